Context: an optimization exercise on an open-source flow, tuned for small area. The choices shown serve that exercise and are no tape-out recipe. Where RTL was checked, it was by simulation tests only, not by an equivalence proof against the original. Runs are listed by start time; runs that overlapped did not see each other's results, and the first one shown may already differ from the original design. Not every run is shown, and edits may drop behaviour that the tests do not exercise. No functional check of the RTL was part of runs 1, 12 and 18. In runs 9 to 27 the design's own scripts or RTL, not TritonCTS, make the clock network. The clock port is modelled as an ideal driver, which makes a skipped or thinned clock tree look cheaper than it is; a real chip needs a root buffer or a tree.

File: design/flow/config.mk
export PLATFORM = sky130hd
export DESIGN_NAME = gnx_link
export DESIGN_NICKNAME = gnx_link
export VERILOG_FILES = /design/flow/design.v
export SDC_FILE = /design/flow/constraint.sdc
export NUM_CORES = 4
export LEC_CHECK = 0
export CAP_MARGIN = 20
export CORE_MARGIN = 2
export CORE_UTILIZATION = 40
export SLEW_MARGIN = 20
File: design/flow/design.v
module gnx_tx (
    input  wire       clk,
    input  wire       rst,
    input  wire       in_valid,
    output wire       in_ready,
    input  wire [7:0] in_data,
    input  wire       in_last,
    output reg        out_valid,
    input  wire       out_ready,
    output reg  [7:0] out_data,
    output reg        out_last
);
    localparam S_CH      = 3'd0;
    localparam S_CMD     = 3'd1;
    localparam S_PRE     = 3'd2;
    localparam S_COLLECT = 3'd3;
    localparam S_GRP     = 3'd4;
    localparam S_CKS     = 3'd5;
    localparam S_END     = 3'd6;
    localparam S_DROP    = 3'd7;
    reg [2:0] state;
    reg [7:0] ch;
    reg [7:0] cmd;
    reg [7:0] grp [0:6];    
    reg [3:0] cnt;          
    reg [3:0] idx;          
    reg       last_seen;    
    reg [7:0] cks;
    wire slot_free = !out_valid || out_ready;
    reg [7:0] hdr;
    integer j;
    always @(*) begin
        hdr = 8'h00;
        for (j = 0; j < 7; j = j + 1)
            if (j < cnt)
                hdr[6-j] = grp[j][7];
    end
    reg [7:0] pre_byte;
    always @(*) begin
        case (idx)
            4'd0:    pre_byte = 8'hF0;
            4'd1:    pre_byte = 8'h00;
            4'd2:    pre_byte = 8'h00;
            4'd3:    pre_byte = 8'h10;
            4'd4:    pre_byte = ch;
            4'd5:    pre_byte = 8'h56;
            default: pre_byte = cmd;
        endcase
    end
    wire [7:0] grp_byte = (idx == 4'd0) ? hdr : {1'b0, grp[idx-1][6:0]};
    assign in_ready = (state == S_CH) || (state == S_CMD) ||
                      (state == S_COLLECT) || (state == S_DROP);
    wire take = in_valid && in_ready;
    always @(posedge clk) begin
        if (rst) begin
            state     <= S_CH;
            out_valid <= 1'b0;
            out_data  <= 8'h00;
            out_last  <= 1'b0;
            ch        <= 8'h00;
            cmd       <= 8'h00;
            cnt       <= 4'd0;
            idx       <= 4'd0;
            last_seen <= 1'b0;
            cks       <= 8'h00;
        end else begin
            if (out_valid && out_ready)
                out_valid <= 1'b0;
            case (state)
                S_CH: if (take) begin
                    ch <= in_data;
                    if (!in_last)
                        state <= S_CMD;
                end
                S_CMD: if (take) begin
                    cmd <= in_data;
                    if (ch[7] || in_data[7]) begin
                        state <= in_last ? S_CH : S_DROP;
                    end else begin
                        state     <= S_PRE;
                        idx       <= 4'd0;
                        cks       <= 8'h00;
                        last_seen <= in_last;
                    end
                end
                S_PRE: if (slot_free) begin
                    out_valid <= 1'b1;
                    out_data  <= pre_byte;
                    out_last  <= 1'b0;
                    if (idx != 4'd0)
                        cks <= cks ^ pre_byte;
                    if (idx == 4'd6) begin
                        cnt   <= 4'd0;
                        state <= last_seen ? S_CKS : S_COLLECT;
                    end else begin
                        idx <= idx + 4'd1;
                    end
                end
                S_COLLECT: if (take) begin
                    grp[cnt[2:0]] <= in_data;
                    cnt           <= cnt + 4'd1;
                    if (in_last || cnt == 4'd6) begin
                        last_seen <= in_last;
                        idx       <= 4'd0;
                        state     <= S_GRP;
                    end
                end
                S_GRP: if (slot_free) begin
                    out_valid <= 1'b1;
                    out_data  <= grp_byte;
                    out_last  <= 1'b0;
                    cks       <= cks ^ grp_byte;
                    if (idx == cnt) begin
                        cnt   <= 4'd0;
                        state <= last_seen ? S_CKS : S_COLLECT;
                    end else begin
                        idx <= idx + 4'd1;
                    end
                end
                S_CKS: if (slot_free) begin
                    out_valid <= 1'b1;
                    out_data  <= cks;
                    out_last  <= 1'b0;
                    state     <= S_END;
                end
                S_END: if (slot_free) begin
                    out_valid <= 1'b1;
                    out_data  <= 8'hF7;
                    out_last  <= 1'b1;
                    state     <= S_CH;
                end
                S_DROP: if (take && in_last)
                    state <= S_CH;
                default: state <= S_CH;
            endcase
        end
    end
endmodule
module gnx_rx (
    input  wire       clk,
    input  wire       rst,
    input  wire       in_valid,
    output wire       in_ready,
    input  wire [7:0] in_data,
    input  wire       in_last,
    output reg        out_valid,
    input  wire       out_ready,
    output reg  [7:0] out_data,
    output reg        out_last,
    output reg  [2:0] out_status
);
    localparam ST_OK        = 3'd0;
    localparam ST_MALFORMED = 3'd1;
    localparam ST_CHECKSUM  = 3'd2;
    localparam ST_NOTDEV    = 3'd3;
    localparam ST_PACK      = 3'd4;
    reg       fin;           
    reg [3:0] idx;           
    reg [7:0] d1, d2;        
    reg       bad;           
    reg       idbad;         
    reg       packbad;       
    reg [7:0] cks;           
    reg [3:0] gpos;          
    reg [6:0] hdr;           
    reg [7:0] pend;          
    wire slot_free = !out_valid || out_ready;
    assign in_ready = !fin && slot_free;
    wire take = in_valid && in_ready;
    wire       wire_now = take && (idx == 4'd9);
    wire       is_hdr   = (gpos == 4'd0);
    wire [2:0] lane     = gpos[2:0] - 3'd1;
    wire [7:0] raw      = {hdr[3'd6 - lane], d2[6:0]};
    reg tail_bad;
    always @(*) begin
        case (gpos)
            4'd0: tail_bad = 1'b0;
            4'd1: tail_bad = 1'b1;
            4'd2: tail_bad = hdr[5:0] != 6'd0;
            4'd3: tail_bad = hdr[4:0] != 5'd0;
            4'd4: tail_bad = hdr[3:0] != 4'd0;
            4'd5: tail_bad = hdr[2:0] != 3'd0;
            4'd6: tail_bad = hdr[1:0] != 2'd0;
            4'd7: tail_bad = hdr[0]   != 1'b0;
            default: tail_bad = 1'b0;
        endcase
    end
    reg [2:0] status;
    always @(*) begin
        if (bad)
            status = ST_MALFORMED;
        else if (cks != 8'h00)
            status = ST_CHECKSUM;
        else if (idbad)
            status = ST_NOTDEV;
        else if (packbad || tail_bad)
            status = ST_PACK;
        else
            status = ST_OK;
    end
    always @(posedge clk) begin
        if (rst) begin
            fin        <= 1'b0;
            idx        <= 4'd0;
            d1         <= 8'h00;
            d2         <= 8'h00;
            bad        <= 1'b0;
            idbad      <= 1'b0;
            packbad    <= 1'b0;
            cks        <= 8'h00;
            gpos       <= 4'd0;
            hdr        <= 7'h00;
            pend       <= 8'h00;
            out_valid  <= 1'b0;
            out_data   <= 8'h00;
            out_last   <= 1'b0;
            out_status <= 3'd0;
        end else begin
            if (out_valid && out_ready)
                out_valid <= 1'b0;
            if (fin) begin
                if (slot_free) begin
                    out_valid  <= 1'b1;
                    out_data   <= pend;
                    out_last   <= 1'b1;
                    out_status <= status;
                    fin        <= 1'b0;
                    idx        <= 4'd0;
                    bad        <= 1'b0;
                    idbad      <= 1'b0;
                    packbad    <= 1'b0;
                    cks        <= 8'h00;
                    gpos       <= 4'd0;
                end
            end else if (take) begin
                d1 <= in_data;
                d2 <= d1;
                if (idx != 4'd9)
                    idx <= idx + 4'd1;
                if (in_last) begin
                    fin <= 1'b1;
                    if (idx < 4'd8 || in_data != 8'hF7)
                        bad <= 1'b1;
                end else begin
                    if (idx == 4'd0) begin
                        if (in_data != 8'hF0)
                            bad <= 1'b1;
                    end else begin
                        if (in_data[7])
                            bad <= 1'b1;
                        cks <= cks ^ in_data;
                    end
                    case (idx)
                        4'd1, 4'd2: if (in_data != 8'h00) idbad <= 1'b1;
                        4'd3:       if (in_data != 8'h10) idbad <= 1'b1;
                        4'd4:       pend <= in_data;
                        4'd5:       if (in_data != 8'h56) idbad <= 1'b1;
                        4'd6: begin
                            out_valid  <= 1'b1;
                            out_data   <= pend;
                            out_last   <= 1'b0;
                            out_status <= ST_OK;
                            pend       <= in_data;
                        end
                        default: ;
                    endcase
                end
                if (wire_now) begin
                    if (is_hdr) begin
                        hdr  <= d2[6:0];
                        gpos <= 4'd1;
                    end else begin
                        out_valid  <= 1'b1;
                        out_data   <= pend;
                        out_last   <= 1'b0;
                        out_status <= ST_OK;
                        pend       <= raw;
                        gpos       <= (gpos == 4'd7) ? 4'd0 : gpos + 4'd1;
                    end
                end
            end
        end
    end
endmodule
module gnx_link (
    input  wire       clk,
    input  wire       rst,
    input  wire       tx_in_valid,
    output wire       tx_in_ready,
    input  wire [7:0] tx_in_data,
    input  wire       tx_in_last,
    output wire       tx_out_valid,
    input  wire       tx_out_ready,
    output wire [7:0] tx_out_data,
    output wire       tx_out_last,
    input  wire       rx_in_valid,
    output wire       rx_in_ready,
    input  wire [7:0] rx_in_data,
    input  wire       rx_in_last,
    output wire       rx_out_valid,
    input  wire       rx_out_ready,
    output wire [7:0] rx_out_data,
    output wire       rx_out_last,
    output wire [2:0] rx_out_status
);
    gnx_tx u_tx (
        .clk(clk), .rst(rst),
        .in_valid(tx_in_valid), .in_ready(tx_in_ready), .in_data(tx_in_data), .in_last(tx_in_last),
        .out_valid(tx_out_valid), .out_ready(tx_out_ready), .out_data(tx_out_data),
        .out_last(tx_out_last)
    );
    gnx_rx u_rx (
        .clk(clk), .rst(rst),
        .in_valid(rx_in_valid), .in_ready(rx_in_ready), .in_data(rx_in_data), .in_last(rx_in_last),
        .out_valid(rx_out_valid), .out_ready(rx_out_ready), .out_data(rx_out_data),
        .out_last(rx_out_last), .out_status(rx_out_status)
    );
endmodule
File: design/flow/constraint.sdc
create_clock -name core_clock -period 5.0 [get_ports {clk}]
set_input_delay 1.0000 -clock core_clock [delete_from_list [all_inputs] [get_ports {clk}]]
set_output_delay 1.0000 -clock core_clock [all_outputs]
set_load 0.01 [all_outputs]
File: design/flow/run.sh
#!/bin/bash
# synth_recipe.tcl (not shown) runs the flow's synth.tcl, then flattens the netlist and writes it again
# the make line also repeats each setting of config.mk as NAME=value (left out here)
make -C /OpenROAD-flow-scripts/flow DESIGN_CONFIG=/design/flow/config.mk WORK_HOME=/design/flow/orfs CLKGATE_MAP_FILE= SYNTH_SCRIPT=/design/flow/synth_recipe.tcl finish
==> results of run 1 <==
==> cell families after synthesis <==
kind of cell | synth area share, %
AND/OR/NAND/NOR | 19.3
AO/OA/AOI/OAI | 16.9
flip-flops | 48.5
buffers and inverters | 4.23
multiplexers | 7.00
adder cells (fa/ha/maj) | 2.41
XOR/XNOR | 1.58
==> worst paths after layout <==
path	start	endpoint	slack [ns]
max	rx_out_ready	rx_in_ready	1.78
min	u_tx.ch[0]	u_tx.ch[0]	0.45
min reg2reg	u_tx.ch[0]	u_tx.ch[0]	0.45
max reg2reg	u_tx.idx[0]	u_tx.cks[5]	1.83
==> per-stage QoR <==
| stage | std cells | hold WS (ns) | setup WS, ns | utilization (%) | area (µm²) |
|---|---|---|---|---|---|
| floorplan | 869 | 0.431 | 2.34 | - | 8310 |
| global placement | 1141 | 0.439 | 1.61 | 44.1 | 8950 |
| detailed placement | 1141 | 0.444 | 1.54 | 44.1 | 8950 |
| CTS | 1173 | 0.452 | 1.77 | 47.0 | 9550 |
| global route | 1173 | 0.468 | 1.61 | 47.0 | 9550 |
| finish | 1173 | 0.454 | 1.78 | 47.0 | 9550 |
==> layer usage <==
layer | wire length, µm | vias up
met4 | 412 | 0
li1 | - | 3208
met5 | 0 | -
met1 | 9370 | 3137
met2 | 9950 | 206
met3 | 1060 | 24
==> cell type report <==
type	count	area (µm²)
clock buffer	18	450
clock inverter	14	150
fill	1919	10700
inverter	25	93.8
multi-input combinational	617	3920
sequential	170	4030
tap	270	338
timing repair buffer	59	561
==> sequential cells by signal, indices dropped and copies added (netlist names), 3 cells and up <==
register and flops:
u_rx.out_status 3, u_tx.grp 63, u_rx.idx 4, u_rx.d1 7, u_rx.cks 8, u_tx.cnt 4, u_tx.ch 8, u_tx.idx 4
u_rx.gpos 4, u_rx.d2 7, u_tx.cks 8, u_rx.hdr 7, u_tx.cmd 8, u_tx.out_data 8, u_tx.state 3, u_rx.out_data 8
u_rx.pend 8
==> cell usage in the layout, fill, tap and decap left out, types with 16 or more instances in the layout <==
master                            instances
sky130_fd_sc_hd__clkbuf_16               18
sky130_fd_sc_hd__o21ai_0                 33
sky130_fd_sc_hd__nand3_1                 26
sky130_fd_sc_hd__ha_1                    16
sky130_fd_sc_hd__a211oi_1                16
sky130_fd_sc_hd__clkdlybuf4s50_1         47
sky130_fd_sc_hd__edfxtp_1                63
sky130_fd_sc_hd__nor2_1                  86
sky130_fd_sc_hd__nand2_1                130
sky130_fd_sc_hd__mux2i_1                 21
sky130_fd_sc_hd__dfxtp_1                107
sky130_fd_sc_hd__inv_1                   22
sky130_fd_sc_hd__a21oi_1                 79
==> tightest hold or removal path: stages (launching register included) <==
cell and delay, ns:
sky130_fd_sc_hd__dfxtp_1 0.31, sky130_fd_sc_hd__nand2_1 0.05, sky130_fd_sc_hd__a21oi_1 0.05
==> flow_summary_export.csv, run 1 <==
group,metric,value,unit
sta,rsz_0062_raised_after_global_routing,"false",
status,status,"timing/DRC/antenna clean",
setup_path,max_stage_delay,0.55,ns
clocking,cts-root-buf,"sky130_fd_sc_hd__clkbuf_16",
sta,worst_slew_margin_rel,33.7,%
sta,timing.final.setup_violations,0,
sta,max_freq,310,MHz
synth,yosys.cell_types.count,87,
sta,period_share,64.4,%
synth,synth_enable_flop_cells,63,
synth,synth_ff_type,"sky130_fd_sc_hd__dfxtp_1",
route,drt_iter0_markers,632,
clocking,post-cts-setup-buffers,0,
synth,ys_seq_area_share,48.5,%
clocking,postCtsHoldBufs,0,
sta,final-max-slew-violation-count,0,
floorplanning,die-height,148,µm
global_routing,groute.layer.met2.usage,31.2,%
floorplanning,core-area,20300,µm²
route,drt-pass1-iter-count,5,
synth,synth-seq-cells,170,
route,drt_wl_total,20800,µm
sta,worst-slew-pin-transition,0.987,ns
clocking,clock_latency,0.43,ns
sta,final_count_of_hold_timing_violations,0,
global_routing,met3_usage,4.39,%
synth,yosys_warnings,2,
setup_path,crit_fanout,3,
worst_hold_path,worst_hold_path_type,"flop to flop",
setup_path,crit_top_cell,"sky130_fd_sc_hd__clkdlybuf4s50_1",
global_routing,groute.usage.overall,19.4,%
clocking,htree_num_levels,4,
setup_path,critical_path_cell_count,4,
global_routing,grt_pass1_vias,6164,
route,detail_route.drc_violations,0,
synth,ys_top_cells_by_count,"sky130_fd_sc_hd__nand2_1, sky130_fd_sc_hd__dfxtp_1, sky130_fd_sc_hd__nor2_1, sky130_fd_sc_hd__a21oi_1, sky130_fd_sc_hd__edfxtp_1",
synth,synthesis.area_per_instance,9.56,µm²
synth,synthesis.area,8310,µm²
synth,synthCells,869,
synth,yosysTopAreaCell,"sky130_fd_sc_hd__dfxtp_1",
finish,design.final.nets,930,
finish,post_route_cells_drive_above_1_share,8.08,%
clocking,clk_pin_slew,0.07,ns
sta,finClkSkew,0.0123,ns
clocking,postCtsResizedCells,0,
floorplanning,dieWidth,148,µm
worst_hold_path,hold_path_cell_cnt,2,
global_routing,antenna_found_initial,0,
route,detail_route.vias_per_cell,5.61,
place,port-buffer-count,48,
synth,synth.top_cells.by_area,"sky130_fd_sc_hd__dfxtp_1, sky130_fd_sc_hd__edfxtp_1, sky130_fd_sc_hd__nand2_1",
floorplanning,total_die_area,21900,µm²
route,route.vias.total,6575,
global_routing,globalRoute.totalOverflow,0,
synth,yosysMostFrequentCell,"sky130_fd_sc_hd__nand2_1",
global_routing,grt_first_pass_wirelength,33400,µm
clocking,cts_tree,"done",
job,drv_cap,0,
sta,timing.setup.tns,0,ns
setup_path,crit_slowest_cell,"sky130_fd_sc_hd__clkdlybuf4s50_1",
setup_path,timing.critical_path.buf_inv,2,
synth,nets_in_the_synthesized_netlist,909,
setup_path,timing.critical_path.from_type,"input port",
floorplanning,initial_utilization,40.9,%
floorplanning,i_o_pins,49,
setup_path,worstPathRequired,4.00,ns
setup_path,worst-r2r-cell-count,8,
route,avgRoutedWirePerCell,17.7,µm
finish,area_growth,14.9,%
setup_path,family_with_the_most_delay_on_the_worst_path,"buffers and inverters",
route,antenna_violating_nets_post_route,0,
setup_path,series_of_cell_instances_along_the_critical_path,"clkdlybuf4s50_1 > nor2b_1 > nor2_1 > clkdlybuf4s50_1",
setup_path,timing.critical_path.to_type,"primary output",
setup_path,path_class,"input port to primary output",
sta,fin_crit,3.22,ns
place,dp.final_hpwl,14400,µm
place,gp_congestion,0.866,
synth,synth.top_cell.area_share,25.8,%
floorplanning,core.rowCount,52,
global_routing,maximum_number_of_pins_on_one_net_before_global_route_repair,78,
global_routing,busiest_layer,"met2",
setup_path,cp_data_arrival_time,2.22,ns
clocking,clock_sinks,170,
finish,antenna_cells_inserted,0,
synth,ys_async_sr_fraction,0,%
clocking,cts-buffers-inserted,17,
clocking,clk_path_buf_depth,2,
global_routing,groute.layer.met1.usage,25.8,%
Power of run 1 is not shown: the default activity estimate is doubtful for this run.
==> run 2, diff against run 1 <==
==> design/flow/design.v (replaced) <==
module gnx_tx (
    input  wire       clk,
    input  wire       rst,
    input  wire       in_valid,
    output wire       in_ready,
    input  wire [7:0] in_data,
    input  wire       in_last,
    output wire       out_valid,
    input  wire       out_ready,
    output reg  [7:0] out_data,
    output wire       out_last
);
    localparam T_CH    = 3'd0;
    localparam T_CMD   = 3'd1;
    localparam T_ALIGN = 3'd2;    
    localparam T_PRE   = 3'd3;    
    localparam T_COL   = 3'd4;    
    localparam T_HDR   = 3'd5;
    localparam T_DATA  = 3'd6;
    localparam T_TAIL  = 3'd7;    
    reg [2:0] state;
    reg [2:0] c;          
    reg [2:0] n;          
    reg       last_seen;  
    reg       drop;       
    reg [6:0] cks;
    reg [7:0] b0, b1, b2, b3, b4, b5;
    wire full = (n == 3'd7);
    assign out_valid = (state == T_PRE) || (state == T_DATA) || (state == T_TAIL) ||
                       (state == T_HDR && (!full || in_valid));
    assign out_last  = (state == T_TAIL) && c[0];
    wire cmd_bad = b5[7] || in_data[7];
    assign in_ready = (state == T_CH) || (state == T_COL) || (state == T_CMD) ||
                      (state == T_DATA && full && out_ready);
    wire take = in_valid && in_ready;
    wire xfer = out_valid && out_ready;
    always @(*) begin
        case (state)
            T_PRE: case (c)
                3'd0:    out_data = 8'hF0;
                3'd1:    out_data = 8'h00;
                3'd2:    out_data = 8'h00;
                3'd3:    out_data = 8'h10;
                3'd5:    out_data = 8'h56;
                default: out_data = {1'b0, b0[6:0]};
            endcase
            T_HDR:   out_data = {1'b0, b0[7], b1[7], b2[7], b3[7], b4[7], b5[7], full & in_data[7]};
            T_TAIL:  out_data = c[0] ? 8'hF7 : {1'b0, cks};
            default: out_data = {1'b0, b0[6:0]};
        endcase
    end
    wire shift = (take && !drop && !(state == T_CMD && cmd_bad)) ||
                 (state == T_ALIGN && c != 3'd6) ||
                 (xfer && state == T_PRE && (c == 3'd4 || c == 3'd6)) ||
                 (xfer && state == T_DATA);
    always @(posedge clk) begin
        if (shift) begin
            b0 <= b1;
            b1 <= b2;
            b2 <= b3;
            b3 <= b4;
            b4 <= b5;
            b5 <= {in_data[7] & take, in_data[6:0]};
        end
    end
    always @(posedge clk) begin
        if (rst) begin
            state     <= T_CH;
            c         <= 3'd0;
            n         <= 3'd0;
            last_seen <= 1'b0;
            drop      <= 1'b0;
            cks       <= 7'h70;    
        end else begin
            if (xfer && (state == T_PRE || state == T_HDR || state == T_DATA))
                cks <= cks ^ out_data[6:0];
            case (state)
                T_CH: if (take) begin
                    c <= 3'd1;
                    if (!in_last)
                        state <= T_CMD;
                    else
                        c <= 3'd0;
                end
                T_CMD: if (take) begin
                    c         <= 3'd2;
                    last_seen <= in_last;
                    if (cmd_bad) begin
                        if (in_last) begin
                            state <= T_CH;
                            c     <= 3'd0;
                        end else begin
                            drop  <= 1'b1;
                            state <= T_COL;
                        end
                    end else begin
                        state <= T_ALIGN;
                    end
                end
                T_ALIGN: begin
                    if (c != 3'd6)
                        c <= c + 3'd1;
                    else begin
                        c     <= 3'd0;
                        state <= (n == 3'd0) ? T_PRE : T_HDR;
                    end
                end
                T_PRE: if (xfer) begin
                    if (c == 3'd6) begin
                        c     <= 3'd0;
                        state <= last_seen ? T_TAIL : T_COL;
                    end else
                        c <= c + 3'd1;
                end
                T_COL: if (take) begin
                    if (drop) begin
                        if (in_last) begin
                            drop  <= 1'b0;
                            state <= T_CH;
                        end
                    end else begin
                        c         <= c + 3'd1;
                        last_seen <= in_last;
                        n         <= (n == 3'd5 && !in_last) ? 3'd7 : n + 3'd1;
                        if (in_last || n == 3'd5)
                            state <= T_ALIGN;
                    end
                end
                T_HDR: if (xfer)
                    state <= T_DATA;
                T_DATA: if (xfer) begin
                    n <= n - 3'd1;
                    if (full)
                        last_seen <= in_last;
                    if (n == 3'd1)
                        state <= last_seen ? T_TAIL : T_COL;
                end
                T_TAIL: if (xfer) begin
                    if (c[0]) begin
                        state <= T_CH;
                        c     <= 3'd0;
                        cks   <= 7'h70;
                    end else
                        c <= 3'd1;
                end
                default: state <= T_CH;
            endcase
        end
    end
endmodule
module gnx_rx (
    input  wire       clk,
    input  wire       rst,
    input  wire       in_valid,
    output wire       in_ready,
    input  wire [7:0] in_data,
    input  wire       in_last,
    output wire       out_valid,
    input  wire       out_ready,
    output wire [7:0] out_data,
    output wire       out_last,
    output wire [2:0] out_status
);
    reg [3:0] cnt;       
    reg [6:0] d1;        
    reg [7:0] pend;      
    reg [7:0] sh;        
    reg [6:0] cks;       
    reg       bad;       
    reg       idbad;     
    wire in_pay = cnt[3];                         
    wire is_hdr = (sh[6:0] == 7'd0);
    wire emit   = (cnt == 4'd7) || (in_pay && !is_hdr);    
    assign out_valid = in_valid && (in_last || emit);
    assign in_ready  = (in_last || emit) ? out_ready : 1'b1;
    assign out_data  = pend;
    assign out_last  = in_last;
    wire take = in_valid && in_ready;
    wire pack_ok = !sh[0] && ((sh & (sh - 8'd1)) == 8'd0);
    assign out_status = (bad || !in_pay || in_data != 8'hF7) ? 3'd1 :
                        (cks != 7'd0)                        ? 3'd2 :
                        idbad                                ? 3'd3 :
                        !pack_ok                             ? 3'd4 : 3'd0;
    always @(posedge clk) begin
        if (take)
            d1 <= in_data[6:0];
        if (take && !in_last && (cnt == 4'd5 || emit))
            pend <= {sh[7] & in_pay, d1};
    end
    always @(posedge clk) begin
        if (rst || (take && in_last)) begin
            cnt   <= 4'd0;
            sh    <= 8'h80;
            cks   <= 7'd0;
            bad   <= 1'b0;
            idbad <= 1'b0;
        end else if (take) begin
            if (!in_pay)
                cnt <= cnt + 4'd1;
            if (cnt == 4'd0) begin
                if (in_data != 8'hF0)
                    bad <= 1'b1;
            end else begin
                if (in_data[7])
                    bad <= 1'b1;
                cks <= cks ^ in_data[6:0];
            end
            case (cnt)
                4'd1, 4'd2: if (in_data[6:0] != 7'h00) idbad <= 1'b1;
                4'd3:       if (in_data[6:0] != 7'h10) idbad <= 1'b1;
                4'd5:       if (in_data[6:0] != 7'h56) idbad <= 1'b1;
                default: ;
            endcase
            if (in_pay)
                sh <= is_hdr ? {d1, 1'b1} : {sh[6:0], 1'b0};
        end
    end
endmodule
module gnx_link (
    input  wire       clk,
    input  wire       rst,
    input  wire       tx_in_valid,
    output wire       tx_in_ready,
    input  wire [7:0] tx_in_data,
    input  wire       tx_in_last,
    output wire       tx_out_valid,
    input  wire       tx_out_ready,
    output wire [7:0] tx_out_data,
    output wire       tx_out_last,
    input  wire       rx_in_valid,
    output wire       rx_in_ready,
    input  wire [7:0] rx_in_data,
    input  wire       rx_in_last,
    output wire       rx_out_valid,
    input  wire       rx_out_ready,
    output wire [7:0] rx_out_data,
    output wire       rx_out_last,
    output wire [2:0] rx_out_status
);
    gnx_tx u_tx (
        .clk(clk), .rst(rst),
        .in_valid(tx_in_valid), .in_ready(tx_in_ready), .in_data(tx_in_data), .in_last(tx_in_last),
        .out_valid(tx_out_valid), .out_ready(tx_out_ready), .out_data(tx_out_data),
        .out_last(tx_out_last)
    );
    gnx_rx u_rx (
        .clk(clk), .rst(rst),
        .in_valid(rx_in_valid), .in_ready(rx_in_ready), .in_data(rx_in_data), .in_last(rx_in_last),
        .out_valid(rx_out_valid), .out_ready(rx_out_ready), .out_data(rx_out_data),
        .out_last(rx_out_last), .out_status(rx_out_status)
    );
endmodule
==> run 2 against run 1 <==
  * Still clean
  * Critical path depth is 1 higher
  * Register-to-register slack better by 0.37 ns
  * Die area is 39% lower
  * Clock skew is 0.0060 ns lower
  * Critical endpoint is now rx_out_status[2]
==> flow_summary_export.csv, run 2 <==
group,metric,value,unit
sta,finClkSkew,0.00630,ns
setup_path,setup.worst_path.start,"rx_in_data[4]",
setup_path,timing.critical_path.from_type,"input port",
route,maxUsedRoutingLayer,"met4",
setup_path,worstReg2RegStart,"u_tx.state[2]",
sta,final_count_of_hold_timing_violations,0,
worst_hold_path,hp-start,"u_tx.b1[0]",
synth,yosysMostFrequentCell,"sky130_fd_sc_hd__edfxtp_1",
floorplanning,dieWidth,115,µm
worst_hold_path,hold_path_cell_cnt,0,
status,status,"timing/DRC/antenna clean",
worst_hold_path,worst_hold_path_type,"flop to flop",
setup_path,worst-r2r-cell-count,7,
setup_path,crit_fanout,6,
synth,synthCells,457,
place,gp_congestion,0.805,
global_routing,maximum_number_of_pins_on_one_net_before_global_route_repair,31,
synth,nets_in_the_synthesized_netlist,494,
sta,final-max-slew-violation-count,0,
sta,max_freq,237,MHz
global_routing,groute.usage.overall,16.7,%
setup_path,reg2reg_setup_slack,2.20,ns
sta,worst-slew-pin-transition,0.672,ns
finish,post_route_cells_drive_above_1_share,8.96,%
global_routing,globalRoute.totalOverflow,0,
synth,yosysTopAreaCell,"sky130_fd_sc_hd__edfxtp_1",
floorplanning,total_die_area,13300,µm²
setup_path,cp_data_arrival_time,3.22,ns
global_routing,antenna_found_initial,0,
sta,timing.final.setup_violations,0,
synth,yosys.cell_types.count,76,
clocking,cts-root-buf,"sky130_fd_sc_hd__clkbuf_16",
floorplanning,i_o_pins,49,
sta,timing.setup.tns,0,ns
global_routing,grt_first_pass_wirelength,17300,µm
place,place.detailed.instances,654,
route,drt-pass1-iter-count,4,
floorplanning,core.rowCount,40,
global_routing,grt_pass1_vias,3457,
place,dp.final_hpwl,7410,µm
finish,area_growth,18.8,%
place,port-buffer-count,48,
finish,n_fill_cell,1096,
job,drv_cap,0,
finish,layout_commonest_cell,"sky130_fd_sc_hd__edfxtp_1",
synth,ys_async_sr_fraction,0,%
setup_path,timing.critical_path.to_type,"primary output",
route,drt-met1-wl,5060,µm
finish,antenna_cells_inserted,0,
synth,synth.top_cells.by_area,"sky130_fd_sc_hd__edfxtp_1, sky130_fd_sc_hd__dfxtp_1, sky130_fd_sc_hd__a21oi_1",
route,avgRoutedWirePerCell,15.9,µm
synth,synthesis.area_per_instance,10.8,µm²
route,met2_length,5000,µm
route,antenna_violating_nets_post_route,0,
clocking,cts-buffers-inserted,9,
floorplanning,die-height,115,µm
clocking,clock_latency,0.35,ns
synth,synth.top_cell.area_share,38.2,%
sta,fin_crit,4.22,ns
route,route.vias.total,3673,
synth,synth_enable_flop_cells,63,
finish,layout_common_cells,"sky130_fd_sc_hd__edfxtp_1, sky130_fd_sc_hd__clkdlybuf4s50_1, sky130_fd_sc_hd__a21oi_1",
clocking,clk_path_buf_depth,2,
finish,design.final.nets,534,
sta,rsz_0062_raised_after_global_routing,"false",
setup_path,path_class,"input port to primary output",
finish,post_layout_nonfiller_instances,670,
clocking,clock_sinks,102,
route,drt_wl_total,10700,µm
synth,synth_ff_type,"sky130_fd_sc_hd__edfxtp_1",
floorplanning,initial_utilization,41.1,%
synth,ys_seq_area_share,54.0,%
route,detail_route.vias_per_cell,5.48,
clocking,clk_pin_slew,0.07,ns
clocking,htree_num_levels,3,
route,routed-wl-met3,482,µm
synth,synth-seq-cells,102,
clocking,postCtsResizedCells,0,
clocking,postCtsHoldBufs,0,
synth,ys_top_cells_by_count,"sky130_fd_sc_hd__edfxtp_1, sky130_fd_sc_hd__a21oi_1, sky130_fd_sc_hd__dfxtp_1, sky130_fd_sc_hd__nor2_1, sky130_fd_sc_hd__nand2_1",
route,drt_iter0_markers,334,
setup_path,worstPathRequired,4.00,ns
synth,yosys_warnings,2,
route,detail_route.drc_violations,0,
sta,period_share,84.4,%
synth,synthesis.area,4950,µm²
sta,worst_slew_margin_rel,55.1,%
clocking,cts_tree,"done",
clocking,post-cts-setup-buffers,0,
floorplanning,core-area,12100,µm²
run 2: worst paths after layout:
path	endpoint
max	rx_out_status[2]
min	u_tx.b0[0]
max reg2reg	u_tx.b1[4]
min reg2reg	u_tx.b0[0]
run 2: layer usage:
layer	vias to the layer above	track usage [%]
li1	1803	-
met1	1775	22.8
met2	83	25.9
met3	12	4.38
met4	0	5.30
met5	-	0
run 2: logic make-up after synthesis:
kind of cell	share of synthesized area, %
simple gates	14.6
xor+xnor	1.95
mux	2.25
flops	54.0
compound gates	19.5
fa+ha+maj	3.51
buf+inv	4.24
run 2: cell type report:
| cell class | count | area (µm²) | area share (%) |
|---|---|---|---|
| clock inverters | 6 | 77.6 | 1.32 |
| multi-input cells | 309 | 2080 | 35.4 |
| well taps | 168 | 210 | 3.57 |
| clock buffers | 10 | 229 | 3.89 |
| flip-flops and latches | 102 | 2670 | 45.4 |
| inverters | 22 | 82.6 | 1.40 |
| repair buffers | 53 | 531 | 9.01 |
run 2: worst max-delay path, stage by stage:
cell and delay (ns):
sky130_fd_sc_hd__clkdlybuf4s50_1 0.58, sky130_fd_sc_hd__nand4_1 0.17, sky130_fd_sc_hd__or4_1 0.60, sky130_fd_sc_hd__a2111oi_2 0.27, sky130_fd_sc_hd__clkdlybuf4s50_1 0.60
run 2: metrics by stage:
step	utilization (%)	cell area, µm²	hold slack (ns)	setup WS (ns)
final	48.8	5890	0.420	0.782
after global routing	48.8	5890	0.427	0.668
after CTS	48.8	5880	0.422	0.796
after global placement	46.2	5570	0.401	0.874
after detailed placement	46.2	5570	0.405	0.803
after floorplan	-	4950	0.400	0.473
Power of run 2 is not shown: the default activity estimate is doubtful for this run.
==> run 3, diff against run 2 <==
==> design/flow/flow/run.sh (new file) <==
#!/bin/bash
# The standard layout with two changes:
#  - after the standard synthesis, the combinational logic is mapped again with an area-oriented
#    ABC script (flip-flops, their names and cell types are kept exactly as synthesis made them);
#  - the port buffers are the smallest buffer cell.
set -euo pipefail
export BUFFER_PORTS_ARGS="-buffer_cell sky130_fd_sc_hd__buf_1"
R=orfs/results/sky130hd/gnx_link/base
LIB=$FLOW_HOME/platforms/sky130hd/lib/sky130_fd_sc_hd__tt_025C_1v80.lib

bash standard.sh synth > synth.log 2>&1
cp $R/1_2_yosys.v $R/1_2_yosys_std.v

yosys -p "read_liberty -ignore_miss_func $LIB; read_verilog $R/1_2_yosys_std.v; hierarchy -top $FLOW_TOP;
  setattr -mod -set keep_hierarchy 1 sky130_fd_sc_hd__*df* sky130_fd_sc_hd__conb_*; flatten; opt_clean;
  abc -script flow/area.abc -liberty $LIB -dont_use *lpflow* -dont_use *probe*; opt_clean -purge;
  hilomap -singleton -hicell sky130_fd_sc_hd__conb_1 HI -locell sky130_fd_sc_hd__conb_1 LO;
  insbuf -buf sky130_fd_sc_hd__buf_1 A X; splitnets; opt_clean -purge; stat -liberty $LIB;
  select $FLOW_TOP; write_verilog -noattr -nohex -nodec -selected $R/1_2_yosys_remap.v" > remap.log 2>&1
cp $R/1_2_yosys_remap.v $R/1_2_yosys.v
rm -f $R/1_synth.odb $R/1_synth.sdc

bash standard.sh > standard.log 2>&1
==> design/flow/flow/area.abc (new file) <==
strash
dch
map -a
==> design/flow/standard.sh (new file) <==
#!/bin/bash
# synth_recipe.tcl (not shown) runs the flow's synth.tcl, then flattens the netlist and writes it again
# the make line also repeats each setting of config.mk as NAME=value (left out here)
make -C /OpenROAD-flow-scripts/flow DESIGN_CONFIG=/design/flow/config.mk WORK_HOME=/design/flow/orfs CLKGATE_MAP_FILE= SYNTH_SCRIPT=/design/flow/synth_recipe.tcl "${@:-finish}"
removed: design/flow/run.sh
==> run 3 against run 2 <==
  * Non-clock buffer count is 4 lower
  * Sequential share of layout area grew 8.6 points
  * Synthesized cell count shrank 2.0%
  * First-iteration DRC count down 33%
  * Via count decreased by 5.7%
  * Die area shrank 11%
  * Clock skew is 0.0091 ns higher
  * Final cell count decreased by 2.7%
  * Routed wire length down 9.4%
  * Still clean
  * Clock-buffer cell count shrank 1
==> flow_summary_export.csv, run 3 <==
group,metric,value,unit
floorplanning,initial_utilization,40.8,%
sta,max_freq,256,MHz
clocking,clk_path_buf_depth,2,
floorplanning,total_die_area,11800,µm²
synth,nets_in_the_synthesized_netlist,472,
route,route.vias.total,3465,
worst_hold_path,worst_hold_path_type,"flop to flop",
route,drt_wl_total,9680,µm
global_routing,globalRoute.totalOverflow,0,
finish,design.final.nets,531,
sta,timing.final.setup_violations,0,
finish,layout_commonest_cell,"sky130_fd_sc_hd__nor2_1",
finish,area_growth,13.0,%
global_routing,grt_pass1_vias,3178,
clocking,cts_tree,"done",
setup_path,crit_fanout,16,
synth,synthesis.area_per_instance,9.78,µm²
sta,timing.setup.tns,0,ns
route,detail_route.vias_per_cell,5.31,
setup_path,timing.critical_path.from_type,"flop",
floorplanning,core.rowCount,38,
finish,n_fill_cell,1057,
synth,yosys_warnings,2,
finish,post_route_cells_drive_above_1_share,4.69,%
clocking,post-cts-setup-buffers,0,
floorplanning,i_o_pins,49,
place,dp.final_hpwl,7150,µm
floorplanning,die-height,109,µm
route,avgRoutedWirePerCell,14.8,µm
synth,synthesis.area,4380,µm²
finish,finalCoreUtilization,46.1,%
route,detail_route.drc_violations,0,
global_routing,antenna_found_initial,0,
sta,worst-slew-pin-transition,1.08,ns
finish,antenna_cells_inserted,0,
clocking,cts-root-buf,"sky130_fd_sc_hd__clkbuf_8",
clocking,postCtsHoldBufs,0,
place,gp_congestion,0.942,
job,drv_cap,0,
place,port-buffer-count,48,
setup_path,worstPathRequired,4.00,ns
global_routing,groute.usage.overall,17.3,%
clocking,clk_pin_slew,0.11,ns
clocking,htree_num_levels,3,
global_routing,maximum_number_of_pins_on_one_net_before_global_route_repair,33,
sta,worst_slew_margin_rel,27.6,%
sta,fin_crit,3.90,ns
sta,finClkSkew,0.0154,ns
status,status,"timing/DRC/antenna clean",
clocking,clock_latency,0.38,ns
floorplanning,dieWidth,109,µm
clocking,clock_sinks,102,
finish,sequential_cell_area,2670,µm²
sta,final-max-slew-violation-count,0,
place,pre_cts_slack,1.60,ns
synth,synthCells,448,
setup_path,timing.critical_path.to_type,"primary output",
setup_path,path_class,"flop to primary output",
sta,period_share,78.1,%
global_routing,grt_first_pass_wirelength,15600,µm
route,antenna_violating_nets_post_route,0,
finish,multi_input_comb_area,1450,µm²
clocking,cts-buffers-inserted,9,
setup_path,cp_data_arrival_time,2.90,ns
sta,final_count_of_hold_timing_violations,0,
sta,layout_setup_ws,1.10,ns
route,drt-pass1-iter-count,5,
clocking,postCtsResizedCells,0,
route,drt_iter0_markers,223,
sta,rsz_0062_raised_after_global_routing,"false",
floorplanning,core-area,10700,µm²
finish,layout_common_cells,"sky130_fd_sc_hd__nor2_1, sky130_fd_sc_hd__clkinv_1, sky130_fd_sc_hd__edfxtp_1",
## run 3: critical path, stage by stage, from the launching register on
cell and delay (ns):
sky130_fd_sc_hd__dfxtp_1 0.66, sky130_fd_sc_hd__clkinv_1 0.43, sky130_fd_sc_hd__nor2_1 0.26, sky130_fd_sc_hd__clkinv_1 0.18, sky130_fd_sc_hd__nor2_1 0.22, sky130_fd_sc_hd__clkinv_1 0.13, sky130_fd_sc_hd__nor2_1 0.14, sky130_fd_sc_hd__o21ai_0 0.10
sky130_fd_sc_hd__a31oi_1 0.23, sky130_fd_sc_hd__buf_1 0.19
## run 3: metal layers
| metal | routed length [µm] | global-route usage [%] |
|---|---|---|
| met1 | 4520 | 24.4 |
| met2 | 4420 | 26.0 |
| met3 | 517 | 3.11 |
| met4 | 212 | 7.60 |
| met5 | 0 | 0 |
## run 3: through the flow
step,instance area (µm²),hold WS [ns],cells
3_3_place_gp,4740,0.400,636
4_1_cts,4950,0.430,652
2_1_floorplan,4380,0.400,448
3_5_place_dp,4740,0.405,636
6_report,4950,0.428,652
5_1_grt,4950,0.438,652
## run 3: cell type report
cell class | count | share of cell area, %
sequential | 102 | 54.0
multi-input combinational | 277 | 29.4
inverter | 68 | 5.16
timing repair buffer | 49 | 3.79
tap | 140 | 3.54
clock buffer | 9 | 2.50
clock inverter | 7 | 1.62
## run 3: final timing paths
kind                                    start             end  slack, ns  cells past startpoint
worst max-delay path            u_tx.state[1]  tx_out_data[1]       1.10                      9
worst min-delay path               u_tx.b1[0]      u_tx.b0[0]       0.43                      0
worst max register to register  u_tx.state[2]      u_tx.b1[2]       1.68                      8
worst min register to register     u_tx.b1[0]      u_tx.b0[0]       0.43                      0
Power of run 3 is not shown: the default activity estimate is doubtful for this run.
==> run 4, diff against run 3 <==
--- a/design/flow/config.mk
+++ b/design/flow/config.mk
@@ -8,4 +8,6 @@
 export CAP_MARGIN = 20
 export CORE_MARGIN = 2
 export CORE_UTILIZATION = 40
+export CTS_CLUSTER_DIAMETER = 200
+export CTS_CLUSTER_SIZE = 50
 export SLEW_MARGIN = 20
==> run 4 against run 3 <==
  * Sequential share of layout area stayed put
  * Critical path depth unchanged
  * Critical endpoint unchanged
  * Final cell count did not move
  * Critical path type unchanged
  * Clock skew did not move
  * Utilization stayed put
  * Via count unchanged
  * Flip-flop and latch count stayed put
  * Fmax unchanged
  * Setup slack is the same
==> flow_summary_export.csv, run 4 <==
group,metric,value,unit
setup_path,timing.critical_path.from_type,"flop",
floorplanning,core.rowCount,38,
finish,multi_input_comb_area,1450,µm²
route,antenna_violating_nets_post_route,0,
sta,final_count_of_hold_timing_violations,0,
sta,rsz_0062_raised_after_global_routing,"false",
sta,max_freq,256,MHz
job,drv_cap,0,
finish,antenna_cells_inserted,0,
clocking,post-cts-setup-buffers,0,
clocking,clock_latency,0.38,ns
floorplanning,dieWidth,109,µm
global_routing,grt_pass1_vias,3178,
synth,synthesis.area_per_instance,9.78,µm²
finish,layout_common_cells,"sky130_fd_sc_hd__nor2_1, sky130_fd_sc_hd__clkinv_1, sky130_fd_sc_hd__edfxtp_1",
sta,finClkSkew,0.0154,ns
place,place.detailed.instances,636,
route,avgRoutedWirePerCell,14.8,µm
global_routing,grt_first_pass_wirelength,15600,µm
route,detail_route.vias_per_cell,5.31,
sta,worst_slew_margin_rel,27.6,%
floorplanning,die-height,109,µm
floorplanning,i_o_pins,49,
clocking,clock_sinks,102,
route,detail_route.drc_violations,0,
place,gp_congestion,0.942,
worst_hold_path,hold_path_cell_cnt,0,
finish,layout_commonest_cell,"sky130_fd_sc_hd__nor2_1",
status,status,"timing/DRC/antenna clean",
global_routing,globalRoute.totalOverflow,0,
sta,final-max-slew-violation-count,0,
global_routing,antenna_found_initial,0,
setup_path,path_class,"flop to primary output",
sta,worst-slew-pin-transition,1.08,ns
finish,post_route_cells_drive_above_1_share,4.69,%
finish,post_layout_nonfiller_instances,652,
finish,area_growth,13.0,%
clocking,cts_tree,"done",
sta,hold_ws,0.428,ns
global_routing,groute.usage.overall,17.3,%
global_routing,maximum_number_of_pins_on_one_net_before_global_route_repair,33,
floorplanning,initial_utilization,40.8,%
floorplanning,total_die_area,11800,µm²
synth,yosys_warnings,2,
clocking,clk_pin_slew,0.11,ns
clocking,cts-buffers-inserted,9,
synth,synthesis.area,4380,µm²
clocking,clk_path_buf_depth,2,
finish,n_fill_cell,1057,
synth,nets_in_the_synthesized_netlist,472,
sta,timing.final.setup_violations,0,
clocking,cts-root-buf,"sky130_fd_sc_hd__clkbuf_8",
floorplanning,core-area,10700,µm²
setup_path,crit_fanout,16,
finish,sequential_cell_area,2670,µm²
clocking,postCtsHoldBufs,0,
synth,synthCells,448,
setup_path,worst-r2r-cell-count,8,
route,drt_wl_total,9680,µm
route,route.vias.total,3465,
setup_path,cp_data_arrival_time,2.90,ns
finish,design.final.nets,531,
worst_hold_path,worst_hold_path_type,"flop to flop",
setup_path,timing.critical_path.to_type,"primary output",
sta,fin_crit,3.90,ns
sta,period_share,78.1,%
place,dp.final_hpwl,7150,µm
route,drt-pass1-iter-count,5,
clocking,postCtsResizedCells,0,
place,port-buffer-count,48,
sta,timing.setup.tns,0,ns
route,drt_iter0_markers,223,
setup_path,worstPathRequired,4.00,ns
clocking,htree_num_levels,3,
==> run 4: per-layer routing <==
metal	vias up	GRT usage [%]	part of all wire (%)
li1	1727	-	-
met1	1617	24.4	47
met2	102	26.0	46
met3	19	3.11	5.3
met4	0	7.60	2.2
met5	-	0	0
==> run 4: final timing paths <==
path / end / slack (ns) / startpoint
worst max-delay path: tx_out_data[1] / 1.10 / u_tx.state[1]
worst min-delay path: u_tx.b0[0] / 0.43 / u_tx.b1[0]
worst min register to register: u_tx.b0[0] / 0.43 / u_tx.b1[0]
worst max register to register: u_tx.b1[2] / 1.68 / u_tx.state[2]
==> run 4: worst max-delay path: stages, from the launching register on <==
cell,delay (ns)
sky130_fd_sc_hd__dfxtp_1,0.66
sky130_fd_sc_hd__clkinv_1,0.43
sky130_fd_sc_hd__nor2_1,0.26
sky130_fd_sc_hd__clkinv_1,0.18
sky130_fd_sc_hd__nor2_1,0.22
sky130_fd_sc_hd__clkinv_1,0.13
sky130_fd_sc_hd__nor2_1,0.14
sky130_fd_sc_hd__o21ai_0,0.10
sky130_fd_sc_hd__a31oi_1,0.23
sky130_fd_sc_hd__buf_1,0.19
==> run 4: area by class of cell <==
class | instances | area share [%]
Timing Repair Buffer | 49 | 3.79
Multi-Input combinational cell | 277 | 29.4
Clock buffer | 9 | 2.50
Sequential cell | 102 | 54.0
Clock inverter | 7 | 1.62
Inverter | 68 | 5.16
Tap cell | 140 | 3.54
==> run 4: per-stage QoR <==
stage                     instance area [µm²]  util [%]  setup slack [ns]
after floorplan                          4380         -              1.57
after CTS                                4950      46.1              1.15
after detailed placement                 4740      44.2              1.60
after global placement                   4740      44.1              1.59
after global routing                     4950      46.1             0.802
final                                    4950      46.1              1.10
Power of run 4 is not shown: the default activity estimate is doubtful for this run.
==> run 5, diff against run 4 <==
--- a/design/flow/config.mk
+++ b/design/flow/config.mk
@@ -7,7 +7,8 @@
 export LEC_CHECK = 0
 export CAP_MARGIN = 20
 export CORE_MARGIN = 2
-export CORE_UTILIZATION = 40
-export CTS_CLUSTER_DIAMETER = 200
-export CTS_CLUSTER_SIZE = 50
+export CORE_UTILIZATION = 70
+export CTS_BUF_LIST = sky130_fd_sc_hd__clkbuf_16
+export CTS_CLUSTER_DIAMETER = 500
+export CTS_CLUSTER_SIZE = 100
 export SLEW_MARGIN = 20
==> run 5 against run 4 <==
  * Still clean on timing, DRC and antenna
  * Clock-buffer cell count stayed put
  * Critical path depth stayed put
  * Largest cell class unchanged
  * Setup slack worse by 0.060 ns
  * Fmax is 1.5% lower
==> flow_summary_export.csv, run 5 <==
group,metric,value,unit
status,status,"timing/DRC/antenna clean",
clocking,htree_num_levels,3,
clocking,clk_path_buf_depth,2,
clocking,postCtsHoldBufs,0,
global_routing,grt_first_pass_wirelength,19100,µm
global_routing,maximum_number_of_pins_on_one_net_before_global_route_repair,49,
floorplanning,dieWidth,83.1,µm
clocking,clock_latency,0.35,ns
setup_path,series_of_cell_instances_along_the_critical_path,"clkinv_1 > nor2_1 > clkinv_1 > nor2_1 > clkinv_1 > nor2_1 > o21ai_0 > a31oi_1 > buf_1",
finish,area_growth,14.0,%
place,gp_congestion,0.965,
floorplanning,i_o_pins,49,
floorplanning,total_die_area,6900,µm²
sta,finClkSkew,0.0109,ns
global_routing,grt_pass1_vias,3848,
finish,multi_input_comb_area,1470,µm²
worst_hold_path,worst_hold_path_type,"flop to flop",
route,drt_iter0_markers,483,
sta,timing.final.setup_violations,0,
floorplanning,die-height,83.1,µm
clocking,cts_tree,"done",
synth,yosys_warnings,2,
floorplanning,initial_utilization,73.1,%
synth,synthesis.area,4380,µm²
sta,period_share,79.3,%
route,route.vias.total,3987,
route,maxUsedRoutingLayer,"met4",
route,drt-pass1-iter-count,7,
clocking,cts-root-buf,"sky130_fd_sc_hd__clkbuf_16",
route,detail_route.vias_per_cell,6.80,
global_routing,antenna_found_initial,0,
clocking,clock_sinks,102,
setup_path,crit_fanout,16,
job,drv_cap,0,
setup_path,timing.critical_path.buf_inv,4,
finish,layout_common_cells,"sky130_fd_sc_hd__nor2_1, sky130_fd_sc_hd__clkinv_1, sky130_fd_sc_hd__edfxtp_1",
route,drt_wl_total,11900,µm
sta,max_freq,252,MHz
sta,worst_slew_margin_rel,39.0,%
synth,synthesis.area_per_instance,9.78,µm²
route,antenna_violating_nets_post_route,0,
setup_path,crit_slowest_cell,"sky130_fd_sc_hd__dfxtp_1",
finish,design.final.nets,530,
clocking,postCtsResizedCells,0,
floorplanning,core.rowCount,28,
route,met2_length,5660,µm
sta,final_count_of_hold_timing_violations,0,
sta,rsz_0062_raised_after_global_routing,"false",
setup_path,timing.critical_path.to_type,"primary output",
route,drt-met1-wl,4120,µm
clocking,cts-buffers-inserted,9,
setup_path,worstPathRequired,4.00,ns
setup_path,timing.critical_path.from_type,"flop",
sta,final-max-slew-violation-count,0,
setup_path,family_with_the_most_delay_on_the_worst_path,"buffers and inverters",
global_routing,groute.usage.overall,35.3,%
place,dp.final_hpwl,7370,µm
floorplanning,core-area,5990,µm²
global_routing,globalRoute.totalOverflow,0,
finish,layout_commonest_cell,"sky130_fd_sc_hd__nor2_1",
setup_path,path_class,"flop to primary output",
sta,worst-slew-pin-transition,0.915,ns
finish,n_fill_cell,312,
finish,antenna_cells_inserted,0,
clocking,clk_pin_slew,0.07,ns
finish,post_route_cells_drive_above_1_share,4.70,%
finish,sequential_cell_area,2670,µm²
sta,timing.setup.tns,0,ns
route,avgRoutedWirePerCell,20.2,µm
synth,nets_in_the_synthesized_netlist,472,
setup_path,max_stage_delay,0.67,ns
route,detail_route.drc_violations,0,
clocking,post-cts-setup-buffers,0,
route,routed-wl-met3,1400,µm
sta,fin_crit,3.96,ns
synth,synthCells,448,
setup_path,cp_data_arrival_time,2.96,ns
place,port-buffer-count,48,
-- run 5: final cells by class --
cell class,count,area share (%)
Clock inverter,7,1.90
Multi-Input combinational cell,277,29.4
Tap cell,75,1.88
Clock buffer,9,4.51
Inverter,68,5.11
Sequential cell,102,53.5
Timing Repair Buffer,48,3.61
-- run 5: metrics by stage --
stage / instance area [µm²] / hold WS [ns] / std cells / worst slack (ns) / util (%)
after CTS: 4970 / 0.422 / 586 / 1.22 / 83.0
after detailed placement: 4650 / 0.405 / 570 / 1.59 / 77.6
after global routing: 4990 / 0.433 / 586 / 0.853 / 83.3
final: 4990 / 0.418 / 586 / 1.04 / 83.3
after global placement: 4650 / 0.400 / 570 / 1.62 / 77.6
after floorplan: 4380 / 0.400 / 448 / 1.57 / -
-- run 5: routing by layer --
metal  GRT usage [%]  vias to the layer above
met5               0                        -
li1                -                     1728
met3            9.84                       89
met4            20.6                        0
met1            42.6                     1785
met2            56.9                      385
-- run 5: final timing paths --
| check | from | endpoint | slack [ns] | cells after the start |
|---|---|---|---|---|
| max | u_tx.state[1] | tx_out_data[2] | 1.04 | 9 |
| min | u_tx.b2[3] | u_tx.b1[3] | 0.42 | 0 |
| max reg2reg | u_rx.cnt[2] | u_rx.cks[3] | 1.61 | 9 |
| min reg2reg | u_tx.b2[3] | u_tx.b1[3] | 0.42 | 0 |
Power of run 5 is not shown: the default activity estimate is doubtful for this run.
==> run 6, diff against run 5 <==
--- a/design/flow/flow/run.sh
+++ b/design/flow/flow/run.sh
@@ -2,7 +2,8 @@
 # The standard layout with two changes:
 #  - after the standard synthesis, the combinational logic is mapped again with an area-oriented
 #    ABC script (flip-flops, their names and cell types are kept exactly as synthesis made them);
-#  - the port buffers are the smallest buffer cell.
+#  - the port buffers are the smallest buffer cell;
+#  - one clkbuf_16 drives the clock of every flip-flop.
 set -euo pipefail
 export BUFFER_PORTS_ARGS="-buffer_cell sky130_fd_sc_hd__buf_1"
 R=orfs/results/sky130hd/gnx_link/base
@@ -17,7 +18,10 @@
   hilomap -singleton -hicell sky130_fd_sc_hd__conb_1 HI -locell sky130_fd_sc_hd__conb_1 LO;
   insbuf -buf sky130_fd_sc_hd__buf_1 A X; splitnets; opt_clean -purge; stat -liberty $LIB;
   select $FLOW_TOP; write_verilog -noattr -nohex -nodec -selected $R/1_2_yosys_remap.v" > remap.log 2>&1
-cp $R/1_2_yosys_remap.v $R/1_2_yosys.v
+# one clock buffer drives every flip-flop
+sed -e 's/\.CLK(clk)/.CLK(clk_root)/' \
+    -e "s/^module $FLOW_TOP(.*/&\n  wire clk_root;\n  sky130_fd_sc_hd__clkbuf_16 clk_root_buf (.A(clk), .X(clk_root));/" \
+    $R/1_2_yosys_remap.v > $R/1_2_yosys.v
 rm -f $R/1_synth.odb $R/1_synth.sdc
 
 bash standard.sh > standard.log 2>&1
==> design/flow/config.mk (replaced) <==
export PLATFORM = sky130hd
export DESIGN_NAME = gnx_link
export DESIGN_NICKNAME = gnx_link
export VERILOG_FILES = /design/flow/design.v
export SDC_FILE = /design/flow/constraint.sdc
export NUM_CORES = 4
export LEC_CHECK = 0
export CAP_MARGIN = 20
export CORE_MARGIN = 2
export CORE_UTILIZATION = 40
export SLEW_MARGIN = 20
==> run 6 against run 5 <==
  * Routed wire length is 19% lower
  * Critical endpoint unchanged
  * Flip-flop and latch count stayed put
  * Still clean on timing, DRC and antenna
  * Synthesized cell count is 0.22% higher
  * First-iteration DRC count is 62% lower
  * Clock skew hardly changed
  * Fmax is 2.5% higher
==> flow_summary_export.csv, run 6 <==
group,metric,value,unit
status,status,"timing/DRC/antenna clean",
sta,period_share,77.3,%
place,place.detailed.instances,636,
route,antenna_violating_nets_post_route,0,
clocking,cts-root-buf,"sky130_fd_sc_hd__clkbuf_8",
clocking,clock_sinks,102,
clocking,cts-buffers-inserted,9,
synth,synthCells,449,
global_routing,grt_first_pass_wirelength,15500,µm
synth,nets_in_the_synthesized_netlist,473,
clocking,cts_tree,"done",
setup_path,cp_data_arrival_time,2.87,ns
finish,design.final.nets,531,
sta,final-max-slew-violation-count,0,
floorplanning,total_die_area,11900,µm²
place,gp_congestion,0.968,
job,drv_cap,0,
clocking,clk_pin_slew,0.11,ns
worst_hold_path,worst_hold_path_type,"flop to flop",
finish,sequential_cell_area,2670,µm²
route,drt-pass1-iter-count,5,
setup_path,endpoint,"tx_out_data[2]",
clocking,postCtsHoldBufs,0,
sta,worst-slew-pin-transition,1.03,ns
sta,finClkSkew,0.0111,ns
clocking,clock_latency,0.38,ns
floorplanning,dieWidth,109,µm
global_routing,groute.usage.overall,16.8,%
setup_path,timing.critical_path.from_type,"flop",
sta,rsz_0062_raised_after_global_routing,"false",
synth,yosys_warnings,2,
sta,timing.setup.tns,0,ns
setup_path,r2r-end,"u_tx.b2[0]",
sta,final_count_of_hold_timing_violations,0,
place,port-buffer-count,48,
sta,timing.final.setup_violations,0,
synth,synthesis.area,4400,µm²
global_routing,maximum_number_of_pins_on_one_net_before_global_route_repair,31,
finish,post_layout_nonfiller_instances,652,
finish,area_growth,11.9,%
synth,synthesis.area_per_instance,9.81,µm²
finish,layout_commonest_cell,"sky130_fd_sc_hd__nor2_1",
finish,post_route_cells_drive_above_1_share,4.49,%
floorplanning,die-height,109,µm
global_routing,grt_pass1_vias,3179,
route,drt_iter0_markers,184,
setup_path,setup.worst_path.start,"u_tx.state[1]",
clocking,post-cts-setup-buffers,0,
sta,fin_crit,3.87,ns
setup_path,crit_fanout,16,
clocking,postCtsResizedCells,0,
finish,multi_input_comb_area,1450,µm²
floorplanning,core-area,10800,µm²
floorplanning,initial_utilization,40.8,%
floorplanning,i_o_pins,49,
place,dp.final_hpwl,6900,µm
finish,layout_common_cells,"sky130_fd_sc_hd__nor2_1, sky130_fd_sc_hd__clkinv_1, sky130_fd_sc_hd__edfxtp_1",
route,drt_wl_total,9560,µm
setup_path,worstReg2RegStart,"u_tx.state[2]",
setup_path,reg2reg_setup_slack,1.59,ns
setup_path,worstPathRequired,4.00,ns
sta,worst_slew_margin_rel,30.8,%
finish,antenna_cells_inserted,0,
sta,max_freq,259,MHz
route,route.vias.total,3520,
route,detail_route.vias_per_cell,5.40,
global_routing,globalRoute.totalOverflow,0,
setup_path,timing.critical_path.to_type,"primary output",
global_routing,antenna_found_initial,0,
route,detail_route.drc_violations,0,
setup_path,worst-r2r-cell-count,8,
clocking,htree_num_levels,3,
route,avgRoutedWirePerCell,14.7,µm
clocking,clk_path_buf_depth,2,
setup_path,path_class,"flop to primary output",
floorplanning,core.rowCount,38,
finish,n_fill_cell,1016,
==> run 6: cell type report <==
class	count	share of cell area [%]
Timing Repair Buffer	49	3.81
Inverter	68	5.18
Multi-Input combinational cell	277	29.5
Clock inverter	6	1.12
Tap cell	140	3.56
Sequential cell	102	54.2
Clock buffer	10	2.59
==> run 6: metal layers <==
layer | wire length (µm) | GRT usage (%)
met2 | 4250 | 24.9
met1 | 4430 | 23.9
met3 | 665 | 3.11
met4 | 212 | 7.51
met5 | 0 | 0
==> run 6: worst min-delay path by stage <==
stage,cells after the start,endpoint,slack (ns),start
final,0,u_tx.b0[6],0.42,u_tx.b1[6]
after global routing,0,u_tx.b0[6],0.44,u_tx.b1[6]
after CTS,0,u_tx.b1[4],0.43,u_tx.b2[4]
after floorplan,0,u_tx.b0[0],0.40,u_tx.b1[0]
after global placement,0,u_tx.b0[1],0.40,u_tx.b1[1]
after detailed placement,0,u_tx.b0[2],0.40,u_tx.b1[2]
==> run 6: per-stage QoR <==
step,hold slack (ns),utilization (%),area (µm²),worst slack [ns]
global route,0.439,45.7,4930,0.836
global placement,0.400,43.9,4740,1.68
detailed placement,0.405,43.9,4740,1.57
finish,0.423,45.7,4930,1.13
floorplan,0.400,-,4400,1.57
CTS,0.430,45.6,4920,1.17
==> run 6: worst max-delay path: stages, from the launching register on <==
cell and delay (ns):
sky130_fd_sc_hd__dfxtp_1 0.65, sky130_fd_sc_hd__clkinv_1 0.43, sky130_fd_sc_hd__nor2_1 0.25, sky130_fd_sc_hd__clkinv_1 0.18, sky130_fd_sc_hd__nor2_1 0.24, sky130_fd_sc_hd__clkinv_1 0.12
sky130_fd_sc_hd__nor2_1 0.15, sky130_fd_sc_hd__o21ai_0 0.11, sky130_fd_sc_hd__a31oi_1 0.19, sky130_fd_sc_hd__buf_1 0.17
Power of run 6 is not shown: the default activity estimate is doubtful for this run.
==> run 7, diff against run 6 <==
==> design/flow/flow/run.sh (replaced) <==
#!/bin/bash
# The standard layout with three changes:
#  - after the standard synthesis, the combinational logic is mapped again with an area-oriented
#    ABC script (flip-flops, their names and cell types are kept exactly as synthesis made them);
#  - the port buffers are the smallest buffer cell;
#  - the clock tree is one clkbuf_16 that drives the clock of every flip-flop, placed at their
#    centre (flow/clock_buffer.tcl runs before CTS and takes the place of clock_tree_synthesis).
set -euo pipefail
export BUFFER_PORTS_ARGS="-buffer_cell sky130_fd_sc_hd__buf_1"
R=orfs/results/sky130hd/gnx_link/base
LIB=$FLOW_HOME/platforms/sky130hd/lib/sky130_fd_sc_hd__tt_025C_1v80.lib

bash standard.sh synth > synth.log 2>&1
cp $R/1_2_yosys.v $R/1_2_yosys_std.v

yosys -p "read_liberty -ignore_miss_func $LIB; read_verilog $R/1_2_yosys_std.v; hierarchy -top $FLOW_TOP;
  setattr -mod -set keep_hierarchy 1 sky130_fd_sc_hd__*df* sky130_fd_sc_hd__conb_*; flatten; opt_clean;
  abc -script flow/area.abc -liberty $LIB -dont_use *lpflow* -dont_use *probe*; opt_clean -purge;
  hilomap -singleton -hicell sky130_fd_sc_hd__conb_1 HI -locell sky130_fd_sc_hd__conb_1 LO;
  insbuf -buf sky130_fd_sc_hd__buf_1 A X; splitnets; opt_clean -purge; stat -liberty $LIB;
  select $FLOW_TOP; write_verilog -noattr -nohex -nodec -selected $R/1_2_yosys_remap.v" > remap.log 2>&1
cp $R/1_2_yosys_remap.v $R/1_2_yosys.v
rm -f $R/1_synth.odb $R/1_synth.sdc

export PRE_CTS_TCL=$PWD/flow/clock_buffer.tcl
bash standard.sh > standard.log 2>&1
==> design/flow/flow/clock_buffer.tcl (new file) <==
# Runs before CTS: one clkbuf_16 between the clock port and every flip-flop clock pin, placed at
# the centre of the flip-flops; TritonCTS is then skipped, and CTS's repair and detailed
# placement that follow in cts.tcl legalize it.
set block [ord::get_db_block]
set clk_net [$block findNet clk]
set pins {}
set sx 0
set sy 0
foreach it [$clk_net getITerms] {
  set inst [$it getInst]
  if { [[$inst getMaster] isSequential] } {
    lappend pins [$inst getName]/[[$it getMTerm] getName]
    set loc [$inst getLocation]
    set sx [expr { $sx + [lindex $loc 0] }]
    set sy [expr { $sy + [lindex $loc 1] }]
  }
}
set n [llength $pins]
set dbu [$block getDbUnitsPerMicron]
set x [expr { double($sx) / $n / $dbu }]
set y [expr { double($sy) / $n / $dbu }]
puts "clock_buffer: $n flip-flops, buffer at $x $y"
insert_buffer -buffer_cell sky130_fd_sc_hd__clkbuf_16 -net clk -load_pins [get_pins $pins] \
  -location [list $x $y] -buffer_name clkbuf_root -net_name clk_root
[$block findNet clk_root] setSigType CLOCK
[$block findNet clk] setSigType CLOCK
proc clock_tree_synthesis { args } { puts "clock_tree_synthesis skipped: $args" }
==> run 7 against run 6 <==
  * The run now fails in clock tree synthesis
  * Area after synthesis decreased by 0.57%
  * Synthesized cell count down 0.22%
==> flow_summary_export.csv, run 7 <==
group,metric,value,unit
status,status,"did not finish",
floorplanning,i_o_pins,49,
floorplanning,initial_utilization,40.8,%
synth,nets_in_the_synthesized_netlist,472,
synth,synthesis.area_per_instance,9.78,µm²
place,dp.final_hpwl,7150,µm
floorplanning,core.rowCount,38,
place,gp_congestion,0.942,
place,port-buffer-count,48,
status,firstError,"Error: cts.tcl, 6 invalid command name \"NULL\"",
synth,synthesis.area,4380,µm²
floorplanning,dieWidth,109,µm
status,exit_stage,"clock tree synthesis",
synth,synthCells,448,
floorplanning,die-height,109,µm
synth,yosys_warnings,2,
==> run 7: how the worst min path moves through the flow <==
stage / startpoint / endpoint / slack [ns] / cells past startpoint
floorplan: u_tx.b1[0] / u_tx.b0[0] / 0.40 / 0
global placement: u_tx.b1[3] / u_tx.b0[3] / 0.40 / 0
detailed placement: u_tx.b1[2] / u_tx.b0[2] / 0.40 / 0
==> run 7: stage by stage <==
stage          instances  setup WS [ns]  instance area [µm²]  util [%]
3_5_place_dp         636           1.60                 4740      44.2
3_3_place_gp         636           1.59                 4740      44.1
2_1_floorplan        448           1.57                 4380         -
==> run 8, diff against run 7 <==
==> design/flow/flow/clock_buffer.tcl (replaced) <==
# Runs before CTS: one clkbuf_16 between the clock port and its loads (only flip-flop clock
# pins), placed at
# the centre of the flip-flops; TritonCTS is then skipped, and CTS's repair and detailed
# placement that follow in cts.tcl legalize it.
set block [ord::get_db_block]
set clk_net [$block findNet clk]
set n 0
set sx 0
set sy 0
foreach it [$clk_net getITerms] {
  set inst [$it getInst]
  if { [[$inst getMaster] isSequential] } {
    incr n
    set loc [$inst getLocation]
    set sx [expr { $sx + [lindex $loc 0] }]
    set sy [expr { $sy + [lindex $loc 1] }]
  }
}
set dbu [$block getDbUnitsPerMicron]
set x [expr { double($sx) / $n / $dbu }]
set y [expr { double($sy) / $n / $dbu }]
puts "clock_buffer: $n flip-flops, buffer at $x $y"
insert_buffer -buffer_cell sky130_fd_sc_hd__clkbuf_16 -net clk -location [list $x $y] -buffer_name clkbuf_root -net_name clk_root
[$block findNet clk_root] setSigType CLOCK
[$block findNet clk] setSigType CLOCK
proc clock_tree_synthesis { args } { puts "clock_tree_synthesis skipped: $args" }
==> run 8 against run 7 <==
  * The flow again stops in clock tree synthesis
  * Synthesized cell count stayed put
  * Area after synthesis stayed put
==> flow_summary_export.csv, run 8 <==
group,metric,value,unit
floorplanning,initial_utilization,40.8,%
synth,synthesis.area_per_instance,9.78,µm²
floorplanning,i_o_pins,49,
floorplanning,die-height,109,µm
synth,synthesis.area,4380,µm²
place,dp.final_hpwl,7150,µm
place,gp_congestion,0.942,
synth,nets_in_the_synthesized_netlist,472,
floorplanning,dieWidth,109,µm
place,port-buffer-count,48,
status,firstError,"Error: cts.tcl, 6 invalid command name \"NULL\"",
status,status,"did not finish",
synth,synthCells,448,
floorplanning,core.rowCount,38,
synth,yosys_warnings,2,
status,exit_stage,"clock tree synthesis",
run 8: worst min-delay path by stage:
stage,startpoint,to,slack [ns],depth (start not counted)
detailed placement,u_tx.b1[2],u_tx.b0[2],0.40,0
floorplan,u_tx.b1[0],u_tx.b0[0],0.40,0
global placement,u_tx.b1[3],u_tx.b0[3],0.40,0
run 8: per-stage QoR:
step,setup slack [ns],instance area [µm²],std cells,utilization (%)
3_5_place_dp,1.60,4740,636,44.2
2_1_floorplan,1.57,4380,448,-
3_3_place_gp,1.59,4740,636,44.1
==> run 9, diff against run 8 <==
--- a/design/flow/flow/run.sh
+++ b/design/flow/flow/run.sh
@@ -3,8 +3,8 @@
 #  - after the standard synthesis, the combinational logic is mapped again with an area-oriented
 #    ABC script (flip-flops, their names and cell types are kept exactly as synthesis made them);
 #  - the port buffers are the smallest buffer cell;
-#  - the clock tree is one clkbuf_16 that drives the clock of every flip-flop, placed at their
-#    centre (flow/clock_buffer.tcl runs before CTS and takes the place of clock_tree_synthesis).
+#  - the clock tree is four clkbuf_16, each driving the clocks of a quarter of the flip-flops
+#    (flow/clock_buffer.tcl runs before CTS and takes the place of clock_tree_synthesis).
 set -euo pipefail
 export BUFFER_PORTS_ARGS="-buffer_cell sky130_fd_sc_hd__buf_1"
 R=orfs/results/sky130hd/gnx_link/base
==> design/flow/flow/clock_buffer.tcl (replaced) <==
# Runs before CTS (PRE_CTS_TCL) in place of TritonCTS: the flip-flops are split by position into
# four groups of about the same size, and each group gets its own clock buffer, driven by the
# clock port and placed at the group's centre. CTS's timing repair and detailed placement that
# follow in cts.tcl legalize the buffers.
# split the clock loads into groups by position, one clock buffer per group at its centre
proc clock_buffers { ngroups cell } {
  set block [ord::get_db_block]
  set dbu [$block getDbUnitsPerMicron]
  set items {}
  foreach p [sta::net_load_pins [get_nets clk]] {
    set loc [[[sta::sta_to_db_pin $p] getInst] getLocation]
    lappend items [list $p [lindex $loc 0] [lindex $loc 1]]
  }
  # four groups: halves by x, each split in halves by y; otherwise columns by x
  set items [lsort -real -index 1 $items]
  set n [llength $items]
  set groups {}
  if { $ngroups == 4 } {
    set half [expr { $n / 2 }]
    foreach part [list [lrange $items 0 [expr {$half-1}]] [lrange $items $half end]] {
      set part [lsort -real -index 2 $part]
      set h2 [expr { [llength $part] / 2 }]
      lappend groups [lrange $part 0 [expr {$h2-1}]] [lrange $part $h2 end]
    }
  } else {
    for {set g 0} {$g < $ngroups} {incr g} {
      lappend groups [lrange $items [expr {$g*$n/$ngroups}] [expr {($g+1)*$n/$ngroups-1}]]
    }
  }
  set k 0
  foreach grp $groups {
    set sx 0; set sy 0; set pins {}
    foreach it $grp { lappend pins [lindex $it 0]; set sx [expr {$sx+[lindex $it 1]}]; set sy [expr {$sy+[lindex $it 2]}] }
    set m [llength $grp]
    set buf [sta::sta_to_db_inst [insert_buffer -buffer_cell $cell -net clk -load_pins $pins \
      -location [list [expr {double($sx)/$m/$dbu}] [expr {double($sy)/$m/$dbu}]] \
      -buffer_name clkbuf_root$k -net_name clk_root$k]]
    foreach it [$buf getITerms] { if { [$it getNet] ne "NULL" } { [$it getNet] setSigType CLOCK } }
    puts "clock_buffer: [$buf getName] drives $m flip-flops"
    incr k
  }
}

clock_buffers 4 sky130_fd_sc_hd__clkbuf_16
proc clock_tree_synthesis { args } { puts "clock_tree_synthesis skipped: $args" }
==> run 9 against run 8 <==
  * The run now finishes clean
  * Synthesized cell count unchanged
  * Area after synthesis is the same
==> flow_summary_export.csv, run 9 <==
group,metric,value,unit
clocking,postCtsHoldBufs,0,
place,port-buffer-count,48,
sta,final_count_of_hold_timing_violations,0,
setup_path,timing.critical_path.from_type,"flop",
setup_path,family_with_the_most_delay_on_the_worst_path,"buffers and inverters",
clocking,postCtsResizedCells,0,
synth,synthesis.area,4380,µm²
finish,layout_commonest_cell,"sky130_fd_sc_hd__nor2_1",
sta,rsz_0062_raised_after_global_routing,"false",
setup_path,worstPathRequired,4.00,ns
place,dp.final_hpwl,7150,µm
global_routing,globalRoute.totalOverflow,0,
clocking,clk_pin_slew,0.10,ns
setup_path,critical_path_cell_count,9,
job,drv_cap,0,
floorplanning,die-height,109,µm
sta,final-max-slew-violation-count,0,
sta,max_freq,270,MHz
finish,layout_common_cells,"sky130_fd_sc_hd__nor2_1, sky130_fd_sc_hd__clkinv_1, sky130_fd_sc_hd__edfxtp_1",
sta,fin_crit,3.70,ns
setup_path,timing.critical_path.buf_inv,4,
place,gp_congestion,0.942,
sta,layout_setup_ws,1.30,ns
route,drt_iter0_markers,264,
synth,synthesis.area_per_instance,9.78,µm²
floorplanning,core-area,10700,µm²
global_routing,antenna_found_initial,0,
setup_path,setup.worst_path.start,"u_tx.state[1]",
route,drt_wl_total,9610,µm
setup_path,series_of_cell_instances_along_the_critical_path,"clkinv_1 > nor2_1 > clkinv_1 > nor2_1 > clkinv_1 > nor2_1 > o21ai_0 > a31oi_1 > buf_1",
setup_path,crit_fanout,16,
worst_hold_path,worst_hold_path_type,"flop to flop",
global_routing,maximum_number_of_pins_on_one_net_before_global_route_repair,33,
setup_path,timing.critical_path.to_type,"primary output",
sta,hold_ws,0.405,ns
floorplanning,initial_utilization,40.8,%
setup_path,crit_slowest_cell,"sky130_fd_sc_hd__dfxtp_1",
route,detail_route.vias_per_cell,5.36,
floorplanning,i_o_pins,49,
global_routing,grt_pass1_vias,3149,
sta,timing.setup.tns,0,ns
floorplanning,dieWidth,109,µm
setup_path,reg2reg_setup_slack,1.62,ns
setup_path,max_stage_delay,0.65,ns
finish,area_growth,10.6,%
setup_path,path_class,"flop to primary output",
sta,worst-slew-pin-transition,1.04,ns
floorplanning,total_die_area,11800,µm²
status,status,"timing/DRC/antenna clean",
finish,post_route_cells_drive_above_1_share,2.40,%
setup_path,worstReg2RegStart,"u_tx.state[2]",
floorplanning,core.rowCount,38,
synth,synthCells,448,
setup_path,worst-r2r-cell-count,8,
sta,finClkSkew,0.0193,ns
setup_path,cp_data_arrival_time,2.70,ns
setup_path,endpoint,"tx_out_data[1]",
synth,nets_in_the_synthesized_netlist,472,
route,avgRoutedWirePerCell,15.0,µm
route,detail_route.drc_violations,0,
clocking,post-cts-setup-buffers,0,
route,route.vias.total,3428,
setup_path,r2r-end,"u_tx.b1[0]",
finish,antenna_cells_inserted,0,
sta,worst_slew_margin_rel,30.2,%
synth,yosys_warnings,2,
route,drt-pass1-iter-count,5,
sta,timing.final.setup_violations,0,
global_routing,groute.usage.overall,16.1,%
global_routing,grt_first_pass_wirelength,15500,µm
route,antenna_violating_nets_post_route,0,
clocking,clock_latency,0.17,ns
finish,design.final.nets,526,
sta,period_share,74.1,%
place,pre_cts_slack,1.60,ns
run 9: final cells by class, clock buffers not listed:
type	count	area [µm²]
Multi-Input combinational cell	277	1450
Sequential cell	102	2670
Inverter	68	255
Fill cell	1062	5900
Tap cell	140	175
Timing Repair Buffer	49	188
run 9: stage by stage:
step / utilization [%] / instances / area (µm²)
4_1_cts: 45.1 / 640 / 4840
5_1_grt: 45.1 / 640 / 4840
6_report: 45.1 / 640 / 4840
2_1_floorplan: - / 448 / 4380
3_3_place_gp: 44.1 / 636 / 4740
3_5_place_dp: 44.2 / 636 / 4740
run 9: worst min path at each step:
stage / start / end / slack (ns) / cells after the start
2_1_floorplan: u_tx.b1[0] / u_tx.b0[0] / 0.40 / 0
3_3_place_gp: u_tx.b1[3] / u_tx.b0[3] / 0.40 / 0
3_5_place_dp: u_tx.b1[2] / u_tx.b0[2] / 0.40 / 0
4_1_cts: u_tx.b1[2] / u_tx.b0[2] / 0.40 / 0
5_1_grt: u_tx.b1[0] / u_tx.b0[0] / 0.42 / 0
6_report: u_tx.b1[0] / u_tx.b0[0] / 0.40 / 0
run 9: metal layers:
| layer | track usage (%) | wire (µm) | vias up |
|---|---|---|---|
| met3 | 0.538 | 435 | 13 |
| li1 | - | - | 1716 |
| met2 | 26.3 | 4430 | 93 |
| met5 | 0 | 0 | - |
| met4 | 2.93 | 193 | 0 |
| met1 | 24.2 | 4550 | 1606 |
Power of run 9 is not shown: the default activity estimate is doubtful for this run.
==> run 10, diff against run 9 <==
--- a/design/flow/flow/run.sh
+++ b/design/flow/flow/run.sh
@@ -1,7 +1,7 @@
 #!/bin/bash
 # The standard layout with three changes:
 #  - after the standard synthesis, the combinational logic is mapped again with an area-oriented
-#    ABC script (flip-flops, their names and cell types are kept exactly as synthesis made them);
+#    ABC script (flow/area.abc: a timed &deepsyn search, then amap; flip-flops, their names and cell types are kept exactly as synthesis made them);
 #  - the port buffers are the smallest buffer cell;
 #  - the clock tree is four clkbuf_16, each driving the clocks of a quarter of the flip-flops
 #    (flow/clock_buffer.tcl runs before CTS and takes the place of clock_tree_synthesis).
==> design/flow/flow/area.abc (replaced) <==
strash
&get -n
&deepsyn -T 30
&put
dch -f
amap
==> run 10 against run 9 <==
  * Still clean
  * First-iteration DRC count shrank 11%
  * Area after synthesis down 6.1%
  * Routed wire length is 16% lower
  * Design area fell by 5.3%
  * Die area shrank 5.8%
  * Final cell count fell by 9.2%
  * Register-to-register slack got worse by 0.22 ns
  * Sequential share of layout area up 3.1 points
  * Critical path depth fell by 3
  * Fmax increased by 1.5%
  * Utilization increased by 0.16 points
  * Setup slack gained 0.056 ns
  * Critical path type is now input port to primary output
==> flow_summary_export.csv, run 10 <==
group,metric,value,unit
status,status,"timing/DRC/antenna clean",
sta,fin_crit,3.65,ns
floorplanning,core.rowCount,37,
job,drv_cap,0,
synth,nets_in_the_synthesized_netlist,416,
route,detail_route.drc_violations,0,
sta,final_count_of_hold_timing_violations,0,
route,maxUsedRoutingLayer,"met4",
route,drt_iter0_markers,234,
finish,layout_commonest_cell,"sky130_fd_sc_hd__nor2_1",
finish,design.final.nets,471,
setup_path,worstPathRequired,4.00,ns
setup_path,timing.critical_path.from_type,"input port",
finish,post_route_cells_drive_above_1_share,1.57,%
floorplanning,total_die_area,11100,µm²
global_routing,globalRoute.totalOverflow,0,
sta,worst-slew-pin-transition,0.987,ns
worst_hold_path,hold-path-endpoint,"u_tx.b0[1]",
sta,max_freq,274,MHz
clocking,post-cts-setup-buffers,0,
route,routed-wl-met3,341,µm
route,antenna_violating_nets_post_route,0,
worst_hold_path,worst_hold_path_type,"flop to flop",
synth,synthCells,392,
floorplanning,i_o_pins,49,
finish,area_growth,11.5,%
setup_path,path_class,"input port to primary output",
floorplanning,dieWidth,105,µm
route,drt-met1-wl,3850,µm
route,met2_length,3680,µm
place,gp_congestion,0.962,
finish,antenna_cells_inserted,0,
floorplanning,core-area,10100,µm²
global_routing,grt_first_pass_wirelength,13500,µm
synth,yosys_warnings,2,
setup_path,cp_data_arrival_time,2.65,ns
floorplanning,die-height,105,µm
setup_path,reg2reg_setup_slack,1.40,ns
sta,final-max-slew-violation-count,0,
clocking,clock_latency,0.16,ns
sta,finClkSkew,0.00782,ns
route,drt_wl_total,8080,µm
sta,timing.setup.tns,0,ns
sta,rsz_0062_raised_after_global_routing,"false",
setup_path,r2r-end,"u_rx.pend[3]",
global_routing,maximum_number_of_pins_on_one_net_before_global_route_repair,49,
sta,timing.final.setup_violations,0,
worst_hold_path,hp-start,"u_tx.b1[1]",
route,drt-pass1-iter-count,4,
synth,synthesis.area_per_instance,10.5,µm²
place,dp.final_hpwl,5960,µm
finish,n_fill_cell,962,
place,port-buffer-count,48,
global_routing,grt_pass1_vias,2870,
synth,synthesis.area,4110,µm²
route,avgRoutedWirePerCell,13.9,µm
finish,layout_common_cells,"sky130_fd_sc_hd__nor2_1, sky130_fd_sc_hd__edfxtp_1, sky130_fd_sc_hd__clkinv_1",
sta,worst_slew_margin_rel,33.5,%
setup_path,worst-r2r-cell-count,11,
setup_path,timing.critical_path.to_type,"primary output",
setup_path,crit_fanout,3,
worst_hold_path,hold_path_cell_cnt,0,
clocking,postCtsHoldBufs,0,
global_routing,antenna_found_initial,0,
global_routing,groute.usage.overall,14.3,%
route,route.vias.total,3062,
floorplanning,initial_utilization,40.6,%
finish,sequential_cell_area,2670,µm²
clocking,clk_pin_slew,0.09,ns
route,detail_route.vias_per_cell,5.27,
clocking,postCtsResizedCells,0,
setup_path,worstReg2RegStart,"u_rx.sh[2]",
sta,period_share,72.9,%
finish,multi_input_comb_area,1220,µm²
-- run 10: area by class of cell, clock buffers not listed --
class                      instances  share of cell area, %
inverter                          57                   4.66
multi-input combinational        232                   26.7
sequential                       102                   58.3
tap                              136                   3.71
timing repair buffer              50                   4.47
-- run 10: metal layers --
layer  vias up  GRT usage (%)
met2        85           23.5
met1      1421           20.4
met4         0           4.10
met5         -              0
li1       1538              -
met3        18          0.928
-- run 10: worst max path at each step --
stage	startpoint	endpoint	cells past startpoint
after floorplan	tx_out_ready	u_tx.b0[0]	5
after global placement	rx_in_data[0]	rx_out_status[2]	6
after detailed placement	rx_in_data[0]	rx_out_status[2]	6
after CTS	u_rx.sh[2]	u_rx.pend[2]	10
after global routing	u_rx.sh[2]	u_rx.pend[2]	11
final	rx_in_data[0]	rx_out_status[2]	6
-- run 10: stage by stage --
stage / setup WS, ns / std cells / cell area [µm²] / utilization [%] / hold WS, ns
after floorplan: 1.65 / 392 / 4110 / - / 0.400
after global placement: 1.38 / 575 / 4460 / 44.0 / 0.401
after detailed placement: 1.32 / 575 / 4460 / 44.0 / 0.405
after CTS: 1.30 / 579 / 4560 / 45.0 / 0.405
after global routing: 1.01 / 581 / 4590 / 45.2 / 0.432
final: 1.35 / 581 / 4590 / 45.2 / 0.425
-- run 10: critical path: stages --
cell and delay, ns:
sky130_fd_sc_hd__buf_1 0.13, sky130_fd_sc_hd__clkinv_1 0.13, sky130_fd_sc_hd__or4_1 0.47, sky130_fd_sc_hd__nor4_1 0.45
sky130_fd_sc_hd__o2111a_1 0.30, sky130_fd_sc_hd__buf_1 0.16
Power of run 10 is not shown: the default activity estimate is doubtful for this run.
==> run 11, diff against run 10 <==
==> design/flow/flow/run.sh (replaced) <==
#!/bin/bash
# The standard layout with three changes:
#  - after the standard synthesis, the combinational logic is mapped again with an area-oriented
#    ABC script (a timed &deepsyn search, then amap, best of four seeds; flip-flops, their names and cell types are kept exactly as synthesis made them);
#  - the port buffers are the smallest buffer cell;
#  - the clock tree is four clkbuf_16, each driving the clocks of a quarter of the flip-flops
#    (flow/clock_buffer.tcl runs before CTS and takes the place of clock_tree_synthesis).
set -euo pipefail
export BUFFER_PORTS_ARGS="-buffer_cell sky130_fd_sc_hd__buf_1"
R=orfs/results/sky130hd/gnx_link/base
LIB=$FLOW_HOME/platforms/sky130hd/lib/sky130_fd_sc_hd__tt_025C_1v80.lib

bash standard.sh synth > synth.log 2>&1
cp $R/1_2_yosys.v $R/1_2_yosys_std.v

# four seeds of the search in parallel; the smallest result is kept
for S in 1 2 3 4; do
  printf 'strash\n&get -n\n&deepsyn -T 30 -S %d\n&put\ndch -f\namap\n' $S > area_$S.abc
  yosys -p "read_liberty -ignore_miss_func $LIB; read_verilog $R/1_2_yosys_std.v; hierarchy -top $FLOW_TOP;
    setattr -mod -set keep_hierarchy 1 sky130_fd_sc_hd__*df* sky130_fd_sc_hd__conb_*; flatten; opt_clean;
    abc -script area_$S.abc -liberty $LIB -dont_use *lpflow* -dont_use *probe*; opt_clean -purge;
    hilomap -singleton -hicell sky130_fd_sc_hd__conb_1 HI -locell sky130_fd_sc_hd__conb_1 LO;
    insbuf -buf sky130_fd_sc_hd__buf_1 A X; splitnets; opt_clean -purge; tee -o remap_$S.stat stat -liberty $LIB;
    select $FLOW_TOP; write_verilog -noattr -nohex -nodec -selected $R/1_2_yosys_remap_$S.v" > remap_$S.log 2>&1 &
done
wait
best=$(for S in 1 2 3 4; do echo "$(grep 'Chip area for top module' remap_$S.stat | awk '{print $NF}') $S"; done | sort -g | head -1 | awk '{print $2}')
echo "remap: seed $best kept" | tee remap.log
cp $R/1_2_yosys_remap_$best.v $R/1_2_yosys_remap.v
cp $R/1_2_yosys_remap.v $R/1_2_yosys.v
rm -f $R/1_synth.odb $R/1_synth.sdc

export PRE_CTS_TCL=$PWD/flow/clock_buffer.tcl
bash standard.sh > standard.log 2>&1
removed: design/flow/flow/area.abc
==> run 11 against run 10 <==
  * Still clean on timing, DRC and antenna
  * Area after synthesis fell by 0.70%
  * Clock skew up 0.0054 ns
  * Die area fell by 0.67%
  * Global-route usage decreased by 0.42 points
  * Flip-flop and latch count did not move
  * Setup slack worse by 0.28 ns
  * Routed wire length down 3.0%
  * Fmax decreased by 7.1%
  * Final cell count fell by 2.4%
==> flow_summary_export.csv, run 11 <==
group,metric,value,unit
status,status,"timing/DRC/antenna clean",
clocking,postCtsResizedCells,0,
floorplanning,initial_utilization,41.4,%
sta,timing.setup.tns,0,ns
global_routing,globalRoute.totalOverflow,0,
sta,period_share,78.5,%
finish,post_route_cells_drive_above_1_share,1.84,%
place,gp_congestion,0.935,
clocking,clock_latency,0.16,ns
floorplanning,dieWidth,105,µm
synth,yosys_warnings,2,
place,pre_cts_slack,0.959,ns
route,drt_wl_total,7840,µm
finish,layout_commonest_cell,"sky130_fd_sc_hd__nor2_1",
route,detail_route.drc_violations,0,
sta,finClkSkew,0.0132,ns
global_routing,grt_first_pass_wirelength,13100,µm
setup_path,worst-r2r-cell-count,11,
synth,nets_in_the_synthesized_netlist,404,
finish,design.final.nets,460,
setup_path,worstReg2RegStart,"u_rx.sh[2]",
setup_path,reg2reg_setup_slack,1.11,ns
global_routing,groute.usage.overall,13.9,%
route,detail_route.vias_per_cell,5.32,
floorplanning,i_o_pins,49,
floorplanning,core.rowCount,36,
finish,finalCoreUtilization,46.1,%
finish,area_growth,11.4,%
finish,layout_common_cells,"sky130_fd_sc_hd__nor2_1, sky130_fd_sc_hd__edfxtp_1, sky130_fd_sc_hd__clkinv_1",
route,drt-pass1-iter-count,5,
sta,worst_slew_margin_rel,36.3,%
worst_hold_path,worst_hold_path_type,"flop to flop",
synth,synthCells,380,
setup_path,timing.critical_path.to_type,"primary output",
setup_path,crit_fanout,10,
place,dp.final_hpwl,5670,µm
finish,final_cell_area,4550,µm²
route,avgRoutedWirePerCell,13.8,µm
global_routing,met3_usage,1.93,%
route,antenna_violating_nets_post_route,0,
floorplanning,die-height,105,µm
sta,rsz_0062_raised_after_global_routing,"false",
route,route.vias.total,3018,
clocking,postCtsHoldBufs,0,
sta,final_count_of_hold_timing_violations,0,
global_routing,grt_pass1_vias,2751,
sta,timing.final.setup_violations,0,
worst_hold_path,hold_path_cell_cnt,0,
sta,final-max-slew-violation-count,0,
floorplanning,total_die_area,11000,µm²
clocking,clk_pin_slew,0.10,ns
place,place_area,4440,µm²
setup_path,cp_data_arrival_time,2.93,ns
setup_path,path_class,"flop to primary output",
global_routing,busiest_layer,"met2",
synth,synthesis.area,4090,µm²
worst_hold_path,hp-start,"u_tx.b3[1]",
sta,fin_crit,3.93,ns
global_routing,groute.layer.met2.usage,21.8,%
sta,worst-slew-pin-transition,0.945,ns
clocking,post-cts-setup-buffers,0,
setup_path,timing.critical_path.from_type,"flop",
sta,max_freq,255,MHz
global_routing,groute.layer.met1.usage,20.5,%
global_routing,antenna_found_initial,0,
setup_path,r2r-end,"u_rx.sh[3]",
synth,synthesis.area_per_instance,10.8,µm²
job,drv_cap,0,
route,drt_iter0_markers,205,
place,port-buffer-count,48,
finish,antenna_cells_inserted,0,
sta,layout_setup_ws,1.07,ns
floorplanning,core-area,9860,µm²
worst_hold_path,hold-path-endpoint,"u_tx.b2[1]",
setup_path,worstPathRequired,4.00,ns
global_routing,maximum_number_of_pins_on_one_net_before_global_route_repair,37,
## run 11: final cells by class, clock buffers not listed
type                    instances  area (µm²)
fillers                       933        5310
flip-flops and latches        102        2670
multi-input cells             223        1210
repair buffers                 51         203
inverters                      54         203
well taps                     133         166
## run 11: through the flow
stage / cells / hold slack [ns]
4_1_cts: 566 / 0.405
3_5_place_dp: 562 / 0.405
2_1_floorplan: 380 / 0.400
3_3_place_gp: 562 / 0.400
5_1_grt: 567 / 0.435
6_report: 567 / 0.416
## run 11: how the worst max path moves through the flow
stage | startpoint | to | slack [ns] | cells past startpoint
2_1_floorplan | u_tx.state[0] | tx_out_data[5] | 1.73 | 11
3_3_place_gp | u_rx.sh[2] | u_rx.cks[1] | 1.10 | 12
3_5_place_dp | u_rx.sh[2] | u_rx.cks[2] | 0.96 | 12
4_1_cts | u_rx.sh[2] | u_rx.cks[2] | 0.93 | 12
5_1_grt | u_tx.state[0] | tx_out_data[5] | 0.76 | 12
6_report | u_tx.state[1] | tx_out_data[5] | 1.07 | 10
## run 11: critical path, stage by stage (launching register included)
cell and delay (ns):
sky130_fd_sc_hd__dfxtp_1 0.52, sky130_fd_sc_hd__clkinv_1 0.30, sky130_fd_sc_hd__nor2_1 0.24, sky130_fd_sc_hd__clkinv_1 0.13, sky130_fd_sc_hd__nor2_1 0.16, sky130_fd_sc_hd__clkinv_1 0.13
sky130_fd_sc_hd__o31ai_1 0.49, sky130_fd_sc_hd__nor2_1 0.14, sky130_fd_sc_hd__a221oi_1 0.36, sky130_fd_sc_hd__o21ai_0 0.14, sky130_fd_sc_hd__buf_1 0.15
## run 11: metal layers
layer  vias to the layer above  share of wire (%)
met2                       112                 43
met3                        30                7.0
met5                         -                  0
li1                       1499                  -
met4                         0                2.4
met1                      1377                 48
Power of run 11 is not shown: the default activity estimate is doubtful for this run.
==> run 12, diff against run 11 <==
--- a/design/flow/design.v
+++ b/design/flow/design.v
@@ -12,9 +12,9 @@
 );
     localparam T_CH    = 3'd0;
     localparam T_CMD   = 3'd1;
-    localparam T_ALIGN = 3'd2;    
-    localparam T_PRE   = 3'd3;    
-    localparam T_COL   = 3'd4;    
+    localparam T_COL   = 3'd2;    
+    localparam T_ALIGN = 3'd3;    
+    localparam T_PRE   = 3'd4;    
     localparam T_HDR   = 3'd5;
     localparam T_DATA  = 3'd6;
     localparam T_TAIL  = 3'd7;    
@@ -22,10 +22,10 @@
     reg [2:0] c;          
     reg [2:0] n;          
     reg       last_seen;  
-    reg       drop;       
-    reg [6:0] cks;
+    reg [6:0] cks;        
     reg [7:0] b0, b1, b2, b3, b4, b5;
     wire full = (n == 3'd7);
+    wire drop = (n == 3'd6);
     assign out_valid = (state == T_PRE) || (state == T_DATA) || (state == T_TAIL) ||
                        (state == T_HDR && (!full || in_valid));
     assign out_last  = (state == T_TAIL) && c[0];
@@ -49,7 +49,7 @@
             default: out_data = {1'b0, b0[6:0]};
         endcase
     end
-    wire shift = (take && !drop && !(state == T_CMD && cmd_bad)) ||
+    wire shift = (take && !(state == T_COL && drop) && !(state == T_CMD && cmd_bad)) ||
                  (state == T_ALIGN && c != 3'd6) ||
                  (xfer && state == T_PRE && (c == 3'd4 || c == 3'd6)) ||
                  (xfer && state == T_DATA);
@@ -65,87 +65,55 @@
     end
     always @(posedge clk) begin
         if (rst) begin
-            state     <= T_CH;
-            c         <= 3'd0;
-            n         <= 3'd0;
-            last_seen <= 1'b0;
-            drop      <= 1'b0;
-            cks       <= 7'h70;    
+            state <= T_CH;
+            cks   <= 7'd0;
         end else begin
-            if (xfer && (state == T_PRE || state == T_HDR || state == T_DATA))
+            if (xfer && !(state == T_PRE && c == 3'd0) && !(state == T_TAIL && c[0]))
                 cks <= cks ^ out_data[6:0];
             case (state)
-                T_CH: if (take) begin
-                    c <= 3'd1;
-                    if (!in_last)
-                        state <= T_CMD;
-                    else
-                        c <= 3'd0;
-                end
-                T_CMD: if (take) begin
-                    c         <= 3'd2;
-                    last_seen <= in_last;
-                    if (cmd_bad) begin
-                        if (in_last) begin
-                            state <= T_CH;
-                            c     <= 3'd0;
-                        end else begin
-                            drop  <= 1'b1;
-                            state <= T_COL;
-                        end
-                    end else begin
-                        state <= T_ALIGN;
-                    end
-                end
-                T_ALIGN: begin
-                    if (c != 3'd6)
-                        c <= c + 3'd1;
-                    else begin
-                        c     <= 3'd0;
-                        state <= (n == 3'd0) ? T_PRE : T_HDR;
-                    end
-                end
-                T_PRE: if (xfer) begin
-                    if (c == 3'd6) begin
-                        c     <= 3'd0;
-                        state <= last_seen ? T_TAIL : T_COL;
-                    end else
-                        c <= c + 3'd1;
-                end
-                T_COL: if (take) begin
-                    if (drop) begin
-                        if (in_last) begin
-                            drop  <= 1'b0;
-                            state <= T_CH;
-                        end
-                    end else begin
-                        c         <= c + 3'd1;
-                        last_seen <= in_last;
-                        n         <= (n == 3'd5 && !in_last) ? 3'd7 : n + 3'd1;
-                        if (in_last || n == 3'd5)
-                            state <= T_ALIGN;
-                    end
-                end
-                T_HDR: if (xfer)
-                    state <= T_DATA;
-                T_DATA: if (xfer) begin
-                    n <= n - 3'd1;
-                    if (full)
-                        last_seen <= in_last;
-                    if (n == 3'd1)
-                        state <= last_seen ? T_TAIL : T_COL;
-                end
-                T_TAIL: if (xfer) begin
-                    if (c[0]) begin
-                        state <= T_CH;
-                        c     <= 3'd0;
-                        cks   <= 7'h70;
-                    end else
-                        c <= 3'd1;
-                end
+                T_CH:    if (take && !in_last) state <= T_CMD;
+                T_CMD:   if (take) state <= !cmd_bad ? T_ALIGN : in_last ? T_CH : T_COL;
+                T_ALIGN: if (c == 3'd6) state <= (n == 3'd0) ? T_PRE : T_HDR;
+                T_PRE:   if (xfer && c == 3'd6) state <= last_seen ? T_TAIL : T_COL;
+                T_COL:   if (take && (drop ? in_last : (in_last || n == 3'd5)))
+                             state <= drop ? T_CH : T_ALIGN;
+                T_HDR:   if (xfer) state <= T_DATA;
+                T_DATA:  if (xfer && n == 3'd1) state <= last_seen ? T_TAIL : T_COL;
+                T_TAIL:  if (xfer && c[0]) state <= T_CH;
                 default: state <= T_CH;
             endcase
         end
+    end
+    always @(posedge clk) begin
+        case (state)
+            T_CH: if (take) begin
+                c <= 3'd1;
+                n <= 3'd0;
+            end
+            T_CMD: if (take) begin
+                c         <= 3'd2;
+                last_seen <= in_last;
+                if (cmd_bad && !in_last)
+                    n <= 3'd6;
+            end
+            T_ALIGN:
+                c <= (c == 3'd6) ? 3'd0 : c + 3'd1;
+            T_PRE: if (xfer)
+                c <= (c == 3'd6) ? 3'd0 : c + 3'd1;
+            T_COL: if (take && !drop) begin
+                c         <= c + 3'd1;
+                last_seen <= in_last;
+                n         <= (n == 3'd5 && !in_last) ? 3'd7 : n + 3'd1;
+            end
+            T_DATA: if (xfer) begin
+                n <= n - 3'd1;
+                if (full)
+                    last_seen <= in_last;
+            end
+            T_TAIL: if (xfer)
+                c <= 3'd1;
+            default: ;
+        endcase
     end
 endmodule
 module gnx_rx (
==> run 12 against run 11 <==
  * Still clean
  * Register-to-register slack better by 0.20 ns
  * Clock skew is 0.0036 ns lower
  * Design area is 0.22% lower
  * Fmax is 11% lower
  * Synthesized cell count is 2.1% lower
  * Flip-flop and latch count is 1 lower
==> flow_summary_export.csv, run 12 <==
group,metric,value,unit
global_routing,maximum_number_of_pins_on_one_net_before_global_route_repair,27,
synth,nets_in_the_synthesized_netlist,396,
setup_path,timing.critical_path.from_type,"flop",
setup_path,worstPathRequired,4.00,ns
setup_path,setup.worst_path.start,"u_tx.state[2]",
synth,synthesis.area,4060,µm²
sta,timing.setup.tns,0,ns
setup_path,endpoint,"tx_out_data[5]",
route,route.vias.total,2942,
synth,yosys_warnings,2,
finish,finalCoreUtilization,46.2,%
sta,max_freq,226,MHz
sta,final-max-slew-violation-count,0,
status,status,"timing/DRC/antenna clean",
clocking,clock_latency,0.16,ns
finish,area_growth,11.9,%
floorplanning,dieWidth,105,µm
route,drt_wl_total,8270,µm
global_routing,groute.usage.overall,14.8,%
floorplanning,i_o_pins,49,
worst_hold_path,worst_hold_path_type,"flop to flop",
sta,finClkSkew,0.00968,ns
setup_path,reg2reg_setup_slack,1.31,ns
route,detail_route.vias_per_cell,5.25,
synth,synthCells,372,
route,detail_route.drc_violations,0,
global_routing,grt_first_pass_wirelength,13700,µm
finish,design.final.nets,453,
clocking,postCtsHoldBufs,0,
setup_path,cp_data_arrival_time,3.43,ns
place,gp_congestion,0.945,
global_routing,antenna_found_initial,0,
floorplanning,initial_utilization,41.3,%
sta,worst-slew-pin-transition,0.769,ns
finish,post_route_cells_drive_above_1_share,2.11,%
floorplanning,total_die_area,11000,µm²
synth,synthesis.area_per_instance,10.9,µm²
global_routing,grt_pass1_vias,2765,
sta,worst_slew_margin_rel,48.6,%
sta,period_share,88.5,%
floorplanning,die-height,105,µm
global_routing,globalRoute.totalOverflow,0,
finish,n_fill_cell,963,
place,dp.final_hpwl,6110,µm
setup_path,worstReg2RegStart,"u_tx.state[2]",
clocking,post-cts-setup-buffers,0,
finish,sequential_cell_area,2720,µm²
floorplanning,core.rowCount,36,
clocking,postCtsResizedCells,0,
floorplanning,core-area,9820,µm²
worst_hold_path,hold_path_cell_cnt,0,
place,port-buffer-count,48,
route,drt-pass1-iter-count,4,
clocking,clk_pin_slew,0.10,ns
finish,multi_input_comb_area,1210,µm²
route,drt_iter0_markers,181,
setup_path,worst-r2r-cell-count,13,
job,drv_cap,0,
route,antenna_violating_nets_post_route,0,
sta,fin_crit,4.43,ns
sta,rsz_0062_raised_after_global_routing,"false",
setup_path,crit_fanout,10,
setup_path,path_class,"flop to primary output",
finish,antenna_cells_inserted,0,
finish,layout_common_cells,"sky130_fd_sc_hd__nor2_1, sky130_fd_sc_hd__edfxtp_1, sky130_fd_sc_hd__buf_1",
sta,final_count_of_hold_timing_violations,0,
setup_path,timing.critical_path.to_type,"primary output",
setup_path,r2r-end,"u_tx.b1[3]",
route,avgRoutedWirePerCell,14.8,µm
sta,timing.final.setup_violations,0,
[run 12: how the worst min path moves through the flow]
stage / to / slack [ns] / startpoint
3_5_place_dp: u_tx.b3[5] / 0.40 / u_tx.b4[5]
2_1_floorplan: u_tx.b0[0] / 0.40 / u_tx.b1[0]
6_report: u_tx.b3[5] / 0.42 / u_tx.b4[5]
5_1_grt: u_tx.b2[2] / 0.44 / u_tx.b3[2]
4_1_cts: u_tx.b3[5] / 0.40 / u_tx.b4[5]
3_3_place_gp: u_tx.b0[3] / 0.40 / u_tx.b1[3]
[run 12: stage by stage]
stage | setup WS (ns) | cell area (µm²) | cells | hold WS, ns
detailed placement | 0.786 | 4440 | 556 | 0.405
global placement | 0.859 | 4440 | 556 | 0.401
global route | 0.0272 | 4540 | 560 | 0.435
finish | 0.573 | 4540 | 560 | 0.415
floorplan | 0.638 | 4060 | 372 | 0.400
CTS | 0.775 | 4540 | 560 | 0.405
[run 12: routing by layer]
| metal | wire length [µm] | track usage [%] | vias up |
|---|---|---|---|
| met3 | 431 | 1.37 | 12 |
| met4 | 153 | 2.67 | 0 |
| met2 | 3740 | 23.3 | 84 |
| met1 | 3950 | 22.5 | 1365 |
| met5 | 0 | 0 | - |
| li1 | - | - | 1481 |
[run 12: final cells by class, clock buffers not listed]
type                            count  area share [%]
Sequential cell                   101            60.0
Multi-Input combinational cell    234            26.6
Timing Repair Buffer               52            4.63
Tap cell                          133            3.66
Inverter                           36            2.98
[run 12: worst max-delay path, stage by stage, from the launching register on]
cell and delay [ns]:
sky130_fd_sc_hd__dfxtp_1 0.52, sky130_fd_sc_hd__clkinv_1 0.10, sky130_fd_sc_hd__buf_4 0.19, sky130_fd_sc_hd__a22oi_1 0.27, sky130_fd_sc_hd__o21ai_0 0.20, sky130_fd_sc_hd__nor2_1 0.24
sky130_fd_sc_hd__nor2_1 0.06, sky130_fd_sc_hd__a21oi_1 0.16, sky130_fd_sc_hd__clkinv_1 0.11, sky130_fd_sc_hd__o311ai_0 0.28, sky130_fd_sc_hd__buf_4 0.22, sky130_fd_sc_hd__clkinv_1 0.13
sky130_fd_sc_hd__o21ai_0 0.13, sky130_fd_sc_hd__nor2_1 0.11, sky130_fd_sc_hd__clkinv_1 0.08, sky130_fd_sc_hd__nor3_1 0.05, sky130_fd_sc_hd__a21oi_1 0.18, sky130_fd_sc_hd__clkinv_1 0.09
sky130_fd_sc_hd__buf_1 0.13
Power of run 12 is not shown: the default activity estimate is doubtful for this run.
==> run 13, diff against run 12 <==
--- a/design/flow/design.v
+++ b/design/flow/design.v
@@ -49,7 +49,7 @@
             default: out_data = {1'b0, b0[6:0]};
         endcase
     end
-    wire shift = (take && !(state == T_COL && drop) && !(state == T_CMD && cmd_bad)) ||
+    wire shift = (take && !drop && !(state == T_CMD && cmd_bad)) ||
                  (state == T_ALIGN && c != 3'd6) ||
                  (xfer && state == T_PRE && (c == 3'd4 || c == 3'd6)) ||
                  (xfer && state == T_DATA);
@@ -65,55 +65,85 @@
     end
     always @(posedge clk) begin
         if (rst) begin
-            state <= T_CH;
-            cks   <= 7'd0;
+            state     <= T_CH;
+            c         <= 3'd0;
+            n         <= 3'd0;
+            last_seen <= 1'b0;
+            cks       <= 7'd0;
         end else begin
             if (xfer && !(state == T_PRE && c == 3'd0) && !(state == T_TAIL && c[0]))
                 cks <= cks ^ out_data[6:0];
             case (state)
-                T_CH:    if (take && !in_last) state <= T_CMD;
-                T_CMD:   if (take) state <= !cmd_bad ? T_ALIGN : in_last ? T_CH : T_COL;
-                T_ALIGN: if (c == 3'd6) state <= (n == 3'd0) ? T_PRE : T_HDR;
-                T_PRE:   if (xfer && c == 3'd6) state <= last_seen ? T_TAIL : T_COL;
-                T_COL:   if (take && (drop ? in_last : (in_last || n == 3'd5)))
-                             state <= drop ? T_CH : T_ALIGN;
-                T_HDR:   if (xfer) state <= T_DATA;
-                T_DATA:  if (xfer && n == 3'd1) state <= last_seen ? T_TAIL : T_COL;
-                T_TAIL:  if (xfer && c[0]) state <= T_CH;
+                T_CH: if (take) begin
+                    c <= 3'd1;
+                    if (!in_last)
+                        state <= T_CMD;
+                    else
+                        c <= 3'd0;
+                end
+                T_CMD: if (take) begin
+                    c         <= 3'd2;
+                    last_seen <= in_last;
+                    if (cmd_bad) begin
+                        if (in_last) begin
+                            state <= T_CH;
+                            c     <= 3'd0;
+                        end else begin
+                            n     <= 3'd6;
+                            state <= T_COL;
+                        end
+                    end else begin
+                        state <= T_ALIGN;
+                    end
+                end
+                T_ALIGN: begin
+                    if (c != 3'd6)
+                        c <= c + 3'd1;
+                    else begin
+                        c     <= 3'd0;
+                        state <= (n == 3'd0) ? T_PRE : T_HDR;
+                    end
+                end
+                T_PRE: if (xfer) begin
+                    if (c == 3'd6) begin
+                        c     <= 3'd0;
+                        state <= last_seen ? T_TAIL : T_COL;
+                    end else
+                        c <= c + 3'd1;
+                end
+                T_COL: if (take) begin
+                    if (drop) begin
+                        if (in_last) begin
+                            n     <= 3'd0;
+                            state <= T_CH;
+                        end
+                    end else begin
+                        c         <= c + 3'd1;
+                        last_seen <= in_last;
+                        n         <= (n == 3'd5 && !in_last) ? 3'd7 : n + 3'd1;
+                        if (in_last || n == 3'd5)
+                            state <= T_ALIGN;
+                    end
+                end
+                T_HDR: if (xfer)
+                    state <= T_DATA;
+                T_DATA: if (xfer) begin
+                    n <= n - 3'd1;
+                    if (full)
+                        last_seen <= in_last;
+                    if (n == 3'd1)
+                        state <= last_seen ? T_TAIL : T_COL;
+                end
+                T_TAIL: if (xfer) begin
+                    if (c[0]) begin
+                        state <= T_CH;
+                        c     <= 3'd0;
+                    end else
+                        c <= 3'd1;
+                end
                 default: state <= T_CH;
             endcase
         end
-    end
-    always @(posedge clk) begin
-        case (state)
-            T_CH: if (take) begin
-                c <= 3'd1;
-                n <= 3'd0;
-            end
-            T_CMD: if (take) begin
-                c         <= 3'd2;
-                last_seen <= in_last;
-                if (cmd_bad && !in_last)
-                    n <= 3'd6;
-            end
-            T_ALIGN:
-                c <= (c == 3'd6) ? 3'd0 : c + 3'd1;
-            T_PRE: if (xfer)
-                c <= (c == 3'd6) ? 3'd0 : c + 3'd1;
-            T_COL: if (take && !drop) begin
-                c         <= c + 3'd1;
-                last_seen <= in_last;
-                n         <= (n == 3'd5 && !in_last) ? 3'd7 : n + 3'd1;
-            end
-            T_DATA: if (xfer) begin
-                n <= n - 3'd1;
-                if (full)
-                    last_seen <= in_last;
-            end
-            T_TAIL: if (xfer)
-                c <= 3'd1;
-            default: ;
-        endcase
     end
 endmodule
 module gnx_rx (
==> run 13 against run 12 <==
  * Still clean
  * Die area stayed put
  * Routed wire length is 1.5% lower
  * Design area stayed put
  * Synthesized cell count is 3.2% higher
  * Global-route usage is 0.59 points lower
  * Critical path depth is 10 lower
  * Clock skew is 0.0020 ns higher
  * Setup slack better by 0.72 ns
  * Final cell count is 2.0% higher
  * Critical path type unchanged
==> flow_summary_export.csv, run 13 <==
group,metric,value,unit
finish,n_fill_cell,947,
sta,finClkSkew,0.0117,ns
global_routing,antenna_found_initial,0,
route,detail_route.drc_violations,0,
global_routing,grt_first_pass_wirelength,13200,µm
sta,rsz_0062_raised_after_global_routing,"false",
sta,timing.setup.tns,0,ns
place,gp_congestion,0.910,
sta,worst_slew_margin_rel,35.8,%
finish,area_growth,11.9,%
route,drt-pass1-iter-count,4,
floorplanning,die-height,105,µm
sta,fin_crit,3.71,ns
synth,synthesis.area_per_instance,10.6,µm²
sta,final-max-slew-violation-count,0,
global_routing,groute.layer.met1.usage,22.0,%
setup_path,worstPathRequired,4.00,ns
sta,worst-slew-pin-transition,0.959,ns
setup_path,cp_data_arrival_time,2.71,ns
finish,sequential_cell_area,2650,µm²
route,route.vias.total,3018,
global_routing,met3_usage,1.50,%
setup_path,reg2reg_setup_slack,1.38,ns
status,status,"timing/DRC/antenna clean",
floorplanning,core-area,9820,µm²
route,avgRoutedWirePerCell,14.3,µm
setup_path,path_class,"flop to primary output",
global_routing,grt_pass1_vias,2642,
global_routing,globalRoute.totalOverflow,0,
setup_path,timing.critical_path.to_type,"primary output",
clocking,clock_latency,0.16,ns
setup_path,timing.critical_path.from_type,"flop",
worst_hold_path,hp-start,"u_tx.b4[5]",
floorplanning,dieWidth,105,µm
job,drv_cap,0,
global_routing,busiest_layer,"met2",
synth,yosys_warnings,2,
route,drt_wl_total,8150,µm
sta,max_freq,270,MHz
finish,antenna_cells_inserted,0,
setup_path,worst-r2r-cell-count,12,
synth,synthesis.area,4060,µm²
setup_path,r2r-end,"u_rx.sh[0]",
finish,post_route_cells_drive_above_1_share,1.83,%
setup_path,crit_fanout,12,
global_routing,groute.usage.overall,14.2,%
setup_path,setup.worst_path.start,"u_tx.state[1]",
floorplanning,core.rowCount,36,
route,detail_route.vias_per_cell,5.29,
worst_hold_path,hold-path-endpoint,"u_tx.b3[5]",
worst_hold_path,worst_hold_path_type,"flop to flop",
sta,timing.final.setup_violations,0,
sta,final_count_of_hold_timing_violations,0,
route,antenna_violating_nets_post_route,0,
route,drt_iter0_markers,158,
finish,design.final.nets,464,
clocking,post-cts-setup-buffers,0,
synth,nets_in_the_synthesized_netlist,408,
global_routing,groute.layer.met2.usage,22.3,%
finish,layout_commonest_cell,"sky130_fd_sc_hd__nor2_1",
floorplanning,i_o_pins,49,
floorplanning,total_die_area,11000,µm²
floorplanning,initial_utilization,41.3,%
clocking,postCtsHoldBufs,0,
setup_path,worstReg2RegStart,"u_rx.sh[2]",
place,dp.final_hpwl,5950,µm
clocking,postCtsResizedCells,0,
finish,multi_input_comb_area,1240,µm²
place,port-buffer-count,48,
worst_hold_path,hold_path_cell_cnt,0,
global_routing,maximum_number_of_pins_on_one_net_before_global_route_repair,49,
finish,layout_common_cells,"sky130_fd_sc_hd__nor2_1, sky130_fd_sc_hd__edfxtp_1, sky130_fd_sc_hd__clkinv_1, sky130_fd_sc_hd__buf_1, sky130_fd_sc_hd__dfxtp_1",
clocking,clk_pin_slew,0.10,ns
synth,synthCells,384,
sta,period_share,74.2,%
[run 13: stage by stage]
stage | utilization [%] | instances | hold WS [ns] | cell area (µm²) | setup WS [ns]
after global routing | 46.2 | 571 | 0.426 | 4540 | 0.951
after CTS | 46.2 | 571 | 0.405 | 4540 | 1.31
after global placement | 45.2 | 567 | 0.401 | 4440 | 1.34
final | 46.2 | 571 | 0.416 | 4540 | 1.29
after floorplan | - | 384 | 0.400 | 4060 | 0.593
after detailed placement | 45.2 | 567 | 0.405 | 4440 | 1.32
[run 13: critical path: stages (launching register included)]
cell	delay, ns
sky130_fd_sc_hd__dfxtp_1	0.43
sky130_fd_sc_hd__clkinv_1	0.27
sky130_fd_sc_hd__nand2_1	0.18
sky130_fd_sc_hd__o21ai_0	0.12
sky130_fd_sc_hd__o21ai_0	0.48
sky130_fd_sc_hd__clkinv_1	0.47
sky130_fd_sc_hd__a21oi_1	0.36
sky130_fd_sc_hd__clkinv_1	0.11
sky130_fd_sc_hd__buf_1	0.13
[run 13: worst max path at each step]
stage | endpoint | slack, ns | cells past startpoint
6_report | tx_out_data[0] | 1.29 | 8
3_5_place_dp | u_rx.sh[0] | 1.32 | 7
5_1_grt | u_rx.sh[0] | 0.95 | 12
3_3_place_gp | u_rx.sh[5] | 1.34 | 7
2_1_floorplan | u_tx.b0[0] | 0.59 | 2
4_1_cts | u_rx.sh[0] | 1.31 | 7
[run 13: final cells by class, clock buffers not listed]
cell class                      instances  share of cell area (%)
Inverter                               48                    3.97
Multi-Input combinational cell        234                    27.3
Sequential cell                       101                    58.4
Tap cell                              133                    3.66
Timing Repair Buffer                   51                    4.46
[run 13: layer usage]
layer	vias to the layer above	part of all wire, %
li1	1512	-
met1	1396	48
met2	92	45
met3	18	5.8
met4	0	1.4
met5	-	0
Power of run 13 is not shown: the default activity estimate is doubtful for this run.
==> run 14, diff against run 13 <==
--- a/design/flow/flow/clock_buffer.tcl
+++ b/design/flow/flow/clock_buffer.tcl
@@ -41,5 +41,5 @@
   }
 }
 
-clock_buffers 4 sky130_fd_sc_hd__clkbuf_16
+clock_buffers 4 sky130_fd_sc_hd__buf_12
 proc clock_tree_synthesis { args } { puts "clock_tree_synthesis skipped: $args" }
==> run 14 against run 13 <==
  * Flip-flop and latch count stayed put
  * Final cell count stayed put
  * Setup slack better by 0.052 ns
  * Area after synthesis stayed put
  * Largest cell class unchanged
  * Clock skew is 0.00054 ns lower
  * First-iteration DRC count is 2.5% lower
  * Design area is 0.44% lower
  * Critical path depth stayed put
  * Sequential share of layout area is 0.26 points higher
  * Synthesized cell count stayed put
  * Die area stayed put
  * Via count is 0.20% higher
  * Still clean on timing, DRC and antenna
  * Critical path type unchanged
  * Highest routed layer unchanged
==> flow_summary_export.csv, run 14 <==
group,metric,value,unit
status,status,"timing/DRC/antenna clean",
sta,period_share,73.1,%
floorplanning,core.rowCount,36,
clocking,postCtsHoldBufs,0,
route,avgRoutedWirePerCell,14.3,µm
finish,antenna_cells_inserted,0,
setup_path,r2r-end,"u_rx.sh[0]",
global_routing,globalRoute.totalOverflow,0,
finish,area_growth,11.4,%
worst_hold_path,worst_hold_path_type,"flop to flop",
sta,timing.final.setup_violations,0,
place,place_area,4440,µm²
route,drt-pass1-iter-count,4,
worst_hold_path,hold_path_cell_cnt,0,
finish,layout_commonest_cell,"sky130_fd_sc_hd__nor2_1",
synth,yosys_warnings,2,
floorplanning,total_die_area,11000,µm²
clocking,clock_latency,0.13,ns
route,detail_route.vias_per_cell,5.30,
synth,synthesis.area_per_instance,10.6,µm²
setup_path,worst-r2r-cell-count,12,
clocking,post-cts-setup-buffers,0,
finish,layout_common_cells,"sky130_fd_sc_hd__nor2_1, sky130_fd_sc_hd__edfxtp_1, sky130_fd_sc_hd__clkinv_1, sky130_fd_sc_hd__buf_1, sky130_fd_sc_hd__dfxtp_1",
global_routing,maximum_number_of_pins_on_one_net_before_global_route_repair,49,
sta,worst-slew-pin-transition,0.949,ns
global_routing,antenna_found_initial,0,
sta,timing.setup.tns,0,ns
floorplanning,i_o_pins,49,
floorplanning,dieWidth,105,µm
sta,worst_slew_margin_rel,36.5,%
synth,nets_in_the_synthesized_netlist,408,
route,drt_wl_total,8170,µm
global_routing,grt_pass1_vias,2657,
finish,post_route_cells_drive_above_1_share,1.83,%
setup_path,reg2reg_setup_slack,1.37,ns
finish,final_cell_area,4520,µm²
setup_path,worstReg2RegStart,"u_rx.sh[4]",
setup_path,worstPathRequired,4.00,ns
sta,rsz_0062_raised_after_global_routing,"false",
global_routing,grt_first_pass_wirelength,13200,µm
place,port-buffer-count,48,
floorplanning,core-area,9820,µm²
worst_hold_path,hp-start,"u_tx.b4[5]",
synth,synthesis.area,4060,µm²
sta,fin_crit,3.66,ns
setup_path,crit_fanout,12,
place,gp_congestion,0.910,
finish,design.final.nets,464,
floorplanning,die-height,105,µm
floorplanning,initial_utilization,41.3,%
setup_path,timing.critical_path.to_type,"primary output",
route,antenna_violating_nets_post_route,0,
route,detail_route.drc_violations,0,
sta,finClkSkew,0.0111,ns
place,dp.final_hpwl,5950,µm
sta,max_freq,273,MHz
route,route.vias.total,3024,
sta,final-max-slew-violation-count,0,
worst_hold_path,hold-path-endpoint,"u_tx.b3[5]",
route,drt_iter0_markers,154,
synth,synthCells,384,
clocking,postCtsResizedCells,0,
global_routing,groute.usage.overall,14.2,%
setup_path,path_class,"flop to primary output",
sta,final_count_of_hold_timing_violations,0,
clocking,clk_pin_slew,0.10,ns
setup_path,cp_data_arrival_time,2.66,ns
job,drv_cap,0,
setup_path,timing.critical_path.from_type,"flop",
## run 14: layout make-up, clock buffers not listed
type / count / area (µm²)
tap: 133 / 166
inverter: 48 / 180
timing repair buffer: 51 / 203
fill: 948 / 5300
multi-input combinational: 234 / 1240
sequential: 101 / 2650
## run 14: how the worst max path moves through the flow
| stage | start | endpoint | cells after the start |
|---|---|---|---|
| after CTS | rx_in_last | u_rx.sh[0] | 7 |
| after floorplan | tx_out_ready | u_tx.b0[0] | 2 |
| final | u_tx.state[1] | tx_out_data[0] | 8 |
| after global routing | u_rx.sh[2] | u_rx.sh[0] | 12 |
| after detailed placement | rx_in_last | u_rx.sh[0] | 7 |
| after global placement | rx_in_last | u_rx.sh[5] | 7 |
## run 14: layer usage
| metal | vias to the layer above | track usage (%) | wire length [µm] |
|---|---|---|---|
| met5 | - | 0 | 0 |
| met1 | 1413 | 22.0 | 3930 |
| met3 | 13 | 1.43 | 482 |
| li1 | 1504 | - | - |
| met2 | 94 | 22.3 | 3630 |
| met4 | 0 | 1.52 | 129 |
## run 14: stage by stage
step | utilization [%] | setup slack, ns | hold WS [ns] | std cells
2_1_floorplan | - | 0.593 | 0.400 | 384
3_3_place_gp | 45.2 | 1.34 | 0.401 | 567
3_5_place_dp | 45.2 | 1.32 | 0.405 | 567
4_1_cts | 46.0 | 1.32 | 0.405 | 571
5_1_grt | 46.0 | 0.961 | 0.427 | 571
6_report | 46.0 | 1.34 | 0.418 | 571
## run 14: critical path, stage by stage (launching register included)
cell and delay [ns]:
sky130_fd_sc_hd__dfxtp_1 0.43, sky130_fd_sc_hd__clkinv_1 0.27, sky130_fd_sc_hd__nand2_1 0.18, sky130_fd_sc_hd__o21ai_0 0.12, sky130_fd_sc_hd__o21ai_0 0.47, sky130_fd_sc_hd__clkinv_1 0.46, sky130_fd_sc_hd__a21oi_1 0.36, sky130_fd_sc_hd__clkinv_1 0.11
sky130_fd_sc_hd__buf_1 0.13
Power of run 14 is not shown: the default activity estimate is doubtful for this run.
==> run 15, diff against run 14 <==
--- a/design/flow/design.v
+++ b/design/flow/design.v
@@ -159,43 +159,41 @@
     output wire       out_last,
     output wire [2:0] out_status
 );
-    reg [3:0] cnt;       
+    reg       in_pay;    
+    reg [7:0] sh;        
     reg [6:0] d1;        
     reg [7:0] pend;      
-    reg [7:0] sh;        
     reg [6:0] cks;       
     reg       bad;       
     reg       idbad;     
-    wire in_pay = cnt[3];                         
+    wire pre    = !in_pay;
     wire is_hdr = (sh[6:0] == 7'd0);
-    wire emit   = (cnt == 4'd7) || (in_pay && !is_hdr);    
+    wire emit   = pre ? sh[7] : !is_hdr;      
     assign out_valid = in_valid && (in_last || emit);
     assign in_ready  = (in_last || emit) ? out_ready : 1'b1;
     assign out_data  = pend;
     assign out_last  = in_last;
     wire take = in_valid && in_ready;
     wire pack_ok = !sh[0] && ((sh & (sh - 8'd1)) == 8'd0);
-    assign out_status = (bad || !in_pay || in_data != 8'hF7) ? 3'd1 :
-                        (cks != 7'd0)                        ? 3'd2 :
-                        idbad                                ? 3'd3 :
-                        !pack_ok                             ? 3'd4 : 3'd0;
+    assign out_status = (bad || pre || in_data != 8'hF7) ? 3'd1 :
+                        (cks != 7'd0)                    ? 3'd2 :
+                        idbad                            ? 3'd3 :
+                        !pack_ok                         ? 3'd4 : 3'd0;
     always @(posedge clk) begin
         if (take)
             d1 <= in_data[6:0];
-        if (take && !in_last && (cnt == 4'd5 || emit))
+        if (take && !in_last && ((pre && sh[5]) || emit))
             pend <= {sh[7] & in_pay, d1};
     end
     always @(posedge clk) begin
         if (rst || (take && in_last)) begin
-            cnt   <= 4'd0;
-            sh    <= 8'h80;
-            cks   <= 7'd0;
-            bad   <= 1'b0;
-            idbad <= 1'b0;
+            in_pay <= 1'b0;
+            sh     <= 8'h01;
+            cks    <= 7'd0;
+            bad    <= 1'b0;
+            idbad  <= 1'b0;
         end else if (take) begin
-            if (!in_pay)
-                cnt <= cnt + 4'd1;
-            if (cnt == 4'd0) begin
+            if (pre && sh[0]) begin
                 if (in_data != 8'hF0)
                     bad <= 1'b1;
             end else begin
@@ -203,14 +201,16 @@
                     bad <= 1'b1;
                 cks <= cks ^ in_data[6:0];
             end
-            case (cnt)
-                4'd1, 4'd2: if (in_data[6:0] != 7'h00) idbad <= 1'b1;
-                4'd3:       if (in_data[6:0] != 7'h10) idbad <= 1'b1;
-                4'd5:       if (in_data[6:0] != 7'h56) idbad <= 1'b1;
-                default: ;
-            endcase
-            if (in_pay)
-                sh <= is_hdr ? {d1, 1'b1} : {sh[6:0], 1'b0};
+            if (pre && (((sh[1] || sh[2]) && in_data[6:0] != 7'h00) ||
+                        (sh[3] && in_data[6:0] != 7'h10) ||
+                        (sh[5] && in_data[6:0] != 7'h56)))
+                idbad <= 1'b1;
+            if (pre && sh[7])
+                in_pay <= 1'b1;
+            else if (!pre && is_hdr)
+                sh <= {d1, 1'b1};
+            else
+                sh <= {sh[6:0], 1'b0};
         end
     end
 endmodule
--- a/design/flow/flow/clock_buffer.tcl
+++ b/design/flow/flow/clock_buffer.tcl
@@ -41,5 +41,5 @@
   }
 }
 
-clock_buffers 4 sky130_fd_sc_hd__buf_12
+clock_buffers 4 sky130_fd_sc_hd__clkbuf_16
 proc clock_tree_synthesis { args } { puts "clock_tree_synthesis skipped: $args" }
==> run 15 against run 14 <==
  * Sequential share of layout area shrank 0.39 points
  * Synthesized cell count shrank 3.6%
  * Final cell count shrank 2.6%
  * Fmax grew 0.27%
  * Area after synthesis shrank 2.1%
  * Highest routed layer unchanged
==> flow_summary_export.csv, run 15 <==
group,metric,value,unit
synth,synthesis.area_per_instance,10.7,µm²
setup_path,cp_data_arrival_time,2.65,ns
synth,nets_in_the_synthesized_netlist,394,
worst_hold_path,worst_hold_path_type,"flop to flop",
sta,period_share,72.9,%
sta,max_freq,274,MHz
synth,synthesis.area,3970,µm²
synth,synthCells,370,
sta,worst_slew_margin_rel,35.0,%
job,drv_cap,0,
setup_path,max_stage_delay,0.53,ns
clocking,post-cts-setup-buffers,0,
setup_path,r2r-end,"u_rx.cks[3]",
finish,antenna_cells_inserted,0,
synth,yosys_warnings,2,
sta,timing.setup.tns,0,ns
finish,post_route_cells_drive_above_1_share,1.89,%
floorplanning,core.rowCount,36,
sta,worst-slew-pin-transition,0.975,ns
route,antenna_violating_nets_post_route,0,
setup_path,reg2reg_setup_slack,1.45,ns
global_routing,antenna_found_initial,0,
setup_path,series_of_cell_instances_along_the_critical_path,"clkinv_1 > nor2_1 > clkinv_1 > nor2_1 > clkinv_1 > nor2_1 > clkinv_1 > o22ai_1 > nor3_1 > or2_0 > buf_1",
route,avgRoutedWirePerCell,14.0,µm
sta,finClkSkew,0.0164,ns
worst_hold_path,hp-start,"u_tx.b1[0]",
setup_path,setup.worst_path.start,"u_tx.state[0]",
setup_path,critical_path_cell_count,11,
route,drt_iter0_markers,115,
finish,design.final.nets,449,
clocking,clock_latency,0.16,ns
floorplanning,total_die_area,10700,µm²
setup_path,timing.critical_path.from_type,"flop",
setup_path,family_with_the_most_delay_on_the_worst_path,"simple AND/OR/NAND/NOR gates",
global_routing,grt_pass1_vias,2738,
route,detail_route.drc_violations,0,
finish,n_fill_cell,925,
route,drt-pass1-iter-count,5,
finish,layout_commonest_cell,"sky130_fd_sc_hd__nor2_1",
clocking,postCtsHoldBufs,0,
global_routing,maximum_number_of_pins_on_one_net_before_global_route_repair,49,
floorplanning,core-area,9680,µm²
finish,layout_common_cells,"sky130_fd_sc_hd__nor2_1, sky130_fd_sc_hd__edfxtp_1, sky130_fd_sc_hd__buf_1",
setup_path,endpoint,"tx_out_data[6]",
global_routing,grt_first_pass_wirelength,13000,µm
setup_path,timing.critical_path.to_type,"primary output",
place,gp_congestion,0.881,
setup_path,worst-r2r-cell-count,13,
route,drt_wl_total,7760,µm
clocking,clk_pin_slew,0.10,ns
route,detail_route.vias_per_cell,5.31,
setup_path,worstReg2RegStart,"u_rx.sh[2]",
sta,rsz_0062_raised_after_global_routing,"false",
sta,final_count_of_hold_timing_violations,0,
setup_path,crit_top_cell,"sky130_fd_sc_hd__clkinv_1",
setup_path,crit_fanout,9,
global_routing,globalRoute.totalOverflow,0,
setup_path,timing.critical_path.buf_inv,5,
floorplanning,die-height,104,µm
sta,fin_crit,3.65,ns
setup_path,crit_slowest_cell,"sky130_fd_sc_hd__dfxtp_1",
floorplanning,i_o_pins,49,
setup_path,path_class,"flop to primary output",
floorplanning,dieWidth,104,µm
sta,final-max-slew-violation-count,0,
place,port-buffer-count,48,
clocking,postCtsResizedCells,0,
setup_path,worstPathRequired,4.00,ns
place,dp.final_hpwl,5600,µm
finish,area_growth,12.0,%
floorplanning,initial_utilization,41.0,%
sta,timing.final.setup_violations,0,
global_routing,groute.usage.overall,13.9,%
status,status,"timing/DRC/antenna clean",
route,route.vias.total,2952,
[run 15: area by class of cell, clock buffers not listed]
cell class	instances	area, µm²	share of cell area (%)
repair buffers	50	195	4.39
inverters	46	173	3.88
multi-input cells	225	1220	27.5
well taps	133	166	3.74
flip-flops and latches	98	2590	58.3
[run 15: worst min-delay path by stage]
stage / end / depth (start not counted) / slack, ns
5_1_grt: u_tx.b1[6] / 0 / 0.43
3_5_place_dp: u_tx.b1[0] / 0 / 0.40
4_1_cts: u_tx.b1[0] / 0 / 0.40
3_3_place_gp: u_tx.b3[2] / 0 / 0.40
6_report: u_tx.b0[0] / 0 / 0.41
2_1_floorplan: u_tx.b0[0] / 0 / 0.40
[run 15: stage by stage]
step	utilization [%]	hold WS (ns)	instance area, µm²	worst slack [ns]	std cells
final	45.9	0.413	4450	1.35	556
after global routing	45.9	0.434	4450	0.924	556
after CTS	45.9	0.405	4440	1.43	556
after detailed placement	44.8	0.405	4340	1.46	552
after global placement	44.8	0.401	4340	1.52	552
after floorplan	-	0.400	3980	1.07	370
[run 15: layer usage]
| layer | part of all wire (%) | GRT usage (%) | vias up |
|---|---|---|---|
| li1 | - | - | 1464 |
| met1 | 48 | 20.3 | 1382 |
| met2 | 45 | 23.0 | 96 |
| met3 | 5.5 | 1.70 | 10 |
| met4 | 1.6 | 2.12 | 0 |
| met5 | 0 | 0 | - |
Power of run 15 is not shown: the default activity estimate is doubtful for this run.
==> run 16, diff against run 15 <==
--- a/design/flow/flow/run.sh
+++ b/design/flow/flow/run.sh
@@ -3,7 +3,7 @@
 #  - after the standard synthesis, the combinational logic is mapped again with an area-oriented
 #    ABC script (a timed &deepsyn search, then amap, best of four seeds; flip-flops, their names and cell types are kept exactly as synthesis made them);
 #  - the port buffers are the smallest buffer cell;
-#  - the clock tree is four clkbuf_16, each driving the clocks of a quarter of the flip-flops
+#  - the clock tree is four buf_12, each driving the clocks of a quarter of the flip-flops
 #    (flow/clock_buffer.tcl runs before CTS and takes the place of clock_tree_synthesis).
 set -euo pipefail
 export BUFFER_PORTS_ARGS="-buffer_cell sky130_fd_sc_hd__buf_1"
--- a/design/flow/flow/clock_buffer.tcl
+++ b/design/flow/flow/clock_buffer.tcl
@@ -41,5 +41,5 @@
   }
 }
 
-clock_buffers 4 sky130_fd_sc_hd__clkbuf_16
+clock_buffers 4 sky130_fd_sc_hd__buf_12
 proc clock_tree_synthesis { args } { puts "clock_tree_synthesis skipped: $args" }
==> run 16 against run 15 <==
  * Still clean
  * Die area rose by 0.37%
  * Setup slack improved by 0.34 ns
  * Register-to-register slack improved by 0.69 ns
  * Synthesized cell count unchanged
  * Final cell count stayed put
  * Sequential share of layout area is 0.13 points higher
  * Fmax rose by 10%
  * First-iteration DRC count is 59% higher
  * Global-route usage up 0.24 points
  * Worst hold slack got worse by 0.0018 ns
  * Design area shrank 0.23%
  * Routed wire length is 4.0% higher
  * Critical path type unchanged
  * Highest routed layer unchanged
==> flow_summary_export.csv, run 16 <==
group,metric,value,unit
finish,area_growth,11.3,%
setup_path,crit_fanout,13,
setup_path,series_of_cell_instances_along_the_critical_path,"clkinv_1 > a31oi_1 > nand3_1 > o41ai_1 > buf_1",
sta,finClkSkew,0.0168,ns
setup_path,max_stage_delay,0.63,ns
global_routing,grt_first_pass_wirelength,13200,µm
global_routing,maximum_number_of_pins_on_one_net_before_global_route_repair,50,
route,detail_route.drc_violations,0,
clocking,postCtsResizedCells,0,
finish,post_layout_nonfiller_instances,556,
place,place.detailed.instances,552,
place,pre_cts_slack,1.78,ns
setup_path,timing.critical_path.from_type,"flop",
global_routing,grt_pass1_vias,2751,
global_routing,groute.usage.overall,14.2,%
sta,worst-slew-pin-transition,0.926,ns
setup_path,crit_slowest_cell,"sky130_fd_sc_hd__o41ai_1",
synth,synthesis.area_per_instance,10.8,µm²
place,gp_congestion,0.893,
finish,post_route_cells_drive_above_1_share,1.65,%
global_routing,globalRoute.totalOverflow,0,
synth,synthCells,370,
setup_path,cp_data_arrival_time,2.30,ns
place,dp.final_hpwl,5820,µm
sta,hold_ws,0.411,ns
setup_path,timing.critical_path.buf_inv,2,
sta,final_count_of_hold_timing_violations,0,
sta,fin_crit,3.30,ns
setup_path,path_class,"flop to primary output",
sta,timing.setup.tns,0,ns
sta,rsz_0062_raised_after_global_routing,"false",
sta,period_share,66.1,%
floorplanning,initial_utilization,41.0,%
floorplanning,dieWidth,104,µm
sta,timing.final.setup_violations,0,
clocking,postCtsHoldBufs,0,
worst_hold_path,worst_hold_path_type,"flop to flop",
synth,yosys_warnings,2,
route,antenna_violating_nets_post_route,0,
floorplanning,i_o_pins,49,
finish,design.final.nets,449,
route,avgRoutedWirePerCell,14.5,µm
route,drt-pass1-iter-count,4,
setup_path,timing.critical_path.to_type,"primary output",
finish,layout_commonest_cell,"sky130_fd_sc_hd__nor2_1",
sta,final-max-slew-violation-count,0,
clocking,clk_pin_slew,0.10,ns
sta,worst_slew_margin_rel,38.1,%
floorplanning,core-area,9730,µm²
place,port-buffer-count,48,
route,detail_route.vias_per_cell,5.42,
synth,synthesis.area,3990,µm²
status,status,"timing/DRC/antenna clean",
floorplanning,core.rowCount,36,
sta,layout_setup_ws,1.70,ns
route,route.vias.total,3015,
sta,max_freq,303,MHz
floorplanning,die-height,104,µm
finish,layout_common_cells,"sky130_fd_sc_hd__nor2_1, sky130_fd_sc_hd__edfxtp_1, sky130_fd_sc_hd__buf_1",
setup_path,family_with_the_most_delay_on_the_worst_path,"compound AO/OA/AOI/OAI gates",
finish,antenna_cells_inserted,0,
global_routing,antenna_found_initial,0,
clocking,post-cts-setup-buffers,0,
synth,nets_in_the_synthesized_netlist,394,
route,drt_wl_total,8070,µm
job,drv_cap,0,
floorplanning,total_die_area,10800,µm²
clocking,clock_latency,0.14,ns
finish,n_fill_cell,960,
route,drt_iter0_markers,183,
setup_path,worstPathRequired,4.00,ns
==> run 16: metrics by stage <==
stage	util, %	instance area, µm²
floorplan	-	3990
global placement	44.8	4360
detailed placement	44.8	4360
CTS	45.6	4440
global route	45.6	4440
finish	45.6	4440
==> run 16: layout make-up, clock buffers not listed <==
type / instances / area, µm² / area share (%)
flip-flops and latches: 98 / 2590 / 58.4
multi-input cells: 230 / 1250 / 28.2
repair buffers: 50 / 195 / 4.40
well taps: 133 / 166 / 3.75
inverters: 41 / 154 / 3.47
==> run 16: metal layers <==
layer | global-route usage [%] | up-vias | routed length (µm)
li1 | - | 1481 | -
met1 | 19.9 | 1420 | 3690
met2 | 24.1 | 103 | 3780
met3 | 1.32 | 11 | 463
met4 | 2.99 | 0 | 140
met5 | 0 | - | 0
==> run 16: worst paths after layout <==
| path | end | slack, ns | cells after the start | start |
|---|---|---|---|---|
| hold / removal | u_tx.b0[0] | 0.41 | 0 | u_tx.b1[0] |
| hold reg to reg | u_tx.b0[0] | 0.41 | 0 | u_tx.b1[0] |
| setup / recovery | tx_out_data[1] | 1.70 | 5 | u_tx.state[0] |
| setup reg to reg | u_tx.b4[0] | 2.14 | 7 | u_tx.state[1] |
Power of run 16 is not shown: the default activity estimate is doubtful for this run.
==> run 17, diff against run 16 <==
--- a/design/flow/design.v
+++ b/design/flow/design.v
@@ -51,7 +51,7 @@
     end
     wire shift = (take && !drop && !(state == T_CMD && cmd_bad)) ||
                  (state == T_ALIGN && c != 3'd6) ||
-                 (xfer && state == T_PRE && (c == 3'd4 || c == 3'd6)) ||
+                 (xfer && state == T_PRE && c != 3'd5) ||
                  (xfer && state == T_DATA);
     always @(posedge clk) begin
         if (shift) begin
@@ -82,7 +82,7 @@
                         c <= 3'd0;
                 end
                 T_CMD: if (take) begin
-                    c         <= 3'd2;
+                    c         <= 3'd0;
                     last_seen <= in_last;
                     if (cmd_bad) begin
                         if (in_last) begin
@@ -93,7 +93,7 @@
                             state <= T_COL;
                         end
                     end else begin
-                        state <= T_ALIGN;
+                        state <= T_PRE;
                     end
                 end
                 T_ALIGN: begin
@@ -101,7 +101,7 @@
                         c <= c + 3'd1;
                     else begin
                         c     <= 3'd0;
-                        state <= (n == 3'd0) ? T_PRE : T_HDR;
+                        state <= T_HDR;
                     end
                 end
                 T_PRE: if (xfer) begin
==> run 17 against run 16 <==
  * Still clean on timing, DRC and antenna
  * Routed wire length is 6.3% lower
  * Design area decreased by 1.8%
  * Setup slack worse by 0.70 ns
  * Register-to-register slack lost 1.1 ns
  * Critical path type is now flop to flop
==> flow_summary_export.csv, run 17 <==
group,metric,value,unit
status,status,"timing/DRC/antenna clean",
sta,worst_slew_margin_rel,44.0,%
setup_path,worstPathRequired,5.02,ns
global_routing,groute.layer.met1.usage,21.7,%
sta,rsz_0062_raised_after_global_routing,"false",
global_routing,maximum_number_of_pins_on_one_net_before_global_route_repair,50,
global_routing,grt_first_pass_wirelength,12400,µm
place,port-buffer-count,48,
clocking,clock_latency,0.13,ns
sta,max_freq,249,MHz
floorplanning,i_o_pins,49,
sta,layout_setup_ws,0.991,ns
place,pre_cts_slack,1.09,ns
synth,nets_in_the_synthesized_netlist,369,
worst_hold_path,hp-start,"u_tx.b3[1]",
route,route.vias.total,2852,
finish,antenna_cells_inserted,0,
global_routing,globalRoute.totalOverflow,0,
sta,period_share,80.2,%
global_routing,busiest_layer,"met2",
place,dp.final_hpwl,5300,µm
route,detail_route.vias_per_cell,5.35,
clocking,postCtsHoldBufs,0,
sta,final_count_of_hold_timing_violations,0,
floorplanning,dieWidth,103,µm
sta,fin_crit,4.01,ns
floorplanning,core-area,9590,µm²
finish,layout_common_cells,"sky130_fd_sc_hd__edfxtp_1, sky130_fd_sc_hd__nor2_1, sky130_fd_sc_hd__buf_1",
floorplanning,core.rowCount,36,
finish,area_growth,12.0,%
place,gp_congestion,0.882,
route,antenna_violating_nets_post_route,0,
synth,synthesis.area_per_instance,11.3,µm²
route,detail_route.drc_violations,0,
setup_path,crit_fanout,9,
route,drt-pass1-iter-count,7,
setup_path,timing.critical_path.from_type,"flop",
global_routing,grt_pass1_vias,2582,
finish,layout_commonest_cell,"sky130_fd_sc_hd__edfxtp_1",
global_routing,met3_usage,0.949,%
synth,yosys_warnings,2,
setup_path,worstReg2RegStart,"u_rx.sh[6]",
setup_path,path_class,"flop to flop",
clocking,post-cts-setup-buffers,0,
setup_path,cp_data_arrival_time,4.03,ns
sta,timing.final.setup_violations,0,
job,drv_cap,0,
floorplanning,initial_utilization,40.6,%
global_routing,groute.usage.overall,14.3,%
sta,final-max-slew-violation-count,0,
worst_hold_path,worst_hold_path_type,"flop to flop",
route,drt_wl_total,7560,µm
sta,timing.setup.tns,0,ns
sta,worst-slew-pin-transition,0.837,ns
global_routing,antenna_found_initial,0,
finish,post_route_cells_drive_above_1_share,2.25,%
setup_path,setup.worst_path.start,"u_rx.sh[6]",
setup_path,timing.critical_path.to_type,"flop",
floorplanning,die-height,103,µm
floorplanning,total_die_area,10500,µm²
sta,finClkSkew,0.0118,ns
global_routing,groute.layer.met2.usage,23.1,%
clocking,postCtsResizedCells,0,
synth,synthesis.area,3890,µm²
finish,n_fill_cell,917,
route,drt_iter0_markers,165,
finish,design.final.nets,426,
clocking,clk_pin_slew,0.10,ns
synth,synthCells,345,
route,avgRoutedWirePerCell,14.2,µm
## run 17: critical path, cell delays in order, from the launching register on
cell,delay [ns]
sky130_fd_sc_hd__dfxtp_1,0.36
sky130_fd_sc_hd__nor4_1,0.39
sky130_fd_sc_hd__nand2_1,0.12
sky130_fd_sc_hd__nor3_1,0.22
sky130_fd_sc_hd__o22ai_1,0.14
sky130_fd_sc_hd__nor2_1,0.17
sky130_fd_sc_hd__nor2_1,0.08
sky130_fd_sc_hd__nor2_1,0.57
sky130_fd_sc_hd__clkinv_1,0.24
sky130_fd_sc_hd__nor2_1,0.19
sky130_fd_sc_hd__clkinv_1,0.13
sky130_fd_sc_hd__a21oi_1,0.50
sky130_fd_sc_hd__nor2_1,0.25
sky130_fd_sc_hd__a222oi_1,0.41
sky130_fd_sc_hd__clkinv_1,0.12
## run 17: final cells by class, clock buffers not listed
cell class | instances | area (µm²) | area share (%)
Inverter | 36 | 135 | 3.10
Tap cell | 133 | 166 | 3.82
Multi-Input combinational cell | 210 | 1170 | 27.0
Timing Repair Buffer | 52 | 210 | 4.82
Sequential cell | 98 | 2590 | 59.5
## run 17: final timing paths
| kind | end | cells after the start | slack [ns] |
|---|---|---|---|
| setup reg to reg | u_rx.sh[1] | 14 | 0.99 |
| setup / recovery | u_rx.sh[1] | 14 | 0.99 |
| hold reg to reg | u_tx.b2[1] | 0 | 0.42 |
| hold / removal | u_tx.b2[1] | 0 | 0.42 |
## run 17: stage by stage
step / hold WS, ns / area, µm² / util, % / std cells
6_report: 0.425 / 4360 / 45.4 / 533
5_1_grt: 0.432 / 4360 / 45.4 / 533
4_1_cts: 0.405 / 4360 / 45.4 / 533
3_5_place_dp: 0.405 / 4280 / 44.6 / 529
3_3_place_gp: 0.400 / 4280 / 44.6 / 529
2_1_floorplan: 0.400 / 3890 / - / 345
## run 17: routing by layer
| layer | routed length [µm] | vias up |
|---|---|---|
| met5 | 0 | - |
| met4 | 138 | 0 |
| met3 | 507 | 11 |
| met2 | 3360 | 114 |
| met1 | 3560 | 1314 |
| li1 | - | 1413 |
Power of run 17 is not shown: the default activity estimate is doubtful for this run.
==> run 18, diff against run 17 <==
--- a/design/flow/design.v
+++ b/design/flow/design.v
@@ -13,9 +13,8 @@
     localparam T_CH    = 3'd0;
     localparam T_CMD   = 3'd1;
     localparam T_COL   = 3'd2;    
-    localparam T_ALIGN = 3'd3;    
     localparam T_PRE   = 3'd4;    
-    localparam T_HDR   = 3'd5;
+    localparam T_HDR   = 3'd3;    
     localparam T_DATA  = 3'd6;
     localparam T_TAIL  = 3'd7;    
     reg [2:0] state;
@@ -26,8 +25,9 @@
     reg [7:0] b0, b1, b2, b3, b4, b5;
     wire full = (n == 3'd7);
     wire drop = (n == 3'd6);
+    wire aligned = (c == 3'd6);
     assign out_valid = (state == T_PRE) || (state == T_DATA) || (state == T_TAIL) ||
-                       (state == T_HDR && (!full || in_valid));
+                       (state == T_HDR && aligned && (!full || in_valid));
     assign out_last  = (state == T_TAIL) && c[0];
     wire cmd_bad = b5[7] || in_data[7];
     assign in_ready = (state == T_CH) || (state == T_COL) || (state == T_CMD) ||
@@ -50,7 +50,7 @@
         endcase
     end
     wire shift = (take && !drop && !(state == T_CMD && cmd_bad)) ||
-                 (state == T_ALIGN && c != 3'd6) ||
+                 (state == T_HDR && !aligned) ||
                  (xfer && state == T_PRE && c != 3'd5) ||
                  (xfer && state == T_DATA);
     always @(posedge clk) begin
@@ -96,14 +96,6 @@
                         state <= T_PRE;
                     end
                 end
-                T_ALIGN: begin
-                    if (c != 3'd6)
-                        c <= c + 3'd1;
-                    else begin
-                        c     <= 3'd0;
-                        state <= T_HDR;
-                    end
-                end
                 T_PRE: if (xfer) begin
                     if (c == 3'd6) begin
                         c     <= 3'd0;
@@ -122,11 +114,15 @@
                         last_seen <= in_last;
                         n         <= (n == 3'd5 && !in_last) ? 3'd7 : n + 3'd1;
                         if (in_last || n == 3'd5)
-                            state <= T_ALIGN;
+                            state <= T_HDR;
                     end
                 end
-                T_HDR: if (xfer)
+                T_HDR: if (!aligned)
+                    c <= c + 3'd1;
+                else if (xfer) begin
+                    c     <= 3'd0;
                     state <= T_DATA;
+                end
                 T_DATA: if (xfer) begin
                     n <= n - 3'd1;
                     if (full)
==> run 18 against run 17 <==
  * Area after synthesis up 1.6%
  * Register-to-register slack better by 0.68 ns
  * Final cell count up 3.9%
  * Die area up 1.5%
  * Utilization up 0.11 points
  * Clock skew down 0.0027 ns
  * Fmax down 7.0%
  * Routed wire length up 7.0%
==> flow_summary_export.csv, run 18 <==
group,metric,value,unit
sta,worst_slew_margin_rel,42.6,%
finish,design.final.nets,447,
floorplanning,dieWidth,103,µm
global_routing,maximum_number_of_pins_on_one_net_before_global_route_repair,43,
place,dp.final_hpwl,5950,µm
clocking,postCtsResizedCells,0,
sta,max_freq,232,MHz
global_routing,grt_pass1_vias,2680,
sta,worst-slew-pin-transition,0.853,ns
clocking,postCtsHoldBufs,0,
sta,timing.setup.tns,0,ns
sta,period_share,86.2,%
setup_path,cp_data_arrival_time,3.31,ns
floorplanning,die-height,103,µm
sta,finClkSkew,0.00911,ns
place,gp_congestion,0.940,
route,detail_route.drc_violations,0,
sta,rsz_0062_raised_after_global_routing,"false",
synth,yosys_warnings,2,
finish,area_growth,11.6,%
floorplanning,core.rowCount,36,
clocking,clock_latency,0.13,ns
finish,antenna_cells_inserted,0,
synth,nets_in_the_synthesized_netlist,391,
finish,layout_commonest_cell,"sky130_fd_sc_hd__nor2_1",
clocking,post-cts-setup-buffers,0,
sta,fin_crit,4.31,ns
sta,final_count_of_hold_timing_violations,0,
route,drt-pass1-iter-count,4,
finish,layout_common_cells,"sky130_fd_sc_hd__nor2_1, sky130_fd_sc_hd__edfxtp_1, sky130_fd_sc_hd__clkinv_1",
job,drv_cap,0,
global_routing,groute.usage.overall,14.7,%
route,drt_iter0_markers,222,
floorplanning,core-area,9680,µm²
status,status,"timing/DRC/antenna clean",
setup_path,path_class,"flop to primary output",
global_routing,antenna_found_initial,0,
floorplanning,total_die_area,10700,µm²
sta,timing.final.setup_violations,0,
route,antenna_violating_nets_post_route,0,
floorplanning,i_o_pins,49,
route,avgRoutedWirePerCell,14.6,µm
route,detail_route.vias_per_cell,5.30,
synth,synthCells,367,
clocking,clk_pin_slew,0.10,ns
synth,synthesis.area,3950,µm²
synth,synthesis.area_per_instance,10.8,µm²
place,port-buffer-count,48,
setup_path,timing.critical_path.to_type,"primary output",
route,drt_wl_total,8090,µm
worst_hold_path,worst_hold_path_type,"flop to flop",
finish,post_route_cells_drive_above_1_share,1.90,%
setup_path,timing.critical_path.from_type,"flop",
global_routing,grt_first_pass_wirelength,12800,µm
setup_path,worstPathRequired,4.00,ns
global_routing,globalRoute.totalOverflow,0,
route,route.vias.total,2935,
setup_path,crit_fanout,13,
sta,final-max-slew-violation-count,0,
floorplanning,initial_utilization,40.8,%
[run 18: cell type report, clock buffers not listed]
class,instances,area [µm²]
Fill cell,953,5270
Inverter,51,191
Multi-Input combinational cell,217,1180
Sequential cell,98,2590
Tap cell,133,166
Timing Repair Buffer,51,203
[run 18: final timing paths]
check	from	end	slack [ns]	cells after the start
min reg2reg	u_tx.b5[6]	u_tx.b4[6]	0.42	0
max reg2reg	u_tx.state[2]	u_tx.cks[6]	1.67	8
max	u_tx.state[2]	tx_out_data[6]	0.69	8
min	u_tx.b5[6]	u_tx.b4[6]	0.42	0
[run 18: critical path: stages, from the launching register on]
cell	delay, ns
sky130_fd_sc_hd__dfxtp_1	0.61
sky130_fd_sc_hd__clkinv_1	0.38
sky130_fd_sc_hd__nor2_1	0.38
sky130_fd_sc_hd__nand2_1	0.14
sky130_fd_sc_hd__o31ai_1	0.46
sky130_fd_sc_hd__nor2_1	0.23
sky130_fd_sc_hd__a2111oi_0	0.65
sky130_fd_sc_hd__clkinv_1	0.16
sky130_fd_sc_hd__buf_1	0.16
[run 18: metrics by stage]
| step | cells | setup slack (ns) | hold WS [ns] | cell area, µm² | util, % |
|---|---|---|---|---|---|
| finish | 554 | 0.689 | 0.424 | 4410 | 45.5 |
| global route | 554 | 0.334 | 0.434 | 4410 | 45.5 |
| CTS | 554 | 0.887 | 0.405 | 4410 | 45.5 |
| detailed placement | 550 | 0.881 | 0.405 | 4330 | 44.7 |
| global placement | 550 | 1.16 | 0.400 | 4330 | 44.7 |
| floorplan | 367 | 1.27 | 0.400 | 3950 | - |
[run 18: layer usage]
layer | vias to the layer above | GRT usage, % | routed length (µm)
li1 | 1451 | - | -
met1 | 1355 | 21.3 | 3690
met2 | 120 | 24.9 | 3750
met3 | 9 | 1.34 | 554
met4 | 0 | 1.52 | 98
met5 | - | 0 | 0
Power of run 18 is not shown: the default activity estimate is doubtful for this run.
==> run 19, diff against run 18 <==
--- a/design/flow/design.v
+++ b/design/flow/design.v
@@ -13,8 +13,9 @@
     localparam T_CH    = 3'd0;
     localparam T_CMD   = 3'd1;
     localparam T_COL   = 3'd2;    
+    localparam T_ALIGN = 3'd3;    
     localparam T_PRE   = 3'd4;    
-    localparam T_HDR   = 3'd3;    
+    localparam T_HDR   = 3'd5;
     localparam T_DATA  = 3'd6;
     localparam T_TAIL  = 3'd7;    
     reg [2:0] state;
@@ -25,9 +26,8 @@
     reg [7:0] b0, b1, b2, b3, b4, b5;
     wire full = (n == 3'd7);
     wire drop = (n == 3'd6);
-    wire aligned = (c == 3'd6);
     assign out_valid = (state == T_PRE) || (state == T_DATA) || (state == T_TAIL) ||
-                       (state == T_HDR && aligned && (!full || in_valid));
+                       (state == T_HDR && (!full || in_valid));
     assign out_last  = (state == T_TAIL) && c[0];
     wire cmd_bad = b5[7] || in_data[7];
     assign in_ready = (state == T_CH) || (state == T_COL) || (state == T_CMD) ||
@@ -50,7 +50,7 @@
         endcase
     end
     wire shift = (take && !drop && !(state == T_CMD && cmd_bad)) ||
-                 (state == T_HDR && !aligned) ||
+                 (state == T_ALIGN && c != 3'd6) ||
                  (xfer && state == T_PRE && c != 3'd5) ||
                  (xfer && state == T_DATA);
     always @(posedge clk) begin
@@ -96,6 +96,14 @@
                         state <= T_PRE;
                     end
                 end
+                T_ALIGN: begin
+                    if (c != 3'd6)
+                        c <= c + 3'd1;
+                    else begin
+                        c     <= 3'd0;
+                        state <= T_HDR;
+                    end
+                end
                 T_PRE: if (xfer) begin
                     if (c == 3'd6) begin
                         c     <= 3'd0;
@@ -114,15 +122,11 @@
                         last_seen <= in_last;
                         n         <= (n == 3'd5 && !in_last) ? 3'd7 : n + 3'd1;
                         if (in_last || n == 3'd5)
-                            state <= T_HDR;
+                            state <= T_ALIGN;
                     end
                 end
-                T_HDR: if (!aligned)
-                    c <= c + 3'd1;
-                else if (xfer) begin
-                    c     <= 3'd0;
+                T_HDR: if (xfer)
                     state <= T_DATA;
-                end
                 T_DATA: if (xfer) begin
                     n <= n - 3'd1;
                     if (full)
==> design/flow/flow/run.sh (replaced) <==
#!/bin/bash
# The standard layout with three changes:
#  - after the standard synthesis, the combinational logic is mapped again with an area-oriented
#    ABC script (a timed &deepsyn search, then amap, best of eight runs; flip-flops, their names and cell types are kept exactly as synthesis made them);
#  - the port buffers are the smallest buffer cell;
#  - the clock tree is four buf_12, each driving the clocks of a quarter of the flip-flops
#    (flow/clock_buffer.tcl runs before CTS and takes the place of clock_tree_synthesis).
set -euo pipefail
export BUFFER_PORTS_ARGS="-buffer_cell sky130_fd_sc_hd__buf_1"
R=orfs/results/sky130hd/gnx_link/base
LIB=$FLOW_HOME/platforms/sky130hd/lib/sky130_fd_sc_hd__tt_025C_1v80.lib

bash standard.sh synth > synth.log 2>&1
cp $R/1_2_yosys.v $R/1_2_yosys_std.v

# eight runs of the search (four seeds, two choice computations), four at a time; the smallest
# result is kept
remap() {
  local S=$1
  if [ $S -le 4 ]; then dch='dch -f'; else dch='dch'; fi
  printf 'strash\n&get -n\n&deepsyn -T 30 -S %d\n&put\n%s\namap\n' $(( (S - 1) % 4 + 1 )) "$dch" > area_$S.abc
  yosys -p "read_liberty -ignore_miss_func $LIB; read_verilog $R/1_2_yosys_std.v; hierarchy -top $FLOW_TOP;
    setattr -mod -set keep_hierarchy 1 sky130_fd_sc_hd__*df* sky130_fd_sc_hd__conb_*; flatten; opt_clean;
    abc -script area_$S.abc -liberty $LIB -dont_use *lpflow* -dont_use *probe*; opt_clean -purge;
    hilomap -singleton -hicell sky130_fd_sc_hd__conb_1 HI -locell sky130_fd_sc_hd__conb_1 LO;
    insbuf -buf sky130_fd_sc_hd__buf_1 A X; splitnets; opt_clean -purge; tee -o remap_$S.stat stat -liberty $LIB;
    select $FLOW_TOP; write_verilog -noattr -nohex -nodec -selected $R/1_2_yosys_remap_$S.v" > remap_$S.log 2>&1
}
for S in 1 2 3 4; do remap $S & done
wait
for S in 5 6 7 8; do remap $S & done
wait
best=$(for S in 1 2 3 4 5 6 7 8; do echo "$(grep 'Chip area for top module' remap_$S.stat | awk '{print $NF}') $S"; done | sort -g | head -1 | awk '{print $2}')
echo "remap: seed $best kept" | tee remap.log
cp $R/1_2_yosys_remap_$best.v $R/1_2_yosys_remap.v
cp $R/1_2_yosys_remap.v $R/1_2_yosys.v
rm -f $R/1_synth.odb $R/1_synth.sdc

export PRE_CTS_TCL=$PWD/flow/clock_buffer.tcl
bash standard.sh > standard.log 2>&1
==> run 19 against run 18 <==
  * Setup slack improved by 0.30 ns
  * Final cell count decreased by 3.8%
  * Worst hold slack improved by 0.00071 ns
  * Sequential share of layout area increased by 0.69 points
  * Design area decreased by 1.2%
==> flow_summary_export.csv, run 19 <==
group,metric,value,unit
worst_hold_path,hp-start,"u_tx.b3[1]",
setup_path,worstPathRequired,5.02,ns
route,route.vias.total,2852,
setup_path,worstReg2RegStart,"u_rx.sh[6]",
floorplanning,i_o_pins,49,
sta,worst_slew_margin_rel,44.0,%
route,detail_route.vias_per_cell,5.35,
clocking,clk_pin_slew,0.10,ns
clocking,postCtsResizedCells,0,
sta,timing.final.setup_violations,0,
sta,fin_crit,4.01,ns
worst_hold_path,hold-path-endpoint,"u_tx.b2[1]",
setup_path,crit_slowest_cell,"sky130_fd_sc_hd__nor2_1",
setup_path,cp_data_arrival_time,4.03,ns
setup_path,crit_fanout,9,
worst_hold_path,worst_hold_path_type,"flop to flop",
clocking,clock_latency,0.13,ns
setup_path,timing.critical_path.buf_inv,3,
route,antenna_violating_nets_post_route,0,
route,drt-pass1-iter-count,7,
floorplanning,initial_utilization,40.6,%
floorplanning,die-height,103,µm
floorplanning,core.rowCount,36,
synth,nets_in_the_synthesized_netlist,369,
place,gp_congestion,0.882,
route,detail_route.drc_violations,0,
status,status,"timing/DRC/antenna clean",
global_routing,grt_pass1_vias,2582,
synth,synthesis.area,3890,µm²
sta,final_count_of_hold_timing_violations,0,
worst_hold_path,hold_path_cell_cnt,0,
sta,timing.setup.tns,0,ns
setup_path,timing.critical_path.from_type,"flop",
floorplanning,dieWidth,103,µm
finish,post_route_cells_drive_above_1_share,2.25,%
synth,synthCells,345,
job,drv_cap,0,
floorplanning,core-area,9590,µm²
sta,period_share,80.2,%
sta,finClkSkew,0.0118,ns
setup_path,series_of_cell_instances_along_the_critical_path,"nor4_1 > nand2_1 > nor3_1 > o22ai_1 > nor2_1 > nor2_1 > nor2_1 > clkinv_1 > nor2_1 > clkinv_1 > a21oi_1 > nor2_1 > a222oi_1 > clkinv_1",
setup_path,path_class,"flop to flop",
sta,worst-slew-pin-transition,0.837,ns
setup_path,timing.critical_path.to_type,"flop",
setup_path,reg2reg_setup_slack,0.99,ns
synth,yosys_warnings,2,
place,dp.final_hpwl,5300,µm
clocking,postCtsHoldBufs,0,
route,drt_iter0_markers,165,
finish,antenna_cells_inserted,0,
route,avgRoutedWirePerCell,14.2,µm
sta,rsz_0062_raised_after_global_routing,"false",
global_routing,antenna_found_initial,0,
setup_path,max_stage_delay,0.57,ns
route,drt_wl_total,7560,µm
finish,design.final.nets,426,
finish,layout_commonest_cell,"sky130_fd_sc_hd__edfxtp_1",
global_routing,groute.usage.overall,14.3,%
global_routing,grt_first_pass_wirelength,12400,µm
sta,final-max-slew-violation-count,0,
global_routing,globalRoute.totalOverflow,0,
sta,max_freq,249,MHz
setup_path,family_with_the_most_delay_on_the_worst_path,"simple AND/OR/NAND/NOR gates",
setup_path,crit_top_cell,"sky130_fd_sc_hd__nor2_1",
clocking,post-cts-setup-buffers,0,
synth,synthesis.area_per_instance,11.3,µm²
place,port-buffer-count,48,
setup_path,r2r-end,"u_rx.sh[1]",
floorplanning,total_die_area,10500,µm²
place,pre_cts_slack,1.09,ns
place,place_area,4280,µm²
global_routing,maximum_number_of_pins_on_one_net_before_global_route_repair,50,
finish,final_cell_area,4360,µm²
setup_path,worst-r2r-cell-count,14,
sta,layout_setup_ws,0.991,ns
finish,layout_common_cells,"sky130_fd_sc_hd__edfxtp_1, sky130_fd_sc_hd__nor2_1, sky130_fd_sc_hd__buf_1",
finish,area_growth,12.0,%
## run 19: changes by cell type in the layout (fill, tap and decap cells not counted), moves of 5 or more
cell / previous run / this run
sky130_fd_sc_hd__a311oi_1: 4 / 14
sky130_fd_sc_hd__a222oi_1: 1 / 7
sky130_fd_sc_hd__a21oi_1: 13 / 23
sky130_fd_sc_hd__a211oi_1: 15 / 1
sky130_fd_sc_hd__clkinv_1: 51 / 36
sky130_fd_sc_hd__nand2_1: 20 / 27
sky130_fd_sc_hd__a22oi_1: 0 / 5
sky130_fd_sc_hd__nor2_1: 75 / 52
## run 19: how the worst max path moves through the flow
stage | start | end | cells after the start
finish | u_rx.sh[6] | u_rx.sh[1] | 14
global route | u_rx.sh[3] | u_rx.sh[7] | 14
CTS | u_rx.sh[6] | u_rx.sh[1] | 14
detailed placement | u_rx.sh[6] | u_rx.sh[1] | 14
global placement | u_rx.sh[6] | u_rx.sh[7] | 14
floorplan | tx_out_ready | u_tx.b0[0] | 4
## run 19: metrics by stage
stage          util [%]  hold WS, ns  instances
3_3_place_gp       44.6        0.400        529
4_1_cts            45.4        0.405        533
2_1_floorplan         -        0.400        345
5_1_grt            45.4        0.432        533
6_report           45.4        0.425        533
3_5_place_dp       44.6        0.405        529
## run 19: layout make-up, clock buffers not listed
type | instances | area [µm²]
Fill cell | 917 | 5240
Sequential cell | 98 | 2590
Multi-Input combinational cell | 210 | 1170
Timing Repair Buffer | 52 | 210
Tap cell | 133 | 166
Inverter | 36 | 135
## run 19: layer usage
| metal | GRT usage (%) | share of wire (%) | up-vias |
|---|---|---|---|
| met5 | 0 | 0 | - |
| met4 | 2.36 | 1.8 | 0 |
| met3 | 0.949 | 6.7 | 11 |
| met2 | 23.1 | 44 | 114 |
| met1 | 21.7 | 47 | 1314 |
| li1 | - | - | 1413 |
Power of run 19 is not shown: the default activity estimate is doubtful for this run.
==> run 20, diff against run 19 <==
--- a/design/flow/design.v
+++ b/design/flow/design.v
@@ -21,14 +21,13 @@
     reg [2:0] state;
     reg [2:0] c;          
     reg [2:0] n;          
-    reg       last_seen;  
     reg [6:0] cks;        
     reg [7:0] b0, b1, b2, b3, b4, b5;
     wire full = (n == 3'd7);
     wire drop = (n == 3'd6);
     assign out_valid = (state == T_PRE) || (state == T_DATA) || (state == T_TAIL) ||
                        (state == T_HDR && (!full || in_valid));
-    assign out_last  = (state == T_TAIL) && c[0];
+    assign out_last  = (state == T_TAIL) && !c[0];
     wire cmd_bad = b5[7] || in_data[7];
     assign in_ready = (state == T_CH) || (state == T_COL) || (state == T_CMD) ||
                       (state == T_DATA && full && out_ready);
@@ -45,7 +44,7 @@
                 default: out_data = {1'b0, b0[6:0]};
             endcase
             T_HDR:   out_data = {1'b0, b0[7], b1[7], b2[7], b3[7], b4[7], b5[7], full & in_data[7]};
-            T_TAIL:  out_data = c[0] ? 8'hF7 : {1'b0, cks};
+            T_TAIL:  out_data = c[0] ? {1'b0, cks} : 8'hF7;
             default: out_data = {1'b0, b0[6:0]};
         endcase
     end
@@ -68,10 +67,9 @@
             state     <= T_CH;
             c         <= 3'd0;
             n         <= 3'd0;
-            last_seen <= 1'b0;
             cks       <= 7'd0;
         end else begin
-            if (xfer && !(state == T_PRE && c == 3'd0) && !(state == T_TAIL && c[0]))
+            if (xfer && !(state == T_PRE && c == 3'd0) && !(state == T_TAIL && !c[0]))
                 cks <= cks ^ out_data[6:0];
             case (state)
                 T_CH: if (take) begin
@@ -83,7 +81,7 @@
                 end
                 T_CMD: if (take) begin
                     c         <= 3'd0;
-                    last_seen <= in_last;
+                    n         <= {2'b00, in_last};
                     if (cmd_bad) begin
                         if (in_last) begin
                             state <= T_CH;
@@ -100,14 +98,14 @@
                     if (c != 3'd6)
                         c <= c + 3'd1;
                     else begin
-                        c     <= 3'd0;
+                        c     <= {2'b00, !full};    
                         state <= T_HDR;
                     end
                 end
                 T_PRE: if (xfer) begin
                     if (c == 3'd6) begin
-                        c     <= 3'd0;
-                        state <= last_seen ? T_TAIL : T_COL;
+                        c     <= {2'b00, n[0]};
+                        state <= n[0] ? T_TAIL : T_COL;
                     end else
                         c <= c + 3'd1;
                 end
@@ -119,7 +117,6 @@
                         end
                     end else begin
                         c         <= c + 3'd1;
-                        last_seen <= in_last;
                         n         <= (n == 3'd5 && !in_last) ? 3'd7 : n + 3'd1;
                         if (in_last || n == 3'd5)
                             state <= T_ALIGN;
@@ -130,16 +127,17 @@
                 T_DATA: if (xfer) begin
                     n <= n - 3'd1;
                     if (full)
-                        last_seen <= in_last;
-                    if (n == 3'd1)
-                        state <= last_seen ? T_TAIL : T_COL;
+                        c <= {2'b00, in_last};
+                    if (n == 3'd1) begin
+                        state <= c[0] ? T_TAIL : T_COL;
+                        if (!c[0])
+                            c <= 3'd0;
+                    end
                 end
                 T_TAIL: if (xfer) begin
-                    if (c[0]) begin
+                    if (!c[0])
                         state <= T_CH;
-                        c     <= 3'd0;
-                    end else
-                        c <= 3'd1;
+                    c <= 3'd0;
                 end
                 default: state <= T_CH;
             endcase
==> run 20 against run 19 <==
  * Critical path type is now flop to primary output
  * Global-route usage rose by 0.87 points
  * Utilization rose by 0.82 points
  * Die area fell by 0.68%
  * Largest cell class unchanged
  * Still clean
  * Worst hold slack barely moved
==> flow_summary_export.csv, run 20 <==
group,metric,value,unit
global_routing,grt_pass1_vias,2631,
finish,antenna_cells_inserted,0,
place,pre_cts_slack,1.38,ns
finish,post_layout_nonfiller_instances,539,
clocking,clk_pin_slew,0.10,ns
route,drt_iter0_markers,204,
floorplanning,initial_utilization,41.4,%
sta,worst_slew_margin_rel,40.3,%
route,drt-pass1-iter-count,4,
sta,worst-slew-pin-transition,0.886,ns
place,gp_congestion,0.889,
status,status,"timing/DRC/antenna clean",
synth,nets_in_the_synthesized_netlist,381,
clocking,clock_latency,0.13,ns
synth,synthesis.area,3860,µm²
setup_path,cp_data_arrival_time,2.82,ns
sta,timing.setup.tns,0,ns
setup_path,path_class,"flop to primary output",
finish,area_growth,11.6,%
setup_path,worstReg2RegStart,"u_rx.sh[2]",
global_routing,grt_first_pass_wirelength,13100,µm
finish,layout_common_cells,"sky130_fd_sc_hd__edfxtp_1, sky130_fd_sc_hd__nor2_1, sky130_fd_sc_hd__buf_1",
floorplanning,core.rowCount,35,
setup_path,crit_fanout,12,
floorplanning,die-height,102,µm
route,detail_route.drc_violations,0,
route,detail_route.vias_per_cell,5.40,
synth,synthCells,357,
setup_path,worstPathRequired,4.00,ns
job,drv_cap,0,
worst_hold_path,hp-start,"u_tx.b1[2]",
setup_path,timing.critical_path.from_type,"flop",
worst_hold_path,worst_hold_path_type,"flop to flop",
clocking,postCtsHoldBufs,0,
sta,timing.final.setup_violations,0,
floorplanning,dieWidth,102,µm
global_routing,maximum_number_of_pins_on_one_net_before_global_route_repair,47,
sta,max_freq,261,MHz
global_routing,globalRoute.totalOverflow,0,
clocking,post-cts-setup-buffers,0,
floorplanning,core-area,9330,µm²
route,route.vias.total,2912,
global_routing,groute.usage.overall,15.2,%
synth,yosys_warnings,2,
place,place.detailed.instances,535,
floorplanning,i_o_pins,49,
sta,period_share,76.5,%
sta,final_count_of_hold_timing_violations,0,
clocking,postCtsResizedCells,0,
sta,final-max-slew-violation-count,0,
sta,layout_setup_ws,1.18,ns
place,dp.final_hpwl,5720,µm
synth,synthesis.area_per_instance,10.8,µm²
sta,fin_crit,3.82,ns
finish,layout_commonest_cell,"sky130_fd_sc_hd__edfxtp_1",
sta,rsz_0062_raised_after_global_routing,"false",
global_routing,antenna_found_initial,0,
setup_path,timing.critical_path.to_type,"primary output",
sta,hold_ws,0.425,ns
route,drt_wl_total,7840,µm
route,antenna_violating_nets_post_route,0,
floorplanning,total_die_area,10500,µm²
setup_path,setup.worst_path.start,"u_tx.state[2]",
finish,design.final.nets,436,
route,avgRoutedWirePerCell,14.5,µm
sta,finClkSkew,0.00709,ns
place,port-buffer-count,48,
finish,post_route_cells_drive_above_1_share,1.95,%
[run 20: metrics by stage]
stage / util [%] / cell area [µm²]
after detailed placement: 45.3 / 4230
after global placement: 45.3 / 4230
after CTS: 46.2 / 4310
final: 46.3 / 4310
after global routing: 46.3 / 4310
after floorplan: - / 3860
[run 20: worst paths after layout]
check | end | slack, ns | cells past startpoint
min | u_tx.b0[2] | 0.43 | 0
max | tx_out_data[6] | 1.18 | 11
min reg2reg | u_tx.b0[2] | 0.43 | 0
max reg2reg | u_rx.cks[3] | 1.77 | 11
[run 20: final cells by class, clock buffers not listed]
| class | instances | area (µm²) |
|---|---|---|
| Sequential cell | 97 | 2570 |
| Fill cell | 912 | 5010 |
| Multi-Input combinational cell | 214 | 1140 |
| Tap cell | 129 | 161 |
| Inverter | 45 | 169 |
| Timing Repair Buffer | 50 | 195 |
[run 20: worst max-delay path, stage by stage (launching register included)]
cell and delay (ns):
sky130_fd_sc_hd__dfxtp_1 0.42, sky130_fd_sc_hd__clkinv_1 0.30, sky130_fd_sc_hd__nor2_1 0.24, sky130_fd_sc_hd__clkinv_1 0.10, sky130_fd_sc_hd__nor2_1 0.13, sky130_fd_sc_hd__a31oi_1 0.16
sky130_fd_sc_hd__o21ai_0 0.16, sky130_fd_sc_hd__clkinv_1 0.30, sky130_fd_sc_hd__or2_0 0.34, sky130_fd_sc_hd__nor3_1 0.25, sky130_fd_sc_hd__nand2b_1 0.15, sky130_fd_sc_hd__buf_1 0.15
[run 20: metal layers]
layer	up-vias	global-route usage [%]	routed length [µm]
li1	1426	-	-
met1	1372	23.4	3750
met2	103	24.0	3490
met3	11	1.44	496
met4	0	2.15	106
met5	-	0	0
Power of run 20 is not shown: the default activity estimate is doubtful for this run.
==> run 21, diff against run 20 <==
==> design/flow/config.mk (replaced) <==
export PLATFORM = sky130hd
export DESIGN_NAME = gnx_link
export DESIGN_NICKNAME = gnx_link
export VERILOG_FILES = /design/flow/design.v
export SDC_FILE = /design/flow/constraint.sdc
export NUM_CORES = 4
export LEC_CHECK = 0
export CAP_MARGIN = 0
export CORE_MARGIN = 2
export CORE_UTILIZATION = 60
export SLEW_MARGIN = 0
==> run 21 against run 20 <==
  * Register-to-register slack lost 0.11 ns
  * Fmax grew 0.54%
  * Sequential share of layout area grew 0.88 points
  * Die area shrank 32%
  * Area after synthesis is the same
  * Global-route usage grew 5.9 points
  * Clock skew grew 0.0079 ns
  * Design area shrank 1.5%
  * Critical path depth is the same
  * Setup slack gained 0.021 ns
  * Largest cell class unchanged
==> flow_summary_export.csv, run 21 <==
group,metric,value,unit
floorplanning,total_die_area,7100,µm²
route,avgRoutedWirePerCell,15.2,µm
floorplanning,core.rowCount,29,
sta,worst_slew_margin_rel,27.6,%
synth,synthesis.area_per_instance,10.8,µm²
global_routing,met3_usage,1.47,%
finish,multi_input_comb_area,1130,µm²
synth,yosys_warnings,2,
route,detail_route.vias_per_cell,5.98,
job,drv_cap,0,
status,status,"timing/DRC/antenna clean",
setup_path,cp_data_arrival_time,2.80,ns
finish,area_growth,10.0,%
place,pre_cts_slack,1.42,ns
finish,design.final.nets,437,
sta,max_freq,263,MHz
worst_hold_path,worst_hold_path_type,"flop to flop",
finish,layout_commonest_cell,"sky130_fd_sc_hd__edfxtp_1",
place,gp_congestion,0.913,
route,drt_wl_total,7430,µm
sta,finClkSkew,0.0150,ns
finish,post_route_cells_drive_above_1_share,1.95,%
finish,sequential_cell_area,2570,µm²
sta,layout_setup_ws,1.20,ns
sta,fin_crit,3.80,ns
sta,rsz_0062_raised_after_global_routing,"false",
global_routing,groute.layer.met2.usage,35.8,%
finish,antenna_cells_inserted,0,
floorplanning,i_o_pins,49,
clocking,post-cts-setup-buffers,0,
sta,final-max-slew-violation-count,0,
setup_path,worstPathRequired,4.00,ns
sta,worst-slew-pin-transition,1.08,ns
finish,n_fill_cell,487,
setup_path,crit_fanout,12,
clocking,postCtsHoldBufs,0,
sta,timing.setup.tns,0,ns
sta,hold_ws,0.418,ns
setup_path,timing.critical_path.to_type,"primary output",
synth,nets_in_the_synthesized_netlist,381,
sta,final_count_of_hold_timing_violations,0,
place,dp.final_hpwl,5450,µm
global_routing,groute.layer.met1.usage,30.3,%
global_routing,antenna_found_initial,0,
floorplanning,dieWidth,84.3,µm
place,port-buffer-count,48,
synth,synthCells,357,
place,place.detailed.instances,484,
route,antenna_violating_nets_post_route,0,
clocking,clock_latency,0.13,ns
route,drt-pass1-iter-count,5,
route,drt_iter0_markers,151,
global_routing,globalRoute.totalOverflow,0,
finish,post_layout_nonfiller_instances,488,
floorplanning,die-height,84.3,µm
clocking,postCtsResizedCells,0,
sta,timing.final.setup_violations,0,
synth,synthesis.area,3860,µm²
finish,layout_common_cells,"sky130_fd_sc_hd__edfxtp_1, sky130_fd_sc_hd__nor2_1, sky130_fd_sc_hd__buf_1",
sta,period_share,76.1,%
setup_path,path_class,"flop to primary output",
global_routing,grt_pass1_vias,2821,
global_routing,grt_first_pass_wirelength,12700,µm
setup_path,timing.critical_path.from_type,"flop",
route,route.vias.total,2916,
global_routing,busiest_layer,"met2",
floorplanning,core-area,6280,µm²
clocking,clk_pin_slew,0.10,ns
global_routing,groute.usage.overall,21.0,%
route,detail_route.drc_violations,0,
global_routing,maximum_number_of_pins_on_one_net_before_global_route_repair,32,
floorplanning,initial_utilization,61.6,%
[run 21: cell types whose count changed in the layout (fill, tap and decap cells not counted), sizes merged]
| cell | delta |
|---|---|
| buf | +1 |
[run 21: stage by stage]
step | util [%] | area, µm²
2_1_floorplan | - | 3860
3_3_place_gp | 66.5 | 4170
3_5_place_dp | 66.5 | 4170
4_1_cts | 67.7 | 4250
5_1_grt | 67.7 | 4250
6_report | 67.7 | 4250
[run 21: path summary, 6_finish.rpt]
check                      from        endpoint  depth (start not counted)  slack [ns]
setup / recovery  u_tx.state[2]  tx_out_data[6]                         11        1.20
hold / removal       u_tx.b2[1]      u_tx.b1[1]                          0        0.42
setup reg to reg     u_rx.sh[2]    u_rx.pend[4]                          9        1.66
hold reg to reg      u_tx.b2[1]      u_tx.b1[1]                          0        0.42
[run 21: layout make-up, clock buffers not listed]
class	count	share of cell area, %
inverters	45	3.97
multi-input cells	214	26.6
flip-flops and latches	97	60.5
well taps	77	2.27
repair buffers	51	4.77
[run 21: per-layer routing]
metal	share of wire, %	vias to the layer above
met1	45	1344
met4	2.3	0
met3	6.1	16
met5	0	-
met2	47	130
li1	-	1426
[run 21: worst max-delay path: stages (launching register included)]
cell                       delay, ns
sky130_fd_sc_hd__dfxtp_1        0.43
sky130_fd_sc_hd__clkinv_1       0.32
sky130_fd_sc_hd__nor2_1         0.24
sky130_fd_sc_hd__clkinv_1       0.10
sky130_fd_sc_hd__nor2_1         0.14
sky130_fd_sc_hd__a31oi_1        0.16
sky130_fd_sc_hd__o21ai_0        0.15
sky130_fd_sc_hd__clkinv_1       0.29
sky130_fd_sc_hd__or2_0          0.32
sky130_fd_sc_hd__nor3_1         0.24
sky130_fd_sc_hd__nand2b_1       0.15
sky130_fd_sc_hd__buf_1          0.14
Power of run 21 is not shown: the default activity estimate is doubtful for this run.
==> run 22, diff against run 21 <==
--- a/design/flow/config.mk
+++ b/design/flow/config.mk
@@ -7,5 +7,5 @@
 export LEC_CHECK = 0
 export CAP_MARGIN = 0
 export CORE_MARGIN = 2
-export CORE_UTILIZATION = 60
+export CORE_UTILIZATION = 40
 export SLEW_MARGIN = 0
==> run 22 against run 21 <==
  * Critical path type unchanged
  * Global-route usage fell by 5.9 points
  * Critical path depth did not move
  * Clock skew fell by 0.0079 ns
  * Worst hold slack improved by 0.0048 ns
  * First-iteration DRC count is 23% higher
  * Register-to-register slack improved by 0.03 ns
  * Still clean on timing, DRC and antenna
  * Final cell count is 10% higher
  * Area after synthesis is the same
  * Largest cell class unchanged
  * Design area grew 1.4%
==> flow_summary_export.csv, run 22 <==
group,metric,value,unit
status,status,"timing/DRC/antenna clean",
synth,nets_in_the_synthesized_netlist,381,
clocking,clk_pin_slew,0.10,ns
sta,max_freq,261,MHz
setup_path,family_with_the_most_delay_on_the_worst_path,"simple AND/OR/NAND/NOR gates",
worst_hold_path,hold_path_cell_cnt,0,
sta,worst-slew-pin-transition,1.06,ns
synth,yosys_warnings,2,
place,gp_congestion,0.889,
route,detail_route.vias_per_cell,5.42,
route,drt_wl_total,7880,µm
finish,antenna_cells_inserted,0,
route,detail_route.drc_violations,0,
global_routing,antenna_found_initial,0,
setup_path,crit_slowest_cell,"sky130_fd_sc_hd__dfxtp_1",
global_routing,maximum_number_of_pins_on_one_net_before_global_route_repair,47,
floorplanning,core-area,9330,µm²
synth,synthesis.area_per_instance,10.8,µm²
clocking,post-cts-setup-buffers,0,
setup_path,timing.critical_path.buf_inv,4,
sta,period_share,76.7,%
sta,fin_crit,3.83,ns
sta,timing.final.setup_violations,0,
sta,final_count_of_hold_timing_violations,0,
floorplanning,total_die_area,10500,µm²
global_routing,groute.usage.overall,15.2,%
job,drv_cap,0,
clocking,postCtsHoldBufs,0,
global_routing,grt_pass1_vias,2631,
setup_path,worstPathRequired,4.00,ns
worst_hold_path,hp-start,"u_tx.b1[2]",
floorplanning,dieWidth,102,µm
route,drt_iter0_markers,185,
sta,layout_setup_ws,1.17,ns
global_routing,grt_first_pass_wirelength,13100,µm
global_routing,globalRoute.totalOverflow,0,
setup_path,series_of_cell_instances_along_the_critical_path,"clkinv_1 > nor2_1 > clkinv_1 > nor2_1 > a31oi_1 > o21ai_0 > clkinv_1 > or2_0 > nor3_1 > nand2b_1 > buf_1",
setup_path,r2r-end,"u_rx.pend[6]",
sta,final-max-slew-violation-count,0,
setup_path,timing.critical_path.from_type,"flop",
setup_path,crit_top_cell,"sky130_fd_sc_hd__clkinv_1",
setup_path,worstReg2RegStart,"u_rx.sh[2]",
sta,timing.setup.tns,0,ns
route,avgRoutedWirePerCell,14.6,µm
place,port-buffer-count,48,
place,pre_cts_slack,1.38,ns
sta,rsz_0062_raised_after_global_routing,"false",
setup_path,cp_data_arrival_time,2.83,ns
setup_path,max_stage_delay,0.42,ns
route,route.vias.total,2919,
clocking,clock_latency,0.13,ns
floorplanning,i_o_pins,49,
finish,layout_commonest_cell,"sky130_fd_sc_hd__edfxtp_1",
setup_path,timing.critical_path.to_type,"primary output",
finish,post_route_cells_drive_above_1_share,1.71,%
synth,synthesis.area,3860,µm²
finish,design.final.nets,436,
finish,area_growth,11.5,%
sta,worst_slew_margin_rel,29.0,%
finish,n_fill_cell,910,
floorplanning,core.rowCount,35,
place,dp.final_hpwl,5720,µm
route,antenna_violating_nets_post_route,0,
floorplanning,initial_utilization,41.4,%
sta,finClkSkew,0.00715,ns
worst_hold_path,hold-path-endpoint,"u_tx.b0[2]",
setup_path,reg2reg_setup_slack,1.69,ns
synth,synthCells,357,
route,drt-pass1-iter-count,4,
setup_path,path_class,"flop to primary output",
setup_path,worst-r2r-cell-count,9,
worst_hold_path,worst_hold_path_type,"flop to flop",
floorplanning,die-height,102,µm
clocking,postCtsResizedCells,0,
setup_path,crit_fanout,12,
finish,layout_common_cells,"sky130_fd_sc_hd__edfxtp_1, sky130_fd_sc_hd__nor2_1, sky130_fd_sc_hd__buf_1",
[run 22: cell count changes in the layout (fill, tap and decap cells not counted)]
| cell | change |
|---|---|
| sky130_fd_sc_hd__buf_4 | -1 |
[run 22: per-stage QoR]
step	util, %	cells	hold WS, ns	instance area, µm²
floorplan	-	357	0.400	3860
global placement	45.3	535	0.400	4230
detailed placement	45.3	535	0.405	4230
CTS	46.2	539	0.405	4310
global route	46.2	539	0.431	4310
finish	46.2	539	0.423	4310
[run 22: layout make-up, clock buffers not listed]
type	count	area (µm²)	share of cell area (%)
well taps	129	161	3.75
inverters	45	169	3.92
repair buffers	50	195	4.53
multi-input cells	214	1130	26.2
flip-flops and latches	97	2570	59.7
[run 22: worst max path at each step]
stage | from | end | slack [ns] | depth (start not counted)
global route | u_tx.state[2] | tx_out_data[6] | 0.89 | 11
CTS | u_tx.state[2] | tx_out_data[6] | 1.37 | 11
finish | u_tx.state[2] | tx_out_data[6] | 1.17 | 11
floorplan | u_tx.state[1] | u_tx.b0[0] | 0.97 | 8
detailed placement | u_tx.state[2] | tx_out_data[6] | 1.38 | 11
global placement | u_tx.state[2] | tx_out_data[6] | 1.56 | 11
[run 22: per-layer routing]
| layer | track usage, % | wire length, µm |
|---|---|---|
| met4 | 2.15 | 129 |
| met2 | 24.0 | 3460 |
| met3 | 1.44 | 438 |
| met5 | 0 | 0 |
| met1 | 23.4 | 3850 |
Power of run 22 is not shown: the default activity estimate is doubtful for this run.
==> run 23, diff against run 22 <==
--- a/design/flow/config.mk
+++ b/design/flow/config.mk
@@ -8,4 +8,5 @@
 export CAP_MARGIN = 0
 export CORE_MARGIN = 2
 export CORE_UTILIZATION = 40
+export GPL_TIMING_DRIVEN = 0
 export SLEW_MARGIN = 0
==> run 23 against run 22 <==
  * Still clean
  * First-iteration DRC count down 18%
  * Die area unchanged
  * Critical path depth unchanged
  * Flip-flop and latch count unchanged
  * Critical endpoint unchanged
  * Utilization up 0.15 points
  * Critical path type unchanged
==> flow_summary_export.csv, run 23 <==
group,metric,value,unit
worst_hold_path,worst_hold_path_type,"flop to flop",
clocking,clock_latency,0.13,ns
synth,nets_in_the_synthesized_netlist,381,
setup_path,timing.critical_path.from_type,"flop",
global_routing,antenna_found_initial,0,
synth,synthesis.area_per_instance,10.8,µm²
clocking,postCtsResizedCells,0,
clocking,post-cts-setup-buffers,0,
global_routing,groute.usage.overall,14.3,%
finish,layout_commonest_cell,"sky130_fd_sc_hd__edfxtp_1",
clocking,clk_pin_slew,0.10,ns
setup_path,path_class,"flop to primary output",
route,drt_iter0_markers,151,
sta,final-max-slew-violation-count,0,
floorplanning,i_o_pins,49,
place,place_area,4240,µm²
place,port-buffer-count,48,
sta,rsz_0062_raised_after_global_routing,"false",
sta,timing.final.setup_violations,0,
synth,synthesis.area,3860,µm²
sta,worst-slew-pin-transition,1.04,ns
sta,period_share,80.2,%
global_routing,grt_pass1_vias,2628,
finish,design.final.nets,437,
route,detail_route.vias_per_cell,5.35,
floorplanning,core.rowCount,35,
route,antenna_violating_nets_post_route,0,
route,drt_wl_total,7540,µm
clocking,postCtsHoldBufs,0,
finish,post_route_cells_drive_above_1_share,1.70,%
setup_path,timing.critical_path.to_type,"primary output",
sta,worst_slew_margin_rel,30.2,%
job,drv_cap,0,
place,gp_congestion,0.929,
global_routing,maximum_number_of_pins_on_one_net_before_global_route_repair,33,
setup_path,cp_data_arrival_time,3.01,ns
sta,finClkSkew,0.00955,ns
setup_path,crit_fanout,12,
floorplanning,initial_utilization,41.4,%
finish,post_layout_nonfiller_instances,540,
finish,antenna_cells_inserted,0,
global_routing,globalRoute.totalOverflow,0,
sta,max_freq,249,MHz
synth,yosys_warnings,2,
place,place.detailed.instances,535,
finish,area_growth,11.8,%
synth,synthCells,357,
setup_path,worstPathRequired,4.00,ns
finish,layout_common_cells,"sky130_fd_sc_hd__edfxtp_1, sky130_fd_sc_hd__nor2_1, sky130_fd_sc_hd__buf_1",
floorplanning,die-height,102,µm
finish,final_cell_area,4320,µm²
finish,n_fill_cell,899,
global_routing,grt_first_pass_wirelength,12300,µm
sta,final_count_of_hold_timing_violations,0,
sta,fin_crit,4.01,ns
floorplanning,total_die_area,10500,µm²
place,dp.final_hpwl,5520,µm
floorplanning,dieWidth,102,µm
floorplanning,core-area,9330,µm²
place,pre_cts_slack,0.715,ns
route,route.vias.total,2887,
status,status,"timing/DRC/antenna clean",
route,avgRoutedWirePerCell,14.0,µm
route,drt-pass1-iter-count,4,
route,detail_route.drc_violations,0,
sta,layout_setup_ws,0.989,ns
==> run 23: worst paths after layout <==
check | from | endpoint | slack [ns] | depth (start not counted)
worst max-delay path | u_tx.state[2] | tx_out_data[6] | 0.99 | 11
worst max register to register | u_rx.sh[2] | u_rx.pend[1] | 1.28 | 9
worst min-delay path | u_tx.b2[3] | u_tx.b1[3] | 0.42 | 0
worst min register to register | u_tx.b2[3] | u_tx.b1[3] | 0.42 | 0
==> run 23: layer usage <==
layer  share of wire (%)  global-route usage (%)
met1                  47                    21.0
met4                 2.1                    2.77
met5                   0                       0
met2                  45                    23.6
met3                 5.5                   0.889
==> run 23: cell type report, clock buffers not listed <==
type	instances	area [µm²]	share of cell area (%)
inverter	45	169	3.91
buffer	1	3.75	0.0868
timing repair buffer	50	205	4.75
tap	129	161	3.73
multi-input combinational	214	1130	26.2
sequential	97	2570	59.5
==> run 23: through the flow <==
step / hold WS [ns] / setup TNS [ns] / utilization, %
final: 0.419 / 0 / 46.3
after global routing: 0.432 / 0 / 46.3
after CTS: 0.405 / 0 / 46.3
after detailed placement: 0.405 / 0 / 45.4
after global placement: 0.400 / -14.22 / 45.1
after floorplan: 0.400 / 0 / -
==> run 23: critical path, cell delays in order (launching register included) <==
cell	delay, ns
sky130_fd_sc_hd__dfxtp_1	0.47
sky130_fd_sc_hd__clkinv_1	0.34
sky130_fd_sc_hd__nor2_1	0.26
sky130_fd_sc_hd__clkinv_1	0.11
sky130_fd_sc_hd__nor2_1	0.14
sky130_fd_sc_hd__a31oi_1	0.20
sky130_fd_sc_hd__o21ai_0	0.16
sky130_fd_sc_hd__clkinv_1	0.31
sky130_fd_sc_hd__or2_0	0.34
sky130_fd_sc_hd__nor3_1	0.25
sky130_fd_sc_hd__nand2b_1	0.14
sky130_fd_sc_hd__buf_1	0.15
Power of run 23 is not shown: the default activity estimate is doubtful for this run.
==> run 24, diff against run 23 <==
--- a/design/flow/design.v
+++ b/design/flow/design.v
@@ -11,7 +11,7 @@
     output wire       out_last
 );
     localparam T_CH    = 3'd0;
-    localparam T_CMD   = 3'd1;
+    localparam T_CMD   = 3'd1;    
     localparam T_COL   = 3'd2;    
     localparam T_ALIGN = 3'd3;    
     localparam T_PRE   = 3'd4;    
@@ -24,7 +24,6 @@
     reg [6:0] cks;        
     reg [7:0] b0, b1, b2, b3, b4, b5;
     wire full = (n == 3'd7);
-    wire drop = (n == 3'd6);
     assign out_valid = (state == T_PRE) || (state == T_DATA) || (state == T_TAIL) ||
                        (state == T_HDR && (!full || in_valid));
     assign out_last  = (state == T_TAIL) && !c[0];
@@ -48,7 +47,7 @@
             default: out_data = {1'b0, b0[6:0]};
         endcase
     end
-    wire shift = (take && !drop && !(state == T_CMD && cmd_bad)) ||
+    wire shift = (take && !(state == T_CMD && b5[7])) ||
                  (state == T_ALIGN && c != 3'd6) ||
                  (xfer && state == T_PRE && c != 3'd5) ||
                  (xfer && state == T_DATA);
@@ -72,27 +71,15 @@
             if (xfer && !(state == T_PRE && c == 3'd0) && !(state == T_TAIL && !c[0]))
                 cks <= cks ^ out_data[6:0];
             case (state)
-                T_CH: if (take) begin
-                    c <= 3'd1;
-                    if (!in_last)
-                        state <= T_CMD;
-                    else
-                        c <= 3'd0;
-                end
+                T_CH: if (take && !in_last)
+                    state <= T_CMD;
                 T_CMD: if (take) begin
                     c         <= 3'd0;
                     n         <= {2'b00, in_last};
-                    if (cmd_bad) begin
-                        if (in_last) begin
-                            state <= T_CH;
-                            c     <= 3'd0;
-                        end else begin
-                            n     <= 3'd6;
-                            state <= T_COL;
-                        end
-                    end else begin
+                    if (!cmd_bad)
                         state <= T_PRE;
-                    end
+                    else if (in_last)
+                        state <= T_CH;
                 end
                 T_ALIGN: begin
                     if (c != 3'd6)
@@ -110,17 +97,10 @@
                         c <= c + 3'd1;
                 end
                 T_COL: if (take) begin
-                    if (drop) begin
-                        if (in_last) begin
-                            n     <= 3'd0;
-                            state <= T_CH;
-                        end
-                    end else begin
-                        c         <= c + 3'd1;
-                        n         <= (n == 3'd5 && !in_last) ? 3'd7 : n + 3'd1;
-                        if (in_last || n == 3'd5)
-                            state <= T_ALIGN;
-                    end
+                    c <= c + 3'd1;
+                    n <= (n == 3'd5 && !in_last) ? 3'd7 : n + 3'd1;
+                    if (in_last || n == 3'd5)
+                        state <= T_ALIGN;
                 end
                 T_HDR: if (xfer)
                     state <= T_DATA;
==> design/flow/config.mk (replaced) <==
export PLATFORM = sky130hd
export DESIGN_NAME = gnx_link
export DESIGN_NICKNAME = gnx_link
export VERILOG_FILES = /design/flow/design.v
export SDC_FILE = /design/flow/constraint.sdc
export NUM_CORES = 4
export LEC_CHECK = 0
export CAP_MARGIN = 20
export CORE_MARGIN = 2
export CORE_UTILIZATION = 40
export SLEW_MARGIN = 20
==> run 24 against run 23 <==
  * Still clean on timing, DRC and antenna
  * Utilization increased by 0.21 points
  * Highest routed layer unchanged
  * Largest cell class unchanged
  * Die area about the same
  * Critical endpoint is now tx_out_data[2]
  * Synthesized cell count increased by 1.4%
  * Via count decreased by 1.4%
  * Clock skew increased by 0.0072 ns
  * Final cell count increased by 1.1%
  * Flip-flop and latch count unchanged
  * Routed wire length decreased by 0.12%
  * Register-to-register slack improved by 0.34 ns
  * Area after synthesis about the same
==> flow_summary_export.csv, run 24 <==
group,metric,value,unit
status,status,"timing/DRC/antenna clean",
sta,fin_crit,3.55,ns
floorplanning,dieWidth,102,µm
setup_path,path_class,"flop to primary output",
sta,timing.setup.tns,0,ns
setup_path,timing.critical_path.to_type,"primary output",
synth,yosys_warnings,2,
clocking,postCtsHoldBufs,0,
floorplanning,i_o_pins,49,
finish,area_growth,11.9,%
setup_path,worstPathRequired,4.00,ns
job,drv_cap,0,
sta,timing.final.setup_violations,0,
finish,n_fill_cell,878,
global_routing,maximum_number_of_pins_on_one_net_before_global_route_repair,26,
finish,layout_common_cells,"sky130_fd_sc_hd__nor2_1, sky130_fd_sc_hd__edfxtp_1, sky130_fd_sc_hd__clkinv_1",
clocking,clk_pin_slew,0.10,ns
route,antenna_violating_nets_post_route,0,
sta,worst-slew-pin-transition,0.952,ns
route,drt-pass1-iter-count,5,
global_routing,groute.usage.overall,14.5,%
route,drt_iter0_markers,195,
place,gp_congestion,0.991,
worst_hold_path,worst_hold_path_type,"flop to flop",
floorplanning,core.rowCount,35,
finish,post_route_cells_drive_above_1_share,2.16,%
route,detail_route.drc_violations,0,
setup_path,crit_fanout,9,
global_routing,globalRoute.totalOverflow,0,
sta,final-max-slew-violation-count,0,
setup_path,timing.critical_path.from_type,"flop",
clocking,post-cts-setup-buffers,0,
sta,worst_slew_margin_rel,36.1,%
place,port-buffer-count,48,
clocking,postCtsResizedCells,0,
sta,rsz_0062_raised_after_global_routing,"false",
global_routing,grt_pass1_vias,2575,
floorplanning,initial_utilization,41.6,%
clocking,clock_latency,0.14,ns
setup_path,cp_data_arrival_time,2.55,ns
sta,max_freq,281,MHz
sta,finClkSkew,0.0167,ns
finish,finalCoreUtilization,46.5,%
synth,synthesis.area_per_instance,10.7,µm²
finish,layout_commonest_cell,"sky130_fd_sc_hd__nor2_1",
route,avgRoutedWirePerCell,13.8,µm
synth,synthesis.area,3860,µm²
synth,synthCells,362,
floorplanning,core-area,9280,µm²
route,drt_wl_total,7530,µm
global_routing,antenna_found_initial,0,
place,dp.final_hpwl,5540,µm
global_routing,grt_first_pass_wirelength,12500,µm
route,route.vias.total,2846,
sta,period_share,71.1,%
sta,final_count_of_hold_timing_violations,0,
floorplanning,total_die_area,10500,µm²
floorplanning,die-height,102,µm
route,detail_route.vias_per_cell,5.21,
finish,design.final.nets,443,
synth,nets_in_the_synthesized_netlist,386,
finish,antenna_cells_inserted,0,
-- run 24: worst max-delay path, stage by stage (launching register included) --
cell                       delay, ns
sky130_fd_sc_hd__dfxtp_1        0.43
sky130_fd_sc_hd__clkinv_1       0.26
sky130_fd_sc_hd__nor2_1         0.32
sky130_fd_sc_hd__clkinv_1       0.15
sky130_fd_sc_hd__nor2_1         0.31
sky130_fd_sc_hd__clkinv_1       0.27
sky130_fd_sc_hd__o221a_1        0.29
sky130_fd_sc_hd__o21ai_0        0.14
sky130_fd_sc_hd__clkinv_1       0.10
sky130_fd_sc_hd__buf_1          0.13
-- run 24: final cells by class, clock buffers not listed --
cell class	instances	area, µm²	share of cell area, %
flip-flops and latches	97	2570	59.5
multi-input cells	215	1110	25.8
repair buffers	52	210	4.86
inverters	49	184	4.26
well taps	129	161	3.73
-- run 24: final timing paths --
kind	from	endpoint	slack, ns	cells after the start
hold / removal	u_tx.b1[2]	u_tx.b0[2]	0.42	0
setup / recovery	u_tx.state[0]	tx_out_data[2]	1.45	9
hold reg to reg	u_tx.b1[2]	u_tx.b0[2]	0.42	0
setup reg to reg	u_rx.sh[5]	u_rx.pend[7]	1.62	10
-- run 24: stage by stage --
| step | area (µm²) | std cells | hold WS (ns) | setup slack, ns |
|---|---|---|---|---|
| 2_1_floorplan | 3860 | 362 | 0.400 | 0.693 |
| 3_3_place_gp | 4240 | 542 | 0.401 | 1.60 |
| 3_5_place_dp | 4240 | 542 | 0.405 | 1.54 |
| 4_1_cts | 4320 | 546 | 0.405 | 1.54 |
| 5_1_grt | 4320 | 546 | 0.431 | 1.27 |
| 6_report | 4320 | 546 | 0.417 | 1.45 |
-- run 24: metal layers --
metal,track usage [%],up-vias,part of all wire [%]
li1,-,1423,-
met4,1.64,0,1.3
met1,21.4,1316,48
met5,0,-,0
met2,24.4,101,45
met3,1.03,6,5.9
Power of run 24 is not shown: the default activity estimate is doubtful for this run.
==> run 25, diff against run 24 <==
==> design/flow/design.v: back to that of run 20 <==
==> design/flow/flow/run.sh (replaced) <==
#!/bin/bash
# The standard layout with three changes:
#  - after the standard synthesis, the combinational logic is mapped again with an area-oriented
#    ABC script (a timed &deepsyn search, then amap, best of twelve runs; flip-flops, their names and cell types are kept exactly as synthesis made them);
#  - the port buffers are the smallest buffer cell;
#  - the clock tree is four buf_12, each driving the clocks of a quarter of the flip-flops
#    (flow/clock_buffer.tcl runs before CTS and takes the place of clock_tree_synthesis).
set -euo pipefail
export BUFFER_PORTS_ARGS="-buffer_cell sky130_fd_sc_hd__buf_1"
R=orfs/results/sky130hd/gnx_link/base
LIB=$FLOW_HOME/platforms/sky130hd/lib/sky130_fd_sc_hd__tt_025C_1v80.lib

bash standard.sh synth > synth.log 2>&1
cp $R/1_2_yosys.v $R/1_2_yosys_std.v

# twelve runs of the search (four seeds; two choice computations; 30 s and 60 s searches), four
# at a time; the smallest result is kept
remap() {
  local S=$1
  if [ $S -le 4 ] || [ $S -ge 9 ]; then dch='dch -f'; else dch='dch'; fi
  if [ $S -ge 9 ]; then t=60; else t=30; fi
  printf 'strash\n&get -n\n&deepsyn -T %d -S %d\n&put\n%s\namap\n' $t $(( (S - 1) % 4 + 1 )) "$dch" > area_$S.abc
  yosys -p "read_liberty -ignore_miss_func $LIB; read_verilog $R/1_2_yosys_std.v; hierarchy -top $FLOW_TOP;
    setattr -mod -set keep_hierarchy 1 sky130_fd_sc_hd__*df* sky130_fd_sc_hd__conb_*; flatten; opt_clean;
    abc -script area_$S.abc -liberty $LIB -dont_use *lpflow* -dont_use *probe*; opt_clean -purge;
    hilomap -singleton -hicell sky130_fd_sc_hd__conb_1 HI -locell sky130_fd_sc_hd__conb_1 LO;
    insbuf -buf sky130_fd_sc_hd__buf_1 A X; splitnets; opt_clean -purge; tee -o remap_$S.stat stat -liberty $LIB;
    select $FLOW_TOP; write_verilog -noattr -nohex -nodec -selected $R/1_2_yosys_remap_$S.v" > remap_$S.log 2>&1
}
for S in 1 2 3 4; do remap $S & done
wait
for S in 5 6 7 8; do remap $S & done
wait
for S in 9 10 11 12; do remap $S & done
wait
best=$(for S in 1 2 3 4 5 6 7 8 9 10 11 12; do echo "$(grep 'Chip area for top module' remap_$S.stat | awk '{print $NF}') $S"; done | sort -g | head -1 | awk '{print $2}')
echo "remap: seed $best kept" | tee remap.log
cp $R/1_2_yosys_remap_$best.v $R/1_2_yosys_remap.v
cp $R/1_2_yosys_remap.v $R/1_2_yosys.v
rm -f $R/1_synth.odb $R/1_synth.sdc

export PRE_CTS_TCL=$PWD/flow/clock_buffer.tcl
bash standard.sh > standard.log 2>&1
==> run 25 against run 24 <==
  * Clock skew is 0.0096 ns lower
  * Final cell count is 1.3% lower
  * Highest routed layer unchanged
  * Register-to-register slack better by 0.15 ns
  * Fmax is 7.1% lower
==> flow_summary_export.csv, run 25 <==
group,metric,value,unit
status,status,"timing/DRC/antenna clean",
setup_path,worst-r2r-cell-count,11,
sta,max_freq,261,MHz
route,route.vias.total,2912,
finish,layout_commonest_cell,"sky130_fd_sc_hd__edfxtp_1",
finish,n_fill_cell,912,
setup_path,crit_fanout,12,
sta,timing.setup.tns,0,ns
setup_path,worstReg2RegStart,"u_rx.sh[2]",
setup_path,crit_top_cell,"sky130_fd_sc_hd__clkinv_1",
setup_path,setup.worst_path.start,"u_tx.state[2]",
route,antenna_violating_nets_post_route,0,
finish,layout_common_cells,"sky130_fd_sc_hd__edfxtp_1, sky130_fd_sc_hd__nor2_1, sky130_fd_sc_hd__buf_1",
worst_hold_path,worst_hold_path_type,"flop to flop",
route,drt_iter0_markers,204,
floorplanning,i_o_pins,49,
setup_path,worstPathRequired,4.00,ns
clocking,postCtsHoldBufs,0,
setup_path,timing.critical_path.from_type,"flop",
global_routing,groute.usage.overall,15.2,%
place,port-buffer-count,48,
global_routing,grt_pass1_vias,2631,
setup_path,series_of_cell_instances_along_the_critical_path,"clkinv_1 > nor2_1 > clkinv_1 > nor2_1 > a31oi_1 > o21ai_0 > clkinv_1 > or2_0 > nor3_1 > nand2b_1 > buf_1",
setup_path,critical_path_cell_count,11,
clocking,clk_pin_slew,0.10,ns
clocking,post-cts-setup-buffers,0,
sta,period_share,76.5,%
finish,post_route_cells_drive_above_1_share,1.95,%
sta,final_count_of_hold_timing_violations,0,
sta,worst_slew_margin_rel,40.3,%
setup_path,family_with_the_most_delay_on_the_worst_path,"simple AND/OR/NAND/NOR gates",
synth,synthCells,357,
setup_path,timing.critical_path.buf_inv,4,
setup_path,timing.critical_path.to_type,"primary output",
floorplanning,initial_utilization,41.4,%
place,gp_congestion,0.889,
sta,worst-slew-pin-transition,0.886,ns
synth,nets_in_the_synthesized_netlist,381,
route,detail_route.vias_per_cell,5.40,
global_routing,grt_first_pass_wirelength,13100,µm
setup_path,cp_data_arrival_time,2.82,ns
sta,fin_crit,3.82,ns
synth,synthesis.area,3860,µm²
floorplanning,core-area,9330,µm²
global_routing,globalRoute.totalOverflow,0,
setup_path,endpoint,"tx_out_data[6]",
sta,rsz_0062_raised_after_global_routing,"false",
clocking,postCtsResizedCells,0,
floorplanning,core.rowCount,35,
floorplanning,dieWidth,102,µm
route,drt-pass1-iter-count,4,
finish,antenna_cells_inserted,0,
setup_path,path_class,"flop to primary output",
sta,final-max-slew-violation-count,0,
job,drv_cap,0,
setup_path,max_stage_delay,0.42,ns
global_routing,antenna_found_initial,0,
route,avgRoutedWirePerCell,14.5,µm
place,dp.final_hpwl,5720,µm
sta,timing.final.setup_violations,0,
setup_path,crit_slowest_cell,"sky130_fd_sc_hd__dfxtp_1",
route,detail_route.drc_violations,0,
synth,yosys_warnings,2,
clocking,clock_latency,0.13,ns
setup_path,reg2reg_setup_slack,1.77,ns
floorplanning,total_die_area,10500,µm²
sta,finClkSkew,0.00709,ns
global_routing,maximum_number_of_pins_on_one_net_before_global_route_repair,47,
synth,synthesis.area_per_instance,10.8,µm²
route,drt_wl_total,7840,µm
finish,area_growth,11.6,%
finish,design.final.nets,436,
floorplanning,die-height,102,µm
setup_path,r2r-end,"u_rx.cks[3]",
==> run 25: per-stage QoR <==
| stage | setup slack [ns] | hold WS (ns) | cells | instance area, µm² | utilization [%] |
|---|---|---|---|---|---|
| final | 1.18 | 0.425 | 539 | 4310 | 46.3 |
| after CTS | 1.37 | 0.405 | 539 | 4310 | 46.2 |
| after floorplan | 0.975 | 0.400 | 357 | 3860 | - |
| after global routing | 0.894 | 0.431 | 539 | 4310 | 46.3 |
| after detailed placement | 1.38 | 0.405 | 535 | 4230 | 45.3 |
| after global placement | 1.56 | 0.400 | 535 | 4230 | 45.3 |
==> run 25: worst min path at each step <==
stage,start,endpoint,slack (ns),cells past startpoint
finish,u_tx.b1[2],u_tx.b0[2],0.43,0
global route,u_tx.b3[0],u_tx.b2[0],0.43,0
CTS,u_tx.b1[5],u_tx.b0[5],0.40,0
detailed placement,u_tx.b1[5],u_tx.b0[5],0.40,0
global placement,u_tx.b3[4],u_tx.b2[4],0.40,0
floorplan,u_tx.b1[0],u_tx.b0[0],0.40,0
==> run 25: per-layer routing <==
metal	GRT usage, %	vias to the layer above	share of wire [%]
met2	24.0	103	45
met5	0	-	0
met3	1.44	11	6.3
li1	-	1426	-
met1	23.4	1372	48
met4	2.15	0	1.4
==> run 25: layout make-up, clock buffers not listed <==
| class | count | area, µm² | share of cell area (%) |
|---|---|---|---|
| tap | 129 | 161 | 3.74 |
| sequential | 97 | 2570 | 59.6 |
| timing repair buffer | 50 | 195 | 4.52 |
| multi-input combinational | 214 | 1140 | 26.3 |
| inverter | 45 | 169 | 3.92 |
Power of run 25 is not shown: the default activity estimate is doubtful for this run.
==> run 26, diff against run 25 <==
==> design/flow/design.v: back to that of run 24 <==
==> run 26 against run 25 <==
  * Still clean on timing, DRC and antenna
  * Sequential share of layout area hardly changed
  * Clock skew is 0.0046 ns higher
  * Flip-flop and latch count stayed put
  * Area after synthesis is 0.52% lower
  * Via count is 3.0% lower
  * First-iteration DRC count is 27% lower
==> flow_summary_export.csv, run 26 <==
group,metric,value,unit
status,status,"timing/DRC/antenna clean",
setup_path,timing.critical_path.to_type,"primary output",
sta,final_count_of_hold_timing_violations,0,
sta,hold_ws,0.420,ns
sta,timing.setup.tns,0,ns
finish,multi_input_comb_area,1120,µm²
route,drt_iter0_markers,148,
sta,worst_slew_margin_rel,35.8,%
route,route.vias.total,2826,
clocking,clock_latency,0.13,ns
finish,n_fill_cell,887,
place,dp.final_hpwl,5240,µm
global_routing,maximum_number_of_pins_on_one_net_before_global_route_repair,49,
sta,fin_crit,3.38,ns
finish,sequential_cell_area,2570,µm²
worst_hold_path,hp-start,"u_tx.b2[1]",
clocking,postCtsHoldBufs,0,
floorplanning,total_die_area,10400,µm²
synth,nets_in_the_synthesized_netlist,374,
place,place_area,4230,µm²
floorplanning,core.rowCount,35,
global_routing,globalRoute.totalOverflow,0,
synth,synthCells,350,
global_routing,grt_first_pass_wirelength,12000,µm
clocking,postCtsResizedCells,0,
synth,synthesis.area,3840,µm²
sta,max_freq,296,MHz
sta,layout_setup_ws,1.62,ns
floorplanning,dieWidth,102,µm
finish,layout_common_cells,"sky130_fd_sc_hd__nor2_1, sky130_fd_sc_hd__edfxtp_1, sky130_fd_sc_hd__buf_1",
sta,period_share,67.7,%
sta,worst-slew-pin-transition,0.952,ns
global_routing,antenna_found_initial,0,
floorplanning,initial_utilization,41.4,%
finish,final_cell_area,4320,µm²
sta,timing.final.setup_violations,0,
floorplanning,core-area,9280,µm²
setup_path,path_class,"input port to primary output",
finish,antenna_cells_inserted,0,
route,detail_route.vias_per_cell,5.29,
setup_path,series_of_cell_instances_along_the_critical_path,"buf_1 > clkinv_1 > or3_1 > nor3_1 > nand3b_1 > a31oi_1 > buf_1",
place,port-buffer-count,48,
sta,final-max-slew-violation-count,0,
route,drt_wl_total,7390,µm
setup_path,crit_slowest_cell,"sky130_fd_sc_hd__or3_1",
setup_path,setup.worst_path.start,"rx_in_data[0]",
synth,yosys_warnings,2,
worst_hold_path,worst_hold_path_type,"flop to flop",
setup_path,crit_top_cell,"sky130_fd_sc_hd__buf_1",
setup_path,worstReg2RegStart,"u_tx.state[2]",
setup_path,timing.critical_path.from_type,"input port",
finish,area_growth,12.3,%
sta,rsz_0062_raised_after_global_routing,"false",
route,antenna_violating_nets_post_route,0,
finish,design.final.nets,431,
finish,layout_commonest_cell,"sky130_fd_sc_hd__nor2_1",
setup_path,crit_fanout,4,
route,avgRoutedWirePerCell,13.8,µm
setup_path,worstPathRequired,4.00,ns
global_routing,grt_pass1_vias,2588,
job,drv_cap,0,
place,pre_cts_slack,1.56,ns
sta,finClkSkew,0.0117,ns
setup_path,family_with_the_most_delay_on_the_worst_path,"simple AND/OR/NAND/NOR gates",
floorplanning,die-height,102,µm
floorplanning,i_o_pins,49,
clocking,post-cts-setup-buffers,0,
clocking,clk_pin_slew,0.10,ns
route,detail_route.drc_violations,0,
setup_path,timing.critical_path.buf_inv,3,
synth,synthesis.area_per_instance,11.0,µm²
global_routing,groute.usage.overall,13.9,%
finish,post_route_cells_drive_above_1_share,2.47,%
route,drt-pass1-iter-count,5,
setup_path,cp_data_arrival_time,2.38,ns
setup_path,max_stage_delay,0.35,ns
place,gp_congestion,0.885,
## run 26: final timing paths
path	slack (ns)	cells past startpoint	to
worst max-delay path	1.62	7	rx_out_status[2]
worst min-delay path	0.42	0	u_tx.b1[1]
worst max register to register	1.70	10	u_tx.b2[4]
worst min register to register	0.42	0	u_tx.b1[1]
## run 26: layout make-up, clock buffers not listed
cell class / count / area share (%)
repair buffers: 52 / 4.87
inverters: 46 / 4.00
flip-flops and latches: 97 / 59.6
well taps: 129 / 3.74
multi-input cells: 206 / 25.9
## run 26: stage by stage
step | instances | util [%]
3_5_place_dp | 530 | 45.6
2_1_floorplan | 350 | -
3_3_place_gp | 530 | 45.6
4_1_cts | 534 | 46.4
5_1_grt | 534 | 46.5
6_report | 534 | 46.5
## run 26: worst reg2reg max path: stages (launching register included)
cell,delay (ns)
sky130_fd_sc_hd__dfxtp_1,0.50
sky130_fd_sc_hd__clkinv_1,0.31
sky130_fd_sc_hd__o22ai_1,0.24
sky130_fd_sc_hd__o21ai_0,0.17
sky130_fd_sc_hd__and3_1,0.22
sky130_fd_sc_hd__o21ai_0,0.36
sky130_fd_sc_hd__clkinv_1,0.15
sky130_fd_sc_hd__o21ai_0,0.17
sky130_fd_sc_hd__nor2_1,0.15
sky130_fd_sc_hd__o32ai_4,0.13
sky130_fd_sc_hd__buf_4,0.53
## run 26: layer usage
metal  vias to the layer above  routed length (µm)  GRT usage [%]
met3                        15                 378           1.23
met2                        86                3430           23.4
met5                         -                   0              0
met4                         0                 156           2.97
li1                       1404                   -              -
met1                      1321                3420           19.7
Power of run 26 is not shown: the default activity estimate is doubtful for this run.
==> run 27, diff against run 26 <==
==> design/flow/flow/run.sh (replaced) <==
#!/bin/bash
# The standard layout with three changes:
#  - after the standard synthesis, the combinational logic is mapped again with an area-oriented
#    ABC script (a timed &deepsyn search, then amap, best of eight runs; flip-flops, their names and cell types are kept exactly as synthesis made them);
#  - the port buffers are the smallest buffer cell;
#  - the clock tree is four buf_12, each driving the clocks of a quarter of the flip-flops
#    (flow/clock_buffer.tcl runs before CTS and takes the place of clock_tree_synthesis).
set -euo pipefail
export BUFFER_PORTS_ARGS="-buffer_cell sky130_fd_sc_hd__buf_1"
R=orfs/results/sky130hd/gnx_link/base
LIB=$FLOW_HOME/platforms/sky130hd/lib/sky130_fd_sc_hd__tt_025C_1v80.lib

bash standard.sh synth > synth.log 2>&1
cp $R/1_2_yosys.v $R/1_2_yosys_std.v

RUNS="35:dch 35:dch_-f 39:dch_-f 24:dch"
remap() {
  local S=$1 seed=${2%%:*} dch=${2#*:}
  printf 'strash\n&get -n\n&deepsyn -J 300 -T 0 -S %d\n&put\n%s\namap\n' $seed "${dch/_/ }" > area_$S.abc
  yosys -p "read_liberty -ignore_miss_func $LIB; read_verilog $R/1_2_yosys_std.v; hierarchy -top $FLOW_TOP;
    setattr -mod -set keep_hierarchy 1 sky130_fd_sc_hd__*df* sky130_fd_sc_hd__conb_*; flatten; opt_clean;
    abc -script area_$S.abc -liberty $LIB -dont_use *lpflow* -dont_use *probe*; opt_clean -purge;
    hilomap -singleton -hicell sky130_fd_sc_hd__conb_1 HI -locell sky130_fd_sc_hd__conb_1 LO;
    insbuf -buf sky130_fd_sc_hd__buf_1 A X; splitnets; opt_clean -purge; tee -o remap_$S.stat stat -liberty $LIB;
    select $FLOW_TOP; write_verilog -noattr -nohex -nodec -selected $R/1_2_yosys_remap_$S.v" > remap_$S.log 2>&1
}
S=0
for r in $RUNS; do S=$((S + 1)); remap $S $r & done
wait
best=$(for S in 1 2 3 4; do echo "$(grep 'Chip area for top module' remap_$S.stat | awk '{print $NF}') $S"; done | sort -g | head -1 | awk '{print $2}')
echo "remap: seed $best kept" | tee remap.log
cp $R/1_2_yosys_remap_$best.v $R/1_2_yosys_remap.v
cp $R/1_2_yosys_remap.v $R/1_2_yosys.v
rm -f $R/1_synth.odb $R/1_synth.sdc

export PRE_CTS_TCL=$PWD/flow/clock_buffer.tcl
bash standard.sh > standard.log 2>&1
==> design/flow/flow/README.md (new file) <==
# Layout flow

`run.sh` is bench's standard layout (`standard.sh`) with three changes:

1. After the standard synthesis (`standard.sh synth`), the combinational logic is mapped again
   with Yosys and ABC, using an area-oriented script: `&deepsyn` (stopping after 300 steps without
   improvement, so the result depends only on the seed), then `dch` and `amap`. The flip-flops are
   kept as they are: the same instances, names and cell types as the standard synthesis. Four
   seeded runs go in parallel, and the smallest netlist is laid out.
   The seeds in `RUNS` are the best four of a sweep over seeds 1-40, with `dch` and `dch -f`,
   on this design's standard synthesis netlist.
2. The port buffers are `buf_1` (`BUFFER_PORTS_ARGS`).
3. `clock_buffer.tcl` runs before CTS (`PRE_CTS_TCL`) and replaces TritonCTS. It splits the
   flip-flops into four groups by position, and gives each group a `buf_12` at the group's centre,

Logs: `synth.log`, `remap_N.log` and `remap_N.stat` (one per run), `remap.log` (the run kept) and
`standard.log`.
==> run 27 against run 26 <==
  * Still clean
  * Global-route usage grew 0.22 points
  * Worst hold slack lost 0.0017 ns
  * First-iteration DRC count grew 17%
  * Die area shrank 0.90%
  * Utilization shrank 0.21 points
  * Sequential share of layout area grew 0.56 points
  * Register-to-register slack gained 0.44 ns
  * Largest cell class unchanged
==> flow_summary_export.csv, run 27 <==
group,metric,value,unit
route,drt_wl_total,7310,µm
finish,finalCoreUtilization,46.3,%
clocking,clock_latency,0.13,ns
sta,final-max-slew-violation-count,0,
clocking,postCtsHoldBufs,0,
route,antenna_violating_nets_post_route,0,
route,detail_route.vias_per_cell,5.33,
global_routing,grt_pass1_vias,2592,
global_routing,globalRoute.totalOverflow,0,
setup_path,r2r-end,"u_tx.cks[5]",
floorplanning,total_die_area,10300,µm²
clocking,clk_pin_slew,0.10,ns
floorplanning,i_o_pins,49,
global_routing,maximum_number_of_pins_on_one_net_before_global_route_repair,49,
setup_path,timing.critical_path.to_type,"primary output",
place,dp.final_hpwl,5180,µm
synth,synthCells,339,
worst_hold_path,hp-start,"u_tx.b1[1]",
worst_hold_path,hold_path_cell_cnt,0,
sta,timing.final.setup_violations,0,
sta,fin_crit,3.74,ns
sta,hold_ws,0.418,ns
finish,area_growth,12.3,%
job,drv_cap,0,
floorplanning,die-height,102,µm
synth,yosys_warnings,2,
worst_hold_path,hold-path-endpoint,"u_tx.b0[1]",
finish,layout_common_cells,"sky130_fd_sc_hd__edfxtp_1, sky130_fd_sc_hd__nor2_1, sky130_fd_sc_hd__buf_1",
global_routing,groute.usage.overall,14.1,%
finish,layout_commonest_cell,"sky130_fd_sc_hd__edfxtp_1",
floorplanning,core.rowCount,35,
route,drt_iter0_markers,173,
status,status,"timing/DRC/antenna clean",
sta,final_count_of_hold_timing_violations,0,
sta,worst_slew_margin_rel,27.7,%
setup_path,timing.critical_path.from_type,"flop",
sta,rsz_0062_raised_after_global_routing,"false",
sta,worst-slew-pin-transition,1.07,ns
route,avgRoutedWirePerCell,14.0,µm
place,gp_congestion,0.905,
route,detail_route.drc_violations,0,
finish,design.final.nets,421,
clocking,post-cts-setup-buffers,0,
sta,max_freq,268,MHz
finish,antenna_cells_inserted,0,
setup_path,worst-r2r-cell-count,7,
finish,post_route_cells_drive_above_1_share,2.53,%
route,drt-pass1-iter-count,5,
floorplanning,dieWidth,102,µm
sta,period_share,74.7,%
sta,finClkSkew,0.0109,ns
setup_path,cp_data_arrival_time,2.74,ns
setup_path,path_class,"flop to primary output",
setup_path,reg2reg_setup_slack,2.14,ns
floorplanning,initial_utilization,41.2,%
synth,synthesis.area,3810,µm²
floorplanning,core-area,9240,µm²
global_routing,antenna_found_initial,0,
setup_path,crit_fanout,8,
synth,nets_in_the_synthesized_netlist,363,
setup_path,worstPathRequired,4.00,ns
global_routing,grt_first_pass_wirelength,12200,µm
worst_hold_path,worst_hold_path_type,"flop to flop",
route,route.vias.total,2791,
sta,timing.setup.tns,0,ns
synth,synthesis.area_per_instance,11.2,µm²
place,port-buffer-count,48,
clocking,postCtsResizedCells,0,
setup_path,worstReg2RegStart,"u_tx.c[0]",
run 27: worst max-delay path, cell delays in order, from the launching register on:
cell                       delay, ns
sky130_fd_sc_hd__dfxtp_1        0.48
sky130_fd_sc_hd__clkinv_1       0.21
sky130_fd_sc_hd__o41ai_1        1.00
sky130_fd_sc_hd__clkinv_1       0.38
sky130_fd_sc_hd__o22ai_1        0.31
sky130_fd_sc_hd__clkinv_1       0.09
sky130_fd_sc_hd__buf_1          0.13
run 27: final cells by class, clock buffers not listed:
| cell class | count | area [µm²] |
|---|---|---|
| well taps | 129 | 161 |
| flip-flops and latches | 97 | 2570 |
| repair buffers | 53 | 218 |
| inverters | 38 | 143 |
| fillers | 870 | 4960 |
| multi-input cells | 203 | 1100 |
run 27: how the worst max path moves through the flow:
| stage | start | endpoint | slack (ns) | depth (start not counted) |
|---|---|---|---|---|
| 5_1_grt | u_tx.c[0] | tx_out_data[3] | 0.96 | 6 |
| 6_report | u_tx.c[0] | tx_out_data[3] | 1.26 | 6 |
| 3_3_place_gp | u_tx.c[0] | tx_out_data[3] | 1.53 | 6 |
| 2_1_floorplan | u_tx.state[1] | u_tx.b0[0] | 1.26 | 5 |
| 3_5_place_dp | u_tx.c[0] | tx_out_data[3] | 1.41 | 6 |
| 4_1_cts | u_tx.c[0] | tx_out_data[3] | 1.41 | 6 |
run 27: metrics by stage:
step	std cells	setup slack, ns	cell area (µm²)
2_1_floorplan	339	1.26	3810
3_3_place_gp	520	1.53	4200
3_5_place_dp	520	1.41	4200
4_1_cts	524	1.41	4280
5_1_grt	524	0.962	4280
6_report	524	1.26	4280
run 27: layer usage:
metal	part of all wire [%]	vias to the layer above	track usage (%)
met5	0	-	0
met4	2.4	0	3.53
met3	7.8	17	2.21
met2	44	105	22.0
met1	46	1296	20.7
li1	-	1373	-
Power of run 27 is not shown: the default activity estimate is doubtful for this run.

[separate check: timing with driven ports]
In the flow no input, the clock included, has a driving cell. The finished layouts below were timed again as built, in two steps. Step 1: set_driving_cell puts a clkbuf_16 on clk and a buf_2 on each other input, an assumption about the parent block. Step 2, shift: input delay + t, output delay - t, t = (earliest + latest rising clock arrival at the registers) / 2. This alone moves slack from input paths to output paths. Slacks: no drivers / after step 1 / after step 2; pairs: no drivers / after step 1.
| run | t (ns) | slack for setup (ns) | worst hold slack (ns) | slew at the worst register clock pin (ns) | worst slew at a driven data input, ns |
|---|---|---|---|---|---|
| run 1 | 0.466 | 1.779 / 1.755 / 1.525 | 0.454 / 0.454 / 0.454 | 0.08 / 0.08 | 0.04 |
| run 2 | 0.383 | 0.782 / 0.758 / 0.758 | 0.420 / 0.420 / 0.420 | 0.07 / 0.07 | 0.04 |
| run 3 | 0.402 | 1.096 / 1.062 / 1.464 | 0.428 / 0.428 / 0.428 | 0.11 / 0.11 | 0.04 |
| run 4 | 0.402 | 1.096 / 1.062 / 1.464 | 0.428 / 0.428 / 0.428 | 0.11 / 0.11 | 0.04 |
| run 5 | 0.384 | 1.036 / 0.997 / 1.381 | 0.418 / 0.418 / 0.418 | 0.08 / 0.08 | 0.04 |
| run 6 | 0.393 | 1.134 / 1.110 / 1.503 | 0.423 / 0.423 / 0.423 | 0.11 / 0.11 | 0.04 |
| run 9 | 0.237 | 1.297 / 1.217 / 1.454 | 0.405 / 0.405 / 0.405 | 0.10 / 0.10 | 0.04 |
| run 10 | 0.235 | 1.353 / 1.312 / 1.332 | 0.425 / 0.425 / 0.425 | 0.10 / 0.10 | 0.03 |
| run 11 | 0.231 | 1.075 / 1.001 / 1.109 | 0.416 / 0.416 / 0.416 | 0.10 / 0.10 | 0.03 |
| run 12 | 0.231 | 0.573 / 0.495 / 0.726 | 0.415 / 0.415 / 0.415 | 0.10 / 0.10 | 0.04 |
| run 13 | 0.229 | 1.291 / 1.216 / 1.266 | 0.416 / 0.416 / 0.416 | 0.10 / 0.10 | 0.03 |
| run 14 | 0.212 | 1.343 / 1.259 / 1.260 | 0.418 / 0.418 / 0.418 | 0.10 / 0.10 | 0.03 |
| run 15 | 0.231 | 1.353 / 1.278 / 1.444 | 0.413 / 0.413 / 0.413 | 0.10 / 0.10 | 0.03 |
| run 16 | 0.211 | 1.696 / 1.615 / 1.759 | 0.411 / 0.411 / 0.411 | 0.10 / 0.10 | 0.04 |
| run 17 | 0.213 | 0.991 / 0.991 / 0.991 | 0.425 / 0.425 / 0.425 | 0.10 / 0.10 | 0.03 |
| run 18 | 0.209 | 0.689 / 0.608 / 0.817 | 0.424 / 0.424 / 0.424 | 0.10 / 0.10 | 0.03 |
| run 19 | 0.213 | 0.991 / 0.991 / 0.991 | 0.425 / 0.425 / 0.425 | 0.10 / 0.10 | 0.03 |
| run 20 | 0.214 | 1.175 / 1.089 / 1.303 | 0.425 / 0.425 / 0.425 | 0.10 / 0.10 | 0.03 |
| run 21 | 0.207 | 1.196 / 1.115 / 1.322 | 0.418 / 0.418 / 0.418 | 0.10 / 0.10 | 0.03 |
| run 22 | 0.216 | 1.167 / 1.079 / 1.295 | 0.423 / 0.423 / 0.423 | 0.10 / 0.10 | 0.03 |
| run 23 | 0.207 | 0.989 / 0.908 / 1.114 | 0.419 / 0.420 / 0.420 | 0.10 / 0.10 | 0.03 |
| run 24 | 0.212 | 1.446 / 1.362 / 1.532 | 0.417 / 0.417 / 0.417 | 0.10 / 0.10 | 0.03 |
| run 25 | 0.214 | 1.175 / 1.089 / 1.303 | 0.425 / 0.425 / 0.425 | 0.10 / 0.10 | 0.03 |
| run 26 | 0.211 | 1.616 / 1.594 / 1.528 | 0.420 / 0.420 / 0.420 | 0.10 / 0.10 | 0.04 |
| run 27 | 0.214 | 1.263 / 1.177 / 1.391 | 0.418 / 0.418 / 0.418 | 0.10 / 0.10 | 0.03 |
After both steps every run listed still meets setup and hold. For run 1, which loses most, drivers alone change the setup slack by -0.024 ns; drivers and shift together by -0.254 ns.
